From an optimization exercise on the open Yosys and OpenROAD flow, aimed at small area; shortcuts taken in it are not production practice.
RTL that was checked went through simulation tests only; none was proved equivalent to the original.
The runs stand in the order in which they began. Some may have run side by side, so a run need not build on the results above it, and the first need not be the original design.
Not every run is shown, and edits may drop behaviour that the tests do not exercise.
No functional check of the RTL was part of runs 3 and 4. The flow treats the clock pin as an ideal source, which a real chip does not have.

**flow/design.v**
```verilog
module ipc_chan #(
    parameter W = 37
) (
    input              clk,
    input              rst,
    input              flush,
    input  [2:0]       push_n,      
    input  [4*W-1:0]   push_msgs,   
    input              pop,
    output [W-1:0]     head,
    output reg [3:0]   count
);
    localparam CAP = 8;
    reg [W-1:0] mem [0:CAP-1];
    reg [2:0]   rd_ptr;
    wire [3:0] space  = CAP - count;
    wire [2:0] accept = (push_n > space) ? space[2:0] : push_n;
    assign head = mem[rd_ptr];
    integer   k;
    reg [2:0] wr_idx;
    always @(posedge clk) begin
        for (k = 0; k < 4; k = k + 1) begin
            wr_idx = rd_ptr + count[2:0] + k[2:0];
            if (k < accept)
                mem[wr_idx] <= push_msgs[k*W +: W];
        end
    end
    always @(posedge clk) begin
        if (rst || flush) begin
            rd_ptr <= 3'd0;
            count  <= 4'd0;
        end else if (pop && count != 0) begin
            rd_ptr <= rd_ptr + 3'd1;
            count  <= count - 4'd1;
        end else begin
            count  <= count + accept;
        end
    end
endmodule
module ipc_doorbell (
    input             clk,
    input             rst,
    input             op_valid,
    input      [31:0] op_td,
    input      [63:0] op_wdata,
    output reg        rd_valid,
    output reg [63:0] rd_data,
    output reg        diag_width,
    output reg        diag_range,
    output            host_irq,
    output            dsp_irq_ipc,
    output     [3:0]  dsp_irq_lvl,
    output     [3:0]  h2d_count,
    output     [3:0]  d2h_count,
    output reg        h2d_open,
    output reg        d2h_open
);
    localparam H2D_CMD = 4'd0, H2D_STS = 4'd1, H2D_IMR = 4'd2;
    localparam D2H_CMD = 4'd4, D2H_STS = 4'd5, D2H_IMR = 4'd6;
    localparam CSR     = 4'd8, EVT     = 4'd9;
    localparam MW = 37;
    wire [3:0]  port = op_td[31:28];
    wire [3:0]  opc  = op_td[27:24];
    wire [3:0]  f_a  = op_td[23:20];    
    wire [3:0]  f_b  = op_td[19:16];    
    wire [15:0] off  = op_td[15:0];
    reg [1023:0] ipc;
    reg [127:0]  raw;
    reg [127:0]  mask;
    reg [3:0]    pend;
    wire        is_mmio  = op_valid && (port == 4'd0 || port == 4'd1) &&
                           (opc == 4'd0 || opc == 4'd1);
    wire        side     = port[0];
    wire        blk1     = (f_b == 4'd1);
    wire        has_view = (f_b == 4'd0) || (blk1 && side);
    wire        w4       = (f_a == 4'd4);
    wire        w8       = (f_a == 4'd8);
    wire [3:0]  wi       = off[5:2];
    wire [16:0] off4     = {1'b0, off} + 17'd4;
    wire [3:0]  wi4      = off4[5:2];
    wire t0_off  = (wi == H2D_CMD) || (wi == H2D_STS) || (wi == H2D_IMR) ||
                   (wi == D2H_CMD) || (wi == D2H_STS) || (wi == D2H_IMR) ||
                   (wi == CSR) || (wi == EVT);
    wire t0_off4 = (wi4 == H2D_CMD) || (wi4 == H2D_STS) || (wi4 == H2D_IMR) ||
                   (wi4 == D2H_CMD) || (wi4 == D2H_STS) || (wi4 == D2H_IMR) ||
                   (wi4 == CSR) || (wi4 == EVT);
    wire tag_off  = has_view && (off  < 16'h40) && (blk1 || t0_off);
    wire tag_off4 = has_view && (off4 < 17'h40) && (blk1 || t0_off4);
    wire bad_w  = !(w4 || w8) || (off[1:0] != 2'd0) || (w8 && (tag_off || tag_off4));
    wire [14:0] wnum = {1'b0, off[15:2]};
    wire bad_r  = !has_view || (wnum >= 15'd16) || (w8 && (wnum + 15'd1 >= 15'd16));
    wire acc_ok = is_mmio && !bad_w && !bad_r;
    wire rd_ok  = acc_ok && (opc == 4'd0);
    wire wr_ok  = acc_ok && (opc == 4'd1);
    wire wr0    = wr_ok && !blk1;           
    wire wr1    = wr_ok && blk1;            
    wire [31:0] v_lo  = ipc[{side, wi} * 32 +: 32];
    wire [31:0] v_hi  = ipc[{side, wi + 4'd1} * 32 +: 32];
    wire [1:0]  lv    = wi[3:2];
    wire [31:0] l_raw = raw[lv * 32 +: 32];
    wire [31:0] l_msk = mask[lv * 32 +: 32];
    reg  [31:0] l_val;
    always @* begin
        case (wi[1:0])
            2'd0:    l_val = l_raw;
            2'd1:    l_val = l_msk;
            2'd2:    l_val = l_msk;
            default: l_val = l_raw & ~l_msk;
        endcase
    end
    wire [63:0] rd_val = blk1 ? {32'd0, l_val} : {(w8 ? v_hi : 32'd0), v_lo};
    always @(posedge clk) begin
        if (rst) begin
            rd_valid   <= 1'b0;
            rd_data    <= 64'd0;
            diag_width <= 1'b0;
            diag_range <= 1'b0;
        end else begin
            rd_valid   <= is_mmio && (opc == 4'd0);
            rd_data    <= rd_ok ? rd_val : 64'd0;
            diag_width <= is_mmio && bad_w;
            diag_range <= is_mmio && !bad_w && bad_r;
        end
    end
    wire [31:0] wv      = op_wdata[31:0];
    wire        cmd_wr  = wr0 && w4 && (wi == H2D_CMD || wi == D2H_CMD);
    wire        csr_wr  = wr0 && w4 && (wi == CSR);
    wire [31:0] sts_old = ipc[{side, wi + 4'd1} * 32 +: 32];
    wire [31:0] sts_new = {sts_old[31:2], wv[1:0]};
    wire [MW-1:0] m_cmd  = {1'b1, wi, wv};
    wire [MW-1:0] m_sts  = {1'b1, wi + 4'd1, sts_new};
    wire [MW-1:0] m_csr  = {1'b1, CSR, wv};
    wire [MW-1:0] m_irq  = {1'b0, 4'd0, 32'd0};
    reg  [2:0]      tx_n;
    reg  [4*MW-1:0] tx_msgs;
    always @* begin
        tx_n    = 3'd0;
        tx_msgs = {m_irq, m_irq, m_irq, m_irq};
        if (cmd_wr) begin
            tx_n    = 3'd2 + {2'd0, wv[0]} + {2'd0, wv[1]};
            tx_msgs = {m_irq, m_irq, m_sts, m_cmd};
        end else if (csr_wr) begin
            tx_n    = 3'd1;
            tx_msgs = {m_irq, m_irq, m_irq, m_csr};
        end
    end
    wire is_chan   = op_valid && (port == 4'd3);
    wire ch_dsp    = (f_a == 4'd0);    
    wire ch_host   = (f_a == 4'd1);    
    wire deliver   = is_chan && (opc == 4'd0);
    wire close_op  = is_chan && (opc == 4'd1);
    wire open_op   = is_chan && (opc == 4'd2);
    wire [MW-1:0] h2d_head, d2h_head;
    ipc_chan #(.W(MW)) u_h2d (
        .clk       (clk),
        .rst       (rst),
        .flush     (close_op && ch_dsp),
        .push_n    ((!side && h2d_open) ? tx_n : 3'd0),
        .push_msgs (tx_msgs),
        .pop       (deliver && ch_dsp),
        .head      (h2d_head),
        .count     (h2d_count)
    );
    ipc_chan #(.W(MW)) u_d2h (
        .clk       (clk),
        .rst       (rst),
        .flush     (close_op && ch_host),
        .push_n    ((side && d2h_open) ? tx_n : 3'd0),
        .push_msgs (tx_msgs),
        .pop       (deliver && ch_host),
        .head      (d2h_head),
        .count     (d2h_count)
    );
    always @(posedge clk) begin
        if (rst) begin
            h2d_open <= 1'b1;
            d2h_open <= 1'b1;
        end else begin
            if (close_op && ch_dsp)  h2d_open <= 1'b0;
            if (open_op  && ch_dsp)  h2d_open <= 1'b1;
            if (close_op && ch_host) d2h_open <= 1'b0;
            if (open_op  && ch_host) d2h_open <= 1'b1;
        end
    end
    wire          dlv_side = ch_dsp;
    wire          dlv      = deliver && (ch_dsp ? (h2d_count != 4'd0) :
                                        ch_host ? (d2h_count != 4'd0) : 1'b0);
    wire [MW-1:0] dlv_msg  = ch_dsp ? h2d_head : d2h_head;
    wire          dlv_echo = dlv && dlv_msg[MW-1];
    wire          dlv_irq  = dlv && !dlv_msg[MW-1];
    wire [3:0]    dlv_idx  = dlv_msg[35:32];
    wire [31:0]   dlv_val  = dlv_msg[31:0];
    wire is_rst_op = op_valid && (port == 4'd4) && (opc == 4'd0);
    wire rst_h0    = is_rst_op && (f_a == 4'd0) && (f_b == 4'd0);
    wire rst_d0    = is_rst_op && (f_a == 4'd1) && (f_b == 4'd0);
    wire rst_d1    = is_rst_op && (f_a == 4'd1) && (f_b == 4'd1);
    reg [1023:0] ipc_n;
    reg [31:0]   old_w, new_w;
    integer s, i;
    always @* begin
        ipc_n = ipc;
        for (s = 0; s < 2; s = s + 1) begin
            for (i = 0; i < 16; i = i + 1) begin
                old_w = ipc[(s*16 + i)*32 +: 32];
                new_w = old_w;
                if (wr0 && side == s) begin
                    if (w8) begin
                        if (wi == i)        new_w = op_wdata[31:0];
                        if (wi + 4'd1 == i) new_w = op_wdata[63:32];
                    end else if (wi == i) begin
                        if (i == H2D_STS || i == D2H_STS || i == EVT)
                            new_w = old_w & ~wv;
                        else
                            new_w = wv;
                    end else if (cmd_wr && wi + 4'd1 == i) begin
                        new_w = sts_new;
                    end
                end
                if (dlv_echo && dlv_side == s && dlv_idx == i)
                    new_w = dlv_val;
                if ((s == 0 && rst_h0) || (s == 1 && rst_d0))
                    new_w = 32'd0;
                ipc_n[(s*16 + i)*32 +: 32] = new_w;
            end
        end
    end
    always @(posedge clk) begin
        if (rst) ipc <= 1024'd0;
        else     ipc <= ipc_n;
    end
    reg [3:0]  pend_n;
    reg [31:0] sts_w, imr_w;
    integer db, ps;
    always @* begin
        pend_n = pend;
        for (db = 0; db < 2; db = db + 1) begin
            for (ps = 0; ps < 2; ps = ps + 1) begin
                sts_w = ipc[(ps*16 + db*4 + 1)*32 +: 32];
                imr_w = ipc[(ps*16 + db*4 + 2)*32 +: 32];
                if (dlv_irq && dlv_side == ps && (sts_w & ~imr_w) != 32'd0)
                    pend_n[db*2 + ps] = 1'b1;
                if (wr0 && w4 && side == ps && wi == db*4 + 2 && (sts_w & ~wv) == 32'd0)
                    pend_n[db*2 + ps] = 1'b0;
                if ((ps == 0 && rst_h0) || (ps == 1 && rst_d0))
                    pend_n[db*2 + ps] = 1'b0;
            end
        end
    end
    always @(posedge clk) begin
        if (rst) pend <= 4'd0;
        else     pend <= pend_n;
    end
    wire        is_src  = op_valid && (port == 4'd2) && (opc == 4'd0 || opc == 4'd1);
    wire        src_set = (opc == 4'd0);
    reg [127:0] raw_n, mask_n;
    integer lvl;
    always @* begin
        raw_n  = raw;
        mask_n = mask;
        if (is_src) begin
            case (off)
                16'd0: raw_n[0*32 + 0]  = src_set;    
                16'd1: raw_n[0*32 + 1]  = src_set;    
                16'd2: raw_n[1*32 + 4]  = src_set;    
                16'd3: raw_n[3*32 + 31] = src_set;    
                default: ;
            endcase
        end
        for (lvl = 0; lvl < 4; lvl = lvl + 1) begin
            if (wr1 && lv == lvl) begin
                if (wi[1:0] == 2'd1) mask_n[lvl*32 +: 32] = mask[lvl*32 +: 32] | wv;
                if (wi[1:0] == 2'd2) mask_n[lvl*32 +: 32] = mask[lvl*32 +: 32] & ~wv;
            end
        end
        if (rst_d1) begin
            raw_n  = 128'd0;
            mask_n = 128'd0;
        end
    end
    always @(posedge clk) begin
        if (rst) begin
            raw  <= 128'd0;
            mask <= 128'd0;
        end else begin
            raw  <= raw_n;
            mask <= mask_n;
        end
    end
    assign host_irq    = pend[0] | pend[2];
    assign dsp_irq_ipc = pend[1] | pend[3];
    genvar g;
    generate
        for (g = 0; g < 4; g = g + 1) begin : g_lvl
            assign dsp_irq_lvl[g] = (raw[g*32 +: 32] & ~mask[g*32 +: 32]) != 32'd0;
        end
    endgenerate
endmodule
```
**flow/run.sh**
```bash
#!/bin/bash
# synth_recipe.tcl (not shown) runs the flow's synth.tcl, then flattens the netlist and writes it again
# the make line also repeats each setting of config.mk as NAME=value (left out here)
make -C /OpenROAD-flow-scripts/flow DESIGN_CONFIG=/design/flow/config.mk WORK_HOME=/design/flow/orfs CLKGATE_MAP_FILE= SYNTH_SCRIPT=/design/flow/synth_recipe.tcl finish
```
**flow/config.mk**
```make
export PLATFORM = sky130hd
export DESIGN_NAME = ipc_doorbell
export DESIGN_NICKNAME = ipc_doorbell
export VERILOG_FILES = /design/flow/design.v
export SDC_FILE = /design/flow/constraint.sdc
export NUM_CORES = 8
export LEC_CHECK = 0
export CAP_MARGIN = 20
export CORE_MARGIN = 2
export CORE_UTILIZATION = 30
export PLACE_DENSITY = 0.5
export SLEW_MARGIN = 20
```
**flow/constraint.sdc**
```tcl
create_clock -name core_clock -period 10.0 [get_ports {clk}]
set_input_delay 2.0000 -clock core_clock [delete_from_list [all_inputs] [get_ports {clk}]]
set_output_delay 2.0000 -clock core_clock [all_outputs]
set_load 0.01 [all_outputs]
```
==> out/results.tsv, run 1 <==
metric	value	unit
status	timing/DRC/antenna clean	
share of layout cells above drive strength 1	0.160	
largest net degree at the start of global routing	145	
row count	224	
Tmin final	7.92	ns
clk sinks	1841	
EDFF count, synth	0	
Max-Cap Viols	0	
worst clock skew	0.114	ns
total grt overflow	0	
WP data arrival	8.78	ns
fin. max-slew vios	0	
Critical-path top delay cell	a21oi_4	
leading area contributor after synthesis	dfxtp_1	
worst reg-to-reg setup slack	3.85	ns
Least-Margin Pin Slew	1.32	ns
post-synth net total	13800	
die area	380000	µm²
Netlist Area Pre-Place	112000	µm²
core box area	373000	µm²
asr flop ratio synth	0	
post-route ant nets	0	
hold crit path type	reg2reg	
CTS buffer count	222	
post-synth top area share	0.328	
fin nets	13100	
filler cell count	38900	
commonest register cell after synthesis	dfxtp_1	
cts hold-fix bufs	0	
Setup Buffers After CTS	0	
die height	616	µm
final setup fails	0	
critical path's largest stage delay	0.67	ns
Mapped Cells	13700	
drt via density	6.70	
required time of the critical path	10.86	ns
Synth top cells by count	1,841 x dfxtp_1, 1,632 x a21oi_1, 1,446 x nor2_1, 1,367 x nand2_1, 1,297 x clkbuf_1	
DR vias	122000	
worst hold path startpoint	u_d2h.mem[2][32]	
initial antenna violation count	110	
r2r endpoint	ipc[886]	
period utilization	0.792	
FF+latch area	36900	µm²
First-pass DRT Iterations	8	
io pins	182	
WL per Instance	38.8	µm
Clock transition at path regs	0.06	ns
setup TNS	0	ns
Syn Area/Cell	8.24	µm²
FF+latch count, synth	1841	
worst hold path cell count	2	
WHS Endpoint	u_d2h.mem[2][32]	
post-synthesis sequential area ratio	0.328	
GRT Util Overall	0.357	
Longest Clk Path Bufs	4	
Synth cell types	86	
final RePlAce weighted congestion	1.12	
Clock Latency Late Sink	1.00	ns
first-pass GRT wire length	956	mm
# resized after CTS	0	
worst-path maximum fanout	26	
top post-synthesis cells by area	dfxtp_1 33%, mux4_2 15%, a21oi_1 7.3%	
R2R cell count	11	
Crit Path Class	in2reg	
H-tree depth	4	
Initial Util	0.302	
Area Overhead vs Synth	13.8	%
Post-route DRC	0	
CTS root buffer	clkbuf_16	
Die Wd	616	µm
final hold violations	0	
total wire length	705	mm
number of placed cells counting well taps	17700	
port bufs	180	
CTS tree	built	
Slew headroom	0.116	
Setup crit end kind	register	
RSZ-0062 raised after global routing	false	
Yosys warning count	2	
Finished Layout Cells	18200	
via count of the first global-routing pass	111000	
DP HPWL	462	mm
count leader, synth	dfxtp_1	
Worst setup SP type	input port	
Starting DRT DRC Count	19200	
Highest Clock Rate	0.126	GHz
area of the multi-input gates	70600	µm²
placed cells by master (no fill, tap or decap), drive strengths merged, types with 29 or more instances in the layout:
cell type      netlist  routed
o211ai              52      52
nor3               645     645
nand2             1368    1368
ha                  31      31
diode                0      68
o221ai             100     100
mux2                84      84
or3                 68      68
nor2              1446    1446
o31ai               32      32
clkbuf            1297     343
nor4                36      36
xnor2               34      34
mux2i              452     452
a22oi              166     166
or2                 73      73
a21oi             1634    1634
o22ai              541     541
clkinv               1      30
a311oi             161     161
a31oi              214     214
nand2b              34      34
and3b               29      29
mux4               756     756
clkdlybuf4s50        0     146
a21o                44      44
o21ai              929     929
and3                50      50
o21a                46      46
nand3              184     184
a211oi             565     565
dfxtp             1841    1841
buf                300     534
inv                228     236
critical path: cells and delay by family:
kind | cells | cell delay, ns
fa+ha+maj | 2 | 0.85
buf+inv | 5 | 1.70
compound gates | 8 | 2.16
simple gates | 10 | 2.00
cells by family (layout without fill, tap and decap cells):
logic type	Yosys count	after routing	synth area share
AOI/OAI and AO/OA	4593	4593	0.248
and+or+nand+nor	4025	4025	0.153
DFF	1841	1841	0.328
buffers and inverters	1826	1303	0.0628
muxes	1292	1292	0.200
xor gates and xnor gates	43	43	0.00335
adders and majority gates	35	35	0.00416
other	1	69	0.0000333
how the worst max path moves through the flow:
stage	start	to	slack (ns)	cells after the start
5_1_grt	op_td[2]	u_d2h.mem[7][1]	1.71	24
3_5_place_dp	op_td[2]	u_d2h.mem[7][32]	1.31	24
3_3_place_gp	op_td[2]	u_d2h.mem[7][0]	1.41	24
4_1_cts	op_td[2]	u_d2h.mem[7][1]	2.26	24
2_1_floorplan	op_td[2]	u_d2h.count[3]	0.93	36
6_report	op_td[2]	u_d2h.mem[0][34]	2.08	25
final cells by class:
class | count | share of cell area
multi-input cells | 9989 | 0.552
flip-flops and latches | 1841 | 0.288
diodes | 68 | 0.00133
clock buffers | 343 | 0.0518
clock inverters | 51 | 0.00516
well taps | 4972 | 0.0486
repair buffers | 680 | 0.0463
inverters | 229 | 0.00676
sequential cells by signal (all words and copies together) (netlist names), 3 cells and up, named ones only:
signal,cells
u_h2d.rd_ptr,3
ipc,1024
rd_data,64
u_d2h.count,4
u_h2d.mem,296
u_d2h.mem,296
u_h2d.count,4
raw,4
pend,4
u_d2h.rd_ptr,3
routing by layer:
metal / vias to the layer above / wire, µm / global-route usage
met2: 9990 / 286000 / 0.506
met4: 52 / 66600 / 0.283
met3: 2696 / 95900 / 0.136
li1: 49400 / - / -
met1: 59700 / 255000 / 0.431
met5: - / 799 / 0.00518
per-stage QoR:
stage	instance area (µm²)	setup WS, ns	utilization	hold slack [ns]
detailed placement	120000	1.31	0.323	0.441
CTS	128000	2.26	0.342	0.451
floorplan	112000	0.925	-	0.429
global placement	120000	1.41	0.322	0.438
global route	128000	1.71	0.343	0.472
finish	128000	2.08	0.343	0.452
Power of run 1 is not shown: the default activity estimate is doubtful for this run.
==> inputs of run 2 (changes only) <==
==> flow/design.v (replaced) <==
module ipc_chan (
    input             clk,
    input             rst,
    input             flush,
    input      [2:0]  push_n,      
    input      [1:0]  kind0,
    input             db,
    input      [31:0] xv,
    input      [31:0] yv,
    input             pop,
    input             sel,         
    output     [34:0] head,        
    output reg [3:0]  count,
    output            tail0
);
    localparam CAP = 8;
    reg [2:0] rd_ptr;
    wire [3:0] space  = CAP - count;
    wire [2:0] accept = (push_n > space) ? space[2:0] : push_n;
    wire [2:0] tail   = rd_ptr + count[2:0];
    assign tail0 = tail[0];
    wire [34:0] rd_term [0:CAP-1];
    genvar e;
    generate
        for (e = 0; e < CAP; e = e + 1) begin : g_ent
            reg  [1:0]  kind;
            reg         edb;
            reg  [31:0] val;
            wire [2:0]  k  = e[2:0] - tail;
            wire        we = (k < accept);
            always @(posedge clk) begin
                if (we) begin
                    kind <= (k == 3'd0) ? kind0 : (k == 3'd1) ? 2'b10 : 2'b00;
                    edb  <= db;
                    val  <= (e % 2) ? yv : xv;
                end
            end
            wire hsel = sel && (rd_ptr == e[2:0]);
            assign rd_term[e] = {35{hsel}} & {kind, edb, val};
        end
    endgenerate
    assign head = rd_term[0] | rd_term[1] | rd_term[2] | rd_term[3] |
                  rd_term[4] | rd_term[5] | rd_term[6] | rd_term[7];
    always @(posedge clk) begin
        if (rst || flush) begin
            rd_ptr <= 3'd0;
            count  <= 4'd0;
        end else if (pop && count != 0) begin
            rd_ptr <= rd_ptr + 3'd1;
            count  <= count - 4'd1;
        end else begin
            count  <= count + accept;
        end
    end
endmodule
module ipc_doorbell (
    input             clk,
    input             rst,
    input             op_valid,
    input      [31:0] op_td,
    input      [63:0] op_wdata,
    output reg        rd_valid,
    output     [63:0] rd_data,
    output reg        diag_width,
    output reg        diag_range,
    output            host_irq,
    output            dsp_irq_ipc,
    output     [3:0]  dsp_irq_lvl,
    output     [3:0]  h2d_count,
    output     [3:0]  d2h_count,
    output reg        h2d_open,
    output reg        d2h_open
);
    wire [3:0]  port = op_td[31:28];
    wire [3:0]  opc  = op_td[27:24];
    wire [3:0]  f_a  = op_td[23:20];    
    wire [3:0]  f_b  = op_td[19:16];    
    wire [15:0] off  = op_td[15:0];
    wire        is_mmio  = op_valid && (port == 4'd0 || port == 4'd1) &&
                           (opc == 4'd0 || opc == 4'd1);
    wire        side     = port[0];
    wire        blk1     = (f_b == 4'd1);
    wire        has_view = (f_b == 4'd0) || (blk1 && side);
    wire        w4       = (f_a == 4'd4);
    wire        w8       = (f_a == 4'd8);
    wire [3:0]  wi       = off[5:2];
    wire [16:0] off4     = {1'b0, off} + 17'd4;
    wire [3:0]  wi4      = off4[5:2];
    function automatic tagged0(input [3:0] w);
        tagged0 = (w == 4'd0) || (w == 4'd1) || (w == 4'd2) || (w == 4'd4) ||
                  (w == 4'd5) || (w == 4'd6) || (w == 4'd8) || (w == 4'd9);
    endfunction
    wire tag_off  = has_view && (off  < 16'h40) && (blk1 || tagged0(wi));
    wire tag_off4 = has_view && (off4 < 17'h40) && (blk1 || tagged0(wi4));
    wire bad_w  = !(w4 || w8) || (off[1:0] != 2'd0) || (w8 && (tag_off || tag_off4));
    wire bad_r  = !has_view || (off[15:6] != 10'd0) || (w8 && (wi == 4'd15));
    wire acc_ok = is_mmio && !bad_w && !bad_r;
    wire rd_ok  = acc_ok && (opc == 4'd0);
    wire wr_ok  = acc_ok && (opc == 4'd1);
    wire wr0    = wr_ok && !blk1;           
    wire wr1    = wr_ok && blk1;            
    wire [31:0] lo = op_wdata[31:0];
    wire [31:0] hi = op_wdata[63:32];
    wire is_chan   = op_valid && (port == 4'd3);
    wire ch_dsp    = (f_a == 4'd0);    
    wire ch_host   = (f_a == 4'd1);    
    wire deliver   = is_chan && (opc == 4'd0);
    wire close_op  = is_chan && (opc == 4'd1);
    wire open_op   = is_chan && (opc == 4'd2);
    wire is_rst_op = op_valid && (port == 4'd4) && (opc == 4'd0);
    wire rst_h0    = is_rst_op && (f_a == 4'd0) && (f_b == 4'd0);
    wire rst_d0    = is_rst_op && (f_a == 4'd1) && (f_b == 4'd0);
    wire rst_d1    = is_rst_op && (f_a == 4'd1) && (f_b == 4'd1);
    wire is_src    = op_valid && (port == 4'd2) && (opc == 4'd0 || opc == 4'd1);
    wire src_set   = (opc == 4'd0);
    wire        cmd_wr = wr0 && w4 && (wi == 4'd0 || wi == 4'd4);
    wire        csr_wr = wr0 && w4 && (wi == 4'd8);
    wire [2:0]  tx_n   = cmd_wr ? 3'd2 + {2'd0, lo[0]} + {2'd0, lo[1]} :
                         csr_wr ? 3'd1 : 3'd0;
    wire [31:0] sts_sel;
    wire [31:0] sts_new = {sts_sel[31:2], lo[1:0]};
    wire        h2d_t0, d2h_t0;
    wire        t0 = side ? d2h_t0 : h2d_t0;
    wire [31:0] xv = t0 ? sts_new : lo;
    wire [31:0] yv = t0 ? lo : sts_new;
    wire [34:0] h2d_head, d2h_head;
    ipc_chan u_h2d (
        .clk    (clk),
        .rst    (rst),
        .flush  (close_op && ch_dsp),
        .push_n ((!side && h2d_open) ? tx_n : 3'd0),
        .kind0  ({csr_wr, 1'b1}),
        .db     (wi[2]),
        .xv     (xv),
        .yv     (yv),
        .pop    (deliver && ch_dsp),
        .sel    (ch_dsp),
        .head   (h2d_head),
        .count  (h2d_count),
        .tail0  (h2d_t0)
    );
    ipc_chan u_d2h (
        .clk    (clk),
        .rst    (rst),
        .flush  (close_op && ch_host),
        .push_n ((side && d2h_open) ? tx_n : 3'd0),
        .kind0  ({csr_wr, 1'b1}),
        .db     (wi[2]),
        .xv     (xv),
        .yv     (yv),
        .pop    (deliver && ch_host),
        .sel    (ch_host),
        .head   (d2h_head),
        .count  (d2h_count),
        .tail0  (d2h_t0)
    );
    always @(posedge clk) begin
        if (rst) begin
            h2d_open <= 1'b1;
            d2h_open <= 1'b1;
        end else begin
            if (close_op && ch_dsp)  h2d_open <= 1'b0;
            if (open_op  && ch_dsp)  h2d_open <= 1'b1;
            if (close_op && ch_host) d2h_open <= 1'b0;
            if (open_op  && ch_host) d2h_open <= 1'b1;
        end
    end
    wire        dlv_side = ch_dsp;
    wire        dlv      = deliver && (ch_dsp ? (h2d_count != 4'd0) :
                                      ch_host ? (d2h_count != 4'd0) : 1'b0);
    wire [34:0] dlv_msg  = h2d_head | d2h_head;
    wire [1:0]  dlv_kind = dlv_msg[34:33];
    wire        dlv_db   = dlv_msg[32];
    wire [31:0] dlv_val  = dlv_msg[31:0];
    wire        dlv_echo = dlv && (dlv_kind != 2'd0);
    wire        dlv_irq  = dlv && (dlv_kind == 2'd0);
    wire [31:0] view [0:31];
    wire zero_any = rst || rst_h0 || rst_d0;
    wire w1c_wi   = (wi == 4'd1) || (wi == 4'd5) || (wi == 4'd9);
    wire [31:0] be = zero_any ? 32'd0 : dlv_echo ? dlv_val :
                     (w8 && wi[0]) ? hi : lo;
    wire [31:0] bo = zero_any ? 32'd0 : dlv_echo ? dlv_val :
                     w1c_wi ? 32'd0 : (w8 && !wi[0]) ? hi : lo;
    genvar gs, gi;
    generate
        for (gs = 0; gs < 2; gs = gs + 1) begin : g_side
            wire zero_s = rst || (gs == 0 ? rst_h0 : rst_d0);
            wire own    = wr0 && (side == gs);
            for (gi = 0; gi < 16; gi = gi + 1) begin : g_word
                reg  [31:0] w;
                wire [31:0] bus    = (gi % 2) ? bo : be;
                wire        hit_lo = own && (wi == gi);
                wire        hit_hi = (gi >= 11) && own && w8 && (wi == gi - 1);
                wire        hit_ec = dlv_echo && (dlv_side == gs) && (
                                     (gi == 0 && dlv_kind == 2'd1 && !dlv_db) ||
                                     (gi == 4 && dlv_kind == 2'd1 &&  dlv_db) ||
                                     (gi == 1 && dlv_kind == 2'd2 && !dlv_db) ||
                                     (gi == 5 && dlv_kind == 2'd2 &&  dlv_db) ||
                                     (gi == 8 && dlv_kind == 2'd3));
                if (gi == 1 || gi == 5) begin : g_sts
                    wire hit_cmd = own && w4 && (wi == gi - 1);
                    wire [31:0] en = {32{zero_s || hit_ec}} |
                                     ({32{hit_lo}} & lo) |
                                     {30'd0, {2{hit_cmd}}};
                    integer b;
                    always @(posedge clk)
                        for (b = 0; b < 32; b = b + 1)
                            if (en[b]) w[b] <= bus[b];
                end else if (gi == 9) begin : g_evt
                    wire [31:0] en = {32{zero_s}} | ({32{hit_lo}} & lo);
                    integer b;
                    always @(posedge clk)
                        for (b = 0; b < 32; b = b + 1)
                            if (en[b]) w[b] <= bus[b];
                end else begin : g_plain
                    wire en = zero_s || hit_lo || hit_hi || hit_ec;
                    always @(posedge clk)
                        if (en) w <= bus;
                end
                assign view[gs*16 + gi] = w;
            end
        end
    endgenerate
    assign sts_sel = side ? (wi[2] ? view[21] : view[17]) :
                            (wi[2] ? view[5]  : view[1]);
    reg  [3:0] pend;
    wire [31:0] r_sts0 = dlv_side ? view[17] : view[1];
    wire [31:0] r_imr0 = dlv_side ? view[18] : view[2];
    wire [31:0] r_sts1 = dlv_side ? view[21] : view[5];
    wire [31:0] r_imr1 = dlv_side ? view[22] : view[6];
    wire cons0 = (r_sts0 & ~r_imr0) != 32'd0;
    wire cons1 = (r_sts1 & ~r_imr1) != 32'd0;
    wire mclr  = wr0 && w4 && (wi == 4'd2 || wi == 4'd6) && ((sts_sel & ~lo) == 32'd0);
    reg [3:0] pend_n;
    integer db, ps;
    always @* begin
        pend_n = pend;
        for (db = 0; db < 2; db = db + 1) begin
            for (ps = 0; ps < 2; ps = ps + 1) begin
                if (dlv_irq && dlv_side == ps && (db == 0 ? cons0 : cons1))
                    pend_n[db*2 + ps] = 1'b1;
                if (mclr && side == ps && wi[2] == db)
                    pend_n[db*2 + ps] = 1'b0;
                if ((ps == 0 && rst_h0) || (ps == 1 && rst_d0))
                    pend_n[db*2 + ps] = 1'b0;
            end
        end
    end
    always @(posedge clk) begin
        if (rst) pend <= 4'd0;
        else     pend <= pend_n;
    end
    reg [3:0] rawb;    
    always @(posedge clk) begin
        if (rst || rst_d1) begin
            rawb <= 4'd0;
        end else if (is_src) begin
            case (off)
                16'd0: rawb[0] <= src_set;
                16'd1: rawb[1] <= src_set;
                16'd2: rawb[2] <= src_set;
                16'd3: rawb[3] <= src_set;
                default: ;
            endcase
        end
    end
    wire [31:0] raw_w [0:3];
    assign raw_w[0] = {30'd0, rawb[1], rawb[0]};
    assign raw_w[1] = {27'd0, rawb[2], 4'd0};
    assign raw_w[2] = 32'd0;
    assign raw_w[3] = {rawb[3], 31'd0};
    wire [31:0] mask_w [0:3];
    wire        mzero = rst || rst_d1;
    genvar gl;
    generate
        for (gl = 0; gl < 4; gl = gl + 1) begin : g_lvl
            reg  [31:0] m;
            wire mhit = wr1 && (wi[3:2] == gl);
            wire mset = mhit && (wi[1:0] == 2'd1);
            wire mclr_l = mhit && (wi[1:0] == 2'd2);
            wire [31:0] en = {32{mzero}} | ({32{mset || mclr_l}} & lo);
            wire        d  = !mzero && mset;
            integer b;
            always @(posedge clk)
                for (b = 0; b < 32; b = b + 1)
                    if (en[b]) m[b] <= d;
            assign mask_w[gl] = m;
        end
    endgenerate
    assign host_irq       = pend[0] | pend[2];
    assign dsp_irq_ipc    = pend[1] | pend[3];
    assign dsp_irq_lvl[0] = (rawb[0] & ~mask_w[0][0]) | (rawb[1] & ~mask_w[0][1]);
    assign dsp_irq_lvl[1] = rawb[2] & ~mask_w[1][4];
    assign dsp_irq_lvl[2] = 1'b0;
    assign dsp_irq_lvl[3] = rawb[3] & ~mask_w[3][31];
    reg       rq_ipc, rq_irq, rq_hi, rq_side;
    reg [3:0] rq_wi;
    always @(posedge clk) begin
        if (rst) begin
            rd_valid   <= 1'b0;
            diag_width <= 1'b0;
            diag_range <= 1'b0;
            rq_ipc     <= 1'b0;
            rq_irq     <= 1'b0;
            rq_hi      <= 1'b0;
        end else begin
            rd_valid   <= is_mmio && (opc == 4'd0);
            diag_width <= is_mmio && bad_w;
            diag_range <= is_mmio && !bad_w && bad_r;
            rq_ipc     <= rd_ok && !blk1;
            rq_irq     <= rd_ok && blk1;
            rq_hi      <= rd_ok && w8;
        end
        rq_side <= side;
        rq_wi   <= wi;
    end
    reg [31:0] lo_acc;
    reg [31:0] hi_acc;
    integer j;
    always @* begin
        lo_acc = 32'd0;
        for (j = 0; j < 32; j = j + 1)
            lo_acc = lo_acc | ({32{rq_ipc && {rq_side, rq_wi} == j}} & view[j]);
        for (j = 0; j < 4; j = j + 1) begin
            if (rq_irq && rq_wi[3:2] == j) begin
                case (rq_wi[1:0])
                    2'd0:    lo_acc = lo_acc | raw_w[j];
                    2'd3:    lo_acc = lo_acc | (raw_w[j] & ~mask_w[j]);
                    default: lo_acc = lo_acc | mask_w[j];
                endcase
            end
        end
        hi_acc = 32'd0;
        for (j = 11; j < 16; j = j + 1) begin
            hi_acc = hi_acc | ({32{rq_hi && !rq_side && rq_wi == j - 1}} & view[j]);
            hi_acc = hi_acc | ({32{rq_hi &&  rq_side && rq_wi == j - 1}} & view[16 + j]);
        end
    end
    assign rd_data = {hi_acc, lo_acc};
endmodule
--- a/flow/config.mk
+++ b/flow/config.mk
@@ -5,6 +5,7 @@
 export SDC_FILE = /design/flow/constraint.sdc
 export NUM_CORES = 8
 export LEC_CHECK = 0
+export ABC_AREA = 1
 export CAP_MARGIN = 20
 export CORE_MARGIN = 2
 export CORE_UTILIZATION = 30
==> run 2 against run 1 <==
Compared with the run above: final cell count decreased by 46%; non-clock buffer count shrank 247; hold slack better by 0.084 ns; critical path type is now reg2out; first-iteration DRC count shrank 43%; fmax grew 3.3%; sequential share of layout area increased by 30 points; utilization rose by 1.1 points; setup slack improved by 0.26 ns; largest cell class is now registers; global-route usage is 9.3 points lower; synthesized area is 34% lower; clock skew down 0.065 ns; register-to-register slack improved by 0.94 ns.
==> out/results.tsv, run 2 <==
metric	value	unit	change
status	timing/DRC/antenna clean		unchanged
worst-path maximum fanout	19		was 26
first-pass GRT wire length	460	mm	was 956 mm
total wire length	343	mm	was 705 mm
DR vias	57900		was 122,000
hold crit path type	reg2reg		unchanged
Top reg by flops	g_side.g_word.w		was ipc
initial antenna violation count	38		was 110
post-synth top area share	0.690		was 0.328
WL per Instance	34.8	µm	was 38.8 µm
H-tree depth	4		unchanged
Yosys warning count	2		unchanged
clk sinks	1747		was 1,841
GRT Util Overall	0.264		was 0.357
Highest Clock Rate	0.130	GHz	was 0.126 GHz
period utilization	0.767		was 0.792
CTS tree	built		unchanged
Setup Buffers After CTS	0		unchanged
post-route ant nets	0		unchanged
EDFF count, synth	1712		was 0
via count of the first global-routing pass	53300		was 111,000
top post-synthesis cells by area	edfxtp_1 69%, nand2_1 5.2%, o21ai_0 3.5%		was dfxtp_1 33%, mux4_2 15%, a21oi_1 7.3%
post-synthesis sequential area ratio	0.699		was 0.328
Max-Cap Viols	0		unchanged
Longest Clk Path Bufs	3		was 4
worst reg-to-reg setup slack	4.79	ns	was 3.85 ns
leading area contributor after synthesis	edfxtp_1		was dfxtp_1
FF+latch count, synth	1747		was 1,841
Setup crit end kind	output port		was register
asr flop ratio synth	0		unchanged
Syn Area/Cell	12.3	µm²	was 8.24 µm²
DP HPWL	227	mm	was 462 mm
final RePlAce weighted congestion	0.921		was 1.12
Netlist Area Pre-Place	74600	µm²	was 112,000 µm²
First-pass DRT Iterations	8		unchanged
commonest non-fill, non-tap cell in the layout	edfxtp_1		was dfxtp_1
share of layout cells above drive strength 1	0.110		was 0.160
commonest register cell after synthesis	edfxtp_1		was dfxtp_1
Tmin final	7.67	ns	was 7.92 ns
largest net degree at the start of global routing	122		was 145
fin. max-slew vios	0		unchanged
final hold violations	0		unchanged
RSZ-0062 raised after global routing	false		unchanged
final setup fails	0		unchanged
worst hold slack	0.537	ns	was 0.452 ns
CTS buffer count	178		was 222
Starting DRT DRC Count	11000		was 19,200
Area Overhead vs Synth	18.0	%	was 13.8%
WP data arrival	5.67	ns	was 8.78 ns
largest registers	g_side.g_word.w: 1024 flops, u_d2h.g_ent.val: 256 flops, u_h2d.g_ent.val: 256 flops		was ipc: 1024 flops, u_d2h.mem: 296 flops, u_h2d.mem: 296 flops
Post-route DRC	0		unchanged
cts hold-fix bufs	0		unchanged
total grt overflow	0		unchanged
max reg flops	1024		unchanged
die area	253000	µm²	was 380,000 µm²
commonest non-fill, non-tap cells in the layout	1,712 x edfxtp_1, 1,023 x nand2_1, 496 x inv_1		was 1,835 x dfxtp_1, 1,587 x a21oi_1, 1,408 x nor2_1
fin nets	6536		was 13,100
port bufs	180		unchanged
Worst setup SP type	register		was input port
Clock transition at path regs	0.06	ns	about the same
post-synth net total	6266		was 13,800
Synth cell types	65		was 86
Synth top cells by count	1,712 x edfxtp_1, 1,031 x nand2_1, 525 x o21ai_0, 499 x inv_1, 292 x nor2_1		was 1,841 x dfxtp_1, 1,632 x a21oi_1, 1,446 x nor2_1, 1,367 x nand2_1, 1,297 x clkbuf_1
core box area	248000	µm²	was 373,000 µm²
io pins	182		unchanged
Clock Latency Late Sink	0.85	ns	was 1.00 ns
die height	503	µm	was 616 µm
row count	183		was 224
Crit Path Class	reg2out		was in2reg
setup TNS	0	ns	unchanged
Slew headroom	0.153		was 0.116
Initial Util	0.301		was 0.302
count leader, synth	edfxtp_1		was dfxtp_1
drt via density	5.88		was 6.70
required time of the critical path	8.00	ns	was 10.86 ns
# resized after CTS	0		unchanged
Mapped Cells	6085		was 13,700
worst clock skew	0.0485	ns	was 0.114 ns
Die Wd	503	µm	was 616 µm
Least-Margin Pin Slew	1.27	ns	was 1.32 ns
CTS root buffer	clkbuf_16		unchanged
## run 2: cell families (layout without fill, tap and decap cells)
kind of cell,Yosys count,count (layout),synth area share
fa+ha+maj,82,82,0.0142
buf+inv,873,1291,0.0450
simple gates,1721,1721,0.0989
other cells,1,10,0.0000503
flops,1747,1747,0.699
xor+xnor,15,15,0.00176
compound gates,1646,1646,0.141
## run 2: critical path, stage by stage (launching register included)
cell and delay, ns:
dfxtp_1 0.62, inv_1 0.13, ha_1 0.25, inv_1 0.13, nor2_1 0.07, inv_1 0.17
nor2_2 0.04, buf_4 0.24, inv_2 0.29, buf_4 0.53, o22ai_1 0.14, a221oi_1 0.59
o2111ai_1 0.26, or4_1 0.77, clkdlybuf4s50_1 0.59
## run 2: path summary, 6_finish.rpt
check | from | depth (start not counted) | to
hold reg to reg | pend[3] | 2 | pend[3]
setup / recovery | rq_wi[0] | 14 | rd_data[18]
hold / removal | pend[3] | 2 | pend[3]
setup reg to reg | u_d2h.rd_ptr[0] | 15 | g_side[0].g_word[7].w[19]
## run 2: layout make-up
| cell class | count | area, µm² |
|---|---|---|
| fillers | 24300 | 160000 |
| clock buffers | 221 | 4620 |
| multi-input cells | 3465 | 20100 |
| well taps | 3330 | 4170 |
| repair buffers | 433 | 3730 |
| diodes | 9 | 22.5 |
| flip-flops and latches | 1747 | 52100 |
| clock inverters | 107 | 1210 |
| inverters | 530 | 1990 |
## run 2: per-stage QoR
step	utilization	cells	setup slack (ns)	cell area, µm²
6_report	0.355	9842	2.33	87900
5_1_grt	0.355	9835	2.18	87900
4_1_cts	0.354	9830	2.48	87900
3_5_place_dp	0.331	9502	2.11	82000
3_3_place_gp	0.331	9498	2.07	82000
2_1_floorplan	-	6085	2.91	74600
## run 2: routing by layer
metal | vias to the layer above | GRT usage | share of wire
li1 | 23300 | - | -
met5 | - | 0 | 0.00017
met2 | 4506 | 0.373 | 0.41
met3 | 654 | 0.0844 | 0.14
met4 | 10 | 0.0973 | 0.042
met1 | 29400 | 0.376 | 0.41
Power of run 2 is not shown: the default activity estimate is doubtful for this run.
==> inputs of run 3 (changes only) <==
--- a/flow/design.v
+++ b/flow/design.v
@@ -20,17 +20,23 @@
     wire [2:0] tail   = rd_ptr + count[2:0];
     assign tail0 = tail[0];
     wire [34:0] rd_term [0:CAP-1];
+    wire [7:0] t_oh = 8'd1 << tail;
+    wire [3:0] acc_th = {accept >= 3'd4, accept >= 3'd3, accept >= 3'd2, accept >= 3'd1};
     genvar e;
     generate
         for (e = 0; e < CAP; e = e + 1) begin : g_ent
             reg  [1:0]  kind;
             reg         edb;
             reg  [31:0] val;
-            wire [2:0]  k  = e[2:0] - tail;
-            wire        we = (k < accept);
+            wire k0 = t_oh[e];
+            wire k1 = t_oh[(e + 7) % 8];
+            wire k2 = t_oh[(e + 6) % 8];
+            wire k3 = t_oh[(e + 5) % 8];
+            wire we = (k0 && acc_th[0]) || (k1 && acc_th[1]) ||
+                      (k2 && acc_th[2]) || (k3 && acc_th[3]);
             always @(posedge clk) begin
                 if (we) begin
-                    kind <= (k == 3'd0) ? kind0 : (k == 3'd1) ? 2'b10 : 2'b00;
+                    kind <= k0 ? kind0 : k1 ? 2'b10 : 2'b00;
                     edb  <= db;
                     val  <= (e % 2) ? yv : xv;
                 end
@@ -224,12 +230,11 @@
     assign sts_sel = side ? (wi[2] ? view[21] : view[17]) :
                             (wi[2] ? view[5]  : view[1]);
     reg  [3:0] pend;
-    wire [31:0] r_sts0 = dlv_side ? view[17] : view[1];
-    wire [31:0] r_imr0 = dlv_side ? view[18] : view[2];
-    wire [31:0] r_sts1 = dlv_side ? view[21] : view[5];
-    wire [31:0] r_imr1 = dlv_side ? view[22] : view[6];
-    wire cons0 = (r_sts0 & ~r_imr0) != 32'd0;
-    wire cons1 = (r_sts1 & ~r_imr1) != 32'd0;
+    wire [3:0] cons;    
+    assign cons[0] = (view[1]  & ~view[2])  != 32'd0;
+    assign cons[1] = (view[17] & ~view[18]) != 32'd0;
+    assign cons[2] = (view[5]  & ~view[6])  != 32'd0;
+    assign cons[3] = (view[21] & ~view[22]) != 32'd0;
     wire mclr  = wr0 && w4 && (wi == 4'd2 || wi == 4'd6) && ((sts_sel & ~lo) == 32'd0);
     reg [3:0] pend_n;
     integer db, ps;
@@ -237,7 +242,7 @@
         pend_n = pend;
         for (db = 0; db < 2; db = db + 1) begin
             for (ps = 0; ps < 2; ps = ps + 1) begin
-                if (dlv_irq && dlv_side == ps && (db == 0 ? cons0 : cons1))
+                if (dlv_irq && dlv_side == ps && cons[db*2 + ps])
                     pend_n[db*2 + ps] = 1'b1;
                 if (mclr && side == ps && wi[2] == db)
                     pend_n[db*2 + ps] = 1'b0;
@@ -314,27 +319,34 @@
         rq_side <= side;
         rq_wi   <= wi;
     end
-    reg [31:0] lo_acc;
-    reg [31:0] hi_acc;
+    wire [2:0] e_idx = rq_wi[3:1] + {2'd0, rq_wi[0]};
+    wire       lo_odd = rq_ipc && rq_wi[0];
+    wire       lo_evn = (rq_ipc && !rq_wi[0]) || rq_irq;
+    wire       hi_odd = rq_hi && !rq_wi[0];
+    wire       hi_evn = rq_hi && rq_wi[0];
+    wire       e_on   = rq_ipc || rq_hi;
+    reg [31:0] ev, od;
     integer j;
     always @* begin
-        lo_acc = 32'd0;
-        for (j = 0; j < 32; j = j + 1)
-            lo_acc = lo_acc | ({32{rq_ipc && {rq_side, rq_wi} == j}} & view[j]);
+        ev = 32'd0;
+        od = 32'd0;
+        for (j = 0; j < 8; j = j + 1) begin
+            ev = ev | ({32{e_on && e_idx == j && !rq_side}} & view[2*j]);
+            ev = ev | ({32{e_on && e_idx == j &&  rq_side}} & view[16 + 2*j]);
+            od = od | ({32{rq_wi[3:1] == j && !rq_side}} & view[2*j + 1]);
+            od = od | ({32{rq_wi[3:1] == j &&  rq_side}} & view[16 + 2*j + 1]);
+        end
         for (j = 0; j < 4; j = j + 1) begin
             if (rq_irq && rq_wi[3:2] == j) begin
                 case (rq_wi[1:0])
-                    2'd0:    lo_acc = lo_acc | raw_w[j];
-                    2'd3:    lo_acc = lo_acc | (raw_w[j] & ~mask_w[j]);
-                    default: lo_acc = lo_acc | mask_w[j];
+                    2'd0:    ev = ev | raw_w[j];
+                    2'd3:    ev = ev | (raw_w[j] & ~mask_w[j]);
+                    default: ev = ev | mask_w[j];
                 endcase
             end
         end
-        hi_acc = 32'd0;
-        for (j = 11; j < 16; j = j + 1) begin
-            hi_acc = hi_acc | ({32{rq_hi && !rq_side && rq_wi == j - 1}} & view[j]);
-            hi_acc = hi_acc | ({32{rq_hi &&  rq_side && rq_wi == j - 1}} & view[16 + j]);
-        end
     end
+    wire [31:0] lo_acc = ({32{lo_evn}} & ev) | ({32{lo_odd}} & od);
+    wire [31:0] hi_acc = ({32{hi_evn}} & ev) | ({32{hi_odd}} & od);
     assign rd_data = {hi_acc, lo_acc};
 endmodule
--- a/flow/config.mk
+++ b/flow/config.mk
@@ -8,6 +8,7 @@
 export ABC_AREA = 1
 export CAP_MARGIN = 20
 export CORE_MARGIN = 2
-export CORE_UTILIZATION = 30
-export PLACE_DENSITY = 0.5
+export CORE_UTILIZATION = 60
+export CTS_BUF_LIST = sky130_fd_sc_hd__clkbuf_4
+export PLACE_DENSITY = 0.7
 export SLEW_MARGIN = 20
==> run 3 against run 2 <==
Compared with the run above: first-iteration DRC count decreased by 12%; sequential cell count stayed put; utilization up 33 points; via count down 3.9%; critical path depth rose by 1; setup slack got worse by 1.2 ns; cell area shrank 6.2%; register-to-register slack better by 0.11 ns.
==> out/results.tsv, run 3 <==
metric	value	unit	change
status	timing/DRC/antenna clean		unchanged
Mapped Cells	5755		was 6,085
worst-path maximum fanout	32		was 19
Worst setup SP type	register		unchanged
initial antenna violation count	17		was 38
setup TNS	0	ns	unchanged
Highest Clock Rate	0.113	GHz	was 0.130 GHz
cts hold-fix bufs	0		unchanged
total wire length	285	mm	was 343 mm
row count	127		was 183
worst hold path startpoint	pend[2]		was pend[3]
final core occ	0.687		was 0.355
via count of the first global-routing pass	53000		was 53,300
crit-path leading delay family	simple AND/OR/NAND/NOR gates		was buffers and inverters
Design Area, Final	82500	µm²	was 87,900 µm²
First-pass DRT Iterations	9		was 8
post-synthesis sequential area ratio	0.716		was 0.699
number of placed cells counting well taps	7387		was 9,502
Clock Latency Late Sink	1.40	ns	was 0.85 ns
WP depth	15		was 14
r2r startpoint	u_h2d.rd_ptr[0]		was u_d2h.rd_ptr[0]
worst reg-to-reg setup slack	4.90	ns	was 4.79 ns
CTS tree	built		unchanged
DR vias	55600		was 57,900
Setup crit end kind	output port		unchanged
asr flop ratio synth	0		unchanged
final setup fails	0		unchanged
Synth cell types	66		was 65
worst setup path startpoint	rq_wi[0]		unchanged
Post-Place Cell Area	77100	µm²	was 82,000 µm²
die height	352	µm	was 503 µm
FF+latch count, synth	1747		unchanged
Synth top cells by count	1,712 x edfxtp_1, 1,065 x nand2_1, 571 x o21ai_0, 341 x inv_1, 282 x clkbuf_1		was 1,712 x edfxtp_1, 1,031 x nand2_1, 525 x o21ai_0, 499 x inv_1, 292 x nor2_1
Setup Buffers After CTS	0		unchanged
core box area	120000	µm²	was 248,000 µm²
hold crit path type	reg2reg		unchanged
critical path's largest stage delay	0.97	ns	was 0.77 ns
Max-Cap Viols	0		unchanged
clk sinks	1747		unchanged
Area Overhead vs Synth	13.4	%	was 18.0%
WP data arrival	6.84	ns	was 5.67 ns
post-synth net total	5895		was 6,266
share of layout cells above drive strength 1	0.159		was 0.110
top post-synthesis cells by area	edfxtp_1 71%, nand2_1 5.5%, o21ai_0 3.9%		was edfxtp_1 69%, nand2_1 5.2%, o21ai_0 3.5%
port bufs	180		unchanged
first-pass GRT wire length	394	mm	was 460 mm
GRT Util Overall	0.456		was 0.264
Yosys warning count	2		unchanged
post-route ant nets	0		unchanged
count leader, synth	edfxtp_1		unchanged
largest registers	g_side.g_word.w: 1024 flops, u_d2h.g_ent.val: 256 flops, u_h2d.g_ent.val: 256 flops		unchanged
DP HPWL	187	mm	was 227 mm
io pins	182		unchanged
EDFF count, synth	1712		unchanged
R2R cell count	17		was 15
Tmin final	8.84	ns	was 7.67 ns
critical path buffer and inverter count	4		was 7
worst hold path cell count	2		unchanged
final RePlAce weighted congestion	1.05		was 0.921
Finished Layout Cells	8134		was 9,842
fin nets	6358		was 6,536
# resized after CTS	0		unchanged
worst clock skew	0.126	ns	was 0.0485 ns
post-synth top area share	0.706		was 0.690
Least-Margin Pin Slew	1.37	ns	was 1.27 ns
leading area contributor after synthesis	edfxtp_1		unchanged
Initial Util	0.606		was 0.301
Critical Path, Cell by Cell	ha_1, ha_1, xor2_1, inv_1, nor2_1, inv_1, nor2_4, buf_4, a221oi_1, nand3_1, a211oi_1, nand4_1, nand2_1, o21ai_0, clkdlybuf4s50_1		was inv_1, ha_1, inv_1, nor2_1, inv_1, nor2_2, buf_4, inv_2, buf_4, o22ai_1, a221oi_1, o2111ai_1, or4_1, clkdlybuf4s50_1
Post-route DRC	0		unchanged
period utilization	0.884		was 0.767
r2r endpoint	g_side[0].g_word[15].w[9]		was g_side[0].g_word[7].w[19]
Critical-path top delay cell	nand4_1		was or4_1
Die Wd	352	µm	was 503 µm
RSZ-0062 raised after global routing	false		unchanged
Netlist Area Pre-Place	72800	µm²	was 74,600 µm²
final hold violations	0		unchanged
Starting DRT DRC Count	9693		was 11,000
Crit Path Class	reg2out		unchanged
max reg flops	1024		unchanged
total grt overflow	0		unchanged
commonest non-fill, non-tap cells in the layout	1,712 x edfxtp_1, 1,056 x nand2_1, 635 x clkbuf_4		was 1,712 x edfxtp_1, 1,023 x nand2_1, 496 x inv_1
CTS root buffer	clkbuf_4		was clkbuf_16
WL per Instance	35.1	µm	was 34.8 µm
largest net degree at the start of global routing	69		was 122
commonest register cell after synthesis	edfxtp_1		unchanged
drt via density	6.84		was 5.88
commonest non-fill, non-tap cell in the layout	edfxtp_1		unchanged
fin. max-slew vios	0		unchanged
CTS buffer count	436		was 178
filler cell count	8846		was 24,300
Longest Clk Path Bufs	4		was 3
Top reg by flops	g_side.g_word.w		unchanged
die area	124000	µm²	was 253,000 µm²
required time of the critical path	8.00	ns	about the same
Slew headroom	0.0773		was 0.153
Clock transition at path regs	0.06	ns	about the same
CP Capture Point	rd_data[32]		was rd_data[18]
H-tree depth	5		was 4
Syn Area/Cell	12.6	µm²	was 12.3 µm²
-- run 3: final cells by class --
class	instances	area, µm²	share of cell area
Timing Repair Buffer	362	3160	0.0383
Multi-Input combinational cell	3296	18500	0.225
Tap cell	1612	2020	0.0244
Inverter	375	1410	0.0171
Clock inverter	97	493	0.00597
Clock buffer	634	4760	0.0577
Antenna cell	11	27.5	0.000334
Sequential cell	1747	52100	0.631
-- run 3: per-layer routing --
layer,vias up,GRT usage,wire length [µm],part of all wire
met4,18,0.356,26900,0.094
met2,4905,0.667,124000,0.43
met3,1118,0.147,42700,0.15
met5,-,0,133,0.00047
met1,26800,0.564,91800,0.32
li1,22800,-,-,-
-- run 3: how the worst min path moves through the flow --
stage / endpoint / slack (ns)
floorplan: pend[0] / 0.44
global route: pend[0] / 0.50
global placement: pend[0] / 0.45
finish: pend[2] / 0.48
detailed placement: pend[0] / 0.47
CTS: pend[2] / 0.48
-- run 3: kinds of logic (layout without fill, tap and decap cells) --
| logic type | Yosys count | in the layout | synth area share |
|---|---|---|---|
| compound gates | 1541 | 1541 | 0.137 |
| xor+xnor | 13 | 13 | 0.00156 |
| fa+ha+maj | 41 | 41 | 0.00746 |
| buf+inv | 712 | 1468 | 0.0378 |
| flops | 1747 | 1747 | 0.716 |
| other cells | 1 | 12 | 0.0000515 |
| simple gates | 1700 | 1700 | 0.100 |
-- run 3: worst register-to-register path: stages, from the launching register on --
cell and delay [ns]:
dfxtp_1 0.41, inv_1 0.11, ha_1 0.20, inv_1 0.13, nor2_1 0.06, nand2_1 0.08, inv_2 0.03, buf_4 0.25
nand2_1 0.13, nand3_1 0.09, a221oi_2 0.18, nand4_1 0.24, a211oi_4 0.37, nand2_2 0.12, nand2_2 0.23, buf_4 0.56
o21ai_1 0.61, nor2_1 0.94
-- run 3: through the flow --
step | setup slack (ns) | hold WS [ns]
floorplan | 3.36 | 0.439
global placement | 2.55 | 0.452
detailed placement | 2.57 | 0.466
CTS | 1.80 | 0.477
global route | 1.16 | 0.502
finish | 1.16 | 0.484
Power of run 3 is not shown: the default activity estimate is doubtful for this run.
==> inputs of run 4 (changes only) <==
--- a/flow/config.mk
+++ b/flow/config.mk
@@ -8,7 +8,8 @@
 export ABC_AREA = 1
 export CAP_MARGIN = 20
 export CORE_MARGIN = 2
-export CORE_UTILIZATION = 60
-export CTS_BUF_LIST = sky130_fd_sc_hd__clkbuf_4
-export PLACE_DENSITY = 0.7
+export CORE_UTILIZATION = 50
+export CTS_BUF_LIST = sky130_fd_sc_hd__clkbuf_8
+export CTS_CLUSTER_SIZE = 20
+export PLACE_DENSITY = 0.6
 export SLEW_MARGIN = 20
==> run 4 against run 3 <==
Compared with the run above: wire length grew 0.79%; fmax grew 9.6%; critical path depth shrank 2; largest cell class unchanged; critical path type unchanged.
==> out/results.tsv, run 4 <==
metric	value	unit	change
hold crit path type	reg2reg		unchanged
share of layout cells above drive strength 1	0.115		was 0.159
Starting DRT DRC Count	8325		was 9,693
Mapped Cells	5755		unchanged
count leader, synth	edfxtp_1		unchanged
total wire length	288	mm	was 285 mm
Synth top cells by count	1,712 x edfxtp_1, 1,065 x nand2_1, 571 x o21ai_0, 341 x inv_1, 282 x clkbuf_1		unchanged
final hold violations	0		unchanged
Critical Path, Cell by Cell	ha_1, clkinv_1, nand3_1, nor2_1, inv_1, nor2_4, buf_4, a221oi_1, nand3_1, a211oi_1, nand4_1, a32o_1, clkdlybuf4s50_1		was ha_1, ha_1, xor2_1, inv_1, nor2_1, inv_1, nor2_4, buf_4, a221oi_1, nand3_1, a211oi_1, nand4_1, nand2_1, o21ai_0, clkdlybuf4s50_1
cts hold-fix bufs	0		unchanged
commonest non-fill, non-tap cell in the layout	edfxtp_1		unchanged
Crit Path Class	reg2out		unchanged
DP HPWL	193	mm	was 187 mm
setup TNS	0	ns	unchanged
initial antenna violation count	14		was 17
Initial Util	0.505		was 0.606
worst-path maximum fanout	30		was 32
CTS buffer count	303		was 436
commonest non-fill, non-tap cells in the layout	1,712 x edfxtp_1, 1,058 x nand2_1, 518 x o21ai_0		was 1,712 x edfxtp_1, 1,056 x nand2_1, 635 x clkbuf_4
Area Overhead vs Synth	13.8	%	was 13.4%
final setup fails	0		unchanged
Setup Buffers After CTS	0		unchanged
Setup crit end kind	output port		unchanged
Least-Margin Pin Slew	1.32	ns	was 1.37 ns
Slew headroom	0.114		was 0.0773
Netlist Area Pre-Place	72800	µm²	unchanged
post-route ant nets	0		unchanged
Clock Latency Late Sink	1.03	ns	was 1.40 ns
die area	149000	µm²	was 124,000 µm²
status	timing/DRC/antenna clean		unchanged
post-synth top area share	0.706		unchanged
critical path's largest stage delay	0.80	ns	was 0.97 ns
worst clock skew	0.0697	ns	was 0.126 ns
Syn Area/Cell	12.6	µm²	unchanged
EDFF count, synth	1712		unchanged
largest registers	g_side.g_word.w: 1024 flops, u_d2h.g_ent.val: 256 flops, u_h2d.g_ent.val: 256 flops		unchanged
GRT Util Overall	0.383		was 0.456
post-synthesis sequential area ratio	0.716		unchanged
Max-Cap Viols	0		unchanged
required time of the critical path	8.00	ns	about the same
leading area contributor after synthesis	edfxtp_1		unchanged
Longest Clk Path Bufs	4		unchanged
port bufs	180		unchanged
clk sinks	1747		unchanged
top post-synthesis cells by area	edfxtp_1 71%, nand2_1 5.5%, o21ai_0 3.9%		unchanged
post-synth net total	5895		unchanged
first-pass GRT wire length	394	mm	about the same
total grt overflow	0		unchanged
Critical-path top delay cell	dfxtp_1		was nand4_1
Highest Clock Rate	0.124	GHz	was 0.113 GHz
core box area	144000	µm²	was 120,000 µm²
Top reg by flops	g_side.g_word.w		unchanged
max reg flops	1024		unchanged
via count of the first global-routing pass	50800		was 53,000
CP dominant cell by count	nand3_1		
row count	139		was 127
# resized after CTS	0		unchanged
CTS root buffer	clkbuf_8		was clkbuf_4
Tmin final	8.07	ns	was 8.84 ns
commonest register cell after synthesis	edfxtp_1		unchanged
WL per Instance	35.0	µm	was 35.1 µm
io pins	182		unchanged
Yosys warning count	2		unchanged
H-tree depth	5		unchanged
fin nets	6244		was 6,358
WP data arrival	6.07	ns	was 6.84 ns
Clock transition at path regs	0.06	ns	about the same
DR vias	53800		was 55,600
Synth cell types	66		unchanged
die height	386	µm	was 352 µm
First-pass DRT Iterations	8		was 9
largest net degree at the start of global routing	108		was 69
FF+latch count, synth	1747		unchanged
fin. max-slew vios	0		unchanged
period utilization	0.807		was 0.884
CTS tree	built		unchanged
Die Wd	386	µm	was 352 µm
asr flop ratio synth	0		unchanged
RSZ-0062 raised after global routing	false		unchanged
drt via density	6.55		was 6.84
final RePlAce weighted congestion	1.07		was 1.05
Worst setup SP type	register		unchanged
worst hold slack	0.471	ns	was 0.484 ns
Post-route DRC	0		unchanged
==> run 4: cell counts after synthesis <==
No cell type changed its count.
==> run 4: kinds of logic (layout without fill, tap and decap cells) <==
group                      after synthesis  count (layout)  share of synthesized area
AOI/OAI and AO/OA                     1541            1541                      0.137
xor gates and xnor gates                13              13                    0.00156
adders and majority gates               41              41                    0.00746
buffers and inverters                  712            1260                     0.0378
DFF                                   1747            1747                      0.716
other                                    1               6                  0.0000515
and+or+nand+nor                       1700            1700                      0.100
==> run 4: layout make-up <==
type                            count  area [µm²]
Antenna cell                        5        12.5
Clock buffer                      313        4310
Clock inverter                    191         769
Fill cell                       11900       61200
Inverter                          375        1410
Multi-Input combinational cell   3296       18500
Sequential cell                  1747       52100
Tap cell                         1903        2380
Timing Repair Buffer              381        3320
==> run 4: path summary, 6_finish.rpt <==
kind,startpoint,end,slack (ns),depth (start not counted)
max reg2reg,u_d2h.rd_ptr[2],g_side[1].g_word[14].w[12],5.00,15
min reg2reg,pend[1],pend[1],0.47,2
min,pend[1],pend[1],0.47,2
max,rq_wi[0],rd_data[31],1.93,13
==> run 4: per-stage QoR <==
| stage | utilization | setup WS [ns] | std cells | instance area [µm²] |
|---|---|---|---|---|
| after detailed placement | 0.539 | 2.46 | 7700 | 77600 |
| after floorplan | - | 3.36 | 5755 | 72800 |
| after global placement | 0.539 | 2.49 | 7697 | 77600 |
| after CTS | 0.574 | 1.99 | 8204 | 82700 |
| final | 0.575 | 1.93 | 8211 | 82800 |
| after global routing | 0.575 | 1.83 | 8208 | 82800 |
==> run 4: layer usage <==
metal | GRT usage | share of wire | vias to the layer above
li1 | - | - | 22300
met1 | 0.489 | 0.36 | 26600
met2 | 0.581 | 0.44 | 3922
met3 | 0.107 | 0.12 | 900
met4 | 0.240 | 0.076 | 12
met5 | 0 | 0.00028 | -
==> run 4: critical path: cells and delay by family, from the launching register on <==
| kind | cells | cell delay [ns] |
|---|---|---|
| flip-flops | 1 | 0.80 |
| AND/OR/NAND/NOR | 5 | 1.09 |
| AO/OA/AOI/OAI | 3 | 1.35 |
| adder cells (fa/ha/maj) | 1 | 0.48 |
| buffers and inverters | 4 | 1.29 |
Power of run 4 is not shown: the default activity estimate is doubtful for this run.
==> inputs of run 5 (changes only) <==
--- a/flow/design.v
+++ b/flow/design.v
@@ -5,29 +5,26 @@
     input      [2:0]  push_n,      
     input      [1:0]  kind0,
     input             db,
-    input      [31:0] xv,
-    input      [31:0] yv,
+    input      [31:0] val,
     input             pop,
     input             sel,         
     output     [34:0] head,        
-    output reg [3:0]  count,
-    output            tail0
+    output reg [3:0]  count
 );
     localparam CAP = 8;
     reg [2:0] rd_ptr;
     wire [3:0] space  = CAP - count;
     wire [2:0] accept = (push_n > space) ? space[2:0] : push_n;
     wire [2:0] tail   = rd_ptr + count[2:0];
-    assign tail0 = tail[0];
-    wire [34:0] rd_term [0:CAP-1];
-    wire [7:0] t_oh = 8'd1 << tail;
+    wire [7:0] t_oh   = 8'd1 << tail;
     wire [3:0] acc_th = {accept >= 3'd4, accept >= 3'd3, accept >= 3'd2, accept >= 3'd1};
+    wire [34:0] rd_term [0:CAP-1];
     genvar e;
     generate
         for (e = 0; e < CAP; e = e + 1) begin : g_ent
             reg  [1:0]  kind;
             reg         edb;
-            reg  [31:0] val;
+            reg  [31:0] v;
             wire k0 = t_oh[e];
             wire k1 = t_oh[(e + 7) % 8];
             wire k2 = t_oh[(e + 6) % 8];
@@ -38,11 +35,11 @@
                 if (we) begin
                     kind <= k0 ? kind0 : k1 ? 2'b10 : 2'b00;
                     edb  <= db;
-                    val  <= (e % 2) ? yv : xv;
+                    v    <= val;
                 end
             end
             wire hsel = sel && (rd_ptr == e[2:0]);
-            assign rd_term[e] = {35{hsel}} & {kind, edb, val};
+            assign rd_term[e] = {35{hsel}} & {kind, edb, v};
         end
     endgenerate
     assign head = rd_term[0] | rd_term[1] | rd_term[2] | rd_term[3] |
@@ -123,12 +120,6 @@
     wire        csr_wr = wr0 && w4 && (wi == 4'd8);
     wire [2:0]  tx_n   = cmd_wr ? 3'd2 + {2'd0, lo[0]} + {2'd0, lo[1]} :
                          csr_wr ? 3'd1 : 3'd0;
-    wire [31:0] sts_sel;
-    wire [31:0] sts_new = {sts_sel[31:2], lo[1:0]};
-    wire        h2d_t0, d2h_t0;
-    wire        t0 = side ? d2h_t0 : h2d_t0;
-    wire [31:0] xv = t0 ? sts_new : lo;
-    wire [31:0] yv = t0 ? lo : sts_new;
     wire [34:0] h2d_head, d2h_head;
     ipc_chan u_h2d (
         .clk    (clk),
@@ -137,13 +128,11 @@
         .push_n ((!side && h2d_open) ? tx_n : 3'd0),
         .kind0  ({csr_wr, 1'b1}),
         .db     (wi[2]),
-        .xv     (xv),
-        .yv     (yv),
+        .val    (lo),
         .pop    (deliver && ch_dsp),
         .sel    (ch_dsp),
         .head   (h2d_head),
-        .count  (h2d_count),
-        .tail0  (h2d_t0)
+        .count  (h2d_count)
     );
     ipc_chan u_d2h (
         .clk    (clk),
@@ -152,13 +141,11 @@
         .push_n ((side && d2h_open) ? tx_n : 3'd0),
         .kind0  ({csr_wr, 1'b1}),
         .db     (wi[2]),
-        .xv     (xv),
-        .yv     (yv),
+        .val    (lo),
         .pop    (deliver && ch_host),
         .sel    (ch_host),
         .head   (d2h_head),
-        .count  (d2h_count),
-        .tail0  (d2h_t0)
+        .count  (d2h_count)
     );
     always @(posedge clk) begin
         if (rst) begin
@@ -182,19 +169,17 @@
     wire        dlv_irq  = dlv && (dlv_kind == 2'd0);
     wire [31:0] view [0:31];
     wire zero_any = rst || rst_h0 || rst_d0;
-    wire w1c_wi   = (wi == 4'd1) || (wi == 4'd5) || (wi == 4'd9);
+    wire sts_wi   = (wi == 4'd1) || (wi == 4'd5);
     wire [31:0] be = zero_any ? 32'd0 : dlv_echo ? dlv_val :
                      (w8 && wi[0]) ? hi : lo;
     wire [31:0] bo = zero_any ? 32'd0 : dlv_echo ? dlv_val :
-                     w1c_wi ? 32'd0 : (w8 && !wi[0]) ? hi : lo;
+                     sts_wi ? 32'd0 : (w8 && !wi[0]) ? hi : lo;
     genvar gs, gi;
     generate
         for (gs = 0; gs < 2; gs = gs + 1) begin : g_side
             wire zero_s = rst || (gs == 0 ? rst_h0 : rst_d0);
             wire own    = wr0 && (side == gs);
             for (gi = 0; gi < 16; gi = gi + 1) begin : g_word
-                reg  [31:0] w;
-                wire [31:0] bus    = (gi % 2) ? bo : be;
                 wire        hit_lo = own && (wi == gi);
                 wire        hit_hi = (gi >= 11) && own && w8 && (wi == gi - 1);
                 wire        hit_ec = dlv_echo && (dlv_side == gs) && (
@@ -204,38 +189,36 @@
                                      (gi == 5 && dlv_kind == 2'd2 &&  dlv_db) ||
                                      (gi == 8 && dlv_kind == 2'd3));
                 if (gi == 1 || gi == 5) begin : g_sts
+                    reg  [1:0] w;
                     wire hit_cmd = own && w4 && (wi == gi - 1);
-                    wire [31:0] en = {32{zero_s || hit_ec}} |
-                                     ({32{hit_lo}} & lo) |
-                                     {30'd0, {2{hit_cmd}}};
-                    integer b;
-                    always @(posedge clk)
-                        for (b = 0; b < 32; b = b + 1)
-                            if (en[b]) w[b] <= bus[b];
+                    wire [1:0] en = {2{zero_s || hit_ec || hit_cmd}} |
+                                    ({2{hit_lo}} & lo[1:0]);
+                    always @(posedge clk) begin
+                        if (en[0]) w[0] <= bo[0];
+                        if (en[1]) w[1] <= bo[1];
+                    end
+                    assign view[gs*16 + gi] = {30'd0, w};
                 end else if (gi == 9) begin : g_evt
-                    wire [31:0] en = {32{zero_s}} | ({32{hit_lo}} & lo);
-                    integer b;
-                    always @(posedge clk)
-                        for (b = 0; b < 32; b = b + 1)
-                            if (en[b]) w[b] <= bus[b];
+                    assign view[gs*16 + gi] = 32'd0;
                 end else begin : g_plain
+                    reg  [31:0] w;
                     wire en = zero_s || hit_lo || hit_hi || hit_ec;
                     always @(posedge clk)
-                        if (en) w <= bus;
+                        if (en) w <= (gi % 2) ? bo : be;
+                    assign view[gs*16 + gi] = w;
                 end
-                assign view[gs*16 + gi] = w;
             end
         end
     endgenerate
-    assign sts_sel = side ? (wi[2] ? view[21] : view[17]) :
-                            (wi[2] ? view[5]  : view[1]);
+    wire [1:0] sts_sel = side ? (wi[2] ? view[21][1:0] : view[17][1:0]) :
+                                (wi[2] ? view[5][1:0]  : view[1][1:0]);
     reg  [3:0] pend;
     wire [3:0] cons;    
-    assign cons[0] = (view[1]  & ~view[2])  != 32'd0;
-    assign cons[1] = (view[17] & ~view[18]) != 32'd0;
-    assign cons[2] = (view[5]  & ~view[6])  != 32'd0;
-    assign cons[3] = (view[21] & ~view[22]) != 32'd0;
-    wire mclr  = wr0 && w4 && (wi == 4'd2 || wi == 4'd6) && ((sts_sel & ~lo) == 32'd0);
+    assign cons[0] = (view[1][1:0]  & ~view[2][1:0])  != 2'd0;
+    assign cons[1] = (view[17][1:0] & ~view[18][1:0]) != 2'd0;
+    assign cons[2] = (view[5][1:0]  & ~view[6][1:0])  != 2'd0;
+    assign cons[3] = (view[21][1:0] & ~view[22][1:0]) != 2'd0;
+    wire mclr  = wr0 && w4 && (wi == 4'd2 || wi == 4'd6) && ((sts_sel & ~lo[1:0]) == 2'd0);
     reg [3:0] pend_n;
     integer db, ps;
     always @* begin
@@ -319,7 +302,7 @@
         rq_side <= side;
         rq_wi   <= wi;
     end
-    wire [2:0] e_idx = rq_wi[3:1] + {2'd0, rq_wi[0]};
+    wire [2:0] e_idx  = rq_wi[3:1] + {2'd0, rq_wi[0]};
     wire       lo_odd = rq_ipc && rq_wi[0];
     wire       lo_evn = (rq_ipc && !rq_wi[0]) || rq_irq;
     wire       hi_odd = rq_hi && !rq_wi[0];
==> run 5 against run 4 <==
Compared with the run above: utilization increased by 0.41 points; fmax is 0.15% higher; sequential share of layout area grew 2.0 points; synthesized area fell by 14%; first-iteration DRC count down 39%; via count shrank 22%; cell area shrank 13%; clock skew decreased by 0.023 ns; wire length fell by 30%; hold slack better by 0.058 ns; register-to-register slack got worse by 0.25 ns; setup slack better by 0.012 ns.
==> out/results.tsv, run 5 <==
metric	value	unit	change
status	timing/DRC/antenna clean		unchanged
hold crit path type	reg2reg		unchanged
Longest Clk Path Bufs	3		was 4
Clock transition at path regs	0.07	ns	was 0.06 ns
EDFF count, synth	1528		was 1,712
commonest non-fill, non-tap cells in the layout	1,528 x edfxtp_1, 828 x nand2_1, 344 x inv_1		was 1,712 x edfxtp_1, 1,058 x nand2_1, 518 x o21ai_0
Least-Margin Pin Slew	1.26	ns	was 1.32 ns
DR vias	41800		was 53,800
io pins	182		unchanged
commonest non-fill, non-tap cell in the layout	edfxtp_1		unchanged
via count of the first global-routing pass	39400		was 50,800
port bufs	180		unchanged
GRT Util Overall	0.313		was 0.383
clk sinks	1563		was 1,747
Setup crit end kind	output port		unchanged
CP Capture Point	rd_data[0]		was rd_data[31]
top post-synthesis cells by area	edfxtp_1 73%, nand2_1 5.0%, a221oi_1 2.6%		was edfxtp_1 71%, nand2_1 5.5%, o21ai_0 3.9%
Synth top cells by count	1,528 x edfxtp_1, 830 x nand2_1, 254 x o21ai_0, 252 x inv_1, 222 x nor2_1		was 1,712 x edfxtp_1, 1,065 x nand2_1, 571 x o21ai_0, 341 x inv_1, 282 x clkbuf_1
Mapped Cells	4572		was 5,755
Top reg by flops	g_side.g_word.genblk1.g_plain.w		was g_side.g_word.w
post-synth top area share	0.732		was 0.706
fin. max-slew vios	0		unchanged
commonest register cell after synthesis	edfxtp_1		unchanged
Crit Path Class	reg2out		unchanged
r2r endpoint	g_side[1].g_word[3].genblk1.g_plain.w[8]		was g_side[1].g_word[14].w[12]
R2R cell count	12		was 15
count leader, synth	edfxtp_1		unchanged
max reg flops	832		was 1,024
initial antenna violation count	6		was 14
die area	128000	µm²	was 149,000 µm²
post-synthesis sequential area ratio	0.744		was 0.716
post-synth net total	4713		was 5,895
share of layout cells above drive strength 1	0.119		was 0.115
asr flop ratio synth	0		unchanged
Slew headroom	0.156		was 0.114
core box area	124000	µm²	was 144,000 µm²
final hold violations	0		unchanged
Yosys warning count	2		unchanged
Syn Area/Cell	13.7	µm²	was 12.6 µm²
Max-Cap Viols	0		unchanged
Starting DRT DRC Count	5051		was 8,325
worst reg-to-reg setup slack	4.75	ns	was 5.00 ns
WL per Instance	29.7	µm	was 35.0 µm
setup TNS	0	ns	unchanged
dpl ws	1.70	ns	was 2.46 ns
DP HPWL	126	mm	was 193 mm
CTS buffer count	241		was 303
die height	358	µm	was 386 µm
WP data arrival	6.06	ns	was 6.07 ns
largest net degree at the start of global routing	101		was 108
final RePlAce weighted congestion	0.886		was 1.07
worst-path maximum fanout	36		was 30
Tmin final	8.06	ns	was 8.07 ns
required time of the critical path	8.00	ns	about the same
post-route ant nets	0		unchanged
CTS tree	built		unchanged
Die Wd	358	µm	was 386 µm
Highest Clock Rate	0.124	GHz	about the same
fin nets	5055		was 6,244
FF+latch count, synth	1563		was 1,747
final setup margin	1.94	ns	was 1.93 ns
Netlist Area Pre-Place	62600	µm²	was 72,800 µm²
total wire length	200	mm	was 288 mm
Synth cell types	66		unchanged
Worst setup SP type	register		unchanged
Clock Latency Late Sink	0.97	ns	was 1.03 ns
first-pass GRT wire length	286	mm	was 394 mm
total grt overflow	0		unchanged
worst setup path startpoint	rq_wi[0]		unchanged
final core occ	0.579		was 0.575
Setup Buffers After CTS	0		unchanged
leading area contributor after synthesis	edfxtp_1		unchanged
H-tree depth	4		was 5
First-pass DRT Iterations	6		was 8
Area Overhead vs Synth	14.6	%	was 13.8%
largest registers	g_side.g_word.genblk1.g_plain.w: 832 flops, u_d2h.g_ent.v: 256 flops, u_h2d.g_ent.v: 256 flops		was g_side.g_word.w: 1024 flops, u_d2h.g_ent.val: 256 flops, u_h2d.g_ent.val: 256 flops
Post-route DRC	0		unchanged
final setup fails	0		unchanged
r2r startpoint	u_d2h.rd_ptr[1]		was u_d2h.rd_ptr[2]
Initial Util	0.505		about the same
row count	129		was 139
RSZ-0062 raised after global routing	false		unchanged
period utilization	0.806		was 0.807
cts hold-fix bufs	0		unchanged
# resized after CTS	0		unchanged
worst clock skew	0.0466	ns	was 0.0697 ns
drt via density	6.20		was 6.55
Design Area, Final	71800	µm²	was 82,800 µm²
CTS root buffer	clkbuf_8		unchanged
Post-Place Cell Area	67300	µm²	was 77,600 µm²
## run 5: per-layer routing
layer / GRT usage / up-vias / share of wire / routed length, µm
met5: 0 / - / 0.00011 / 23
met4: 0.0997 / 4 / 0.029 / 5900
met3: 0.0599 / 309 / 0.098 / 19600
met2: 0.490 / 2281 / 0.46 / 93100
met1: 0.445 / 21100 / 0.41 / 81700
li1: - / 18100 / - / -
## run 5: layout make-up
class | instances | area [µm²]
Inverter | 273 | 1020
Tap cell | 1637 | 2050
Clock buffer | 251 | 3450
Clock inverter | 180 | 916
Antenna cell | 6 | 15.0
Fill cell | 9953 | 52200
Timing Repair Buffer | 324 | 2980
Multi-Input combinational cell | 2511 | 14700
Sequential cell | 1563 | 46600
## run 5: per-stage QoR
stage | hold WS, ns | cells
floorplan | 0.445 | 4572
global placement | 0.517 | 6299
detailed placement | 0.518 | 6306
CTS | 0.534 | 6737
global route | 0.572 | 6742
finish | 0.529 | 6745
## run 5: worst max-delay path: stages, from the launching register on
cell	delay [ns]
dfxtp_1	0.31
buf_4	0.41
ha_1	0.60
clkinv_1	0.54
nand3_1	0.31
nor2_1	0.08
nand2_1	0.08
inv_1	0.22
buf_4	0.35
nand2_1	0.12
nand4_1	0.11
a221oi_1	0.29
nand2_1	0.08
a221oi_1	0.22
nand4_1	0.36
a32o_1	0.47
clkdlybuf4s50_1	0.53
## run 5: worst min-delay path by stage
stage / from / slack (ns) / endpoint / cells past startpoint
after floorplan: rawb[0] / 0.45 / rawb[0] / 2
after global placement: d2h_open / 0.52 / d2h_open / 2
after detailed placement: d2h_open / 0.52 / d2h_open / 2
after CTS: d2h_open / 0.53 / d2h_open / 2
after global routing: pend[0] / 0.57 / pend[0] / 2
final: d2h_open / 0.53 / d2h_open / 2
## run 5: logic make-up after synthesis
group / count (synthesis) / share of synthesized area
compound gates: 1017 / 0.115
xor+xnor: 13 / 0.00182
fa+ha+maj: 42 / 0.00887
buf+inv: 498 / 0.0307
flops: 1563 / 0.744
other cells: 1 / 0.0000599
simple gates: 1438 / 0.0997
Power of run 5 is not shown: the default activity estimate is doubtful for this run.
==> inputs of run 6 (changes only) <==
--- a/flow/config.mk
+++ b/flow/config.mk
@@ -9,7 +9,8 @@
 export CAP_MARGIN = 20
 export CORE_MARGIN = 2
 export CORE_UTILIZATION = 50
-export CTS_BUF_LIST = sky130_fd_sc_hd__clkbuf_8
-export CTS_CLUSTER_SIZE = 20
+export CTS_BUF_LIST = sky130_fd_sc_hd__clkbuf_16
+export CTS_CLUSTER_DIAMETER = 60
+export CTS_CLUSTER_SIZE = 30
 export PLACE_DENSITY = 0.6
 export SLEW_MARGIN = 20
==> run 6 against run 5 <==
Compared with the run above: wire length decreased by 1.2%; register-to-register slack improved by 0.08 ns; synthesized area unchanged; non-clock buffer count unchanged; first-iteration DRC count increased by 6.9%; global-route usage decreased by 0.41 points; highest routed layer is now met4.
==> out/results.tsv, run 6 <==
metric	value	unit	change
Yosys warning count	2		unchanged
worst reg-to-reg setup slack	4.83	ns	was 4.75 ns
Synth cell types	66		unchanged
top post-synthesis cells by area	edfxtp_1 73%, nand2_1 5.0%, a221oi_1 2.6%		unchanged
Longest Clk Path Bufs	3		unchanged
final RePlAce weighted congestion	0.886		unchanged
largest registers	g_side.g_word.genblk1.g_plain.w: 832 flops, u_d2h.g_ent.v: 256 flops, u_h2d.g_ent.v: 256 flops		unchanged
worst hold slack	0.524	ns	was 0.529 ns
Clock transition at path regs	0.09	ns	was 0.07 ns
FF+latch count, synth	1563		unchanged
Max-Cap Viols	0		unchanged
drt via density	6.30		was 6.20
Initial Util	0.505		unchanged
core box area	124000	µm²	unchanged
final setup margin	2.18	ns	was 1.94 ns
r2r endpoint	g_side[0].g_word[15].genblk1.g_plain.w[9]		was g_side[1].g_word[3].genblk1.g_plain.w[8]
WL per Instance	30.3	µm	was 29.7 µm
Area Overhead vs Synth	14.4	%	was 14.6%
Top reg by flops	g_side.g_word.genblk1.g_plain.w		unchanged
Mapped Cells	4572		unchanged
post-route ant nets	0		unchanged
leading area contributor after synthesis	edfxtp_1		unchanged
DP HPWL	126	mm	unchanged
post-synthesis mux area share	0		unchanged
EDFF count, synth	1528		unchanged
commonest register cell after synthesis	edfxtp_1		unchanged
worst clock skew	0.0560	ns	was 0.0466 ns
CP Capture Point	rd_data[0]		unchanged
post-synth net total	4713		unchanged
Setup crit end kind	output port		unchanged
r2r startpoint	u_d2h.rd_ptr[1]		unchanged
Worst setup SP type	register		unchanged
DR vias	41200		was 41,800
WP data arrival	5.82	ns	was 6.06 ns
xor-xnor portion of the synthesized cell area	0.00182		unchanged
row count	129		unchanged
fin. max-slew vios	0		unchanged
required time of the critical path	8.00	ns	about the same
cts hold-fix bufs	0		unchanged
initial antenna violation count	6		unchanged
fin nets	4931		was 5,055
CTS root buffer	clkbuf_16		was clkbuf_8
Synth top cells by count	1,528 x edfxtp_1, 830 x nand2_1, 254 x o21ai_0, 252 x inv_1, 222 x nor2_1		unchanged
Least-Margin Pin Slew	1.25	ns	was 1.26 ns
RSZ-0062 raised after global routing	false		unchanged
total wire length	198	mm	was 200 mm
dpl ws	1.70	ns	unchanged
Netlist Area Pre-Place	62600	µm²	unchanged
Slew headroom	0.162		was 0.156
total grt overflow	0		unchanged
via count of the first global-routing pass	38200		was 39,400
worst-path maximum fanout	36		unchanged
io pins	182		unchanged
Syn Area/Cell	13.7	µm²	unchanged
final setup fails	0		unchanged
Tmin final	7.82	ns	was 8.06 ns
post-synthesis simple-gate area fraction	0.0997		unchanged
commonest non-fill, non-tap cells in the layout	1,528 x edfxtp_1, 828 x nand2_1, 255 x inv_1		was 1,528 x edfxtp_1, 828 x nand2_1, 344 x inv_1
CTS tree	built		unchanged
post-synth top area share	0.732		unchanged
Die Wd	358	µm	unchanged
final hold violations	0		unchanged
largest family of logic cells by synthesized area	compound AO/OA/AOI/OAI gates		unchanged
largest net degree at the start of global routing	101		unchanged
die height	358	µm	unchanged
post-synthesis sequential area ratio	0.744		unchanged
Setup Buffers After CTS	0		unchanged
Post-route DRC	0		unchanged
Starting DRT DRC Count	5397		was 5,051
worst setup path startpoint	rq_wi[0]		unchanged
hold crit path type	reg2reg		unchanged
# resized after CTS	0		unchanged
Crit Path Class	reg2out		unchanged
GRT Util Overall	0.309		was 0.313
clk sinks	1563		unchanged
first-pass GRT wire length	282	mm	was 286 mm
First-pass DRT Iterations	6		unchanged
H-tree depth	3		was 4
filler cell count	9814		was 9,953
Compound-Gate Fraction of Synth Area	0.115		unchanged
Clock Latency Late Sink	0.76	ns	was 0.97 ns
count leader, synth	edfxtp_1		unchanged
port bufs	180		unchanged
Highest Clock Rate	0.128	GHz	was 0.124 GHz
Adder-Cell Fraction of Synth Area	0.00887		unchanged
status	timing/DRC/antenna clean		unchanged
setup TNS	0	ns	unchanged
period utilization	0.782		was 0.806
R2R cell count	12		unchanged
die area	128000	µm²	unchanged
max reg flops	832		unchanged
commonest non-fill, non-tap cell in the layout	edfxtp_1		unchanged
CTS buffer count	117		was 241
share of layout cells above drive strength 1	0.108		was 0.119
asr flop ratio synth	0		unchanged
## run 6: per-stage QoR
step / util / instances / instance area, µm²
final: 0.578 / 6536 / 71700
after global routing: 0.578 / 6535 / 71700
after CTS: 0.578 / 6528 / 71600
after detailed placement: 0.543 / 6306 / 67300
after global placement: 0.542 / 6299 / 67100
after floorplan: - / 4572 / 62600
## run 6: worst min-delay path by stage
stage | from | endpoint | slack, ns | depth (start not counted)
CTS | d2h_open | d2h_open | 0.53 | 2
finish | d2h_open | d2h_open | 0.52 | 2
detailed placement | d2h_open | d2h_open | 0.52 | 2
global placement | d2h_open | d2h_open | 0.52 | 2
global route | pend[0] | pend[0] | 0.57 | 2
floorplan | rawb[0] | rawb[0] | 0.45 | 2
## run 6: layout make-up
cell class | instances | area (µm²) | share of cell area
diodes | 6 | 15.0 | 0.000209
clock buffers | 118 | 2950 | 0.0412
clock inverters | 104 | 1340 | 0.0187
inverters | 273 | 1020 | 0.0143
multi-input cells | 2511 | 14700 | 0.206
flip-flops and latches | 1563 | 46600 | 0.650
well taps | 1637 | 2050 | 0.0286
repair buffers | 324 | 2980 | 0.0416
## run 6: per-layer routing
layer  part of all wire  up-vias  global-route usage
li1                   -    17800                   -
met1               0.41    20900               0.449
met2               0.47     2117               0.487
met3              0.094      274              0.0498
met4              0.026        0              0.0835
met5                  0        -                   0
## run 6: worst max-delay path, cell delays in order, from the launching register on
cell,delay [ns]
dfxtp_1,0.32
buf_4,0.41
ha_1,0.60
clkinv_1,0.53
nand3_1,0.31
nor2_1,0.08
nand2_1,0.08
inv_1,0.23
buf_4,0.35
nand2_1,0.12
nand4_1,0.12
a221oi_1,0.28
nand2_1,0.08
a221oi_1,0.22
nand4_1,0.34
a32o_1,0.45
clkdlybuf4s50_1,0.53
## run 6: kinds of logic (layout without fill, tap and decap cells)
family                     Yosys count  after routing
buffers and inverters              498            819
DFF                               1563           1563
adders and majority gates           42             42
and+or+nand+nor                   1438           1438
other                                1              7
AOI/OAI and AO/OA                 1017           1017
xor gates and xnor gates            13             13
Power of run 6 is not shown: the default activity estimate is doubtful for this run.
==> inputs of run 7 (changes only) <==
--- a/flow/config.mk
+++ b/flow/config.mk
@@ -10,7 +10,7 @@
 export CORE_MARGIN = 2
 export CORE_UTILIZATION = 50
 export CTS_BUF_LIST = sky130_fd_sc_hd__clkbuf_16
-export CTS_CLUSTER_DIAMETER = 60
-export CTS_CLUSTER_SIZE = 30
+export CTS_CLUSTER_DIAMETER = 80
+export CTS_CLUSTER_SIZE = 24
 export PLACE_DENSITY = 0.6
 export SLEW_MARGIN = 20
==> run 7 against run 6 <==
Compared with the run above: clock-buffer cell count down 35; synthesized area unchanged; final cell count down 1.8%; hold slack better by 0.0077 ns; non-clock buffer count unchanged; register-to-register slack better by 0.02 ns; setup slack better by 0.085 ns; fmax up 1.1%; critical path depth unchanged; critical path type unchanged; highest routed layer unchanged.
==> out/results.tsv, run 7 <==
metric	value	unit	change
status	timing/DRC/antenna clean		unchanged
DP HPWL	126	mm	unchanged
port bufs	180		unchanged
Design Area, Final	69700	µm²	was 71,700 µm²
worst hold path startpoint	d2h_open		unchanged
worst-path maximum fanout	36		unchanged
Syn Area/Cell	13.7	µm²	unchanged
setup TNS	0	ns	unchanged
post-route ant nets	0		unchanged
CTS tree	built		unchanged
leading area contributor after synthesis	edfxtp_1		unchanged
via count of the first global-routing pass	37700		was 38,200
row count	129		unchanged
share of layout cells above drive strength 1	0.0870		was 0.108
max reg flops	832		unchanged
total grt overflow	0		unchanged
final setup margin	2.27	ns	was 2.18 ns
Synth cell types	66		unchanged
Longest Clk Path Bufs	3		unchanged
first-pass GRT wire length	280	mm	was 282 mm
CTS root buffer	clkbuf_16		unchanged
DR vias	40700		was 41,200
Die Wd	358	µm	unchanged
First-pass DRT Iterations	6		unchanged
post-synth top area share	0.732		unchanged
post-synthesis mux area share	0		unchanged
total wire length	197	mm	was 198 mm
dpl ws	1.70	ns	unchanged
EDFF count, synth	1528		unchanged
CP dominant cell by count	nand2_1		unchanged
count leader, synth	edfxtp_1		unchanged
H-tree depth	3		unchanged
worst clock skew	0.0396	ns	was 0.0560 ns
Slew headroom	0.163		was 0.162
critical path buffer and inverter count	5		unchanged
core box area	124000	µm²	unchanged
die height	358	µm	unchanged
initial antenna violation count	4		was 6
fin. max-slew vios	0		unchanged
Mapped Cells	4572		unchanged
largest family of logic cells by synthesized area	compound AO/OA/AOI/OAI gates		unchanged
Critical Path, Cell by Cell	buf_4, ha_1, clkinv_1, nand3_1, nor2_1, nand2_1, inv_1, buf_4, nand2_1, nand4_1, a221oi_1, nand2_1, a221oi_1, nand4_1, a32o_1, clkdlybuf4s50_1		unchanged
xor-xnor portion of the synthesized cell area	0.00182		unchanged
Clock transition at path regs	0.10	ns	was 0.09 ns
filler cell count	10000		was 9,814
r2r startpoint	u_d2h.rd_ptr[1]		unchanged
Netlist Area Pre-Place	62600	µm²	unchanged
die area	128000	µm²	unchanged
Setup Buffers After CTS	0		unchanged
commonest non-fill, non-tap cells in the layout	1,528 x edfxtp_1, 828 x nand2_1, 259 x inv_1		was 1,528 x edfxtp_1, 828 x nand2_1, 255 x inv_1
worst hold slack	0.532	ns	was 0.524 ns
final setup fails	0		unchanged
post-synthesis simple-gate area fraction	0.0997		unchanged
Synth top cells by count	1,528 x edfxtp_1, 830 x nand2_1, 254 x o21ai_0, 252 x inv_1, 222 x nor2_1		unchanged
Critical-path top delay cell	ha_1		unchanged
largest net degree at the start of global routing	101		unchanged
Post-Place Cell Area	67300	µm²	unchanged
Starting DRT DRC Count	5165		was 5,397
Yosys warning count	2		unchanged
Initial Util	0.505		unchanged
Max-Cap Viols	0		unchanged
commonest register cell after synthesis	edfxtp_1		unchanged
cts hold-fix bufs	0		unchanged
Crit Path Class	reg2out		unchanged
Setup crit end kind	output port		unchanged
largest registers	g_side.g_word.genblk1.g_plain.w: 832 flops, u_d2h.g_ent.v: 256 flops, u_h2d.g_ent.v: 256 flops		unchanged
period utilization	0.773		was 0.782
GRT Util Overall	0.307		was 0.309
FF+latch count, synth	1563		unchanged
post-synthesis sequential area ratio	0.744		unchanged
CTS buffer count	79		was 117
final hold violations	0		unchanged
fin nets	4893		was 4,931
io pins	182		unchanged
Clock Latency Late Sink	0.69	ns	was 0.76 ns
Adder-Cell Fraction of Synth Area	0.00887		unchanged
Top reg by flops	g_side.g_word.genblk1.g_plain.w		unchanged
# resized after CTS	0		unchanged
hold crit path type	reg2reg		unchanged
Compound-Gate Fraction of Synth Area	0.115		unchanged
RSZ-0062 raised after global routing	false		unchanged
Area Overhead vs Synth	11.2	%	was 14.4%
WP data arrival	5.73	ns	was 5.82 ns
Least-Margin Pin Slew	1.25	ns	about the same
drt via density	6.34		was 6.30
clk sinks	1563		unchanged
Tmin final	7.73	ns	was 7.82 ns
commonest non-fill, non-tap cell in the layout	edfxtp_1		unchanged
final RePlAce weighted congestion	0.886		unchanged
worst setup path startpoint	rq_wi[0]		unchanged
WL per Instance	30.8	µm	was 30.3 µm
required time of the critical path	8.00	ns	about the same
critical path's largest stage delay	0.58	ns	was 0.60 ns
Highest Clock Rate	0.129	GHz	was 0.128 GHz
Post-route DRC	0		unchanged
top post-synthesis cells by area	edfxtp_1 73%, nand2_1 5.0%, a221oi_1 2.6%		unchanged
post-synth net total	4713		unchanged
crit-path leading delay family	buffers and inverters		unchanged
Worst setup SP type	register		unchanged
asr flop ratio synth	0		unchanged
-- run 7: cell count changes in the layout (fill, tap and decap cells not counted), sizes merged --
| cell | before | now |
|---|---|---|
| clkbuf | 118 | 83 |
| inv | 313 | 284 |
| clkinv | 42 | 14 |
| bufinv | 11 | 0 |
| clkinvlp | 11 | 0 |
| diode | 6 | 3 |
-- run 7: per-layer routing --
| layer | track usage | vias up | share of wire |
|---|---|---|---|
| met5 | 0 | - | 0 |
| met4 | 0.0715 | 0 | 0.023 |
| met3 | 0.0467 | 218 | 0.092 |
| met2 | 0.489 | 2050 | 0.47 |
| met1 | 0.447 | 20800 | 0.42 |
| li1 | - | 17600 | - |
-- run 7: tightest hold or removal path: cells and delay by family (launching register included) --
| kind | cells | cell delay, ns |
|---|---|---|
| simple gates | 1 | 0.07 |
| compound gates | 1 | 0.07 |
| flops | 1 | 0.34 |
-- run 7: final cells by class --
type	instances	area [µm²]	area share
timing repair buffer	324	2980	0.0428
clock inverter	25	201	0.00289
sequential	1563	46600	0.669
tap	1637	2050	0.0294
inverter	273	1020	0.0147
antenna	3	7.51	0.000108
clock buffer	83	2080	0.0298
multi-input combinational	2511	14700	0.212
-- run 7: worst paths after layout --
check | cells after the start | slack (ns) | to
worst max-delay path | 16 | 2.27 | rd_data[0]
worst min-delay path | 2 | 0.53 | d2h_open
worst max register to register | 12 | 4.85 | g_side[0].g_word[11].genblk1.g_plain.w[9]
worst min register to register | 2 | 0.53 | d2h_open
-- run 7: kinds of logic (layout without fill, tap and decap cells) --
| kind of cell | count (synthesis) | count (layout) |
|---|---|---|
| AOI/OAI and AO/OA | 1017 | 1017 |
| xor gates and xnor gates | 13 | 13 |
| adders and majority gates | 42 | 42 |
| buffers and inverters | 498 | 705 |
| DFF | 1563 | 1563 |
| other | 1 | 4 |
| and+or+nand+nor | 1438 | 1438 |
-- run 7: per-stage QoR --
step | utilization | std cells
2_1_floorplan | - | 4572
4_1_cts | 0.561 | 6414
3_3_place_gp | 0.542 | 6299
6_report | 0.562 | 6419
5_1_grt | 0.562 | 6418
3_5_place_dp | 0.543 | 6306
Power of run 7 is not shown: the default activity estimate is doubtful for this run.
==> inputs of run 8 (changes only) <==
==> flow/flow/run.sh (new file) <==
#!/bin/bash
# Own layout flow: the standard synthesis, then the combinational logic is
# mapped again with an area-oriented ABC script (registers untouched), checked
# for equivalence, and laid out with the standard flow.
# Each tool's full output goes to a log file of its own in this folder.
set -euo pipefail
W=$(pwd)
F=$W/flow
Y=$FLOW_HOME/../tools/install/yosys/bin
LIB=$FLOW_HOME/platforms/sky130hd/lib/sky130_fd_sc_hd__tt_025C_1v80.lib
R=$W/orfs/results/sky130hd/ipc_doorbell/base

# 1. Standard synthesis (unchanged).
bash standard.sh synth > $W/synth_standard.log 2>&1
cp $R/1_2_yosys.v $W/synth_standard.v

# 2. Remap the combinational logic; flip-flop instances stay as they are.
python3 $F/libfunc.py $LIB $W/dont_use.txt > $W/cells.v
cat > $W/remap.ys <<EOY
read_verilog $W/cells.v
read_verilog $W/synth_standard.v
hierarchy -top $FLOW_TOP
flatten
rename -hide w:*.*
read_liberty -lib -overwrite $LIB
techmap
opt -fast
setundef -zero
abc -D 10000 -liberty $LIB $(cat $W/dont_use.txt) -script $F/remap.abc
opt_clean -purge
hilomap -singleton -hicell sky130_fd_sc_hd__conb_1 HI -locell sky130_fd_sc_hd__conb_1 LO
insbuf -buf sky130_fd_sc_hd__buf_4 A X
splitnets
opt_clean -purge
check -assert -mapped
tee -o $W/remap_stat.txt stat -liberty $LIB
write_verilog -noattr -nohex -nodec $W/synth_remap.v
EOY
use_remap=0
if $Y/yosys -s $W/remap.ys > $W/remap.log 2>&1; then
  # 3. Combinational equivalence, with every flip-flop cut into ports.
  python3 $F/cut.py $W/synth_standard.v $W/cec_gold.v
  python3 $F/cut.py $W/synth_remap.v $W/cec_gate.v
  for x in gold gate; do
    $Y/yosys -p "read_verilog $W/cells.v; read_verilog $W/cec_$x.v; hierarchy -top $FLOW_TOP; flatten; techmap; opt -fast; aigmap; write_aiger -zinit $W/cec_$x.aig" > $W/cec_$x.log 2>&1
  done
  $Y/yosys-abc -c "cec $W/cec_gold.aig $W/cec_gate.aig" > $W/cec.log 2>&1 || true
  if grep -q "Networks are equivalent" $W/cec.log && ! grep -q "lpflow\|probe" $W/synth_remap.v; then
    use_remap=1
  fi
fi
if [[ $use_remap == 1 ]]; then
  echo "using the remapped netlist" > $W/remap_used.txt
  cp $W/synth_remap.v $R/1_2_yosys.v
else
  echo "remap failed or not equivalent: standard netlist kept" > $W/remap_used.txt
fi

# 4. Layout: the standard flow from the netlist on.
bash standard.sh finish > $W/layout.log 2>&1
==> flow/flow/cut.py (new file) <==
#!/usr/bin/env python3
"""Turn every flip-flop instance of a flat ORFS netlist into ports: Q becomes an input
<inst>__Q, every other pin but CLK an output <inst>__<pin>. Usage: cut.py in.v out.v"""
import re, sys
s = open(sys.argv[1]).read()
m = re.search(r'module\s+(\w+)\s*\((.*?)\);', s, re.S)
newports, decls, assigns = [], [], []
def san(n): return re.sub(r'[^A-Za-z0-9_]', '_', n)
def repl(mm):
    cell, inst, body = mm.group(1), mm.group(2), mm.group(3)
    pins = dict(re.findall(r'\.(\w+)\s*\(\s*([^()]*?)\s*\)', body))
    base = 'ff_' + san(inst)
    for p, net in pins.items():
        if p == 'CLK': continue
        if p in ('Q', 'Q_N'):
            newports.append(f'{base}__{p}'); decls.append(f'  input {base}__{p};')
            assigns.append(f'  assign {net} = {base}__{p} ;')
        else:
            newports.append(f'{base}__{p}'); decls.append(f'  output {base}__{p};')
            assigns.append(f'  assign {base}__{p} = {net} ;')
    return ''
s = re.sub(r'(sky130_fd_sc_hd__(?:e?dfx\w+|df\w+))\s+(\\\S+|\w+)\s*\((.*?)\);', repl, s, flags=re.S)
newports.sort(); decls.sort()
head = s[:m.end()]
head = head[:-2] + ', ' + ', '.join(newports) + ');'
s = head + '\n' + '\n'.join(decls) + s[m.end():]
s = s.replace('endmodule', '\n'.join(assigns) + '\nendmodule', 1)
open(sys.argv[2], 'w').write(s)
==> flow/flow/libfunc.py (new file) <==
#!/usr/bin/env python3
"""Write Verilog models of a liberty's combinational cells (functions as assigns) and
blackbox stubs of every other cell; with DONTUSE, also write there the yosys abc -dont_use
arguments for the low-power and probe cells, which the platform marks don't-use.
Usage: libfunc.py LIB [DONTUSE] > cells.v"""
import re, sys
t = open(sys.argv[1]).read()

def cells(text):
    i = 0
    for m in re.finditer(r'\n\s*cell\s*\(\s*"?([\w]+)"?\s*\)\s*\{', text):
        start = m.end()
        depth = 1; j = start
        while depth:
            c = text[j]
            if c == '{': depth += 1
            elif c == '}': depth -= 1
            j += 1
        yield m.group(1), text[start:j-1]

def pins(body):
    out = []
    for m in re.finditer(r'\bpin\s*\(\s*"?(\w+)"?\s*\)\s*\{', body):
        start = m.end(); depth = 1; j = start
        while depth:
            c = body[j]
            if c == '{': depth += 1
            elif c == '}': depth -= 1
            j += 1
        pb = body[start:j-1]
        d = re.search(r'direction\s*:\s*"?(\w+)"?', pb)
        f = re.search(r'\bfunction\s*:\s*"([^"]*)"', pb)
        out.append((m.group(1), d.group(1) if d else None, f.group(1) if f else None))
    return out

def conv(f):
    f = f.strip()
    # postfix ' -> prefix !
    while "'" in f:
        f = re.sub(r"(\w+|\([^()]*\))'", r"(!\1)", f, count=1)
    f = f.replace('*', '&').replace('+', '|')
    # implicit AND (space between operands)
    f = re.sub(r'(\w|\))\s+(?=[\w!(])', r'\1 & ', f)
    return f

dont = []
for name, body in cells(t):
    if 'lpflow' in name or 'probe' in name: dont.append(name)
    ps = []
    for p in pins(body):
        if p[0] not in [q[0] for q in ps]: ps.append(p)
    ins = [p for p in ps if p[1] == 'input']
    outs = [p for p in ps if p[1] == 'output']
    seq = re.search(r'\b(ff|latch|statetable)\s*\(', body) is not None or 'three_state' in body or 'test_cell' in body
    comb = outs and not seq and all(o[2] for o in outs)
    ports = [p[0] for p in ins] + [p[0] for p in outs]
    print(f"(* blackbox *)" if not comb else "", end="")
    print(f"module {name}({', '.join(ports)});")
    for p in ins: print(f"  input {p[0]};")
    for p in outs: print(f"  output {p[0]};")
    for p in ps:
        if p[1] == 'inout': pass
    if comb:
        for o in outs: print(f"  assign {o[0]} = {conv(o[2])};")
    print("endmodule")

if len(sys.argv) > 2:
    open(sys.argv[2], 'w').write(' '.join('-dont_use ' + n for n in dont) + '\n')
==> flow/flow/remap.abc (new file) <==
strash
dc2
resub -K 8
refactor -z
rewrite -z
dc2
dch -f
amap -m -F 5
topo
==> flow/standard.sh (new file) <==
#!/bin/bash
# synth_recipe.tcl (not shown) runs the flow's synth.tcl, then flattens the netlist and writes it again
# the make line also repeats each setting of config.mk as NAME=value (left out here)
make -C /OpenROAD-flow-scripts/flow DESIGN_CONFIG=/design/flow/config.mk WORK_HOME=/design/flow/orfs CLKGATE_MAP_FILE= SYNTH_SCRIPT=/design/flow/synth_recipe.tcl "${@:-finish}"
removed: flow/run.sh
==> run 8 against run 7 <==
Compared with the run above: still clean on timing, DRC and antenna; clock skew rose by 0.0015 ns; sequential share of layout area rose by 3.0 points; cell area fell by 4.3%; global-route usage rose by 2.2 points; sequential cell count did not move; fmax fell by 17%; critical path depth rose by 15; critical path type is now in2reg; largest cell class unchanged.
==> out/results.tsv, run 8 <==
metric	value	unit	change
CTS tree	built		unchanged
worst clock skew	0.0411	ns	was 0.0396 ns
critical path buffer and inverter count	6		was 5
Setup crit end kind	register		was output port
Top reg by flops	g_side.g_word.genblk1.g_plain.w		unchanged
fin nets	3969		was 4,893
CP dominant cell by count	nor2_1		was nand2_1
H-tree depth	3		unchanged
post-route ant nets	0		unchanged
Syn Area/Cell	17.0	µm²	was 13.7 µm²
crit-path leading delay family	simple AND/OR/NAND/NOR gates		was buffers and inverters
cts hold-fix bufs	0		unchanged
CTS buffer count	78		was 79
largest registers	g_side.g_word.genblk1.g_plain.w: 832 flops, u_d2h.g_ent.v: 256 flops, u_h2d.g_ent.v: 256 flops		unchanged
total grt overflow	0		unchanged
DP HPWL	121	mm	was 126 mm
Tmin final	9.36	ns	was 7.73 ns
largest net degree at the start of global routing	71		was 101
post-synth net total	3558		was 4,713
Clock Latency Late Sink	0.71	ns	was 0.69 ns
Mapped Cells	3459		was 4,572
RSZ-0062 raised after global routing	false		unchanged
Design Area, Final	66700	µm²	was 69,700 µm²
Starting DRT DRC Count	6955		was 5,165
filler cell count	8990		was 10,000
share of layout cells above drive strength 1	0.0907		was 0.0870
core box area	116000	µm²	was 124,000 µm²
Longest Clk Path Bufs	3		unchanged
commonest non-fill, non-tap cells in the layout	1,528 x edfxtp_1, 326 x a222oi_1, 191 x o21ai_0		was 1,528 x edfxtp_1, 828 x nand2_1, 259 x inv_1
commonest non-fill, non-tap cell in the layout	edfxtp_1		unchanged
Area Overhead vs Synth	13.6	%	was 11.2%
drt via density	7.12		was 6.34
Slew headroom	0.111		was 0.163
Highest Clock Rate	0.107	GHz	was 0.129 GHz
fin. max-slew vios	0		unchanged
die area	120000	µm²	was 128,000 µm²
Post-route DRC	0		unchanged
die height	347	µm	was 358 µm
status	timing/DRC/antenna clean		unchanged
FF+latch area	46600	µm²	unchanged
port bufs	180		unchanged
final setup fails	0		unchanged
setup TNS	0	ns	unchanged
Critical-path top delay cell	clkdlybuf4s50_1		was ha_1
final hold violations	0		unchanged
worst hold slack	0.535	ns	was 0.532 ns
via count of the first global-routing pass	36200		was 37,700
Netlist Area Pre-Place	58700	µm²	was 62,600 µm²
worst-path maximum fanout	25		was 36
Post-Place Cell Area	64400	µm²	was 67,300 µm²
initial antenna violation count	6		was 4
CTS root buffer	clkbuf_16		unchanged
Worst setup SP type	input port		was register
Initial Util	0.505		about the same
final RePlAce weighted congestion	0.986		was 0.886
Yosys warning count	2		unchanged
Die Wd	347	µm	was 358 µm
total wire length	201	mm	was 197 mm
WP data arrival	9.75	ns	was 5.73 ns
Crit Path Class	in2reg		was reg2out
row count	125		was 129
io pins	182		unchanged
first-pass GRT wire length	279	mm	was 280 mm
DR vias	38600		was 40,700
Least-Margin Pin Slew	1.32	ns	was 1.25 ns
required time of the critical path	10.39	ns	was 8.00 ns
GRT Util Overall	0.329		was 0.307
Max-Cap Viols	0		unchanged
Setup Buffers After CTS	0		unchanged
final core occ	0.573		was 0.562
Clock transition at path regs	0.09	ns	was 0.10 ns
First-pass DRT Iterations	9		was 6
max reg flops	832		unchanged
clk sinks	1563		unchanged
period utilization	0.936		was 0.773
WL per Instance	37.0	µm	was 30.8 µm
area of the multi-input gates	12300	µm²	was 14,700 µm²
# resized after CTS	0		unchanged
critical path's largest stage delay	0.63	ns	was 0.58 ns
hold crit path type	reg2reg		unchanged
ANT cells	0		was 3
-- run 8: changes by cell type in the layout (fill, tap and decap cells not counted), sizes merged, moves of 85 or more --
cell and change:
a222oi +326, nand4 -85, inv -272, clkinv +171, a221oi -131, o22ai +113, a21oi -102, a22o -132
nand2 -684
-- run 8: routing by layer --
metal	vias up	share of wire	wire, µm	track usage
met4	6	0.043	8560	0.124
met5	-	0.00096	192	0.0104
met1	19700	0.38	75400	0.466
li1	15700	-	-	-
met3	317	0.12	25000	0.0620
met2	2841	0.46	91500	0.509
-- run 8: final cells by class --
class,instances,area share
Clock inverter,23,0.00358
Clock buffer,81,0.0304
Multi-Input combinational cell,1717,0.185
Inverter,178,0.0100
Sequential cell,1563,0.698
Tap cell,1524,0.0286
Timing Repair Buffer,332,0.0441
-- run 8: through the flow --
stage / setup slack [ns] / instances
4_1_cts: 0.777 / 5418
6_report: 0.641 / 5418
3_5_place_dp: 0.0620 / 5314
5_1_grt: 0.127 / 5418
2_1_floorplan: 0.650 / 3459
3_3_place_gp: 0.127 / 5314
-- run 8: final timing paths --
path,startpoint,to,cells after the start,slack (ns)
worst max-delay path,op_td[2],u_h2d.g_ent[1].v[25],31,0.64
worst min-delay path,pend[3],pend[3],1,0.54
worst max register to register,u_d2h.rd_ptr[2],g_side[0].g_word[14].genblk1.g_plain.w[30],14,4.22
worst min register to register,pend[3],pend[3],1,0.54
Power of run 8 is not shown: the default activity estimate is doubtful for this run.
==> inputs of run 9 (changes only) <==
--- a/flow/flow/run.sh
+++ b/flow/flow/run.sh
@@ -57,4 +57,7 @@
 fi
 
 # 4. Layout: the standard flow from the netlist on.
-bash standard.sh finish > $W/layout.log 2>&1
+bash standard.sh \
+  "BUFFER_PORTS_ARGS=-buffer_cell sky130_fd_sc_hd__buf_1" \
+  "CTS_ARGS=-sink_clustering_enable -repair_clock_nets -sink_clustering_size 24 -sink_clustering_max_diameter 80 -buf_list sky130_fd_sc_hd__clkbuf_16 -dont_use_dummy_load" \
+  finish > $W/layout.log 2>&1
==> run 9 against run 8 <==
Compared with the run above: clock-buffer cell count is 5 lower; final cell count is 0.66% lower; clock skew is 0.024 ns higher; still clean on timing, DRC and antenna; synthesized cell count stayed put.
==> out/results.tsv, run 9 <==
metric	value	unit	change
post-route ant nets	0		unchanged
Max-Cap Viols	0		unchanged
Mapped Cells	3459		unchanged
FF+latch area	46600	µm²	unchanged
core box area	116000	µm²	unchanged
Clock Latency Late Sink	0.71	ns	about the same
final hold violations	0		unchanged
Top reg by flops	g_side.g_word.genblk1.g_plain.w		unchanged
initial antenna violation count	8		was 6
worst hold slack	0.514	ns	was 0.535 ns
Slew headroom	0.183		was 0.111
commonest non-fill, non-tap cells in the layout	1,528 x edfxtp_1, 326 x a222oi_1, 192 x o21ai_0		was 1,528 x edfxtp_1, 326 x a222oi_1, 191 x o21ai_0
die area	120000	µm²	unchanged
drt via density	7.18		was 7.12
period utilization	0.930		was 0.936
GRT Util Overall	0.333		was 0.329
Least-Margin Pin Slew	1.22	ns	was 1.32 ns
total grt overflow	0		unchanged
Area Overhead vs Synth	11.0	%	was 13.6%
CTS root buffer	clkbuf_16		unchanged
fin nets	3959		was 3,969
Clock transition at path regs	0.08	ns	was 0.09 ns
filler cell count	9219		was 8,990
hold crit path type	reg2reg		unchanged
first-pass GRT wire length	282	mm	was 279 mm
Netlist Area Pre-Place	58700	µm²	unchanged
CTS buffer count	76		was 78
final setup fails	0		unchanged
cts hold-fix bufs	0		unchanged
fin. max-slew vios	0		unchanged
largest net degree at the start of global routing	73		was 71
die height	347	µm	unchanged
Yosys warning count	2		unchanged
Tmin final	9.30	ns	was 9.36 ns
WL per Instance	37.6	µm	was 37.0 µm
area of the multi-input gates	12400	µm²	was 12,300 µm²
DR vias	38700		was 38,600
Critical-path top delay cell	nor2_1		was clkdlybuf4s50_1
required time of the critical path	10.41	ns	was 10.39 ns
share of layout cells above drive strength 1	0.0858		was 0.0907
Highest Clock Rate	0.108	GHz	was 0.107 GHz
io pins	182		unchanged
setup TNS	0	ns	unchanged
# resized after CTS	0		unchanged
Starting DRT DRC Count	7219		was 6,955
WP data arrival	9.70	ns	was 9.75 ns
Worst setup SP type	input port		unchanged
Initial Util	0.505		unchanged
worst-path maximum fanout	18		was 25
via count of the first global-routing pass	36200		about the same
critical path's largest stage delay	0.57	ns	was 0.63 ns
post-synth net total	3558		unchanged
CTS tree	built		unchanged
Setup crit end kind	register		unchanged
max reg flops	832		unchanged
Longest Clk Path Bufs	3		unchanged
RSZ-0062 raised after global routing	false		unchanged
clk sinks	1563		unchanged
DP HPWL	118	mm	was 121 mm
Post-route DRC	0		unchanged
port bufs	180		unchanged
largest registers	g_side.g_word.genblk1.g_plain.w: 832 flops, u_d2h.g_ent.v: 256 flops, u_h2d.g_ent.v: 256 flops		unchanged
ANT cells	0		unchanged
Crit Path Class	in2reg		unchanged
status	timing/DRC/antenna clean		unchanged
worst clock skew	0.0653	ns	was 0.0411 ns
Die Wd	347	µm	unchanged
final RePlAce weighted congestion	0.956		was 0.986
commonest non-fill, non-tap cell in the layout	edfxtp_1		unchanged
total wire length	202	mm	was 201 mm
row count	125		unchanged
Syn Area/Cell	17.0	µm²	unchanged
H-tree depth	3		unchanged
Setup Buffers After CTS	0		unchanged
First-pass DRT Iterations	9		unchanged
## run 9: changes by cell type in the layout (fill, tap and decap cells not counted), moves of 3 or more
cell / delta
clkbuf_16: -5
inv_1: -7
buf_4: -8
a2111oi_0: +3
a2111oi_1: -3
clkinv_8: -4
clkdlybuf4s50_1: -180
buf_1: +179
## run 9: final timing paths
path	to	cells after the start	from	slack [ns]
max	u_h2d.g_ent[4].v[16]	31	op_td[5]	0.70
min	u_d2h.rd_ptr[2]	1	u_d2h.rd_ptr[2]	0.51
max reg2reg	g_side[0].g_word[12].genblk1.g_plain.w[6]	13	u_h2d.rd_ptr[2]	4.43
min reg2reg	u_d2h.rd_ptr[2]	1	u_d2h.rd_ptr[2]	0.51
## run 9: area by class of cell
cell class / count / area share
inverters: 178 / 0.0102
clock buffers: 76 / 0.0292
flip-flops and latches: 1563 / 0.715
repair buffers: 324 / 0.0270
multi-input cells: 1717 / 0.190
well taps: 1524 / 0.0293
## run 9: stage by stage
step	cell area (µm²)	std cells	worst slack [ns]	util
2_1_floorplan	58700	3459	0.650	-
3_3_place_gp	63300	5306	0.495	0.544
3_5_place_dp	63300	5306	0.247	0.544
4_1_cts	65200	5382	1.01	0.560
5_1_grt	65200	5382	0.00573	0.560
6_report	65200	5382	0.701	0.560
## run 9: routing by layer
metal,wire (µm),share of wire,global-route usage
met5,92,0.00045,0
met4,10000,0.049,0.140
met3,26600,0.13,0.0819
met2,90100,0.45,0.502
met1,75600,0.37,0.465
## run 9: worst max-delay path: cells and delay by family
| family | cells | cell delay (ns) |
|---|---|---|
| AOI/OAI and AO/OA | 13 | 2.47 |
| and+or+nand+nor | 12 | 3.47 |
| buffers and inverters | 6 | 1.73 |
Power of run 9 is not shown: the default activity estimate is doubtful for this run.
==> inputs of run 10 (changes only) <==
--- a/flow/flow/run.sh
+++ b/flow/flow/run.sh
@@ -59,5 +59,5 @@
 # 4. Layout: the standard flow from the netlist on.
 bash standard.sh \
   "BUFFER_PORTS_ARGS=-buffer_cell sky130_fd_sc_hd__buf_1" \
-  "CTS_ARGS=-sink_clustering_enable -repair_clock_nets -sink_clustering_size 24 -sink_clustering_max_diameter 80 -buf_list sky130_fd_sc_hd__clkbuf_16 -dont_use_dummy_load" \
+  "CTS_ARGS=-sink_clustering_enable -repair_clock_nets -sink_clustering_size 28 -sink_clustering_max_diameter 70 -buf_list sky130_fd_sc_hd__clkbuf_16 -dont_use_dummy_load" \
   finish > $W/layout.log 2>&1
--- a/flow/config.mk
+++ b/flow/config.mk
@@ -6,11 +6,11 @@
 export NUM_CORES = 8
 export LEC_CHECK = 0
 export ABC_AREA = 1
-export CAP_MARGIN = 20
+export CAP_MARGIN = 0
 export CORE_MARGIN = 2
 export CORE_UTILIZATION = 50
 export CTS_BUF_LIST = sky130_fd_sc_hd__clkbuf_16
-export CTS_CLUSTER_DIAMETER = 80
-export CTS_CLUSTER_SIZE = 24
+export CTS_CLUSTER_DIAMETER = 70
+export CTS_CLUSTER_SIZE = 28
 export PLACE_DENSITY = 0.6
-export SLEW_MARGIN = 20
+export SLEW_MARGIN = 0
==> run 10 against run 9 <==
Compared with the run above: via count is 0.31% lower; utilization is 0.076 points higher; clock skew is 0.060 ns higher; die area stayed put; highest routed layer unchanged.
==> out/results.tsv, run 10 <==
metric	value	unit	change
first-pass GRT wire length	282	mm	about the same
final hold violations	0		unchanged
Setup crit end kind	register		unchanged
Longest Clk Path Bufs	3		unchanged
Area Overhead vs Synth	11.1	%	was 11.0%
Syn Area/Cell	17.0	µm²	unchanged
H-tree depth	3		unchanged
share of layout cells above drive strength 1	0.0862		was 0.0858
Die Wd	347	µm	unchanged
Setup Buffers After CTS	0		unchanged
CP dominant cell by count	o21ai_0		
Initial Util	0.505		unchanged
status	timing/DRC/antenna clean		unchanged
post-synth net total	3558		unchanged
required time of the critical path	10.40	ns	was 10.41 ns
DR vias	38500		was 38,700
First-pass DRT Iterations	8		was 9
total wire length	202	mm	about the same
critical path buffer and inverter count	6		unchanged
period utilization	0.910		was 0.930
io pins	182		unchanged
filler cell count	9214		was 9,219
Netlist Area Pre-Place	58700	µm²	unchanged
GRT Util Overall	0.332		was 0.333
post-route ant nets	0		unchanged
Clock Latency Late Sink	0.72	ns	was 0.71 ns
port bufs	180		unchanged
CTS tree	built		unchanged
die height	347	µm	unchanged
Post-route DRC	0		unchanged
total grt overflow	0		unchanged
die area	120000	µm²	unchanged
WL per Instance	37.4	µm	was 37.6 µm
FF+latch area	46600	µm²	unchanged
Mapped Cells	3459		unchanged
Crit Path Class	in2reg		unchanged
initial antenna violation count	8		unchanged
Worst setup SP type	input port		unchanged
via count of the first global-routing pass	36100		was 36,200
worst clock skew	0.125	ns	was 0.0653 ns
final setup fails	0		unchanged
DP HPWL	118	mm	unchanged
crit-path leading delay family	simple AND/OR/NAND/NOR gates		unchanged
CTS root buffer	clkbuf_16		unchanged
largest net degree at the start of global routing	73		unchanged
cts hold-fix bufs	0		unchanged
CTS buffer count	80		was 76
commonest non-fill, non-tap cell in the layout	edfxtp_1		unchanged
Clock transition at path regs	0.07	ns	was 0.08 ns
Critical-path top delay cell	nor2_1		unchanged
worst-path maximum fanout	18		unchanged
largest registers	g_side.g_word.genblk1.g_plain.w: 832 flops, u_d2h.g_ent.v: 256 flops, u_h2d.g_ent.v: 256 flops		unchanged
fin nets	3963		was 3,959
setup TNS	0	ns	unchanged
Slew headroom	0.103		was 0.183
final RePlAce weighted congestion	0.956		unchanged
Highest Clock Rate	0.110	GHz	was 0.108 GHz
WP data arrival	9.50	ns	was 9.70 ns
core box area	116000	µm²	unchanged
fin. max-slew vios	0		unchanged
commonest non-fill, non-tap cells in the layout	1,528 x edfxtp_1, 326 x a222oi_1, 192 x o21ai_0		unchanged
hold crit path type	reg2reg		unchanged
Top reg by flops	g_side.g_word.genblk1.g_plain.w		unchanged
Max-Cap Viols	0		unchanged
row count	125		unchanged
RSZ-0062 raised after global routing	false		unchanged
area of the multi-input gates	12400	µm²	about the same
Least-Margin Pin Slew	1.35	ns	was 1.22 ns
critical path's largest stage delay	0.50	ns	was 0.57 ns
max reg flops	832		unchanged
drt via density	7.15		was 7.18
clk sinks	1563		unchanged
Tmin final	9.10	ns	was 9.30 ns
Starting DRT DRC Count	7279		was 7,219
Yosys warning count	2		unchanged
## run 10: what timing repair did
item / 4_1_cts / 5_1_grt
setup endpoints to repair: 0 / 14
gates resized for setup: 0 / 1
hold endpoints to repair: 0 / 0
## run 10: layout make-up
class | count | area share
flip-flops and latches | 1563 | 0.714
multi-input cells | 1717 | 0.189
clock buffers | 80 | 0.0307
well taps | 1524 | 0.0292
repair buffers | 324 | 0.0269
inverters | 178 | 0.0102
diodes | 2 | 0.0000767
## run 10: through the flow
step | hold WS [ns] | worst slack [ns] | std cells | utilization | instance area [µm²]
after floorplan | 0.460 | 0.650 | 3459 | - | 58700
after global placement | 0.492 | 0.495 | 5306 | 0.544 | 63300
after detailed placement | 0.499 | 0.247 | 5306 | 0.544 | 63300
after CTS | 0.516 | 0.938 | 5386 | 0.561 | 65300
after global routing | 0.541 | 0.179 | 5386 | 0.561 | 65300
final | 0.515 | 0.899 | 5388 | 0.561 | 65300
## run 10: path summary, 6_finish.rpt
kind                                                            endpoint       startpoint  depth (start not counted)  slack, ns
worst max-delay path                                u_h2d.g_ent[4].v[19]         op_td[5]                         31       0.90
worst min-delay path                                     u_d2h.rd_ptr[2]  u_d2h.rd_ptr[2]                          1       0.51
worst max register to register  g_side[0].g_word[6].genblk1.g_plain.w[6]  u_d2h.rd_ptr[2]                         13       4.51
worst min register to register                           u_d2h.rd_ptr[2]  u_d2h.rd_ptr[2]                          1       0.51
## run 10: metal layers
metal | vias up | routed length, µm | global-route usage
met3 | 373 | 26000 | 0.0779
met5 | - | 66 | 0
li1 | 15700 | - | -
met4 | 10 | 9710 | 0.139
met2 | 2851 | 90000 | 0.501
met1 | 19600 | 75900 | 0.466
Power of run 10 is not shown: the default activity estimate is doubtful for this run.
==> inputs of run 11 (changes only) <==
--- a/flow/design.v
+++ b/flow/design.v
@@ -2,7 +2,7 @@
     input             clk,
     input             rst,
     input             flush,
-    input      [2:0]  push_n,      
+    input      [3:0]  offer,       
     input      [1:0]  kind0,
     input             db,
     input      [31:0] val,
@@ -13,11 +13,10 @@
 );
     localparam CAP = 8;
     reg [2:0] rd_ptr;
-    wire [3:0] space  = CAP - count;
-    wire [2:0] accept = (push_n > space) ? space[2:0] : push_n;
+    wire [3:0] acc_th = offer & {count < 4'd5, count < 4'd6, count < 4'd7, count < 4'd8};
+    wire [2:0] accept = {2'd0, acc_th[0]} + {2'd0, acc_th[1]} + {2'd0, acc_th[2]} + {2'd0, acc_th[3]};
     wire [2:0] tail   = rd_ptr + count[2:0];
     wire [7:0] t_oh   = 8'd1 << tail;
-    wire [3:0] acc_th = {accept >= 3'd4, accept >= 3'd3, accept >= 3'd2, accept >= 3'd1};
     wire [34:0] rd_term [0:CAP-1];
     genvar e;
     generate
@@ -87,16 +86,10 @@
     wire        w4       = (f_a == 4'd4);
     wire        w8       = (f_a == 4'd8);
     wire [3:0]  wi       = off[5:2];
-    wire [16:0] off4     = {1'b0, off} + 17'd4;
-    wire [3:0]  wi4      = off4[5:2];
-    function automatic tagged0(input [3:0] w);
-        tagged0 = (w == 4'd0) || (w == 4'd1) || (w == 4'd2) || (w == 4'd4) ||
-                  (w == 4'd5) || (w == 4'd6) || (w == 4'd8) || (w == 4'd9);
-    endfunction
-    wire tag_off  = has_view && (off  < 16'h40) && (blk1 || tagged0(wi));
-    wire tag_off4 = has_view && (off4 < 17'h40) && (blk1 || tagged0(wi4));
-    wire bad_w  = !(w4 || w8) || (off[1:0] != 2'd0) || (w8 && (tag_off || tag_off4));
-    wire bad_r  = !has_view || (off[15:6] != 10'd0) || (w8 && (wi == 4'd15));
+    wire        hi_zero  = (off[15:6] == 10'd0);    
+    wire bad_w  = !(w4 || w8) || (off[1:0] != 2'd0) ||
+                  (w8 && has_view && hi_zero && (blk1 || wi <= 4'd9));
+    wire bad_r  = !has_view || !hi_zero || (w8 && (wi == 4'd15));
     wire acc_ok = is_mmio && !bad_w && !bad_r;
     wire rd_ok  = acc_ok && (opc == 4'd0);
     wire wr_ok  = acc_ok && (opc == 4'd1);
@@ -118,19 +111,19 @@
     wire src_set   = (opc == 4'd0);
     wire        cmd_wr = wr0 && w4 && (wi == 4'd0 || wi == 4'd4);
     wire        csr_wr = wr0 && w4 && (wi == 4'd8);
-    wire [2:0]  tx_n   = cmd_wr ? 3'd2 + {2'd0, lo[0]} + {2'd0, lo[1]} :
-                         csr_wr ? 3'd1 : 3'd0;
+    wire [3:0]  tx_th  = {cmd_wr && lo[0] && lo[1], cmd_wr && (lo[0] || lo[1]),
+                          cmd_wr, cmd_wr || csr_wr};
     wire [34:0] h2d_head, d2h_head;
     ipc_chan u_h2d (
         .clk    (clk),
         .rst    (rst),
         .flush  (close_op && ch_dsp),
-        .push_n ((!side && h2d_open) ? tx_n : 3'd0),
+        .offer  ((!side && h2d_open) ? tx_th : 4'd0),
         .kind0  ({csr_wr, 1'b1}),
         .db     (wi[2]),
         .val    (lo),
         .pop    (deliver && ch_dsp),
-        .sel    (ch_dsp),
+        .sel    (deliver && ch_dsp && !rst),
         .head   (h2d_head),
         .count  (h2d_count)
     );
@@ -138,12 +131,12 @@
         .clk    (clk),
         .rst    (rst),
         .flush  (close_op && ch_host),
-        .push_n ((side && d2h_open) ? tx_n : 3'd0),
+        .offer  ((side && d2h_open) ? tx_th : 4'd0),
         .kind0  ({csr_wr, 1'b1}),
         .db     (wi[2]),
         .val    (lo),
         .pop    (deliver && ch_host),
-        .sel    (ch_host),
+        .sel    (deliver && ch_host && !rst),
         .head   (d2h_head),
         .count  (d2h_count)
     );
@@ -170,10 +163,9 @@
     wire [31:0] view [0:31];
     wire zero_any = rst || rst_h0 || rst_d0;
     wire sts_wi   = (wi == 4'd1) || (wi == 4'd5);
-    wire [31:0] be = zero_any ? 32'd0 : dlv_echo ? dlv_val :
-                     (w8 && wi[0]) ? hi : lo;
-    wire [31:0] bo = zero_any ? 32'd0 : dlv_echo ? dlv_val :
-                     sts_wi ? 32'd0 : (w8 && !wi[0]) ? hi : lo;
+    wire        use_w = !zero_any && !deliver;
+    wire [31:0] be = dlv_val | ({32{use_w}} & ((w8 && wi[0]) ? hi : lo));
+    wire [31:0] bo = dlv_val | ({32{use_w && !sts_wi}} & ((w8 && !wi[0]) ? hi : lo));
     genvar gs, gi;
     generate
         for (gs = 0; gs < 2; gs = gs + 1) begin : g_side
--- a/flow/flow/run.sh
+++ b/flow/flow/run.sh
@@ -59,5 +59,5 @@
 # 4. Layout: the standard flow from the netlist on.
 bash standard.sh \
   "BUFFER_PORTS_ARGS=-buffer_cell sky130_fd_sc_hd__buf_1" \
-  "CTS_ARGS=-sink_clustering_enable -repair_clock_nets -sink_clustering_size 28 -sink_clustering_max_diameter 70 -buf_list sky130_fd_sc_hd__clkbuf_16 -dont_use_dummy_load" \
+  "CTS_ARGS=-sink_clustering_enable -repair_clock_nets -sink_clustering_size 24 -sink_clustering_max_diameter 80 -buf_list sky130_fd_sc_hd__clkbuf_16 -dont_use_dummy_load" \
   finish > $W/layout.log 2>&1
--- a/flow/config.mk
+++ b/flow/config.mk
@@ -6,11 +6,11 @@
 export NUM_CORES = 8
 export LEC_CHECK = 0
 export ABC_AREA = 1
-export CAP_MARGIN = 0
+export CAP_MARGIN = 20
 export CORE_MARGIN = 2
 export CORE_UTILIZATION = 50
 export CTS_BUF_LIST = sky130_fd_sc_hd__clkbuf_16
-export CTS_CLUSTER_DIAMETER = 70
-export CTS_CLUSTER_SIZE = 28
+export CTS_CLUSTER_DIAMETER = 80
+export CTS_CLUSTER_SIZE = 24
 export PLACE_DENSITY = 0.6
-export SLEW_MARGIN = 0
+export SLEW_MARGIN = 20
==> run 11 against run 10 <==
Compared with the run above: first-iteration DRC count is 0.80% lower; via count is 2.4% lower; global-route usage decreased by 1.3 points; fmax up 18%; critical path depth down 16; utilization is 0.17 points higher; sequential cell count unchanged; synthesized area decreased by 0.95%; clock skew is 0.053 ns lower; hold slack worse by 0.011 ns; synthesized cell count shrank 2.3%; setup slack improved by 1.4 ns; critical path type is now reg2out.
==> out/results.tsv, run 11 <==
metric	value	unit	change
Critical Path, Cell by Cell	clkinv_1, nor2_1, clkinv_1, nor2_1, clkinv_1, o22ai_1, clkinv_1, or3_1, nor2_4, buf_4, a22oi_1, nand4_1, and4b_1, o22ai_1, buf_1		
worst clock skew	0.0717	ns	was 0.125 ns
status	timing/DRC/antenna clean		unchanged
met3 Use GR	0.0799		was 0.0779
Syn Area/Cell	17.2	µm²	was 17.0 µm²
final core occ	0.563		was 0.561
Mapped Cells	3379		was 3,459
post-route ant nets	0		unchanged
commonest non-fill, non-tap cell in the layout	edfxtp_1		unchanged
worst-path maximum fanout	24		was 18
initial antenna violation count	6		was 8
routing usage on met2	0.481		was 0.501
Critical-path top delay cell	nor2_4		was nor2_1
via count of the first global-routing pass	34800		was 36,100
Area Overhead vs Synth	11.9	%	was 11.1%
fin nets	3928		was 3,963
Clock transition at path regs	0.09	ns	was 0.07 ns
CP dominant cell by count	clkinv_1		was o21ai_0
RSZ-0062 raised after global routing	false		unchanged
Crit Path Class	reg2out		was in2reg
row count	125		unchanged
WL per Instance	36.1	µm	was 37.4 µm
total grt overflow	0		unchanged
fin. max-slew vios	0		unchanged
First-pass DRT Iterations	8		unchanged
first-pass GRT wire length	270	mm	was 282 mm
Post-route DRC	0		unchanged
Longest Clk Path Bufs	3		unchanged
Clock Latency Late Sink	0.71	ns	was 0.72 ns
hold crit path type	reg2reg		unchanged
Most Used Layer, Global Route	met2		unchanged
period utilization	0.772		was 0.910
Initial Util	0.503		was 0.505
final hold violations	0		unchanged
CTS tree	built		unchanged
Least-Margin Pin Slew	1.19	ns	was 1.35 ns
critical path's largest stage delay	0.91	ns	was 0.50 ns
drt via density	7.03		was 7.15
required time of the critical path	8.00	ns	was 10.40 ns
setup TNS	0	ns	unchanged
WP data arrival	5.72	ns	was 9.50 ns
Setup Buffers After CTS	0		unchanged
DP HPWL	116	mm	was 118 mm
commonest non-fill, non-tap cells in the layout	1,528 x edfxtp_1, 354 x a222oi_1, 214 x nand2_1		was 1,528 x edfxtp_1, 326 x a222oi_1, 192 x o21ai_0
H-tree depth	3		unchanged
die area	119000	µm²	was 120,000 µm²
GR Util met1	0.461		was 0.466
largest registers	g_side.g_word.genblk1.g_plain.w: 832 flops, u_d2h.g_ent.v: 256 flops, u_h2d.g_ent.v: 256 flops		unchanged
Tmin final	7.72	ns	was 9.10 ns
CTS buffer count	77		was 80
Setup crit end kind	output port		was register
Highest Clock Rate	0.130	GHz	was 0.110 GHz
# resized after CTS	0		unchanged
Top reg by flops	g_side.g_word.genblk1.g_plain.w		unchanged
Starting DRT DRC Count	7221		was 7,279
Slew headroom	0.205		was 0.103
largest net degree at the start of global routing	129		was 73
GRT Util Overall	0.319		was 0.332
max reg flops	832		unchanged
final setup fails	0		unchanged
number of placed cells counting well taps	5271		was 5,306
die height	345	µm	was 347 µm
post-synth net total	3478		was 3,558
CTS root buffer	clkbuf_16		unchanged
Worst setup SP type	register		was input port
core box area	116000	µm²	about the same
final RePlAce weighted congestion	0.928		was 0.956
Finished Layout Cells	5354		was 5,388
Yosys warning count	2		unchanged
share of layout cells above drive strength 1	0.101		was 0.0862
cts hold-fix bufs	0		unchanged
Max-Cap Viols	0		unchanged
Die Wd	345	µm	was 347 µm
io pins	182		unchanged
Netlist Area Pre-Place	58200	µm²	was 58,700 µm²
filler cell count	9060		was 9,214
clk sinks	1563		unchanged
DR vias	37600		was 38,500
port bufs	180		unchanged
total wire length	193	mm	was 202 mm
[run 11: cell count changes in the layout (fill, tap and decap cells not counted), moves of 22 or more]
cell	before	now
o21a_1	70	0
nand2_1	159	214
a41oi_1	23	0
o22ai_1	148	108
a22oi_1	165	141
buf_4	144	189
a221oi_1	57	35
o21ai_1	0	27
nand3_1	76	51
a222oi_1	326	354
clkinv_1	176	151
[run 11: metrics by stage]
stage | hold WS (ns) | worst slack [ns] | cell area [µm²]
after floorplan | 0.474 | 1.30 | 58200
after detailed placement | 0.492 | 2.55 | 63100
final | 0.504 | 2.28 | 65100
after global routing | 0.538 | 2.02 | 65100
after CTS | 0.501 | 2.47 | 65000
after global placement | 0.483 | 2.70 | 63100
[run 11: path summary, 6_finish.rpt]
check,startpoint,endpoint,slack [ns],depth (start not counted)
worst max-delay path,rq_wi[1],rd_data[44],2.28,15
worst min-delay path,rawb[1],rawb[1],0.50,2
worst max register to register,u_h2d.rd_ptr[2],g_side[1].g_word[0].genblk1.g_plain.w[16],5.60,10
worst min register to register,rawb[1],rawb[1],0.50,2
[run 11: critical path, delay by kind of cell (launching register included)]
kind | cells | cell delay [ns]
compound gates | 3 | 0.61
buf+inv | 6 | 1.45
flops | 1 | 0.76
simple gates | 6 | 2.22
[run 11: cell type report]
cell class	instances	area (µm²)	share of cell area
diodes	3	7.51	0.000115
inverters	152	571	0.00876
well taps	1524	1910	0.0293
multi-input cells	1663	12000	0.184
repair buffers	372	2140	0.0329
clock buffers	77	1930	0.0296
flip-flops and latches	1563	46600	0.715
[run 11: routing by layer]
layer / routed length (µm) / share of wire / up-vias
met5: 10 / 0.000052 / -
met3: 25900 / 0.13 / 262
met2: 86600 / 0.45 / 2707
met1: 74800 / 0.39 / 19200
met4: 5940 / 0.031 / 2
li1: - / - / 15500
Power of run 11 is not shown: the default activity estimate is doubtful for this run.
==> inputs of run 12 (changes only) <==
--- a/flow/config.mk
+++ b/flow/config.mk
@@ -12,5 +12,6 @@
 export CTS_BUF_LIST = sky130_fd_sc_hd__clkbuf_16
 export CTS_CLUSTER_DIAMETER = 80
 export CTS_CLUSTER_SIZE = 24
+export GPL_TIMING_DRIVEN = 0
 export PLACE_DENSITY = 0.6
 export SLEW_MARGIN = 20
==> run 12 against run 11 <==
Compared with the run above: die area unchanged; largest cell class unchanged; critical path depth down 3; final cell count up 2.4%.
==> out/results.tsv, run 12 <==
metric	value	unit	change
Top reg by flops	g_side.g_word.genblk1.g_plain.w		unchanged
Slew headroom	0.141		was 0.205
r2r startpoint	u_h2d.rd_ptr[2]		unchanged
Yosys warning count	2		unchanged
row count	125		unchanged
GR Util met1	0.467		was 0.461
worst-path maximum fanout	14		was 24
worst hold slack	0.520	ns	was 0.504 ns
DR vias	38900		was 37,600
core box area	116000	µm²	unchanged
Highest Clock Rate	0.125	GHz	was 0.130 GHz
CTS root buffer	clkbuf_16		unchanged
largest net degree at the start of global routing	129		unchanged
max reg flops	832		unchanged
hold crit path type	reg2reg		unchanged
worst hold path startpoint	rawb[2]		was rawb[1]
final hold violations	0		unchanged
Die Wd	345	µm	unchanged
First-pass DRT Iterations	10		was 8
initial antenna violation count	12		was 6
worst clock skew	0.0466	ns	was 0.0717 ns
commonest non-fill, non-tap cells in the layout	1,528 x edfxtp_1, 354 x a222oi_1, 211 x nand2_1		was 1,528 x edfxtp_1, 354 x a222oi_1, 214 x nand2_1
CP dominant cell by count	clkinv_1		unchanged
port bufs	180		unchanged
Design Area, Final	69000	µm²	was 65,100 µm²
Least-Margin Pin Slew	1.28	ns	was 1.19 ns
post-route ant nets	0		unchanged
io pins	182		unchanged
RSZ-0062 raised after global routing	false		unchanged
CTS tree	built		unchanged
GRT Util Overall	0.331		was 0.319
required time of the critical path	8.00	ns	about the same
Post-Place Cell Area	67000	µm²	was 63,100 µm²
final setup margin	1.99	ns	was 2.28 ns
Setup crit end kind	output port		unchanged
Critical Path, Cell by Cell	clkinv_1, nor2_1, clkinv_1, o21ai_1, clkinv_1, or3_1, nor2_4, a221oi_1, nand4_1, and4b_1, o22ai_1, buf_1		was clkinv_1, nor2_1, clkinv_1, nor2_1, clkinv_1, o22ai_1, clkinv_1, or3_1, nor2_4, buf_4, a22oi_1, nand4_1, and4b_1, o22ai_1, buf_1
status	timing/DRC/antenna clean		unchanged
final RePlAce weighted congestion	0.902		was 0.928
first-pass GRT wire length	280	mm	was 270 mm
total grt overflow	0		unchanged
Netlist Area Pre-Place	58200	µm²	unchanged
Starting DRT DRC Count	7816		was 7,221
Setup Buffers After CTS	0		unchanged
cts hold-fix bufs	0		unchanged
Critical-path top delay cell	nor2_4		unchanged
Clock transition at path regs	0.10	ns	was 0.09 ns
worst setup path startpoint	rq_wi[1]		unchanged
Most Used Layer, Global Route	met2		unchanged
final setup fails	0		unchanged
fin. max-slew vios	0		unchanged
die area	119000	µm²	unchanged
Area Overhead vs Synth	18.6	%	was 11.9%
FF+latch area	46600	µm²	about the same
post-synth net total	3478		unchanged
Syn Area/Cell	17.2	µm²	unchanged
Longest Clk Path Bufs	3		unchanged
DP HPWL	141	mm	was 116 mm
Clock Latency Late Sink	0.69	ns	was 0.71 ns
dpl ws	1.72	ns	was 2.55 ns
area of the multi-input gates	12100	µm²	was 12,000 µm²
Post-route DRC	0		unchanged
filler cell count	8495		was 9,060
H-tree depth	3		unchanged
Max-Cap Viols	0		unchanged
final core occ	0.596		was 0.563
WL per Instance	36.4	µm	was 36.1 µm
commonest non-fill, non-tap cell in the layout	edfxtp_1		unchanged
clk sinks	1563		unchanged
# resized after CTS	0		unchanged
Mapped Cells	3379		unchanged
Initial Util	0.503		unchanged
worst reg-to-reg setup slack	5.68	ns	was 5.60 ns
via count of the first global-routing pass	36800		was 34,800
routing usage on met2	0.500		was 0.481
Worst setup SP type	register		unchanged
fin nets	4055		was 3,928
drt via density	7.11		was 7.03
largest registers	g_side.g_word.genblk1.g_plain.w: 832 flops, u_d2h.g_ent.v: 256 flops, u_h2d.g_ent.v: 256 flops		unchanged
WP data arrival	6.01	ns	was 5.72 ns
share of layout cells above drive strength 1	0.140		was 0.101
critical path's largest stage delay	0.71	ns	was 0.91 ns
met3 Use GR	0.0739		was 0.0799
Tmin final	8.01	ns	was 7.72 ns
die height	345	µm	unchanged
period utilization	0.801		was 0.772
Crit Path Class	reg2out		unchanged
total wire length	200	mm	was 193 mm
CTS buffer count	75		was 77
==> run 12: layer usage <==
metal,up-vias,wire length [µm],part of all wire
met5,-,91,0.00046
met4,8,10300,0.052
met3,489,26400,0.13
met2,3037,88500,0.44
met1,19700,74500,0.37
li1,15800,-,-
==> run 12: area by class of cell <==
class                   count  area share
flip-flops and latches   1563       0.675
multi-input cells        1663       0.176
repair buffers            500      0.0856
well taps                1524      0.0276
clock buffers              75      0.0272
inverters                 152     0.00839
plain buffers               1    0.000109
diodes                      2   0.0000725
==> run 12: final timing paths <==
path                                               endpoint  cells after the start
setup / recovery                                rd_data[43]                     12
hold reg to reg                                     rawb[2]                      2
setup reg to reg  g_side[1].g_word[4].genblk1.g_plain.w[13]                     12
hold / removal                                      rawb[2]                      2
==> run 12: per-stage QoR <==
step / setup TNS, ns / instances
floorplan: 0 / 3379
global placement: -5579.08 / 5083
detailed placement: 0 / 5399
CTS: 0 / 5474
global route: 0 / 5479
finish: 0 / 5480
==> run 12: worst max-delay path, delay by kind of cell (launching register included) <==
family | cells | cell delay, ns
buffers and inverters | 4 | 1.29
AOI/OAI and AO/OA | 3 | 1.30
DFF | 1 | 0.65
and+or+nand+nor | 5 | 2.08
Power of run 12 is not shown: the default activity estimate is doubtful for this run.
==> inputs of run 13 (changes only) <==
--- a/flow/flow/run.sh
+++ b/flow/flow/run.sh
@@ -59,5 +59,6 @@
 # 4. Layout: the standard flow from the netlist on.
 bash standard.sh \
   "BUFFER_PORTS_ARGS=-buffer_cell sky130_fd_sc_hd__buf_1" \
+  "RECOVER_POWER=100" \
   "CTS_ARGS=-sink_clustering_enable -repair_clock_nets -sink_clustering_size 24 -sink_clustering_max_diameter 80 -buf_list sky130_fd_sc_hd__clkbuf_16 -dont_use_dummy_load" \
   finish > $W/layout.log 2>&1
--- a/flow/config.mk
+++ b/flow/config.mk
@@ -12,6 +12,5 @@
 export CTS_BUF_LIST = sky130_fd_sc_hd__clkbuf_16
 export CTS_CLUSTER_DIAMETER = 80
 export CTS_CLUSTER_SIZE = 24
-export GPL_TIMING_DRIVEN = 0
 export PLACE_DENSITY = 0.6
 export SLEW_MARGIN = 20
==> run 13 against run 12 <==
Compared with the run above: the layout now fails its checks (capacitance limit, slew limit); sequential cell count unchanged; utilization down 4.0 points; final cell count down 2.3%; register-to-register slack worse by 2.2 ns; synthesized area unchanged; non-clock buffer count down 129; critical path depth up 1; clock-buffer cell count up 2.
==> out/results.tsv, run 13 <==
metric	value	unit	change
R2R cell count	8		was 12
GRT Util Overall	0.319		was 0.331
period utilization	0.885		was 0.801
Setup Buffers After CTS	0		unchanged
commonest non-fill, non-tap cell in the layout	edfxtp_1		unchanged
Highest Clock Rate	0.113	GHz	was 0.125 GHz
H-tree depth	3		unchanged
# resized after CTS	0		unchanged
worst clock skew	0.0683	ns	was 0.0466 ns
core box area	116000	µm²	unchanged
First-pass DRT Iterations	9		was 10
Slew headroom	-1.21		was 0.141
fin. max-slew vios	1395		was 0
Least-Margin Pin Slew	3.31	ns	was 1.28 ns
Critical Path, Cell by Cell	buf_1, clkbuf_1, nand4_1, nor2_1, nand4_1, nor3_1, clkbuf_1, a22o_1, nor4_1, nand3_1, nand3_1, o21ai_0, buf_4		was clkinv_1, nor2_1, clkinv_1, o21ai_1, clkinv_1, or3_1, nor2_4, a221oi_1, nand4_1, and4b_1, o22ai_1, buf_1
final hold violations	0		unchanged
via count of the first global-routing pass	34800		was 36,800
Starting DRT DRC Count	7249		was 7,816
Violated Checks	capacitance limit, slew limit		
CTS root buffer	clkbuf_16		unchanged
drt via density	7.01		was 7.11
Post-route DRC	0		unchanged
hold crit path type	reg2reg		unchanged
worst hold path cell count	2		unchanged
Top reg by flops	g_side.g_word.genblk1.g_plain.w		unchanged
die height	345	µm	unchanged
Die Wd	345	µm	unchanged
Clock transition at path regs	0.09	ns	was 0.10 ns
total wire length	194	mm	was 200 mm
port bufs	180		unchanged
worst-path maximum fanout	35		was 14
Tmin final	8.85	ns	was 8.01 ns
DR vias	37500		was 38,900
Clock Latency Late Sink	0.70	ns	was 0.69 ns
Initial Util	0.503		unchanged
Mapped Cells	3379		unchanged
io pins	182		unchanged
required time of the critical path	10.33	ns	was 8.00 ns
final setup fails	0		unchanged
post-synth net total	3478		unchanged
Crit Path Class	in2reg		was reg2out
Worst setup SP type	input port		was register
CTS tree	built		unchanged
fin nets	3928		was 4,055
Yosys warning count	2		unchanged
RSZ-0062 raised after global routing	false		unchanged
share of layout cells above drive strength 1	0.0635		was 0.140
crit-path leading delay family	buffers and inverters		was simple AND/OR/NAND/NOR gates
die area	119000	µm²	unchanged
critical path's largest stage delay	1.88	ns	was 0.71 ns
CTS buffer count	77		was 75
cts hold-fix bufs	0		unchanged
critical path buffer and inverter count	4		unchanged
Setup crit end kind	register		was output port
max reg flops	832		unchanged
Longest Clk Path Bufs	3		unchanged
largest registers	g_side.g_word.genblk1.g_plain.w: 832 flops, u_d2h.g_ent.v: 256 flops, u_h2d.g_ent.v: 256 flops		unchanged
largest net degree at the start of global routing	129		unchanged
first-pass GRT wire length	270	mm	was 280 mm
WL per Instance	36.2	µm	was 36.4 µm
post-route ant nets	0		unchanged
Critical-path top delay cell	clkbuf_1		was nor2_4
Max-Cap Viols	60		was 0
setup TNS	0	ns	unchanged
commonest non-fill, non-tap cells in the layout	1,528 x edfxtp_1, 354 x a222oi_1, 246 x o21ai_0		was 1,528 x edfxtp_1, 354 x a222oi_1, 211 x nand2_1
initial antenna violation count	7		was 12
WP data arrival	9.17	ns	was 6.01 ns
Netlist Area Pre-Place	58200	µm²	unchanged
Syn Area/Cell	17.2	µm²	unchanged
DP HPWL	116	mm	was 141 mm
clk sinks	1563		unchanged
Area Overhead vs Synth	10.7	%	was 18.6%
row count	125		unchanged
total grt overflow	0		unchanged
WP depth	13		was 12
status	failed layout checks		was timing/DRC/antenna clean
final RePlAce weighted congestion	0.928		was 0.902
[run 13: area by class of cell]
type / count / area [µm²]
Sequential cell: 1563 / 46600
Tap cell: 1524 / 1910
Inverter: 152 / 571
Timing Repair Buffer: 372 / 1740
Fill cell: 9186 / 51300
Antenna cell: 4 / 10.0
Multi-Input combinational cell: 1663 / 11700
Clock buffer: 77 / 1930
[run 13: final timing paths]
check | from | endpoint | slack (ns)
worst min register to register | rawb[1] | rawb[1] | 0.50
worst max-delay path | op_td[28] | g_side[1].g_word[0].genblk1.g_plain.w[16] | 1.15
worst min-delay path | rawb[1] | rawb[1] | 0.50
worst max register to register | u_h2d.rd_ptr[2] | g_side[1].g_word[4].genblk1.g_plain.w[30] | 3.49
[run 13: worst reg2reg max path, cell delays in order, from the launching register on]
cell and delay, ns:
dfxtp_1 0.37, clkinv_1 0.14, nand4_1 0.24, nor3_1 0.08, clkbuf_1 0.99, nand2_1 0.37, nand3_1 0.11, a2111oi_0 2.06
o21ai_0 1.56
[run 13: metrics by stage]
stage	hold WS, ns	worst slack (ns)	utilization	instance area (µm²)	std cells
final	0.504	1.15	0.557	64400	5355
after global routing	0.538	1.03	0.556	64400	5351
after CTS	0.501	2.47	0.562	65000	5348
after detailed placement	0.492	2.55	0.545	63100	5271
after global placement	0.483	2.70	0.545	63100	5271
after floorplan	0.474	1.30	-	58200	3379
[run 13: layer usage]
metal / GRT usage / part of all wire / up-vias
li1: - / - / 15500
met1: 0.461 / 0.39 / 19100
met2: 0.481 / 0.45 / 2736
met3: 0.0799 / 0.13 / 265
met4: 0.0947 / 0.033 / 2
met5: 0 / 0.000052 / -
Power of run 13 is not shown: the default activity estimate is doubtful for this run.
==> inputs of run 14 (changes only) <==
--- a/flow/flow/run.sh
+++ b/flow/flow/run.sh
@@ -59,6 +59,5 @@
 # 4. Layout: the standard flow from the netlist on.
 bash standard.sh \
   "BUFFER_PORTS_ARGS=-buffer_cell sky130_fd_sc_hd__buf_1" \
-  "RECOVER_POWER=100" \
-  "CTS_ARGS=-sink_clustering_enable -repair_clock_nets -sink_clustering_size 24 -sink_clustering_max_diameter 80 -buf_list sky130_fd_sc_hd__clkbuf_16 -dont_use_dummy_load" \
+  "CTS_ARGS=-sink_clustering_enable -repair_clock_nets -sink_clustering_size 30 -sink_clustering_max_diameter 50 -buf_list sky130_fd_sc_hd__clkbuf_16 -dont_use_dummy_load" \
   finish > $W/layout.log 2>&1
--- a/flow/config.mk
+++ b/flow/config.mk
@@ -10,7 +10,7 @@
 export CORE_MARGIN = 2
 export CORE_UTILIZATION = 50
 export CTS_BUF_LIST = sky130_fd_sc_hd__clkbuf_16
-export CTS_CLUSTER_DIAMETER = 80
-export CTS_CLUSTER_SIZE = 24
+export CTS_CLUSTER_DIAMETER = 50
+export CTS_CLUSTER_SIZE = 30
 export PLACE_DENSITY = 0.6
 export SLEW_MARGIN = 20
==> run 14 against run 13 <==
Compared with the run above: the run now finishes clean; first-iteration DRC count is 0.23% higher; sequential share of layout area is 2.4 points lower; setup slack better by 1.1 ns; clock skew is 0.0037 ns lower; final cell count is 1.1% higher; via count is 0.64% higher; hold slack worse by 0.0042 ns; register-to-register slack better by 2.1 ns; utilization is 1.9 points higher; sequential cell count stayed put.
==> out/results.tsv, run 14 <==
metric	value	unit	change
Max-Cap Viols	0		was 60
fin nets	3988		was 3,928
commonest non-fill, non-tap cells in the layout	1,528 x edfxtp_1, 354 x a222oi_1, 214 x nand2_1		was 1,528 x edfxtp_1, 354 x a222oi_1, 246 x o21ai_0
crit-path leading delay family	simple AND/OR/NAND/NOR gates		was buffers and inverters
setup TNS	0	ns	unchanged
clk sinks	1563		unchanged
DR vias	37800		was 37,500
first-pass GRT wire length	272	mm	was 270 mm
status	timing/DRC/antenna clean		was failed layout checks
First-pass DRT Iterations	8		was 9
WHS Endpoint	rawb[1]		unchanged
worst reg-to-reg setup slack	5.63	ns	was 3.49 ns
io pins	182		unchanged
worst clock skew	0.0646	ns	was 0.0683 ns
CTS root buffer	clkbuf_16		unchanged
worst hold path startpoint	rawb[1]		unchanged
worst-path maximum fanout	31		was 35
critical path's largest stage delay	1.14	ns	was 1.88 ns
CTS tree	built		unchanged
port bufs	180		unchanged
commonest non-fill, non-tap cell in the layout	edfxtp_1		unchanged
worst hold path cell count	2		unchanged
# resized after CTS	0		unchanged
Starting DRT DRC Count	7266		was 7,249
Worst setup SP type	register		was input port
Setup crit end kind	output port		was register
Highest Clock Rate	0.129	GHz	was 0.113 GHz
Die Wd	345	µm	unchanged
Critical Path, Cell by Cell	clkinv_1, nor2_1, clkinv_1, nor2_1, clkinv_1, o21ai_0, o21bai_1, or3_1, nor2_4, buf_4, a222oi_1, nand4_1, nor4bb_1, o22ai_1, buf_1		was buf_1, clkbuf_1, nand4_1, nor2_1, nand4_1, nor3_1, clkbuf_1, a22o_1, nor4_1, nand3_1, nand3_1, o21ai_0, buf_4
CP dominant cell by count	clkinv_1		
Longest Clk Path Bufs	3		unchanged
RSZ-0062 raised after global routing	false		unchanged
Mapped Cells	3379		unchanged
Post-Place Cell Area	63100	µm²	unchanged
final core occ	0.575		was 0.557
Area Overhead vs Synth	14.5	%	was 10.7%
required time of the critical path	8.00	ns	was 10.33 ns
final RePlAce weighted congestion	0.928		unchanged
via count of the first global-routing pass	35400		was 34,800
drt via density	6.98		was 7.01
Top reg by flops	g_side.g_word.genblk1.g_plain.w		unchanged
Yosys warning count	2		unchanged
Crit Path Class	reg2out		was in2reg
Clock Latency Late Sink	0.76	ns	was 0.70 ns
hold crit path type	reg2reg		unchanged
initial antenna violation count	8		was 7
period utilization	0.775		was 0.885
r2r endpoint	g_side[1].g_word[0].genblk1.g_plain.w[19]		was g_side[1].g_word[4].genblk1.g_plain.w[30]
die area	119000	µm²	unchanged
row count	125		unchanged
critical path buffer and inverter count	5		was 4
WP data arrival	5.75	ns	was 9.17 ns
Netlist Area Pre-Place	58200	µm²	unchanged
Tmin final	7.75	ns	was 8.85 ns
CTS buffer count	136		was 77
largest registers	g_side.g_word.genblk1.g_plain.w: 832 flops, u_d2h.g_ent.v: 256 flops, u_h2d.g_ent.v: 256 flops		unchanged
total wire length	194	mm	about the same
GRT Util Overall	0.322		was 0.319
total grt overflow	0		unchanged
Design Area, Final	66600	µm²	was 64,400 µm²
post-synth net total	3478		unchanged
die height	345	µm	unchanged
r2r startpoint	u_h2d.rd_ptr[2]		unchanged
worst hold slack	0.500	ns	was 0.504 ns
Critical-path top delay cell	nor4bb_1		was clkbuf_1
Clock transition at path regs	0.07	ns	was 0.09 ns
share of layout cells above drive strength 1	0.115		was 0.0635
largest net degree at the start of global routing	129		unchanged
Slew headroom	0.0730		was -1.21
WL per Instance	35.9	µm	was 36.2 µm
core box area	116000	µm²	unchanged
H-tree depth	4		was 3
fin. max-slew vios	0		was 1,395
Post-route DRC	0		unchanged
Initial Util	0.503		unchanged
max reg flops	832		unchanged
final setup fails	0		unchanged
R2R cell count	10		was 8
DP HPWL	116	mm	unchanged
Setup Buffers After CTS	0		unchanged
post-route ant nets	0		unchanged
Syn Area/Cell	17.2	µm²	unchanged
final hold violations	0		unchanged
cts hold-fix bufs	0		unchanged
Least-Margin Pin Slew	1.37	ns	was 3.31 ns
==> run 14: routing by layer <==
| layer | track usage | wire length (µm) | share of wire |
|---|---|---|---|
| met5 | 0 | 51 | 0.00026 |
| met4 | 0.109 | 6510 | 0.033 |
| met3 | 0.0862 | 25900 | 0.13 |
| met2 | 0.483 | 86800 | 0.45 |
| met1 | 0.459 | 75000 | 0.39 |
==> run 14: cell type report <==
type | count | area (µm²)
fill | 8892 | 49100
sequential | 1563 | 46600
multi-input combinational | 1663 | 12000
clock buffer | 136 | 3400
timing repair buffer | 373 | 2150
tap | 1524 | 1910
inverter | 152 | 571
antenna | 1 | 2.50
==> run 14: worst max path at each step <==
stage / endpoint / startpoint / cells after the start / slack (ns)
2_1_floorplan: g_side[0].g_word[4].genblk1.g_plain.w[0] / op_td[26] / 13 / 1.30
3_3_place_gp: u_h2d.g_ent[7].v[17] / op_td[19] / 14 / 2.70
3_5_place_dp: u_h2d.g_ent[7].v[17] / op_td[19] / 14 / 2.55
4_1_cts: rd_data[44] / rq_wi[1] / 15 / 2.41
5_1_grt: rd_data[24] / rq_wi[1] / 18 / 1.95
6_report: rd_data[33] / rq_wi[1] / 15 / 2.25
==> run 14: worst register-to-register path, stage by stage, from the launching register on <==
cell	delay, ns
dfxtp_1	0.36
clkinv_1	0.14
nand4_1	0.26
nor3_2	0.07
buf_4	0.32
a222oi_1	0.42
nand2_1	0.09
a2111oi_0	0.91
nand3_1	0.35
o21ai_4	0.49
buf_4	0.60
==> run 14: metrics by stage <==
step,setup slack [ns],instances
finish,2.25,5412
CTS,2.41,5407
detailed placement,2.55,5271
global placement,2.70,5271
floorplan,1.30,3379
global route,1.95,5411
Power of run 14 is not shown: the default activity estimate is doubtful for this run.
==> inputs of run 15 (changes only) <==
--- a/flow/flow/run.sh
+++ b/flow/flow/run.sh
@@ -59,5 +59,5 @@
 # 4. Layout: the standard flow from the netlist on.
 bash standard.sh \
   "BUFFER_PORTS_ARGS=-buffer_cell sky130_fd_sc_hd__buf_1" \
-  "CTS_ARGS=-sink_clustering_enable -repair_clock_nets -sink_clustering_size 30 -sink_clustering_max_diameter 50 -buf_list sky130_fd_sc_hd__clkbuf_16 -dont_use_dummy_load" \
+  "CTS_ARGS=-sink_clustering_enable -repair_clock_nets -sink_clustering_size 28 -sink_clustering_max_diameter 90 -buf_list sky130_fd_sc_hd__clkbuf_16 -dont_use_dummy_load" \
   finish > $W/layout.log 2>&1
--- a/flow/config.mk
+++ b/flow/config.mk
@@ -10,7 +10,7 @@
 export CORE_MARGIN = 2
 export CORE_UTILIZATION = 50
 export CTS_BUF_LIST = sky130_fd_sc_hd__clkbuf_16
-export CTS_CLUSTER_DIAMETER = 50
-export CTS_CLUSTER_SIZE = 30
+export CTS_CLUSTER_DIAMETER = 90
+export CTS_CLUSTER_SIZE = 28
 export PLACE_DENSITY = 0.6
 export SLEW_MARGIN = 20
==> run 15 against run 14 <==
Compared with the run above: setup slack gained 0.12 ns; fmax is 1.6% higher; via count fell by 1.1%; sequential share of layout area rose by 1.9 points; sequential cell count is the same; critical path type unchanged; synthesized area unchanged; non-clock buffer count is 1 lower; first-iteration DRC count up 3.1%; largest cell class unchanged; final cell count is 1.3% lower; clock skew down 0.0067 ns; clock-buffer cell count down 69.
==> out/results.tsv, run 15 <==
metric	value	unit	change
hold crit path type	reg2reg		unchanged
final setup fails	0		unchanged
Longest Clk Path Bufs	3		unchanged
Tmin final	7.63	ns	was 7.75 ns
critical path buffer and inverter count	6		was 5
Area Overhead vs Synth	11.5	%	was 14.5%
H-tree depth	3		was 4
Syn Area/Cell	17.2	µm²	unchanged
Worst setup SP type	register		unchanged
initial antenna violation count	7		was 8
WP data arrival	5.63	ns	was 5.75 ns
first-pass GRT wire length	269	mm	was 272 mm
required time of the critical path	8.00	ns	about the same
crit-path leading delay family	simple AND/OR/NAND/NOR gates		unchanged
Max-Cap Viols	0		unchanged
commonest non-fill, non-tap cell in the layout	edfxtp_1		unchanged
row count	125		unchanged
Clock Latency Late Sink	0.69	ns	was 0.76 ns
worst clock skew	0.0579	ns	was 0.0646 ns
RSZ-0062 raised after global routing	false		unchanged
commonest non-fill, non-tap cells in the layout	1,528 x edfxtp_1, 354 x a222oi_1, 214 x nand2_1		unchanged
Starting DRT DRC Count	7492		was 7,266
CTS buffer count	67		was 136
total wire length	193	mm	was 194 mm
Slew headroom	0.129		was 0.0730
GRT Util Overall	0.318		was 0.322
post-synth net total	3478		unchanged
Clock transition at path regs	0.11	ns	was 0.07 ns
fin. max-slew vios	0		unchanged
final RePlAce weighted congestion	0.928		unchanged
Crit Path Class	reg2out		unchanged
Top reg by flops	g_side.g_word.genblk1.g_plain.w		unchanged
setup TNS	0	ns	unchanged
clk sinks	1563		unchanged
First-pass DRT Iterations	8		unchanged
critical path's largest stage delay	0.88	ns	was 1.14 ns
Highest Clock Rate	0.131	GHz	was 0.129 GHz
Critical Path, Cell by Cell	clkinv_1, nor2_1, clkinv_1, nor2_1, clkinv_1, o22ai_1, clkinv_1, or3_1, nor2_4, buf_4, a22oi_1, nand4_1, and4b_1, o22ai_1, buf_1		was clkinv_1, nor2_1, clkinv_1, nor2_1, clkinv_1, o21ai_0, o21bai_1, or3_1, nor2_4, buf_4, a222oi_1, nand4_1, nor4bb_1, o22ai_1, buf_1
Die Wd	345	µm	unchanged
die height	345	µm	unchanged
CTS root buffer	clkbuf_16		unchanged
status	timing/DRC/antenna clean		unchanged
Setup crit end kind	output port		unchanged
via count of the first global-routing pass	34600		was 35,400
CTS tree	built		unchanged
Least-Margin Pin Slew	1.30	ns	was 1.37 ns
max reg flops	832		unchanged
Setup Buffers After CTS	0		unchanged
Post-route DRC	0		unchanged
drt via density	6.99		was 6.98
DP HPWL	116	mm	unchanged
port bufs	180		unchanged
worst-path maximum fanout	24		was 31
share of layout cells above drive strength 1	0.0993		was 0.115
largest registers	g_side.g_word.genblk1.g_plain.w: 832 flops, u_d2h.g_ent.v: 256 flops, u_h2d.g_ent.v: 256 flops		unchanged
period utilization	0.763		was 0.775
fin nets	3918		was 3,988
final hold violations	0		unchanged
cts hold-fix bufs	0		unchanged
io pins	182		unchanged
total grt overflow	0		unchanged
Critical-path top delay cell	nor2_4		was nor4bb_1
final setup margin	2.37	ns	was 2.25 ns
DR vias	37300		was 37,800
WL per Instance	36.0	µm	was 35.9 µm
dpl ws	2.55	ns	unchanged
Yosys warning count	2		unchanged
die area	119000	µm²	unchanged
post-route ant nets	0		unchanged
CP dominant cell by count	clkinv_1		unchanged
largest net degree at the start of global routing	129		unchanged
# resized after CTS	0		unchanged
Initial Util	0.503		unchanged
Mapped Cells	3379		unchanged
core box area	116000	µm²	unchanged
Netlist Area Pre-Place	58200	µm²	unchanged
## run 15: layout make-up
| cell class | count | area, µm² |
|---|---|---|
| Antenna cell | 3 | 7.51 |
| Clock buffer | 67 | 1680 |
| Timing Repair Buffer | 372 | 2140 |
| Inverter | 152 | 571 |
| Tap cell | 1524 | 1910 |
| Sequential cell | 1563 | 46600 |
| Fill cell | 9080 | 50900 |
| Multi-Input combinational cell | 1663 | 12000 |
## run 15: path summary, 6_finish.rpt
kind              slack (ns)  cells past startpoint       startpoint                                        end
setup / recovery        2.37                     15         rq_wi[1]                                rd_data[44]
hold / removal          0.51                      2          rawb[1]                                    rawb[1]
setup reg to reg        5.52                     10  u_h2d.rd_ptr[2]  g_side[1].g_word[0].genblk1.g_plain.w[16]
hold reg to reg         0.51                      2          rawb[1]                                    rawb[1]
## run 15: per-stage QoR
| step | cell area (µm²) | hold slack (ns) | utilization | cells |
|---|---|---|---|---|
| global placement | 63100 | 0.483 | 0.545 | 5271 |
| detailed placement | 63100 | 0.492 | 0.545 | 5271 |
| CTS | 64800 | 0.502 | 0.560 | 5338 |
| floorplan | 58200 | 0.474 | - | 3379 |
| global route | 64900 | 0.539 | 0.560 | 5341 |
| finish | 64900 | 0.505 | 0.560 | 5344 |
## run 15: layer usage
layer	GRT usage	vias up	share of wire
li1	-	15400	-
met1	0.460	19000	0.38
met2	0.481	2672	0.45
met3	0.0819	260	0.14
met4	0.0923	6	0.032
met5	0	-	0.00019
## run 15: tightest hold or removal path, cell delays in order (launching register included)
cell      delay [ns]
dfxtp_1         0.32
nor2_1          0.10
a211oi_1        0.05
Power of run 15 is not shown: the default activity estimate is doubtful for this run.
==> inputs of run 16 (changes only) <==
--- a/flow/flow/run.sh
+++ b/flow/flow/run.sh
@@ -59,5 +59,5 @@
 # 4. Layout: the standard flow from the netlist on.
 bash standard.sh \
   "BUFFER_PORTS_ARGS=-buffer_cell sky130_fd_sc_hd__buf_1" \
-  "CTS_ARGS=-sink_clustering_enable -repair_clock_nets -sink_clustering_size 28 -sink_clustering_max_diameter 90 -buf_list sky130_fd_sc_hd__clkbuf_16 -dont_use_dummy_load" \
+  "CTS_ARGS=-sink_clustering_enable -repair_clock_nets -sink_clustering_size 24 -sink_clustering_max_diameter 80 -buf_list sky130_fd_sc_hd__clkbuf_16 -dont_use_dummy_load" \
   finish > $W/layout.log 2>&1
--- a/flow/config.mk
+++ b/flow/config.mk
@@ -8,9 +8,9 @@
 export ABC_AREA = 1
 export CAP_MARGIN = 20
 export CORE_MARGIN = 2
-export CORE_UTILIZATION = 50
+export CORE_UTILIZATION = 62
 export CTS_BUF_LIST = sky130_fd_sc_hd__clkbuf_16
-export CTS_CLUSTER_DIAMETER = 90
-export CTS_CLUSTER_SIZE = 28
-export PLACE_DENSITY = 0.6
+export CTS_CLUSTER_DIAMETER = 80
+export CTS_CLUSTER_SIZE = 24
+export PLACE_DENSITY = 0.72
 export SLEW_MARGIN = 20
==> run 16 against run 15 <==
Compared with the run above: critical path depth is 3 lower; critical endpoint is now rd_data[39]; clock-buffer cell count rose by 9; clock skew increased by 0.0074 ns; highest routed layer unchanged; still clean.
==> out/results.tsv, run 16 <==
metric	value	unit	change
clk sinks	1563		unchanged
GRT Util Overall	0.394		was 0.318
required time of the critical path	8.00	ns	about the same
io pins	182		unchanged
worst hold path cell count	1		was 2
final setup fails	0		unchanged
Slew headroom	0.154		was 0.129
CTS tree	built		unchanged
worst reg-to-reg setup slack	5.59	ns	was 5.52 ns
max reg flops	832		unchanged
Area Overhead vs Synth	11.2	%	was 11.5%
CTS root buffer	clkbuf_16		unchanged
Clock Latency Late Sink	0.67	ns	was 0.69 ns
total grt overflow	0		unchanged
r2r startpoint	u_h2d.rd_ptr[1]		was u_h2d.rd_ptr[2]
worst setup path startpoint	rq_wi[1]		unchanged
die height	310	µm	was 345 µm
Least-Margin Pin Slew	1.26	ns	was 1.30 ns
die area	96300	µm²	was 119,000 µm²
via count of the first global-routing pass	37100		was 34,600
largest registers	g_side.g_word.genblk1.g_plain.w: 832 flops, u_d2h.g_ent.v: 256 flops, u_h2d.g_ent.v: 256 flops		unchanged
First-pass DRT Iterations	10		was 8
CP dominant cell by count	clkinv_1		unchanged
final hold violations	0		unchanged
worst clock skew	0.0653	ns	was 0.0579 ns
Mapped Cells	3379		unchanged
Post-route DRC	0		unchanged
WP data arrival	5.72	ns	was 5.63 ns
Tmin final	7.72	ns	was 7.63 ns
Initial Util	0.624		was 0.503
largest net degree at the start of global routing	129		unchanged
status	timing/DRC/antenna clean		unchanged
fin nets	3919		was 3,918
R2R cell count	11		was 10
Worst setup SP type	register		unchanged
Yosys warning count	2		unchanged
DR vias	38600		was 37,300
Critical Path, Cell by Cell	clkinv_1, nor2_1, clkinv_1, o21ai_0, nor3_2, buf_4, a222oi_1, a21boi_0, o2111ai_1, nor3_1, o22ai_1, buf_1		was clkinv_1, nor2_1, clkinv_1, nor2_1, clkinv_1, o22ai_1, clkinv_1, or3_1, nor2_4, buf_4, a22oi_1, nand4_1, and4b_1, o22ai_1, buf_1
fin. max-slew vios	0		unchanged
initial antenna violation count	4		was 7
cts hold-fix bufs	0		unchanged
filler cell count	6000		was 9,080
Clock transition at path regs	0.09	ns	was 0.11 ns
Crit Path Class	reg2out		unchanged
Starting DRT DRC Count	8278		was 7,492
Top reg by flops	g_side.g_word.genblk1.g_plain.w		unchanged
crit-path leading delay family	compound AO/OA/AOI/OAI gates		was simple AND/OR/NAND/NOR gates
RSZ-0062 raised after global routing	false		unchanged
Setup Buffers After CTS	0		unchanged
setup TNS	0	ns	unchanged
r2r endpoint	g_side[0].g_word[8].genblk1.g_plain.w[22]		was g_side[1].g_word[0].genblk1.g_plain.w[16]
total wire length	189	mm	was 193 mm
FF+latch area	46600	µm²	unchanged
first-pass GRT wire length	265	mm	was 269 mm
Syn Area/Cell	17.2	µm²	unchanged
CTS buffer count	76		was 67
Die Wd	310	µm	was 345 µm
post-route ant nets	0		unchanged
post-synth net total	3478		unchanged
DP HPWL	111	mm	was 116 mm
commonest non-fill, non-tap cells in the layout	1,528 x edfxtp_1, 354 x a222oi_1, 214 x nand2_1		unchanged
port bufs	180		unchanged
Netlist Area Pre-Place	58200	µm²	unchanged
core box area	93200	µm²	was 116,000 µm²
WL per Instance	37.3	µm	was 36.0 µm
WHS Endpoint	u_d2h.rd_ptr[2]		was rawb[1]
hold crit path type	reg2reg		unchanged
# resized after CTS	0		unchanged
period utilization	0.772		was 0.763
Highest Clock Rate	0.129	GHz	was 0.131 GHz
Longest Clk Path Bufs	3		unchanged
share of layout cells above drive strength 1	0.0993		about the same
critical path buffer and inverter count	4		was 6
row count	112		was 125
Max-Cap Viols	0		unchanged
final RePlAce weighted congestion	0.961		was 0.928
area of the multi-input gates	12000	µm²	about the same
worst-path maximum fanout	30		was 24
worst hold path startpoint	u_d2h.rd_ptr[2]		was rawb[1]
drt via density	7.61		was 6.99
commonest non-fill, non-tap cell in the layout	edfxtp_1		unchanged
H-tree depth	3		unchanged
Critical-path top delay cell	nor3_1		was nor2_4
Setup crit end kind	output port		unchanged
critical path's largest stage delay	0.97	ns	was 0.88 ns
[run 16: area by class of cell]
type / count / share of cell area
Multi-Input combinational cell: 1663 / 0.185
Clock buffer: 76 / 0.0294
Inverter: 152 / 0.00882
Antenna cell: 2 / 0.0000774
Sequential cell: 1563 / 0.720
Timing Repair Buffer: 364 / 0.0320
Tap cell: 1254 / 0.0243
[run 16: per-stage QoR]
stage | hold WS, ns | worst slack, ns | util | instance area [µm²] | std cells
after CTS | 0.532 | 2.53 | 0.693 | 64600 | 5070
final | 0.528 | 2.28 | 0.694 | 64700 | 5074
after global placement | 0.505 | 2.51 | 0.672 | 62700 | 4993
after global routing | 0.551 | 2.16 | 0.694 | 64700 | 5072
after floorplan | 0.474 | 1.30 | - | 58200 | 3379
after detailed placement | 0.516 | 2.34 | 0.673 | 62700 | 4994
[run 16: metal layers]
metal,vias to the layer above,routed length (µm),GRT usage
li1,15400,-,-
met1,19000,62800,0.544
met2,3753,85400,0.602
met3,508,30900,0.101
met4,6,9840,0.171
met5,-,43,0
[run 16: worst max-delay path by stage]
stage | to | slack [ns] | cells past startpoint
detailed placement | u_h2d.g_ent[7].v[29] | 2.34 | 14
global route | rd_data[20] | 2.16 | 16
finish | rd_data[39] | 2.28 | 12
global placement | u_h2d.g_ent[7].v[25] | 2.51 | 14
CTS | rd_data[11] | 2.53 | 14
floorplan | g_side[0].g_word[4].genblk1.g_plain.w[0] | 1.30 | 13
[run 16: worst reg2reg max path, cell delays in order, from the launching register on]
cell	delay, ns
dfxtp_1	0.53
clkinv_1	0.30
nor3_2	1.01
buf_4	0.57
a22oi_1	0.14
nand3_1	0.12
a2111oi_1	0.07
buf_4	0.21
clkinv_1	0.07
nand2_1	0.14
o221ai_4	0.23
buf_4	0.63
Power of run 16 is not shown: the default activity estimate is doubtful for this run.
==> inputs of run 17 (changes only) <==
--- a/flow/design.v
+++ b/flow/design.v
@@ -4,11 +4,11 @@
     input             flush,
     input      [3:0]  offer,       
     input      [1:0]  kind0,
-    input             db,
+    input             db,          
     input      [31:0] val,
     input             pop,
     input             sel,         
-    output     [34:0] head,        
+    output     [33:0] head,        
     output reg [3:0]  count
 );
     localparam CAP = 8;
@@ -17,12 +17,11 @@
     wire [2:0] accept = {2'd0, acc_th[0]} + {2'd0, acc_th[1]} + {2'd0, acc_th[2]} + {2'd0, acc_th[3]};
     wire [2:0] tail   = rd_ptr + count[2:0];
     wire [7:0] t_oh   = 8'd1 << tail;
-    wire [34:0] rd_term [0:CAP-1];
+    wire [33:0] rd_term [0:CAP-1];
     genvar e;
     generate
         for (e = 0; e < CAP; e = e + 1) begin : g_ent
             reg  [1:0]  kind;
-            reg         edb;
             reg  [31:0] v;
             wire k0 = t_oh[e];
             wire k1 = t_oh[(e + 7) % 8];
@@ -32,13 +31,12 @@
                       (k2 && acc_th[2]) || (k3 && acc_th[3]);
             always @(posedge clk) begin
                 if (we) begin
-                    kind <= k0 ? kind0 : k1 ? 2'b10 : 2'b00;
-                    edb  <= db;
-                    v    <= val;
+                    kind <= k0 ? kind0 : 2'b00;
+                    v    <= {val[31:4], k0 ? val[3:2] : {k1, db}, val[1:0]};
                 end
             end
             wire hsel = sel && (rd_ptr == e[2:0]);
-            assign rd_term[e] = {35{hsel}} & {kind, edb, v};
+            assign rd_term[e] = {34{hsel}} & {kind, v};
         end
     endgenerate
     assign head = rd_term[0] | rd_term[1] | rd_term[2] | rd_term[3] |
@@ -113,13 +111,14 @@
     wire        csr_wr = wr0 && w4 && (wi == 4'd8);
     wire [3:0]  tx_th  = {cmd_wr && lo[0] && lo[1], cmd_wr && (lo[0] || lo[1]),
                           cmd_wr, cmd_wr || csr_wr};
-    wire [34:0] h2d_head, d2h_head;
+    wire [33:0] h2d_head, d2h_head;
+    wire [1:0]  kind0 = csr_wr ? 2'b11 : wi[2] ? 2'b10 : 2'b01;
     ipc_chan u_h2d (
         .clk    (clk),
         .rst    (rst),
         .flush  (close_op && ch_dsp),
         .offer  ((!side && h2d_open) ? tx_th : 4'd0),
-        .kind0  ({csr_wr, 1'b1}),
+        .kind0  (kind0),
         .db     (wi[2]),
         .val    (lo),
         .pop    (deliver && ch_dsp),
@@ -132,7 +131,7 @@
         .rst    (rst),
         .flush  (close_op && ch_host),
         .offer  ((side && d2h_open) ? tx_th : 4'd0),
-        .kind0  ({csr_wr, 1'b1}),
+        .kind0  (kind0),
         .db     (wi[2]),
         .val    (lo),
         .pop    (deliver && ch_host),
@@ -154,12 +153,12 @@
     wire        dlv_side = ch_dsp;
     wire        dlv      = deliver && (ch_dsp ? (h2d_count != 4'd0) :
                                       ch_host ? (d2h_count != 4'd0) : 1'b0);
-    wire [34:0] dlv_msg  = h2d_head | d2h_head;
-    wire [1:0]  dlv_kind = dlv_msg[34:33];
-    wire        dlv_db   = dlv_msg[32];
+    wire [33:0] dlv_msg  = h2d_head | d2h_head;
+    wire [1:0]  dlv_kind = dlv_msg[33:32];
     wire [31:0] dlv_val  = dlv_msg[31:0];
-    wire        dlv_echo = dlv && (dlv_kind != 2'd0);
-    wire        dlv_irq  = dlv && (dlv_kind == 2'd0);
+    wire        dlv_sts  = (dlv_kind == 2'd0) && dlv_val[3];
+    wire        dlv_echo = dlv && ((dlv_kind != 2'd0) || dlv_val[3]);
+    wire        dlv_irq  = dlv && (dlv_kind == 2'd0) && !dlv_val[3];
     wire [31:0] view [0:31];
     wire zero_any = rst || rst_h0 || rst_d0;
     wire sts_wi   = (wi == 4'd1) || (wi == 4'd5);
@@ -175,10 +174,10 @@
                 wire        hit_lo = own && (wi == gi);
                 wire        hit_hi = (gi >= 11) && own && w8 && (wi == gi - 1);
                 wire        hit_ec = dlv_echo && (dlv_side == gs) && (
-                                     (gi == 0 && dlv_kind == 2'd1 && !dlv_db) ||
-                                     (gi == 4 && dlv_kind == 2'd1 &&  dlv_db) ||
-                                     (gi == 1 && dlv_kind == 2'd2 && !dlv_db) ||
-                                     (gi == 5 && dlv_kind == 2'd2 &&  dlv_db) ||
+                                     (gi == 0 && dlv_kind == 2'd1) ||
+                                     (gi == 4 && dlv_kind == 2'd2) ||
+                                     (gi == 1 && dlv_sts && !dlv_val[2]) ||
+                                     (gi == 5 && dlv_sts &&  dlv_val[2]) ||
                                      (gi == 8 && dlv_kind == 2'd3));
                 if (gi == 1 || gi == 5) begin : g_sts
                     reg  [1:0] w;
==> flow/flow/run.sh (replaced) <==
#!/bin/bash
# Own layout flow: the standard synthesis, then the combinational logic is
# mapped again with several area-oriented ABC scripts (registers untouched);
# the smallest mapping that a combinational equivalence check (every
# flip-flop cut into ports) proves equal to the standard netlist is laid out
# with the standard flow. Each tool's full output goes to a log file of
# its own in this folder.
set -euo pipefail
W=$(pwd)
F=$W/flow
Y=$FLOW_HOME/../tools/install/yosys/bin
LIB=$FLOW_HOME/platforms/sky130hd/lib/sky130_fd_sc_hd__tt_025C_1v80.lib
R=$W/orfs/results/sky130hd/ipc_doorbell/base

# 1. Standard synthesis (unchanged).
bash standard.sh synth > $W/synth_standard.log 2>&1
cp $R/1_2_yosys.v $W/synth_standard.v

# 2. Remap the combinational logic; flip-flop instances stay as they are.
python3 $F/libfunc.py $LIB $W/dont_use.txt > $W/cells.v
PRE="strash;dc2;resub -K 8;refactor -z;rewrite -z;dc2"
declare -A SCR
SCR[a]="$PRE;dch -f;amap -m -F 5;topo"
SCR[b]="$PRE;dch -f;amap -m -F 5;topo;strash;dch -f;amap -m -F 5;topo"
SCR[c]="$PRE;resub -K 12;dc2;dch -f;amap -m -F 5;topo"
SCR[d]="$PRE;resub -K 12;dc2;resub -K 12 -N 2;dc2;dch -f;amap -m -F 5;topo"
SCR[e]="$PRE;resub -K 16;dc2;dch -f;amap -m -F 5;topo"
SCR[f]="strash;dc2;resub -K 6;rewrite -z;resub -K 8;refactor -z;resub -K 10;rewrite -z;resub -K 12;dc2;dch -f;amap -m -F 5;topo"
SCR[g]="$PRE;resub -K 12;dc2;dch -f;amap -m -F 10;topo"
SCR[h]="$PRE;resub -K 12;dc2;dch -f;amap -m -F 5 -A 5;topo"
for k in "${!SCR[@]}"; do
  echo "${SCR[$k]}" | tr ';' '\n' > $W/remap_$k.abc
  cat > $W/remap_$k.ys <<EOY
read_verilog $W/cells.v
read_verilog $W/synth_standard.v
hierarchy -top $FLOW_TOP
flatten
rename -hide w:*.*
read_liberty -lib -overwrite $LIB
techmap
opt -fast
setundef -zero
abc -D 10000 -liberty $LIB $(cat $W/dont_use.txt) -script $W/remap_$k.abc
opt_clean -purge
hilomap -singleton -hicell sky130_fd_sc_hd__conb_1 HI -locell sky130_fd_sc_hd__conb_1 LO
insbuf -buf sky130_fd_sc_hd__buf_4 A X
splitnets
opt_clean -purge
check -assert -mapped
tee -o $W/remap_$k.stat stat -liberty $LIB
write_verilog -noattr -nohex -nodec $W/synth_remap_$k.v
EOY
  ( $Y/yosys -s $W/remap_$k.ys > $W/remap_$k.log 2>&1 || rm -f $W/synth_remap_$k.v ) &
done
wait

# 3. Candidates by area; the first one proven equivalent is used.
python3 $F/cut.py $W/synth_standard.v $W/cec_gold.v
$Y/yosys -p "read_verilog $W/cells.v; read_verilog $W/cec_gold.v; hierarchy -top $FLOW_TOP; flatten; techmap; opt -fast; aigmap; write_aiger -zinit $W/cec_gold.aig" > $W/cec_gold.log 2>&1
: > $W/remap_areas.txt
for k in "${!SCR[@]}"; do
  if [[ -f $W/synth_remap_$k.v ]] && ! grep -q "lpflow\|probe" $W/synth_remap_$k.v; then
    echo "$(awk '/Chip area/ {print $NF}' $W/remap_$k.stat) $k" >> $W/remap_areas.txt
  fi
done
sort -g -o $W/remap_areas.txt $W/remap_areas.txt
echo "standard netlist kept" > $W/remap_used.txt
while read -r area k; do
  python3 $F/cut.py $W/synth_remap_$k.v $W/cec_$k.v
  $Y/yosys -p "read_verilog $W/cells.v; read_verilog $W/cec_$k.v; hierarchy -top $FLOW_TOP; flatten; techmap; opt -fast; aigmap; write_aiger -zinit $W/cec_$k.aig" > $W/cec_$k.log 2>&1 || continue
  $Y/yosys-abc -c "cec $W/cec_gold.aig $W/cec_$k.aig" > $W/cec_${k}_abc.log 2>&1 || true
  if grep -q "Networks are equivalent" $W/cec_${k}_abc.log; then
    cp $W/synth_remap_$k.v $R/1_2_yosys.v
    echo "remap $k ($area um2) used" > $W/remap_used.txt
    break
  fi
done < $W/remap_areas.txt

# 4. Layout: the standard flow from the netlist on.
bash standard.sh \
  "BUFFER_PORTS_ARGS=-buffer_cell sky130_fd_sc_hd__buf_1" \
  "CTS_ARGS=-sink_clustering_enable -repair_clock_nets -sink_clustering_size 28 -sink_clustering_max_diameter 90 -buf_list sky130_fd_sc_hd__clkbuf_16 -dont_use_dummy_load" \
  finish > $W/layout.log 2>&1
--- a/flow/config.mk
+++ b/flow/config.mk
@@ -8,9 +8,9 @@
 export ABC_AREA = 1
 export CAP_MARGIN = 20
 export CORE_MARGIN = 2
-export CORE_UTILIZATION = 62
+export CORE_UTILIZATION = 50
 export CTS_BUF_LIST = sky130_fd_sc_hd__clkbuf_16
-export CTS_CLUSTER_DIAMETER = 80
-export CTS_CLUSTER_SIZE = 24
-export PLACE_DENSITY = 0.72
+export CTS_CLUSTER_DIAMETER = 90
+export CTS_CLUSTER_SIZE = 28
+export PLACE_DENSITY = 0.6
 export SLEW_MARGIN = 20
removed: flow/flow/remap.abc
==> run 17 against run 16 <==
Compared with the run above: still clean; critical endpoint is now g_side[1].g_word[10].genblk1.g_plain.w[10]; global-route usage shrank 5.8 points; synthesized cell count grew 0.53%; hold slack lost 0.017 ns; die area grew 23%; first-iteration DRC count shrank 12%; sequential cell count shrank 16; via count shrank 1.5%; non-clock buffer count grew 11; clock skew grew 0.0012 ns; utilization shrank 13 points; synthesized area shrank 0.49%.
==> out/results.tsv, run 17 <==
metric	value	unit	change
status	timing/DRC/antenna clean		unchanged
port bufs	180		unchanged
Starting DRT DRC Count	7247		was 8,278
post-synth net total	3496		was 3,478
io pins	182		unchanged
final RePlAce weighted congestion	0.990		was 0.961
required time of the critical path	10.34	ns	was 8.00 ns
Mapped Cells	3397		was 3,379
largest net degree at the start of global routing	99		was 129
First-pass DRT Iterations	9		was 10
drt via density	7.11		was 7.61
final setup fails	0		unchanged
Least-Margin Pin Slew	1.23	ns	was 1.26 ns
# resized after CTS	0		unchanged
Crit Path Class	in2reg		was reg2out
core box area	115000	µm²	was 93,200 µm²
cts hold-fix bufs	0		unchanged
setup TNS	0	ns	unchanged
hold crit path type	reg2reg		unchanged
Setup Buffers After CTS	0		unchanged
total grt overflow	0		unchanged
Setup crit end kind	register		was output port
Yosys warning count	2		unchanged
Initial Util	0.505		was 0.624
final setup margin	2.60	ns	was 2.28 ns
commonest non-fill, non-tap cells in the layout	1,512 x edfxtp_1, 309 x a222oi_1, 230 x a22oi_1		was 1,528 x edfxtp_1, 354 x a222oi_1, 214 x nand2_1
DP HPWL	120	mm	was 111 mm
fin nets	3937		was 3,919
GRT Util Overall	0.336		was 0.394
r2r startpoint	u_d2h.rd_ptr[1]		was u_h2d.rd_ptr[1]
H-tree depth	3		unchanged
post-route ant nets	0		unchanged
commonest non-fill, non-tap cell in the layout	edfxtp_1		unchanged
period utilization	0.740		was 0.772
Clock Latency Late Sink	0.69	ns	was 0.67 ns
Longest Clk Path Bufs	3		unchanged
CP Capture Point	g_side[1].g_word[10].genblk1.g_plain.w[10]		was rd_data[39]
initial antenna violation count	8		was 4
worst setup path startpoint	op_td[28]		was rq_wi[1]
Area Overhead vs Synth	11.8	%	was 11.2%
via count of the first global-routing pass	35700		was 37,100
filler cell count	8941		was 6,000
Tmin final	7.40	ns	was 7.72 ns
r2r endpoint	u_d2h.g_ent[1].kind[0]		was g_side[0].g_word[8].genblk1.g_plain.w[22]
fin. max-slew vios	0		unchanged
dpl ws	2.33	ns	was 2.34 ns
worst clock skew	0.0665	ns	was 0.0653 ns
Clock transition at path regs	0.10	ns	was 0.09 ns
Slew headroom	0.161		was 0.154
total wire length	200	mm	was 189 mm
WP data arrival	7.74	ns	was 5.72 ns
CTS buffer count	66		was 76
clk sinks	1547		was 1,563
largest registers	g_side.g_word.genblk1.g_plain.w: 832 flops, u_d2h.g_ent.v: 256 flops, u_h2d.g_ent.v: 256 flops		unchanged
final hold violations	0		unchanged
CTS tree	built		unchanged
share of layout cells above drive strength 1	0.101		was 0.0993
WL per Instance	37.4	µm	was 37.3 µm
die area	119000	µm²	was 96,300 µm²
Top reg by flops	g_side.g_word.genblk1.g_plain.w		unchanged
RSZ-0062 raised after global routing	false		unchanged
Die Wd	344	µm	was 310 µm
CTS root buffer	clkbuf_16		unchanged
Worst setup SP type	input port		was register
Post-route DRC	0		unchanged
DR vias	38000		was 38,600
worst reg-to-reg setup slack	5.33	ns	was 5.59 ns
worst-path maximum fanout	22		was 30
Max-Cap Viols	0		unchanged
R2R cell count	12		was 11
max reg flops	832		unchanged
first-pass GRT wire length	278	mm	was 265 mm
Syn Area/Cell	17.0	µm²	was 17.2 µm²
Highest Clock Rate	0.135	GHz	was 0.129 GHz
die height	344	µm	was 310 µm
row count	124		was 112
Netlist Area Pre-Place	57900	µm²	was 58,200 µm²
==> run 17: worst min-delay path by stage <==
| stage | startpoint | end | slack (ns) | cells after the start |
|---|---|---|---|---|
| 3_3_place_gp | rawb[0] | rawb[0] | 0.49 | 2 |
| 6_report | rawb[2] | rawb[2] | 0.51 | 2 |
| 2_1_floorplan | rawb[0] | rawb[0] | 0.48 | 2 |
| 4_1_cts | rawb[2] | rawb[2] | 0.51 | 2 |
| 3_5_place_dp | rawb[2] | rawb[2] | 0.49 | 2 |
| 5_1_grt | pend[1] | pend[1] | 0.56 | 1 |
==> run 17: metrics by stage <==
| stage | cell area [µm²] | std cells | hold WS [ns] | util |
|---|---|---|---|---|
| finish | 64700 | 5351 | 0.511 | 0.565 |
| global route | 64700 | 5349 | 0.559 | 0.565 |
| CTS | 64600 | 5344 | 0.508 | 0.563 |
| detailed placement | 62900 | 5278 | 0.494 | 0.549 |
| global placement | 62800 | 5274 | 0.493 | 0.548 |
| floorplan | 57900 | 3397 | 0.475 | - |
==> run 17: area by class of cell <==
| cell class | count | area, µm² | area share |
|---|---|---|---|
| tap | 1512 | 1890 | 0.0292 |
| timing repair buffer | 375 | 2270 | 0.0351 |
| multi-input combinational | 1696 | 12200 | 0.189 |
| sequential | 1547 | 46100 | 0.712 |
| antenna | 3 | 7.51 | 0.000116 |
| clock buffer | 66 | 1650 | 0.0255 |
| inverter | 152 | 571 | 0.00881 |
==> run 17: critical path, cell delays in order <==
cell and delay [ns]:
buf_1 0.54, clkinv_1 0.51, nand2_1 0.15, nor3_1 0.10, a41oi_4 0.22, buf_4 0.41, clkinv_1 0.37, nor3_1 1.00
clkinv_1 0.98, buf_4 0.54, o21ai_1 0.84
==> run 17: per-layer routing <==
layer  part of all wire  vias to the layer above  track usage
met1               0.36                    19300        0.456
met4              0.047                        2        0.131
met2               0.45                     2865        0.518
li1                   -                    15500            -
met3               0.14                      394       0.0930
met5           0.000060                        -            0
Power of run 17 is not shown: the default activity estimate is doubtful for this run.
==> inputs of run 18 (changes only) <==
--- a/flow/flow/run.sh
+++ b/flow/flow/run.sh
@@ -79,5 +79,5 @@
 # 4. Layout: the standard flow from the netlist on.
 bash standard.sh \
   "BUFFER_PORTS_ARGS=-buffer_cell sky130_fd_sc_hd__buf_1" \
-  "CTS_ARGS=-sink_clustering_enable -repair_clock_nets -sink_clustering_size 28 -sink_clustering_max_diameter 90 -buf_list sky130_fd_sc_hd__clkbuf_16 -dont_use_dummy_load" \
+  "CTS_ARGS=-sink_clustering_enable -repair_clock_nets -sink_clustering_size 26 -sink_clustering_max_diameter 80 -buf_list sky130_fd_sc_hd__clkbuf_16 -dont_use_dummy_load" \
   finish > $W/layout.log 2>&1
--- a/flow/config.mk
+++ b/flow/config.mk
@@ -10,7 +10,7 @@
 export CORE_MARGIN = 2
 export CORE_UTILIZATION = 50
 export CTS_BUF_LIST = sky130_fd_sc_hd__clkbuf_16
-export CTS_CLUSTER_DIAMETER = 90
-export CTS_CLUSTER_SIZE = 28
+export CTS_CLUSTER_DIAMETER = 80
+export CTS_CLUSTER_SIZE = 26
 export PLACE_DENSITY = 0.6
 export SLEW_MARGIN = 20
==> run 18 against run 17 <==
Compared with the run above: still clean on timing, DRC and antenna; wire length fell by 0.22%; non-clock buffer count did not move; register-to-register slack barely moved; die area did not move; cell area rose by 0.20%; critical path depth rose by 1; utilization rose by 0.11 points; fmax barely moved; via count rose by 0.18%; first-iteration DRC count rose by 0.66%; synthesized cell count did not move; critical path type is now reg2out; highest routed layer unchanged.
==> out/results.tsv, run 18 <==
metric	value	unit	change
final setup fails	0		unchanged
Top Layer Used	met5		unchanged
CTS buffer count	71		was 66
cts hold-fix bufs	0		unchanged
Design Area, Final	64900	µm²	was 64,700 µm²
post-route ant nets	0		unchanged
CTS tree	built		unchanged
fin. max-slew vios	0		unchanged
Post-route DRC	0		unchanged
WL per Instance	37.3	µm	was 37.4 µm
largest registers	g_side.g_word.genblk1.g_plain.w: 832 flops, u_d2h.g_ent.v: 256 flops, u_h2d.g_ent.v: 256 flops		unchanged
core box area	115000	µm²	unchanged
GRT Util Overall	0.336		about the same
worst clock skew	0.0910	ns	was 0.0665 ns
fin nets	3942		was 3,937
Area Overhead vs Synth	12.0	%	was 11.8%
worst-path maximum fanout	32		was 22
initial antenna violation count	8		unchanged
commonest non-fill, non-tap cell in the layout	edfxtp_1		unchanged
total wire length	200	mm	about the same
WP data arrival	5.39	ns	was 7.74 ns
M1 wire length	72.2	mm	was 72.1 mm
clk sinks	1547		unchanged
Least-Margin Pin Slew	1.18	ns	was 1.23 ns
Starting DRT DRC Count	7295		was 7,247
commonest non-fill, non-tap cells in the layout	1,512 x edfxtp_1, 309 x a222oi_1, 230 x a22oi_1		unchanged
Clock Latency Late Sink	0.70	ns	was 0.69 ns
met2 WL	90.0	mm	was 90.9 mm
Top reg by flops	g_side.g_word.genblk1.g_plain.w		unchanged
filler cell count	8935		was 8,941
Highest Clock Rate	0.135	GHz	about the same
Longest Clk Path Bufs	3		unchanged
Slew headroom	0.193		was 0.161
row count	124		unchanged
Syn Area/Cell	17.0	µm²	unchanged
port bufs	180		unchanged
total grt overflow	0		unchanged
die height	344	µm	unchanged
hold crit path type	reg2reg		unchanged
final RePlAce weighted congestion	0.990		unchanged
largest net degree at the start of global routing	99		unchanged
Worst setup SP type	register		was input port
period utilization	0.739		was 0.740
Clock transition at path regs	0.10	ns	about the same
required time of the critical path	8.00	ns	was 10.34 ns
Initial Util	0.505		unchanged
die area	119000	µm²	unchanged
setup TNS	0	ns	unchanged
via count of the first global-routing pass	35800		was 35,700
final hold violations	0		unchanged
Max-Cap Viols	0		unchanged
First-pass DRT Iterations	7		was 9
Netlist Area Pre-Place	57900	µm²	unchanged
max reg flops	832		unchanged
first-pass GRT wire length	277	mm	was 278 mm
share of layout cells above drive strength 1	0.103		was 0.101
Yosys warning count	2		unchanged
Mapped Cells	3397		unchanged
drt via density	7.11		about the same
# resized after CTS	0		unchanged
io pins	182		unchanged
met3 wire length	26.9	mm	was 27.7 mm
H-tree depth	3		unchanged
Tmin final	7.39	ns	was 7.40 ns
DP HPWL	120	mm	unchanged
DR vias	38100		was 38,000
post-synth net total	3496		unchanged
Setup Buffers After CTS	0		unchanged
Setup crit end kind	output port		was register
RSZ-0062 raised after global routing	false		unchanged
Die Wd	344	µm	unchanged
Crit Path Class	reg2out		was in2reg
Post-Place Cell Area	62900	µm²	unchanged
status	timing/DRC/antenna clean		unchanged
CTS root buffer	clkbuf_16		unchanged
## run 18: worst paths after layout
path                    from             endpoint  slack [ns]  depth (start not counted)
max reg2reg  u_d2h.rd_ptr[1]  u_d2h.g_ent[0].v[2]        5.33                         11
min reg2reg          rawb[2]              rawb[2]        0.51                          2
max                 rq_wi[1]          rd_data[32]        2.61                         12
min                  rawb[2]              rawb[2]        0.51                          2
## run 18: final cells by class
cell class	count	area, µm²	area share
Tap cell	1512	1890	0.0292
Timing Repair Buffer	375	2270	0.0350
Multi-Input combinational cell	1696	12200	0.189
Antenna cell	3	7.51	0.000116
Clock buffer	71	1780	0.0274
Sequential cell	1547	46100	0.711
Inverter	152	571	0.00880
## run 18: metrics by stage
stage / hold WS, ns / worst slack (ns) / cells / utilization
3_3_place_gp: 0.493 / 2.24 / 5274 / 0.548
2_1_floorplan: 0.475 / 1.19 / 3397 / -
4_1_cts: 0.508 / 2.80 / 5349 / 0.564
3_5_place_dp: 0.494 / 2.33 / 5278 / 0.549
5_1_grt: 0.557 / 2.35 / 5354 / 0.566
6_report: 0.513 / 2.61 / 5356 / 0.566
## run 18: layer usage
layer,track usage,vias up
met5,0.0104,-
met4,0.142,8
met3,0.0888,432
met2,0.514,2924
met1,0.457,19300
li1,-,15500
## run 18: critical path, cell delays in order, from the launching register on
cell and delay, ns:
dfxtp_1 0.66, nand2_1 0.17, o21ai_0 0.30, clkinv_1 0.38
o21ai_0 0.44, or3_1 0.33, nor2_4 0.04, buf_4 0.35
a222oi_1 0.50, nand3_1 0.15, a2111oi_2 0.99, o22ai_1 0.20
buf_1 0.18
Power of run 18 is not shown: the default activity estimate is doubtful for this run.
==> inputs of run 19 (changes only) <==
--- a/flow/flow/run.sh
+++ b/flow/flow/run.sh
@@ -79,5 +79,5 @@
 # 4. Layout: the standard flow from the netlist on.
 bash standard.sh \
   "BUFFER_PORTS_ARGS=-buffer_cell sky130_fd_sc_hd__buf_1" \
-  "CTS_ARGS=-sink_clustering_enable -repair_clock_nets -sink_clustering_size 26 -sink_clustering_max_diameter 80 -buf_list sky130_fd_sc_hd__clkbuf_16 -dont_use_dummy_load" \
+  "CTS_ARGS=-sink_clustering_enable -repair_clock_nets -sink_clustering_size 28 -sink_clustering_max_diameter 70 -buf_list sky130_fd_sc_hd__clkbuf_16 -dont_use_dummy_load" \
   finish > $W/layout.log 2>&1
--- a/flow/config.mk
+++ b/flow/config.mk
@@ -10,7 +10,7 @@
 export CORE_MARGIN = 2
 export CORE_UTILIZATION = 50
 export CTS_BUF_LIST = sky130_fd_sc_hd__clkbuf_16
-export CTS_CLUSTER_DIAMETER = 80
-export CTS_CLUSTER_SIZE = 26
+export CTS_CLUSTER_DIAMETER = 70
+export CTS_CLUSTER_SIZE = 28
 export PLACE_DENSITY = 0.6
 export SLEW_MARGIN = 20
==> run 19 against run 18 <==
Compared with the run above: synthesized cell count unchanged; cell area rose by 0.39%; fmax shrank 1.4%.
==> out/results.tsv, run 19 <==
metric	value	unit	change
worst hold path cell count	2		unchanged
R2R cell count	12		was 11
period utilization	0.749		was 0.739
drt via density	7.12		was 7.11
r2r endpoint	u_d2h.g_ent[1].v[9]		was u_d2h.g_ent[0].v[2]
DP HPWL	120	mm	unchanged
First-pass DRT Iterations	8		was 7
die area	119000	µm²	unchanged
Setup crit end kind	register		was output port
final RePlAce weighted congestion	0.990		unchanged
Initial Util	0.505		unchanged
Top reg by flops	g_side.g_word.genblk1.g_plain.w		unchanged
die height	344	µm	unchanged
Slew headroom	0.181		was 0.193
filler cell count	8925		was 8,935
Syn Area/Cell	17.0	µm²	unchanged
CTS buffer count	81		was 71
Highest Clock Rate	0.133	GHz	was 0.135 GHz
CTS tree	built		unchanged
RSZ-0062 raised after global routing	false		unchanged
WP data arrival	7.82	ns	was 5.39 ns
fin. max-slew vios	0		unchanged
fin nets	3952		was 3,942
largest registers	g_side.g_word.genblk1.g_plain.w: 832 flops, u_d2h.g_ent.v: 256 flops, u_h2d.g_ent.v: 256 flops		unchanged
commonest non-fill, non-tap cell in the layout	edfxtp_1		unchanged
row count	124		unchanged
Post-route DRC	0		unchanged
Setup Buffers After CTS	0		unchanged
Max-Cap Viols	0		unchanged
cts hold-fix bufs	0		unchanged
worst clock skew	0.0834	ns	was 0.0910 ns
GRT Util Overall	0.336		about the same
worst-path maximum fanout	22		was 32
post-route ant nets	0		unchanged
H-tree depth	3		unchanged
setup TNS	0	ns	unchanged
Clock transition at path regs	0.08	ns	was 0.10 ns
final hold violations	0		unchanged
r2r startpoint	u_d2h.rd_ptr[1]		unchanged
required time of the critical path	10.33	ns	was 8.00 ns
initial antenna violation count	9		was 8
status	timing/DRC/antenna clean		unchanged
clk sinks	1547		unchanged
Starting DRT DRC Count	7291		was 7,295
worst hold path startpoint	rawb[2]		unchanged
Mapped Cells	3397		unchanged
Finished Layout Cells	5367		was 5,356
Worst setup SP type	input port		was register
hold crit path type	reg2reg		unchanged
WL per Instance	37.3	µm	about the same
total wire length	200	mm	about the same
first-pass GRT wire length	277	mm	unchanged
DR vias	38200		was 38,100
Tmin final	7.49	ns	was 7.39 ns
post-synth net total	3496		unchanged
core box area	115000	µm²	unchanged
via count of the first global-routing pass	35900		was 35,800
Die Wd	344	µm	unchanged
largest net degree at the start of global routing	99		unchanged
Netlist Area Pre-Place	57900	µm²	unchanged
max reg flops	832		unchanged
Crit Path Class	in2reg		was reg2out
CTS root buffer	clkbuf_16		unchanged
Least-Margin Pin Slew	1.20	ns	was 1.18 ns
Longest Clk Path Bufs	3		unchanged
WHS Endpoint	rawb[2]		unchanged
number of placed cells counting well taps	5278		unchanged
total grt overflow	0		unchanged
worst reg-to-reg setup slack	5.36	ns	was 5.33 ns
share of layout cells above drive strength 1	0.105		was 0.103
# resized after CTS	0		unchanged
commonest non-fill, non-tap cells in the layout	1,512 x edfxtp_1, 309 x a222oi_1, 230 x a22oi_1		unchanged
Clock Latency Late Sink	0.71	ns	was 0.70 ns
final setup fails	0		unchanged
port bufs	180		unchanged
Area Overhead vs Synth	12.5	%	was 12.0%
io pins	182		unchanged
Yosys warning count	2		unchanged
==> run 19: cell count changes in the layout (fill, tap and decap cells not counted) <==
cell       previous run  this run
diode_2               3         4
clkbuf_16            71        81
==> run 19: area by class of cell <==
| type | instances | area (µm²) | share of cell area |
|---|---|---|---|
| diodes | 4 | 10.0 | 0.000154 |
| multi-input cells | 1696 | 12200 | 0.188 |
| well taps | 1512 | 1890 | 0.0291 |
| inverters | 152 | 571 | 0.00876 |
| repair buffers | 375 | 2270 | 0.0349 |
| clock buffers | 81 | 2030 | 0.0311 |
| flip-flops and latches | 1547 | 46100 | 0.708 |
==> run 19: worst max path at each step <==
| stage | from | end | slack (ns) |
|---|---|---|---|
| finish | op_td[28] | g_side[0].g_word[0].genblk1.g_plain.w[10] | 2.51 |
| global route | rq_wi[1] | rd_data[32] | 2.35 |
| CTS | rq_wi[1] | rd_data[32] | 2.81 |
| detailed placement | op_td[28] | g_side[1].g_word[10].genblk1.g_plain.w[28] | 2.33 |
| global placement | op_td[28] | g_side[1].g_word[6].genblk1.g_plain.w[0] | 2.24 |
| floorplan | op_valid | g_side[0].g_word[0].genblk1.g_plain.w[0] | 1.19 |
==> run 19: routing by layer <==
| metal | GRT usage | up-vias | wire length [µm] |
|---|---|---|---|
| met4 | 0.136 | 8 | 9540 |
| li1 | - | 15500 | - |
| met2 | 0.518 | 2856 | 91100 |
| met3 | 0.0827 | 407 | 26500 |
| met1 | 0.461 | 19400 | 72900 |
| met5 | 0.0104 | - | 207 |
==> run 19: per-stage QoR <==
step                      setup WS (ns)  hold WS (ns)  area, µm²  utilization
after floorplan                    1.19         0.475      57900            -
after global placement             2.24         0.493      62800        0.548
after detailed placement           2.33         0.494      62900        0.549
after CTS                          2.81         0.505      65000        0.567
after global routing               2.35         0.557      65100        0.568
final                              2.51         0.510      65100        0.568
==> run 19: critical path, cell delays in order <==
cell and delay [ns]:
buf_1 0.56, clkinv_1 0.50, nand2_1 0.15, nor3_1 0.09, a41oi_4 0.22, buf_4 0.42, clkinv_1 0.38, nor3_1 1.01
clkinv_1 1.01, buf_4 0.56, o21ai_1 0.84
Power of run 19 is not shown: the default activity estimate is doubtful for this run.
==> inputs of run 20 (changes only) <==
--- a/flow/flow/run.sh
+++ b/flow/flow/run.sh
@@ -17,7 +17,7 @@
 cp $R/1_2_yosys.v $W/synth_standard.v
 
 # 2. Remap the combinational logic; flip-flop instances stay as they are.
-python3 $F/libfunc.py $LIB $W/dont_use.txt > $W/cells.v
+python3 $F/libfunc.py $LIB $W/dont_use.txt $W/dont_use_layout.txt > $W/cells.v
 PRE="strash;dc2;resub -K 8;refactor -z;rewrite -z;dc2"
 declare -A SCR
 SCR[a]="$PRE;dch -f;amap -m -F 5;topo"
@@ -78,6 +78,7 @@
 
 # 4. Layout: the standard flow from the netlist on.
 bash standard.sh \
+  "DONT_USE_CELLS=$(cat $W/dont_use_layout.txt)" \
   "BUFFER_PORTS_ARGS=-buffer_cell sky130_fd_sc_hd__buf_1" \
-  "CTS_ARGS=-sink_clustering_enable -repair_clock_nets -sink_clustering_size 28 -sink_clustering_max_diameter 70 -buf_list sky130_fd_sc_hd__clkbuf_16 -dont_use_dummy_load" \
+  "CTS_ARGS=-sink_clustering_enable -repair_clock_nets -sink_clustering_size 26 -sink_clustering_max_diameter 80 -buf_list sky130_fd_sc_hd__clkbuf_16 -dont_use_dummy_load" \
   finish > $W/layout.log 2>&1
--- a/flow/flow/libfunc.py
+++ b/flow/flow/libfunc.py
@@ -1,8 +1,11 @@
 #!/usr/bin/env python3
 """Write Verilog models of a liberty's combinational cells (functions as assigns) and
 blackbox stubs of every other cell; with DONTUSE, also write there the yosys abc -dont_use
-arguments for the low-power and probe cells, which the platform marks don't-use.
-Usage: libfunc.py LIB [DONTUSE] > cells.v"""
+arguments for the low-power and probe cells, which the platform marks don't-use; with
+SIZED, also write there those cells and the logic cells of drive 2 and up (not buffers
+or inverters), a don't-use list that leaves the layout's repair buffers to fix slew and
+load instead of upsized logic cells.
+Usage: libfunc.py LIB [DONTUSE [SIZED]] > cells.v"""
 import re, sys
 t = open(sys.argv[1]).read()
 
@@ -66,3 +69,14 @@
 
 if len(sys.argv) > 2:
     open(sys.argv[2], 'w').write(' '.join('-dont_use ' + n for n in dont) + '\n')
+
+if len(sys.argv) > 3:
+    keep = ('buf_', 'clkbuf', 'inv_', 'clkinv', 'bufinv', 'dly', 'clkdly', 'df', 'edf', 'sdf',
+            'dl', 'sedf', 'conb', 'fill', 'tap', 'decap', 'diode', 'lpflow', 'probe')
+    sized = []
+    for name, body in cells(t):
+        b = name[len('sky130_fd_sc_hd__'):]
+        m = re.match(r'(.*)_(\d+)$', b)
+        if m and m.group(2) not in ('0', '1') and not b.startswith(keep):
+            sized.append(name)
+    open(sys.argv[3], 'w').write(' '.join(dont + sized) + '\n')
--- a/flow/config.mk
+++ b/flow/config.mk
@@ -10,7 +10,7 @@
 export CORE_MARGIN = 2
 export CORE_UTILIZATION = 50
 export CTS_BUF_LIST = sky130_fd_sc_hd__clkbuf_16
-export CTS_CLUSTER_DIAMETER = 70
-export CTS_CLUSTER_SIZE = 28
+export CTS_CLUSTER_DIAMETER = 80
+export CTS_CLUSTER_SIZE = 26
 export PLACE_DENSITY = 0.6
 export SLEW_MARGIN = 20
==> run 20 against run 19 <==
Compared with the run above: still clean on timing, DRC and antenna; final cell count up 0.34%; setup slack improved by 0.11 ns; die area is the same; hold slack improved by 0.00075 ns; critical path depth unchanged; synthesized area stayed put; clock-buffer cell count down 10; wire length down 1.5%; sequential cell count did not move; utilization is 1.4 points lower; fmax is 1.5% higher; critical endpoint is now rd_data[52]; highest routed layer unchanged.
==> out/results.tsv, run 20 <==
metric	value	unit	change
Highest Clock Rate	0.135	GHz	was 0.133 GHz
share of layout cells above drive strength 1	0.0775		was 0.105
largest registers	g_side.g_word.genblk1.g_plain.w: 832 flops, u_d2h.g_ent.v: 256 flops, u_h2d.g_ent.v: 256 flops		unchanged
critical path's largest stage delay	0.91	ns	was 1.01 ns
clk sinks	1547		unchanged
final RePlAce weighted congestion	0.929		was 0.990
WP data arrival	5.38	ns	was 7.82 ns
total wire length	197	mm	was 200 mm
worst hold path startpoint	rawb[3]		was rawb[2]
cts hold-fix bufs	0		unchanged
Longest Clk Path Bufs	3		unchanged
First-pass DRT Iterations	7		was 8
number of placed cells counting well taps	5296		was 5,278
die area	119000	µm²	unchanged
hold crit path type	reg2reg		unchanged
Mapped Cells	3397		unchanged
die height	344	µm	unchanged
worst hold path cell count	2		unchanged
post-route ant nets	0		unchanged
worst reg-to-reg setup slack	5.31	ns	was 5.36 ns
Setup Buffers After CTS	0		unchanged
final hold violations	0		unchanged
commonest non-fill, non-tap cells in the layout	1,512 x edfxtp_1, 309 x a222oi_1, 230 x a22oi_1		unchanged
r2r startpoint	u_d2h.count[1]		was u_d2h.rd_ptr[1]
r2r endpoint	u_d2h.g_ent[4].v[4]		was u_d2h.g_ent[1].v[9]
Top reg by flops	g_side.g_word.genblk1.g_plain.w		unchanged
Least-Margin Pin Slew	1.25	ns	was 1.20 ns
first-pass GRT wire length	273	mm	was 277 mm
Critical-path top delay cell	nor4bb_1		was nor3_1
Critical Path, Cell by Cell	nand2_1, o21ai_0, clkinv_1, nand2_1, clkinv_1, buf_2, a222oi_1, o2111ai_1, nor4bb_1, o22ai_1, buf_1		was buf_1, clkinv_1, nand2_1, nor3_1, a41oi_4, buf_4, clkinv_1, nor3_1, clkinv_1, buf_4, o21ai_1
largest net degree at the start of global routing	93		was 99
Crit Path Class	reg2out		was in2reg
CTS buffer count	71		was 81
Area Overhead vs Synth	9.76	%	was 12.5%
WHS Endpoint	rawb[3]		was rawb[2]
Starting DRT DRC Count	6653		was 7,291
initial antenna violation count	12		was 9
Yosys warning count	2		unchanged
row count	124		unchanged
Syn Area/Cell	17.0	µm²	unchanged
period utilization	0.738		was 0.749
io pins	182		unchanged
port bufs	180		unchanged
Worst setup SP type	register		was input port
# resized after CTS	0		unchanged
total grt overflow	0		unchanged
Clock Latency Late Sink	0.69	ns	was 0.71 ns
commonest non-fill, non-tap cell in the layout	edfxtp_1		unchanged
CTS tree	built		unchanged
worst-path maximum fanout	17		was 22
fin. max-slew vios	0		unchanged
final setup fails	0		unchanged
H-tree depth	3		unchanged
DR vias	38000		was 38,200
Slew headroom	0.159		was 0.181
R2R cell count	11		was 12
Clock transition at path regs	0.10	ns	was 0.08 ns
Max-Cap Viols	0		unchanged
fin nets	3971		was 3,952
Finished Layout Cells	5385		was 5,367
Die Wd	344	µm	unchanged
required time of the critical path	8.00	ns	was 10.33 ns
max reg flops	832		unchanged
Post-route DRC	0		unchanged
core box area	115000	µm²	unchanged
status	timing/DRC/antenna clean		unchanged
via count of the first global-routing pass	35800		was 35,900
setup TNS	0	ns	unchanged
Setup crit end kind	output port		was register
WL per Instance	36.6	µm	was 37.3 µm
filler cell count	9113		was 8,925
worst clock skew	0.0599	ns	was 0.0834 ns
GRT Util Overall	0.331		was 0.336
DP HPWL	114	mm	was 120 mm
post-synth net total	3496		unchanged
RSZ-0062 raised after global routing	false		unchanged
Initial Util	0.505		unchanged
Tmin final	7.38	ns	was 7.49 ns
CTS root buffer	clkbuf_16		unchanged
worst hold slack	0.511	ns	was 0.510 ns
Netlist Area Pre-Place	57900	µm²	unchanged
drt via density	7.05		was 7.12
[run 20: layout make-up]
| class | instances | area (µm²) | share of cell area |
|---|---|---|---|
| Antenna cell | 3 | 7.51 | 0.000118 |
| Clock buffer | 71 | 1780 | 0.0280 |
| Inverter | 152 | 571 | 0.00898 |
| Multi-Input combinational cell | 1696 | 11200 | 0.176 |
| Sequential cell | 1547 | 46100 | 0.726 |
| Tap cell | 1512 | 1890 | 0.0298 |
| Timing Repair Buffer | 404 | 1980 | 0.0311 |
[run 20: worst max path at each step]
| stage | start | slack [ns] | cells past startpoint | to |
|---|---|---|---|---|
| 2_1_floorplan | op_valid | 1.19 | 12 | g_side[0].g_word[0].genblk1.g_plain.w[0] |
| 3_3_place_gp | op_td[20] | 2.89 | 14 | u_d2h.g_ent[4].v[30] |
| 3_5_place_dp | op_td[17] | 2.67 | 15 | u_d2h.g_ent[4].v[30] |
| 4_1_cts | rq_wi[1] | 2.75 | 11 | rd_data[52] |
| 5_1_grt | rq_wi[1] | 2.39 | 11 | rd_data[55] |
| 6_report | rq_wi[1] | 2.62 | 11 | rd_data[52] |
[run 20: through the flow]
step                utilization  area [µm²]  worst slack [ns]
detailed placement        0.538       61700              2.67
CTS                       0.553       63400              2.75
global placement          0.537       61600              2.89
floorplan                     -       57900              1.19
finish                    0.554       63500              2.62
global route              0.554       63500              2.39
[run 20: per-layer routing]
layer  global-route usage  up-vias  share of wire
met5                    0        -        0.00040
met4                0.138       12          0.051
met3               0.0830      444           0.13
met2                0.507     2811           0.45
met1                0.455    19200           0.37
li1                     -    15500              -
[run 20: critical path: cells and delay by family (launching register included)]
family	cells	cell delay, ns
simple gates	3	1.27
flops	1	0.64
compound gates	4	1.20
buf+inv	4	1.59
Power of run 20 is not shown: the default activity estimate is doubtful for this run.
==> inputs of run 21 (changes only) <==
--- a/flow/flow/run.sh
+++ b/flow/flow/run.sh
@@ -80,5 +80,5 @@
 bash standard.sh \
   "DONT_USE_CELLS=$(cat $W/dont_use_layout.txt)" \
   "BUFFER_PORTS_ARGS=-buffer_cell sky130_fd_sc_hd__buf_1" \
-  "CTS_ARGS=-sink_clustering_enable -repair_clock_nets -sink_clustering_size 26 -sink_clustering_max_diameter 80 -buf_list sky130_fd_sc_hd__clkbuf_16 -dont_use_dummy_load" \
+  "CTS_ARGS=-sink_clustering_enable -repair_clock_nets -sink_clustering_size 24 -sink_clustering_max_diameter 80 -buf_list sky130_fd_sc_hd__clkbuf_16 -dont_use_dummy_load" \
   finish > $W/layout.log 2>&1
--- a/flow/config.mk
+++ b/flow/config.mk
@@ -11,6 +11,6 @@
 export CORE_UTILIZATION = 50
 export CTS_BUF_LIST = sky130_fd_sc_hd__clkbuf_16
 export CTS_CLUSTER_DIAMETER = 80
-export CTS_CLUSTER_SIZE = 26
+export CTS_CLUSTER_SIZE = 24
 export PLACE_DENSITY = 0.6
 export SLEW_MARGIN = 20
==> run 21 against run 20 <==
Compared with the run above: largest cell class unchanged; die area did not move; clock-buffer cell count rose by 4; cell area rose by 0.15%; register-to-register slack barely moved; sequential share of layout area fell by 0.11 points; setup slack improved by 0.034 ns; still clean; global-route usage barely moved.
==> out/results.tsv, run 21 <==
metric	value	unit	change
core box area	115000	µm²	unchanged
Slew headroom	0.125		was 0.159
io pins	182		unchanged
Crit Path Class	reg2out		unchanged
CP Capture Point	rd_data[55]		was rd_data[52]
DP HPWL	114	mm	unchanged
First-pass DRT Iterations	9		was 7
clk sinks	1547		unchanged
largest registers	g_side.g_word.genblk1.g_plain.w: 832 flops, u_d2h.g_ent.v: 256 flops, u_h2d.g_ent.v: 256 flops		unchanged
Netlist Area Pre-Place	57900	µm²	unchanged
drt via density	7.05		about the same
Yosys warning count	2		unchanged
critical path's largest stage delay	1.04	ns	was 0.91 ns
RSZ-0062 raised after global routing	false		unchanged
period utilization	0.735		was 0.738
final setup margin	2.65	ns	was 2.62 ns
max reg flops	832		unchanged
Top reg by flops	g_side.g_word.genblk1.g_plain.w		unchanged
port bufs	180		unchanged
CTS root buffer	clkbuf_16		unchanged
CTS tree	built		unchanged
Tmin final	7.35	ns	was 7.38 ns
worst clock skew	0.0645	ns	was 0.0599 ns
H-tree depth	3		unchanged
CTS buffer count	75		was 71
fin. max-slew vios	0		unchanged
Setup crit end kind	output port		unchanged
required time of the critical path	8.00	ns	about the same
die height	344	µm	unchanged
row count	124		unchanged
total wire length	197	mm	about the same
Least-Margin Pin Slew	1.30	ns	was 1.25 ns
worst reg-to-reg setup slack	5.30	ns	was 5.31 ns
DR vias	38000		about the same
Clock transition at path regs	0.09	ns	was 0.10 ns
r2r endpoint	u_d2h.g_ent[4].v[1]		was u_d2h.g_ent[4].v[4]
Longest Clk Path Bufs	3		unchanged
Starting DRT DRC Count	6858		was 6,653
dpl ws	2.67	ns	unchanged
Syn Area/Cell	17.0	µm²	unchanged
Clock Latency Late Sink	0.69	ns	about the same
GRT Util Overall	0.331		about the same
Setup Buffers After CTS	0		unchanged
post-route ant nets	0		unchanged
final setup fails	0		unchanged
first-pass GRT wire length	273	mm	about the same
largest net degree at the start of global routing	93		unchanged
share of layout cells above drive strength 1	0.0782		was 0.0775
Die Wd	344	µm	unchanged
status	timing/DRC/antenna clean		unchanged
final hold violations	0		unchanged
r2r startpoint	u_d2h.count[1]		unchanged
die area	119000	µm²	unchanged
cts hold-fix bufs	0		unchanged
# resized after CTS	0		unchanged
Critical-path top delay cell	nor4bb_1		unchanged
Post-route DRC	0		unchanged
initial antenna violation count	14		was 12
final RePlAce weighted congestion	0.929		unchanged
fin nets	3974		was 3,971
commonest non-fill, non-tap cells in the layout	1,512 x edfxtp_1, 309 x a222oi_1, 230 x a22oi_1		unchanged
filler cell count	9120		was 9,113
Mapped Cells	3397		unchanged
post-synth net total	3496		unchanged
via count of the first global-routing pass	35800		about the same
worst-path maximum fanout	17		unchanged
worst setup path startpoint	rq_wi[1]		unchanged
GR Util met1	0.454		was 0.455
routing usage on met2	0.509		was 0.507
met3 Use GR	0.0817		was 0.0830
Initial Util	0.505		unchanged
total grt overflow	0		unchanged
R2R cell count	11		unchanged
commonest non-fill, non-tap cell in the layout	edfxtp_1		unchanged
Area Overhead vs Synth	9.92	%	was 9.76%
Worst setup SP type	register		unchanged
setup TNS	0	ns	unchanged
WL per Instance	36.7	µm	was 36.6 µm
Highest Clock Rate	0.136	GHz	was 0.135 GHz
Critical Path, Cell by Cell	nand2_1, o21ai_0, clkinv_1, nand2_1, clkinv_1, buf_2, a222oi_1, nand4_1, nor4bb_1, o22ai_1, buf_1		was nand2_1, o21ai_0, clkinv_1, nand2_1, clkinv_1, buf_2, a222oi_1, o2111ai_1, nor4bb_1, o22ai_1, buf_1
Max-Cap Viols	0		unchanged
WP data arrival	5.35	ns	was 5.38 ns
hold crit path type	reg2reg		unchanged
Most Used Layer, Global Route	met2		unchanged
==> run 21: cell count changes in the layout (fill, tap and decap cells not counted), sizes merged <==
cell    delta
clkbuf     +4
buf        -1
diode      -2
==> run 21: area by class of cell <==
cell class                      instances  area (µm²)  area share
Antenna cell                            1        2.50   0.0000393
Clock buffer                           75        1880      0.0295
Inverter                              152         571     0.00897
Multi-Input combinational cell       1696       11200       0.176
Sequential cell                      1547       46100       0.725
Tap cell                             1512        1890      0.0297
Timing Repair Buffer                  403        1970      0.0310
==> run 21: routing by layer <==
metal / up-vias / share of wire
li1: 15600 / -
met3: 411 / 0.13
met2: 2739 / 0.45
met5: - / 0.00054
met4: 16 / 0.049
met1: 19200 / 0.37
==> run 21: how the worst min path moves through the flow <==
stage	startpoint	slack, ns	endpoint	depth (start not counted)
6_report	rawb[3]	0.51	rawb[3]	2
5_1_grt	rawb[0]	0.53	rawb[0]	2
3_5_place_dp	rawb[3]	0.50	rawb[3]	2
3_3_place_gp	rawb[0]	0.49	rawb[0]	2
4_1_cts	rawb[3]	0.51	rawb[3]	2
2_1_floorplan	rawb[0]	0.48	rawb[0]	2
==> run 21: metrics by stage <==
step | util | instances | area (µm²) | hold WS [ns]
after floorplan | - | 3397 | 57900 | 0.475
after global placement | 0.537 | 5290 | 61600 | 0.491
after detailed placement | 0.538 | 5296 | 61700 | 0.498
after CTS | 0.554 | 5371 | 63500 | 0.511
after global routing | 0.555 | 5386 | 63600 | 0.526
final | 0.555 | 5386 | 63600 | 0.511
==> run 21: worst max-delay path, delay by kind of cell, from the launching register on <==
family | cells | cell delay (ns)
DFF | 1 | 0.62
buffers and inverters | 4 | 1.58
AOI/OAI and AO/OA | 3 | 0.84
and+or+nand+nor | 4 | 1.62
Power of run 21 is not shown: the default activity estimate is doubtful for this run.
==> inputs of run 22 (changes only) <==
--- a/flow/flow/run.sh
+++ b/flow/flow/run.sh
@@ -80,5 +80,5 @@
 bash standard.sh \
   "DONT_USE_CELLS=$(cat $W/dont_use_layout.txt)" \
   "BUFFER_PORTS_ARGS=-buffer_cell sky130_fd_sc_hd__buf_1" \
-  "CTS_ARGS=-sink_clustering_enable -repair_clock_nets -sink_clustering_size 24 -sink_clustering_max_diameter 80 -buf_list sky130_fd_sc_hd__clkbuf_16 -dont_use_dummy_load" \
+  "CTS_ARGS=-sink_clustering_enable -repair_clock_nets -sink_clustering_size 26 -sink_clustering_max_diameter 80 -buf_list sky130_fd_sc_hd__clkbuf_16 -dont_use_dummy_load" \
   finish > $W/layout.log 2>&1
--- a/flow/config.mk
+++ b/flow/config.mk
@@ -8,9 +8,9 @@
 export ABC_AREA = 1
 export CAP_MARGIN = 20
 export CORE_MARGIN = 2
-export CORE_UTILIZATION = 50
+export CORE_UTILIZATION = 55
 export CTS_BUF_LIST = sky130_fd_sc_hd__clkbuf_16
 export CTS_CLUSTER_DIAMETER = 80
-export CTS_CLUSTER_SIZE = 24
-export PLACE_DENSITY = 0.6
+export CTS_CLUSTER_SIZE = 26
+export PLACE_DENSITY = 0.72
 export SLEW_MARGIN = 20
==> run 22 against run 21 <==
Compared with the run above: hold slack better by 0.024 ns; sequential cell count unchanged; non-clock buffer count down 15; critical path depth unchanged; largest cell class unchanged.
==> out/results.tsv, run 22 <==
metric	value	unit	change
status	timing/DRC/antenna clean		unchanged
initial antenna violation count	6		was 14
Post-route DRC	0		unchanged
Critical-path top delay cell	nor4bb_1		unchanged
clk sinks	1547		unchanged
Highest Clock Rate	0.136	GHz	about the same
max reg flops	832		unchanged
post-synth net total	3496		unchanged
Top reg by flops	g_side.g_word.genblk1.g_plain.w		unchanged
H-tree depth	3		unchanged
final setup fails	0		unchanged
# resized after CTS	0		unchanged
Syn Area/Cell	17.0	µm²	unchanged
commonest non-fill, non-tap cells in the layout	1,512 x edfxtp_1, 309 x a222oi_1, 230 x a22oi_1		unchanged
Mapped Cells	3397		unchanged
core box area	105000	µm²	was 115,000 µm²
Starting DRT DRC Count	8287		was 6,858
Initial Util	0.552		was 0.505
post-route ant nets	0		unchanged
hold crit path type	reg2reg		unchanged
critical path buffer and inverter count	4		unchanged
Longest Clk Path Bufs	3		unchanged
Tmin final	7.37	ns	was 7.35 ns
first-pass GRT wire length	262	mm	was 273 mm
worst clock skew	0.0579	ns	was 0.0645 ns
filler cell count	7666		was 9,120
FF+latch area	46100	µm²	unchanged
Slew headroom	0.162		was 0.125
DP HPWL	109	mm	was 114 mm
fin nets	3954		was 3,974
die height	328	µm	was 344 µm
Worst setup SP type	register		unchanged
io pins	182		unchanged
fin. max-slew vios	0		unchanged
RSZ-0062 raised after global routing	false		unchanged
largest registers	g_side.g_word.genblk1.g_plain.w: 832 flops, u_d2h.g_ent.v: 256 flops, u_h2d.g_ent.v: 256 flops		unchanged
crit-path leading delay family	buffers and inverters		was simple AND/OR/NAND/NOR gates
final RePlAce weighted congestion	0.972		was 0.929
Yosys warning count	2		unchanged
First-pass DRT Iterations	10		was 9
setup TNS	0	ns	unchanged
CTS tree	built		unchanged
total grt overflow	0		unchanged
CTS buffer count	70		was 75
cts hold-fix bufs	0		unchanged
Setup Buffers After CTS	0		unchanged
Netlist Area Pre-Place	57900	µm²	unchanged
total wire length	188	mm	was 197 mm
via count of the first global-routing pass	36300		was 35,800
CTS root buffer	clkbuf_16		unchanged
Die Wd	328	µm	was 344 µm
drt via density	7.30		was 7.05
Setup crit end kind	output port		unchanged
share of layout cells above drive strength 1	0.0729		was 0.0782
required time of the critical path	8.00	ns	about the same
Least-Margin Pin Slew	1.26	ns	was 1.30 ns
Clock transition at path regs	0.11	ns	was 0.09 ns
die area	108000	µm²	was 119,000 µm²
largest net degree at the start of global routing	74		was 93
Area Overhead vs Synth	9.31	%	was 9.92%
row count	119		was 124
Critical Path, Cell by Cell	nand2_1, o21ai_0, clkinv_1, nand2_1, clkinv_1, buf_2, a222oi_1, o2111ai_1, nor4bb_1, o22ai_1, buf_1		was nand2_1, o21ai_0, clkinv_1, nand2_1, clkinv_1, buf_2, a222oi_1, nand4_1, nor4bb_1, o22ai_1, buf_1
area of the multi-input gates	11200	µm²	about the same
Max-Cap Viols	0		unchanged
GRT Util Overall	0.344		was 0.331
Crit Path Class	reg2out		unchanged
WL per Instance	35.7	µm	was 36.7 µm
WP data arrival	5.37	ns	was 5.35 ns
worst-path maximum fanout	20		was 17
final hold violations	0		unchanged
DR vias	38400		was 38,000
commonest non-fill, non-tap cell in the layout	edfxtp_1		unchanged
period utilization	0.737		was 0.735
critical path's largest stage delay	0.81	ns	was 1.04 ns
Clock Latency Late Sink	0.68	ns	was 0.69 ns
port bufs	180		unchanged
## run 22: worst paths after layout
path | endpoint | slack, ns | startpoint | cells after the start
max | rd_data[52] | 2.63 | rq_wi[1] | 11
min | pend[3] | 0.54 | pend[3] | 1
max reg2reg | u_h2d.g_ent[7].v[4] | 5.26 | u_h2d.rd_ptr[1] | 11
min reg2reg | pend[3] | 0.54 | pend[3] | 1
## run 22: layout make-up
type / count / area share
diodes: 8 / 0.000316
clock buffers: 70 / 0.0277
inverters: 152 / 0.00902
multi-input cells: 1696 / 0.177
flip-flops and latches: 1547 / 0.729
well taps: 1391 / 0.0275
repair buffers: 388 / 0.0298
## run 22: through the flow
stage / setup slack (ns) / std cells / instance area, µm² / utilization / hold slack, ns
6_report: 2.63 / 5252 / 63300 / 0.604 / 0.535
4_1_cts: 2.71 / 5235 / 63200 / 0.603 / 0.529
5_1_grt: 2.44 / 5246 / 63300 / 0.604 / 0.553
3_3_place_gp: 2.76 / 5158 / 61400 / 0.586 / 0.492
3_5_place_dp: 2.49 / 5165 / 61400 / 0.586 / 0.515
2_1_floorplan: 1.19 / 3397 / 57900 / - / 0.475
## run 22: metal layers
metal / GRT usage / part of all wire / vias up
met5: 0 / 0.00012 / -
li1: - / - / 15500
met2: 0.516 / 0.44 / 3411
met1: 0.466 / 0.34 / 18900
met4: 0.174 / 0.056 / 4
met3: 0.0962 / 0.16 / 479
Power of run 22 is not shown: the default activity estimate is doubtful for this run.
==> inputs of run 23 (changes only) <==
--- a/flow/config.mk
+++ b/flow/config.mk
@@ -8,9 +8,9 @@
 export ABC_AREA = 1
 export CAP_MARGIN = 20
 export CORE_MARGIN = 2
-export CORE_UTILIZATION = 55
+export CORE_UTILIZATION = 60
 export CTS_BUF_LIST = sky130_fd_sc_hd__clkbuf_16
 export CTS_CLUSTER_DIAMETER = 80
 export CTS_CLUSTER_SIZE = 26
-export PLACE_DENSITY = 0.72
+export PLACE_DENSITY = 0.8
 export SLEW_MARGIN = 20
==> run 23 against run 22 <==
Compared with the run above: still clean on timing, DRC and antenna; synthesized cell count stayed put; clock-buffer cell count is 1 higher; synthesized area stayed put; via count is 2.8% higher; highest routed layer unchanged.
==> out/results.tsv, run 23 <==
metric	value	unit	change
status	timing/DRC/antenna clean		unchanged
Highest Clock Rate	0.132	GHz	was 0.136 GHz
final setup fails	0		unchanged
Max-Cap Viols	0		unchanged
Slew headroom	0.178		was 0.162
Clock transition at path regs	0.10	ns	was 0.11 ns
clk sinks	1547		unchanged
die height	315	µm	was 328 µm
initial antenna violation count	10		was 6
worst-path maximum fanout	18		was 20
RSZ-0062 raised after global routing	false		unchanged
final RePlAce weighted congestion	0.934		was 0.972
worst setup path startpoint	rq_wi[1]		unchanged
post-synth net total	3496		unchanged
commonest non-fill, non-tap cells in the layout	1,512 x edfxtp_1, 309 x a222oi_1, 230 x a22oi_1		unchanged
Worst setup SP type	register		unchanged
setup TNS	0	ns	unchanged
Least-Margin Pin Slew	1.23	ns	was 1.26 ns
largest registers	g_side.g_word.genblk1.g_plain.w: 832 flops, u_d2h.g_ent.v: 256 flops, u_h2d.g_ent.v: 256 flops		unchanged
core box area	95300	µm²	was 105,000 µm²
H-tree depth	3		unchanged
Setup crit end kind	output port		unchanged
CTS buffer count	71		was 70
DR vias	39400		was 38,400
post-route ant nets	0		unchanged
Die Wd	315	µm	was 328 µm
share of layout cells above drive strength 1	0.0698		was 0.0729
fin. max-slew vios	0		unchanged
filler cell count	6249		was 7,666
required time of the critical path	8.00	ns	about the same
max reg flops	832		unchanged
CTS root buffer	clkbuf_16		unchanged
Clock Latency Late Sink	0.68	ns	about the same
Mapped Cells	3397		unchanged
commonest non-fill, non-tap cell in the layout	edfxtp_1		unchanged
Crit Path Class	reg2out		unchanged
Netlist Area Pre-Place	57900	µm²	unchanged
First-pass DRT Iterations	13		was 10
Setup Buffers After CTS	0		unchanged
Longest Clk Path Bufs	3		unchanged
Yosys warning count	2		unchanged
total wire length	185	mm	was 188 mm
drt via density	7.72		was 7.30
WL per Instance	36.2	µm	was 35.7 µm
largest net degree at the start of global routing	70		was 74
period utilization	0.757		was 0.737
Tmin final	7.57	ns	was 7.37 ns
row count	113		was 119
worst hold path startpoint	rawb[3]		was pend[3]
worst clock skew	0.0895	ns	was 0.0579 ns
r2r startpoint	u_h2d.rd_ptr[1]		unchanged
Top reg by flops	g_side.g_word.genblk1.g_plain.w		unchanged
port bufs	180		unchanged
final hold violations	0		unchanged
die area	99000	µm²	was 108,000 µm²
io pins	182		unchanged
first-pass GRT wire length	260	mm	was 262 mm
DP HPWL	107	mm	was 109 mm
CTS tree	built		unchanged
total grt overflow	0		unchanged
hold crit path type	reg2reg		unchanged
Starting DRT DRC Count	9098		was 8,287
Initial Util	0.608		was 0.552
Area Overhead vs Synth	8.92	%	was 9.31%
cts hold-fix bufs	0		unchanged
Post-route DRC	0		unchanged
worst reg-to-reg setup slack	5.54	ns	was 5.26 ns
WP data arrival	5.57	ns	was 5.37 ns
via count of the first global-routing pass	38200		was 36,300
# resized after CTS	0		unchanged
GRT Util Overall	0.369		was 0.344
Syn Area/Cell	17.0	µm²	unchanged
fin nets	3939		was 3,954
## run 23: through the flow
stage / std cells / area [µm²] / worst slack [ns] / utilization / hold slack (ns)
2_1_floorplan: 3397 / 57900 / 1.19 / - / 0.475
3_3_place_gp: 5030 / 61200 / 2.75 / 0.642 / 0.500
3_5_place_dp: 5030 / 61200 / 2.60 / 0.642 / 0.508
4_1_cts: 5101 / 63000 / 2.74 / 0.661 / 0.522
5_1_grt: 5106 / 63000 / 2.39 / 0.662 / 0.550
6_report: 5109 / 63100 / 2.43 / 0.662 / 0.523
## run 23: routing by layer
metal	vias to the layer above	wire length, µm	track usage
li1	15500	-	-
met1	18900	57700	0.495
met2	4296	81000	0.548
met3	769	33700	0.110
met4	8	12600	0.203
met5	-	54	0
## run 23: layout make-up
| class | count | area [µm²] | share of cell area |
|---|---|---|---|
| Clock buffer | 71 | 1780 | 0.0282 |
| Sequential cell | 1547 | 46100 | 0.731 |
| Multi-Input combinational cell | 1696 | 11200 | 0.178 |
| Antenna cell | 6 | 15.0 | 0.000238 |
| Inverter | 152 | 571 | 0.00905 |
| Tap cell | 1265 | 1580 | 0.0251 |
| Timing Repair Buffer | 372 | 1790 | 0.0284 |
## run 23: final timing paths
check                               to  cells after the start
hold / removal                 rawb[3]                      2
setup / recovery           rd_data[48]                     11
setup reg to reg  u_h2d.g_ent[1].v[10]                     14
hold reg to reg                rawb[3]                      2
## run 23: critical path, stage by stage (launching register included)
cell and delay, ns:
dfxtp_1 0.65, nand2_1 0.18, o21ai_0 0.29, clkinv_1 0.37, nand2_1 0.20, clkinv_1 0.62, buf_2 0.59, a222oi_1 0.40
nand4_1 0.27, nor4bb_1 0.95, o22ai_1 0.20, buf_1 0.17
Power of run 23 is not shown: the default activity estimate is doubtful for this run.
==> inputs of run 24 (changes only) <==
--- a/flow/config.mk
+++ b/flow/config.mk
@@ -8,9 +8,9 @@
 export ABC_AREA = 1
 export CAP_MARGIN = 20
 export CORE_MARGIN = 2
-export CORE_UTILIZATION = 60
+export CORE_UTILIZATION = 65
 export CTS_BUF_LIST = sky130_fd_sc_hd__clkbuf_16
 export CTS_CLUSTER_DIAMETER = 80
 export CTS_CLUSTER_SIZE = 26
-export PLACE_DENSITY = 0.8
+export PLACE_DENSITY = 0.85
 export SLEW_MARGIN = 20
==> run 24 against run 23 <==
Compared with the run above: critical path depth increased by 1; highest routed layer unchanged; still clean; sequential share of layout area increased by 0.11 points; critical endpoint is now rd_data[45]; global-route usage increased by 3.8 points; clock skew decreased by 0.036 ns.
==> out/results.tsv, run 24 <==
metric	value	unit	change
worst reg-to-reg setup slack	5.69	ns	was 5.54 ns
setup TNS	0	ns	unchanged
worst hold path cell count	1		was 2
worst hold path startpoint	u_d2h.rd_ptr[2]		was rawb[3]
Highest Clock Rate	0.137	GHz	was 0.132 GHz
post-synth net total	3496		unchanged
worst-path maximum fanout	19		was 18
WHS Endpoint	u_d2h.rd_ptr[2]		was rawb[3]
commonest non-fill, non-tap cell in the layout	edfxtp_1		unchanged
post-route ant nets	0		unchanged
total grt overflow	0		unchanged
Setup crit end kind	output port		unchanged
final setup fails	0		unchanged
first-pass GRT wire length	262	mm	was 260 mm
die height	302	µm	was 315 µm
Max-Cap Viols	0		unchanged
RSZ-0062 raised after global routing	false		unchanged
final RePlAce weighted congestion	0.984		was 0.934
commonest non-fill, non-tap cells in the layout	1,512 x edfxtp_1, 309 x a222oi_1, 230 x a22oi_1		unchanged
r2r startpoint	u_d2h.rd_ptr[1]		was u_h2d.rd_ptr[1]
Yosys warning count	2		unchanged
port bufs	180		unchanged
H-tree depth	3		unchanged
critical path's largest stage delay	0.94	ns	was 0.95 ns
share of layout cells above drive strength 1	0.0734		was 0.0698
Tmin final	7.32	ns	was 7.57 ns
CTS buffer count	69		was 71
clk sinks	1547		unchanged
Top reg by flops	g_side.g_word.genblk1.g_plain.w		unchanged
Netlist Area Pre-Place	57900	µm²	unchanged
Least-Margin Pin Slew	1.26	ns	was 1.23 ns
Crit Path Class	reg2out		unchanged
WL per Instance	37.2	µm	was 36.2 µm
DP HPWL	108	mm	was 107 mm
Setup Buffers After CTS	0		unchanged
row count	109		was 113
Clock transition at path regs	0.10	ns	about the same
CTS tree	built		unchanged
Starting DRT DRC Count	9388		was 9,098
Die Wd	302	µm	was 315 µm
largest net degree at the start of global routing	69		was 70
cts hold-fix bufs	0		unchanged
Clock Latency Late Sink	0.68	ns	about the same
total wire length	187	mm	was 185 mm
CTS root buffer	clkbuf_16		unchanged
filler cell count	5221		was 6,249
Slew headroom	0.159		was 0.178
fin nets	3956		was 3,939
initial antenna violation count	9		was 10
Critical Path, Cell by Cell	nand2_1, o21ai_0, o21ai_0, or2_0, or2_0, nor2_1, buf_2, a222oi_1, nand4_1, and4b_1, o22ai_1, buf_1		was nand2_1, o21ai_0, clkinv_1, nand2_1, clkinv_1, buf_2, a222oi_1, nand4_1, nor4bb_1, o22ai_1, buf_1
Initial Util	0.655		was 0.608
Syn Area/Cell	17.0	µm²	unchanged
required time of the critical path	8.00	ns	about the same
First-pass DRT Iterations	11		was 13
Mapped Cells	3397		unchanged
DR vias	39700		was 39,400
core box area	88400	µm²	was 95,300 µm²
R2R cell count	7		was 14
period utilization	0.732		was 0.757
io pins	182		unchanged
Critical-path top delay cell	nor2_1		was nor4bb_1
# resized after CTS	0		unchanged
largest registers	g_side.g_word.genblk1.g_plain.w: 832 flops, u_d2h.g_ent.v: 256 flops, u_h2d.g_ent.v: 256 flops		unchanged
GRT Util Overall	0.408		was 0.369
via count of the first global-routing pass	38400		was 38,200
max reg flops	832		unchanged
r2r endpoint	g_side[0].g_word[7].genblk1.g_plain.w[5]		was u_h2d.g_ent[1].v[10]
hold crit path type	reg2reg		unchanged
Post-route DRC	0		unchanged
die area	91500	µm²	was 99,000 µm²
drt via density	7.90		was 7.72
fin. max-slew vios	0		unchanged
final hold violations	0		unchanged
Longest Clk Path Bufs	3		unchanged
status	timing/DRC/antenna clean		unchanged
worst clock skew	0.0539	ns	was 0.0895 ns
Worst setup SP type	register		unchanged
WP data arrival	5.32	ns	was 5.57 ns
worst setup path startpoint	rq_wi[1]		unchanged
Area Overhead vs Synth	8.76	%	was 8.92%
[run 24: per-layer routing]
metal | vias up | wire [µm] | track usage
met2 | 4531 | 81400 | 0.606
met4 | 14 | 16200 | 0.271
li1 | 15500 | - | -
met1 | 18700 | 53900 | 0.503
met3 | 1011 | 35500 | 0.155
met5 | - | 227 | 0.0129
[run 24: through the flow]
step	hold slack, ns	utilization	cell area, µm²	setup slack [ns]	instances
3_5_place_dp	0.514	0.691	61100	2.77	4935
6_report	0.543	0.712	63000	2.68	5027
2_1_floorplan	0.475	-	57900	1.19	3397
5_1_grt	0.555	0.712	62900	2.66	5021
4_1_cts	0.538	0.711	62800	3.02	5004
3_3_place_gp	0.509	0.691	61100	2.95	4935
[run 24: critical path, delay by kind of cell (launching register included)]
family | cells | cell delay (ns)
buf+inv | 2 | 0.89
compound gates | 4 | 1.00
simple gates | 6 | 2.16
flops | 1 | 0.63
[run 24: worst max path at each step]
| stage | to | slack [ns] |
|---|---|---|
| final | rd_data[45] | 2.68 |
| after global routing | rd_data[45] | 2.66 |
| after CTS | rd_data[45] | 3.02 |
| after detailed placement | g_side[1].g_word[8].genblk1.g_plain.w[25] | 2.77 |
| after global placement | g_side[1].g_word[8].genblk1.g_plain.w[21] | 2.95 |
| after floorplan | g_side[0].g_word[0].genblk1.g_plain.w[0] | 1.19 |
[run 24: final cells by class]
class | instances | area [µm²] | area share
diodes | 7 | 17.5 | 0.000278
clock buffers | 69 | 1730 | 0.0274
inverters | 152 | 571 | 0.00906
multi-input cells | 1696 | 11200 | 0.178
flip-flops and latches | 1547 | 46100 | 0.732
well taps | 1165 | 1460 | 0.0232
repair buffers | 391 | 1870 | 0.0297
Power of run 24 is not shown: the default activity estimate is doubtful for this run.
==> inputs of run 25 (changes only) <==
--- a/flow/flow/run.sh
+++ b/flow/flow/run.sh
@@ -80,5 +80,5 @@
 bash standard.sh \
   "DONT_USE_CELLS=$(cat $W/dont_use_layout.txt)" \
   "BUFFER_PORTS_ARGS=-buffer_cell sky130_fd_sc_hd__buf_1" \
-  "CTS_ARGS=-sink_clustering_enable -repair_clock_nets -sink_clustering_size 26 -sink_clustering_max_diameter 80 -buf_list sky130_fd_sc_hd__clkbuf_16 -dont_use_dummy_load" \
+  "CTS_ARGS=-sink_clustering_enable -repair_clock_nets -sink_clustering_size 30 -sink_clustering_max_diameter 80 -buf_list sky130_fd_sc_hd__clkbuf_16 -dont_use_dummy_load" \
   finish > $W/layout.log 2>&1
--- a/flow/config.mk
+++ b/flow/config.mk
@@ -8,9 +8,9 @@
 export ABC_AREA = 1
 export CAP_MARGIN = 20
 export CORE_MARGIN = 2
-export CORE_UTILIZATION = 65
+export CORE_UTILIZATION = 60
 export CTS_BUF_LIST = sky130_fd_sc_hd__clkbuf_16
 export CTS_CLUSTER_DIAMETER = 80
-export CTS_CLUSTER_SIZE = 26
-export PLACE_DENSITY = 0.85
+export CTS_CLUSTER_SIZE = 30
+export PLACE_DENSITY = 0.8
 export SLEW_MARGIN = 20
==> run 25 against run 24 <==
Compared with the run above: cell area decreased by 0.31%; critical path depth decreased by 1; setup slack got worse by 0.30 ns; synthesized area unchanged; critical endpoint is now rd_data[34]; highest routed layer unchanged.
==> out/results.tsv, run 25 <==
metric	value	unit	change
clk sinks	1547		unchanged
Worst setup SP type	register		unchanged
total grt overflow	0		unchanged
final RePlAce weighted congestion	0.934		was 0.984
initial antenna violation count	8		was 9
worst hold path startpoint	rawb[2]		was u_d2h.rd_ptr[2]
WL per Instance	35.9	µm	was 37.2 µm
final hold violations	0		unchanged
CTS buffer count	60		was 69
DR vias	39200		was 39,700
Setup crit end kind	output port		unchanged
Setup Buffers After CTS	0		unchanged
largest net degree at the start of global routing	70		was 69
Clock transition at path regs	0.09	ns	was 0.10 ns
Highest Clock Rate	0.131	GHz	was 0.137 GHz
H-tree depth	2		was 3
die area	99000	µm²	was 91,500 µm²
die height	315	µm	was 302 µm
first-pass GRT wire length	258	mm	was 262 mm
core box area	95300	µm²	was 88,400 µm²
CTS tree	built		unchanged
largest registers	g_side.g_word.genblk1.g_plain.w: 832 flops, u_d2h.g_ent.v: 256 flops, u_h2d.g_ent.v: 256 flops		unchanged
fin nets	3927		was 3,956
Critical-path top delay cell	nor4bb_1		was nor2_1
Top reg by flops	g_side.g_word.genblk1.g_plain.w		unchanged
drt via density	7.69		was 7.90
Post-route DRC	0		unchanged
row count	113		was 109
required time of the critical path	8.00	ns	about the same
r2r startpoint	u_h2d.rd_ptr[1]		was u_d2h.rd_ptr[1]
Die Wd	315	µm	was 302 µm
max reg flops	832		unchanged
WP data arrival	5.62	ns	was 5.32 ns
Area Overhead vs Synth	8.43	%	was 8.76%
share of layout cells above drive strength 1	0.0672		was 0.0734
Initial Util	0.608		was 0.655
post-synth net total	3496		unchanged
Mapped Cells	3397		unchanged
Tmin final	7.62	ns	was 7.32 ns
critical path's largest stage delay	1.00	ns	was 0.94 ns
FF+latch area	46100	µm²	unchanged
Starting DRT DRC Count	9085		was 9,388
worst clock skew	0.135	ns	was 0.0539 ns
final setup fails	0		unchanged
Critical Path, Cell by Cell	nand2_1, o21ai_0, clkinv_1, nand2_1, clkinv_1, buf_2, a222oi_1, nand4_1, nor4bb_1, o22ai_1, buf_1		was nand2_1, o21ai_0, o21ai_0, or2_0, or2_0, nor2_1, buf_2, a222oi_1, nand4_1, and4b_1, o22ai_1, buf_1
commonest non-fill, non-tap cells in the layout	1,512 x edfxtp_1, 309 x a222oi_1, 230 x a22oi_1		unchanged
Yosys warning count	2		unchanged
Longest Clk Path Bufs	3		unchanged
via count of the first global-routing pass	37800		was 38,400
cts hold-fix bufs	0		unchanged
filler cell count	6302		was 5,221
total wire length	183	mm	was 187 mm
post-route ant nets	0		unchanged
worst-path maximum fanout	18		was 19
First-pass DRT Iterations	10		was 11
period utilization	0.762		was 0.732
port bufs	180		unchanged
area of the multi-input gates	11200	µm²	about the same
status	timing/DRC/antenna clean		unchanged
RSZ-0062 raised after global routing	false		unchanged
Syn Area/Cell	17.0	µm²	unchanged
Max-Cap Viols	0		unchanged
hold crit path type	reg2reg		unchanged
Crit Path Class	reg2out		unchanged
worst setup path startpoint	rq_wi[1]		unchanged
Netlist Area Pre-Place	57900	µm²	unchanged
Clock Latency Late Sink	0.75	ns	was 0.68 ns
commonest non-fill, non-tap cell in the layout	edfxtp_1		unchanged
Least-Margin Pin Slew	1.26	ns	about the same
GRT Util Overall	0.366		was 0.408
io pins	182		unchanged
DP HPWL	107	mm	was 108 mm
setup TNS	0	ns	unchanged
# resized after CTS	0		unchanged
Slew headroom	0.155		was 0.159
CTS root buffer	clkbuf_16		unchanged
fin. max-slew vios	0		unchanged
run 25: changes by cell type in the layout (fill, tap and decap cells not counted), moves of 3 or more:
cell,previous run,this run
buf_1,178,175
buf_2,161,133
buf_4,38,58
clkbuf_16,69,60
clkbuf_4,5,0
o21ai_0,210,223
o21ai_1,47,34
run 25: layout make-up:
class,count,share of cell area
repair buffers,371,0.0284
well taps,1265,0.0252
diodes,6,0.000239
clock buffers,60,0.0239
inverters,152,0.00909
flip-flops and latches,1547,0.734
multi-input cells,1696,0.179
run 25: per-stage QoR:
step / std cells / hold slack (ns) / util / cell area, µm² / setup WS [ns]
floorplan: 3397 / 0.475 / - / 57900 / 1.19
global placement: 5030 / 0.500 / 0.642 / 61200 / 2.75
detailed placement: 5030 / 0.508 / 0.642 / 61200 / 2.60
CTS: 5090 / 0.520 / 0.658 / 62700 / 2.70
global route: 5092 / 0.548 / 0.659 / 62800 / 2.36
finish: 5097 / 0.520 / 0.659 / 62800 / 2.38
run 25: path summary, 6_finish.rpt:
check                                      endpoint  slack, ns  cells past startpoint
worst max-delay path                    rd_data[34]       2.38                     11
worst min register to register              rawb[2]       0.52                      2
worst max register to register  u_h2d.g_ent[1].v[5]       5.56                     14
worst min-delay path                        rawb[2]       0.52                      2
run 25: worst max-delay path: cells and delay by family (launching register included):
family / cells / cell delay (ns)
AO/OA/AOI/OAI: 3 / 0.94
flip-flops: 1 / 0.65
buffers and inverters: 4 / 1.74
AND/OR/NAND/NOR: 4 / 1.57
run 25: layer usage:
layer  global-route usage  share of wire  up-vias
met4                0.190          0.064        6
li1                     -              -    15500
met2                0.546           0.44     4246
met5                    0        0.00023        -
met1                0.494           0.31    18800
met3                0.107           0.18      731
Power of run 25 is not shown: the default activity estimate is doubtful for this run.

-- what the ideal ports hide --
The flow's constraints put no driver on any port. The routed layouts listed below were extracted and timed again, unchanged, in two steps.
Step 1 assumes that a clkbuf_16 drives the clock port and a buf_2 every other input.
Step 2 moves the port delays by t, midway between the first and last clock arrival at a register: inputs arrive t later, outputs are due t later. That takes back most of the time a late clock gives input paths.
a / b / c = ideal ports / drivers / drivers and shift; a / b = the first two.
run	t, ns	setup slack, ns	worst setup path at the end	slew at the worst register clock pin (ns)
run 1	1.059	2.079 / 2.114 / 1.055	input to register	0.08 / 0.08
run 2	0.914	2.334 / 2.244 / 1.927	input to register	0.07 / 0.07
run 3	1.417	1.157 / 1.075 / 2.320	input to register	0.08 / 0.08
run 4	1.069	1.930 / 1.845 / 2.369	input to register	0.07 / 0.07
run 5	1.022	1.942 / 1.864 / 1.459	input to register	0.07 / 0.07
run 6	0.809	2.183 / 2.105 / 1.540	input to register	0.10 / 0.10
run 7	0.752	2.268 / 2.191 / 1.522	input to register	0.10 / 0.10
run 8	0.760	0.641 / 0.675 / -0.086	input to register	0.10 / 0.10
run 9	0.760	0.701 / 0.717 / -0.043	input to register	0.10 / 0.10
run 10	0.735	0.899 / 0.908 / 0.173	input to register	0.11 / 0.11
run 11	0.746	2.282 / 2.205 / 2.381	input to register	0.10 / 0.10
run 12	0.738	1.986 / 1.912 / 1.301	input to register	0.10 / 0.10
run 13	0.748	1.154 / 1.137 / 0.390	input to register	0.10 / 0.10
run 14	0.801	2.251 / 2.175 / 2.379	input to register	0.08 / 0.08
run 15	0.734	2.370 / 2.300 / 2.409	input to register	0.11 / 0.11
run 16	0.714	2.276 / 2.203 / 2.190	input to register	0.10 / 0.10
run 17	0.724	2.605 / 2.647 / 1.923	input to register	0.12 / 0.12
run 18	0.731	2.610 / 2.536 / 1.980	input to register	0.11 / 0.11
run 19	0.748	2.506 / 2.555 / 1.806	input to register	0.11 / 0.11
run 20	0.734	2.616 / 2.545 / 2.382	input to register	0.12 / 0.12
run 21	0.728	2.650 / 2.580 / 2.400	input to register	0.11 / 0.11
run 22	0.728	2.629 / 2.553 / 2.173	input to register	0.11 / 0.11
run 23	0.708	2.430 / 2.357 / 2.722	input to register	0.10 / 0.10
run 24	0.722	2.679 / 2.607 / 2.349	input to register	0.10 / 0.10
run 25	0.748	2.379 / 2.309 / 2.713	input to register	0.11 / 0.11
With both steps, setup timing fails in run 8 and run 9, where it was met with ideal ports. The setup slack of run 1, which loses most, moves by +0.035 ns with the drivers and by -1.024 ns with both steps.
